What follows belongs to an exercise in optimizing a design on an open flow for small area; a production flow would make more cautious choices. At most, simulation tests tie the RTL to the original design; equivalence was not proved. The runs stand in the order in which they began. Some may have run side by side, so a run need not build on the results above it, and the first need not be the original design. The series may have gaps, and a smaller design here may also do less where the tests do not look. Function not checked in runs 4 and 5: the RTL went through the layout flow alone. No driver is modelled on the clock port, so clocking that relies on it looks cheaper here than on a real chip.

<file path="design/flow/config.mk">
export PLATFORM = sky130hd
export DESIGN_NAME = illum_rx
export DESIGN_NICKNAME = illum_rx
export VERILOG_FILES = /design/flow/design.v
export SDC_FILE = /design/flow/constraint.sdc
export NUM_CORES = 4
export LEC_CHECK = 0
export CAP_MARGIN = 20
export CORE_MARGIN = 2
export CORE_UTILIZATION = 40
export SLEW_MARGIN = 20
</file>
<file path="design/flow/run.sh">
#!/bin/bash
# synth_recipe.tcl (not shown) runs the flow's synth.tcl, then flattens the netlist and writes it again
# the make line also repeats each setting of config.mk as NAME=value (left out here)
make -C /OpenROAD-flow-scripts/flow DESIGN_CONFIG=/design/flow/config.mk WORK_HOME=/design/flow/orfs CLKGATE_MAP_FILE= SYNTH_SCRIPT=/design/flow/synth_recipe.tcl finish
</file>
<file path="design/flow/design.v">
module illum_rx (
    input  wire        clk,
    input  wire        rst,               
    input  wire        in_valid,
    input  wire [7:0]  in_data,
    input  wire        in_long,           
    input  wire        in_check_framing,  
    output reg         out_valid,
    output reg         out_long,
    output reg  [2:0]  out_err,
    output reg  [7:0]  out_bcc,
    output reg  [6:0]  out_head,
    output reg  [15:0] out_cmd,
    output reg  [31:0] out_param,
    output reg  [2:0]  out_status,
    output reg         out_low_battery,
    output reg         out_d1_absent,
    output reg         out_d1_neg,
    output reg  [13:0] out_d1_mant,
    output reg  [3:0]  out_d1_exp,
    output reg         out_d2_absent,
    output reg         out_d2_neg,
    output reg  [13:0] out_d2_mant,
    output reg  [3:0]  out_d2_exp,
    output reg         out_d3_absent,
    output reg         out_d3_neg,
    output reg  [13:0] out_d3_mant,
    output reg  [3:0]  out_d3_exp
);
    localparam [2:0] ERR_NONE     = 3'd0;
    localparam [2:0] ERR_FRAMING  = 3'd1;
    localparam [2:0] ERR_CHECKSUM = 3'd2;
    localparam [2:0] ERR_HEAD     = 3'd3;
    localparam [2:0] ERR_MEAS1    = 3'd4;
    localparam [2:0] ERR_MEAS2    = 3'd5;
    localparam [2:0] ERR_MEAS3    = 3'd6;
    localparam [2:0] ST_OK        = 3'd0;
    localparam [2:0] ST_OVERRANGE = 3'd1;
    localparam [2:0] ST_HEADOFF   = 3'd2;
    localparam [2:0] ST_EEPROM1   = 3'd3;
    localparam [2:0] ST_EEPROM2   = 3'd4;
    localparam [2:0] ST_UNKNOWN   = 3'd7;
    localparam [7:0] STX = 8'h02;
    localparam [7:0] ETX = 8'h03;
    localparam [7:0] CR  = 8'h0D;
    localparam [7:0] LF  = 8'h0A;
    reg [7:0] fbuf [0:31];
    reg [4:0] count;        
    reg       frame_long;   
    reg       frame_chk;    
    reg       done;         
    wire       cur_long = (count == 5'd0) ? in_long : frame_long;
    wire [4:0] last_idx = cur_long ? 5'd31 : 5'd13;
    always @(posedge clk) begin
        if (rst) begin
            count      <= 5'd0;
            frame_long <= 1'b0;
            frame_chk  <= 1'b0;
            done       <= 1'b0;
        end else begin
            done <= 1'b0;
            if (in_valid) begin
                fbuf[count] <= in_data;
                if (count == 5'd0) begin
                    frame_long <= in_long;
                    frame_chk  <= in_check_framing;
                end
                if (count == last_idx) begin
                    count <= 5'd0;
                    done  <= 1'b1;
                end else begin
                    count <= count + 5'd1;
                end
            end
        end
    end
    function is_digit(input [7:0] b);
        is_digit = (b >= 8'h30) && (b <= 8'h39);
    endfunction
    function is_hex(input [7:0] b);
        is_hex = ((b >= 8'h30) && (b <= 8'h39)) ||
                 ((b >= 8'h41) && (b <= 8'h46)) ||
                 ((b >= 8'h61) && (b <= 8'h66));
    endfunction
    function [3:0] hexval(input [7:0] b);
        if (b <= 8'h39)      hexval = b[3:0];              
        else                 hexval = b[3:0] + 4'd9;       
    endfunction
    function [3:0] digit(input [7:0] b);
        digit = b[3:0];
    endfunction
    function meas_absent(input [47:0] m);
        meas_absent = (m == {6{8'h20}});
    endfunction
    function meas_bad(input [47:0] m);
        meas_bad = !meas_absent(m) &&
                   !(is_digit(m[39:32]) && is_digit(m[31:24]) &&
                     is_digit(m[23:16]) && is_digit(m[15:8]) &&
                     is_digit(m[7:0]));
    endfunction
    function [13:0] meas_mant(input [47:0] m);
        meas_mant = 14'd1000 * digit(m[39:32]) + 14'd100 * digit(m[31:24]) +
                    14'd10 * digit(m[23:16]) + {10'd0, digit(m[15:8])};
    endfunction
    function [3:0] meas_exp(input [47:0] m);
        meas_exp = digit(m[7:0]) - 4'd4;
    endfunction
    integer i;
    reg [7:0]  bcc_calc;
    reg [7:0]  bcc_rx;
    reg        bcc_ok;
    reg        framing_ok;
    reg        head_ok;
    reg [47:0] m1, m2, m3;
    reg [2:0]  err;
    reg [2:0]  status;
    reg        low_bat;
    always @(*) begin
        bcc_calc = 8'h00;
        if (frame_long) begin
            for (i = 1; i <= 27; i = i + 1)
                bcc_calc = bcc_calc ^ fbuf[i];
            bcc_ok = is_hex(fbuf[28]) && is_hex(fbuf[29]);
            bcc_rx = {hexval(fbuf[28]), hexval(fbuf[29])};
            framing_ok = (fbuf[0] == STX) && (fbuf[27] == ETX) &&
                         (fbuf[30] == CR) && (fbuf[31] == LF);
        end else begin
            for (i = 1; i <= 9; i = i + 1)
                bcc_calc = bcc_calc ^ fbuf[i];
            bcc_ok = is_hex(fbuf[10]) && is_hex(fbuf[11]);
            bcc_rx = {hexval(fbuf[10]), hexval(fbuf[11])};
            framing_ok = (fbuf[0] == STX) && (fbuf[9] == ETX) &&
                         (fbuf[12] == CR) && (fbuf[13] == LF);
        end
        bcc_ok  = bcc_ok && (bcc_rx == bcc_calc);
        head_ok = is_digit(fbuf[1]) && is_digit(fbuf[2]);
        m1 = {fbuf[9],  fbuf[10], fbuf[11], fbuf[12], fbuf[13], fbuf[14]};
        m2 = {fbuf[15], fbuf[16], fbuf[17], fbuf[18], fbuf[19], fbuf[20]};
        m3 = {fbuf[21], fbuf[22], fbuf[23], fbuf[24], fbuf[25], fbuf[26]};
        if (frame_chk && !framing_ok)       err = ERR_FRAMING;
        else if (!bcc_ok)                   err = ERR_CHECKSUM;
        else if (!head_ok)                  err = ERR_HEAD;
        else if (frame_long && meas_bad(m1)) err = ERR_MEAS1;
        else if (frame_long && meas_bad(m2)) err = ERR_MEAS2;
        else if (frame_long && meas_bad(m3)) err = ERR_MEAS3;
        else                                err = ERR_NONE;
        case (fbuf[6])
            8'h20, 8'h37: status = ST_OK;
            8'h35:        status = ST_OVERRANGE;
            8'h31:        status = ST_HEADOFF;
            8'h32:        status = ST_EEPROM1;
            8'h33:        status = ST_EEPROM2;
            default:      status = ST_UNKNOWN;
        endcase
        case (fbuf[8])
            8'h30, 8'h32: low_bat = 1'b0;
            8'h31, 8'h33: low_bat = 1'b1;
            default: begin
                low_bat = 1'b0;
                status  = ST_UNKNOWN;
            end
        endcase
    end
    always @(posedge clk) begin
        if (rst) begin
            out_valid <= 1'b0;
        end else begin
            out_valid <= done;
        end
    end
    always @(posedge clk) begin
        if (done) begin
            out_long        <= frame_long;
            out_err         <= err;
            out_bcc         <= bcc_calc;
            out_head        <= 7'd10 * digit(fbuf[1]) + {3'd0, digit(fbuf[2])};
            out_cmd         <= {fbuf[3], fbuf[4]};
            out_param       <= {fbuf[5], fbuf[6], fbuf[7], fbuf[8]};
            out_status      <= status;
            out_low_battery <= low_bat;
            out_d1_absent   <= meas_absent(m1);
            out_d1_neg      <= (m1[47:40] == 8'h2D);
            out_d1_mant     <= meas_mant(m1);
            out_d1_exp      <= meas_exp(m1);
            out_d2_absent   <= meas_absent(m2);
            out_d2_neg      <= (m2[47:40] == 8'h2D);
            out_d2_mant     <= meas_mant(m2);
            out_d2_exp      <= meas_exp(m2);
            out_d3_absent   <= meas_absent(m3);
            out_d3_neg      <= (m3[47:40] == 8'h2D);
            out_d3_mant     <= meas_mant(m3);
            out_d3_exp      <= meas_exp(m3);
        end
    end
endmodule
</file>
<file path="design/flow/constraint.sdc">
create_clock -name core_clock -period 10.0 [get_ports {clk}]
set_input_delay 2.0000 -clock core_clock [delete_from_list [all_inputs] [get_ports {clk}]]
set_output_delay 2.0000 -clock core_clock [all_outputs]
set_load 0.01 [all_outputs]
</file>
==> results of run 1 <==
==> layout make-up <==
cell class,instances,area [sq um]
fillers,4599,27510
clock inverters,28,389.1
inverters,154,578.1
clock buffers,52,1131
repair buffers,149,1454
well taps,688,860.8
multi-input cells,983,8820
flip-flops and latches,396,11810
==> registers in the layout, indices dropped and copies added, names as in the netlist, 4 cells and up <==
register,flops
out_d2_exp,4
out_d3_mant,14
out_param,32
fbuf,256
out_d3_exp,4
out_head,7
out_d1_mant,14
count,5
out_d2_mant,14
out_bcc,8
out_cmd,16
out_d1_exp,4
==> per-stage QoR <==
step	std cells	instance area [sq um]	util (%)	hold slack, ns
after floorplan	1540	21230	-	0.4473
after global placement	2370	23520	44.75	0.4548
after detailed placement	2370	23520	44.75	0.4582
after CTS	2450	25040	47.65	0.4728
after global routing	2450	25040	47.65	0.4820
final	2450	25040	47.65	0.4719
==> routing by layer <==
layer,vias up,share of wire [%],track usage [%]
met5,-,0,0
met4,0,2.7,5.739
met3,71,6.1,2.991
met2,370,46,29.00
met1,6189,45,26.12
li1,5838,-,-
==> cell families (layout without fill, tap and decap cells) <==
logic type | Yosys count | after routing | synth area share (%)
AOI/OAI and AO/OA | 154 | 154 | 4.297
DFF | 396 | 396 | 55.60
adders and majority gates | 263 | 263 | 17.38
buffers and inverters | 161 | 383 | 2.847
muxes | 17 | 17 | 0.8194
xor gates and xnor gates | 270 | 270 | 12.18
and+or+nand+nor | 279 | 279 | 6.873
==> path summary, 6_finish.rpt <==
kind | slack [ns] | depth (start not counted) | to | startpoint
max reg2reg | 5.14 | 17 | out_d1_mant[13] | fbuf[10][2]
max | 5.14 | 17 | out_d1_mant[13] | fbuf[10][2]
min reg2reg | 0.47 | 0 | out_cmd[4] | fbuf[4][4]
min | 0.47 | 0 | out_cmd[4] | fbuf[4][4]
==> worst max-delay path, stage by stage, from the launching register on <==
cell and delay, ns:
edfxtp_1 0.65, inv_1 0.21, ha_1 0.33, inv_1 0.05, fa_1 0.50, fa_1 0.55
inv_1 0.05, fa_1 0.43, ha_1 0.30, ha_1 0.33, a21boi_1 0.15, o21ai_0 0.24
a21boi_1 0.12, o21ai_0 0.18, nand2b_1 0.11, a21o_1 0.18, a21oi_1 0.16, xnor2_1 0.08
==> Yosys cell counts, types with 7 or more instances <==
| cell | n | share of area (%) |
|---|---|---|
| a21o_1 | 14 | 0.50 |
| a21oi_1 | 53 | 1.2 |
| and3_1 | 7 | 0.21 |
| dfxtp_1 | 9 | 0.85 |
| edfxtp_1 | 387 | 55 |
| fa_1 | 53 | 5.0 |
| ha_1 | 210 | 12 |
| inv_1 | 153 | 2.7 |
| mux2i_1 | 14 | 0.66 |
| nand2_1 | 50 | 0.88 |
| nand2b_1 | 16 | 0.47 |
| nand3_1 | 21 | 0.50 |
| nand4_1 | 14 | 0.41 |
| nor2_1 | 83 | 1.5 |
| nor2b_1 | 14 | 0.41 |
| nor3_1 | 12 | 0.28 |
| nor4_1 | 22 | 0.65 |
| nor4b_1 | 11 | 0.45 |
| o21ai_0 | 45 | 1.1 |
| xnor2_1 | 218 | 9.0 |
| xnor3_1 | 15 | 1.6 |
| xor2_1 | 35 | 1.4 |
==> results by group, run 1 <==
Route
  – Via density: between 5 and 6
  – Post-DRT Antenna Nets: 0
  – Final WL: 49,550 um
  – Pre-antenna DRT Iters: 5
  – # DRC: 0
  – Total vias in the final route: around 12,000
  – Iteration-0 DRC Markers: 902
  – Per-cell routed wire length: about 20 um

Worst setup path
  – Critical Path Start Type: flip-flop
  – CP Capture Type: flip-flop
  – Required @ worst endpoint: 10.34 ns
  – CP max FO: 10
  – Worst EP arrival: 5.20 ns
  – CP Class: flip-flop to flip-flop

CTS
  – CTS H-tree depth: 2
  – Clock transition at path regs: 0.06 ns
  – CTS Hold Buffers Added: 0
  – Gates resized, CTS repair: 0
  – CTS Buf Count: between 40 and 50
  – CTS tree: done
  – Max clock buf depth: 3
  – Clock Sinks: approximately 400
  – Postcts setup bufs: 0
  – Root buf cell: clkbuf_16
  – Later-pin clock latency in the skew report: ~0.6 ns

Timing
  – Worst rel slew slack: 33.06%
  – Tmin final: 4.855 ns
  – Final Hold Fails: 0
  – Highest clock rate: approximately 0.21 GHz
  – TNS Setup: 0 ns
  – Unrepaired setup endpoints after global routing: false
  – Worst Tran Pin Value: 1.004 ns
  – Setup slack after layout: between 5 and 6 ns
  – Final period utilization: between 40 and 50%
  – Post-Route Skew: 0.03971 ns
  – Final setup violation count: 0
  – Slew Viols, Final: 0

Synth
  – Flops & latches, synth: 396
  – Mapped Area: roughly 21,000 sq um
  – Netlist cell types: between 50 and 60
  – Mapped Nets: 1,816
  – Syn_area_per_cell: roughly 14 sq um
  – EDFF count, synth: between 300 and 400
  – Most used flip-flop cell after synthesis: edfxtp_1
  – Share of flip-flops with an asynchronous set or reset: 0%
  – Post-synthesis sequential area ratio: 55.60%
  – Yosys warns: 1
  – Post-Synthesis Cells: 1,540

Layout
  – Commonest non-fill, non-tap cell in the layout: edfxtp_1
  – Layout cell share with drive strength beyond 1: under 10%
  – Final net count: about 2,000
  – Area grow syn2layout: 17.96%
  – # diodes: 0
  – Commonest non-fill, non-tap cells in the layout: edfxtp_1, xnor2_1, ha_1, inv_1, clkdlybuf4s50_1

GRT
  – First-pass GRT wire length: 75,070 um
  – Vias in the first global route: 12,560
  – Largest net degree at the start of global routing: 75
  – Total GRT Usage: 18.40%
  – Global route overflow: 0
  – Initial antenna violation count: 0

Place
  – Post-place setup slack: 5.122 ns
  – Final HPWL DP: 35,480 um
  – Routability cong.: between 0.8 and 0.9
  – Buffers on Ports: 144

Floorplan
  – Total die area: around 55,000 sq um
  – Io pins: about 150
  – Die W: 234.4 um
  – Starting Density: 40.39%
  – Core area: around 53,000 sq um
  – Site row count: 84
  – Die Y: 234.4 um

Run
  – Max-cap violations: 0

Worst hold path
  – Worst min path class: flip-flop to flip-flop

Run status
  – Status: finished clean
Power of run 1 is not shown: the default activity estimate is doubtful for this run.
==> run 2, diff against run 1 <==
==> design/flow/design.v (replaced) <==
module illum_rx (
    input  wire        clk,
    input  wire        rst,               
    input  wire        in_valid,
    input  wire [7:0]  in_data,
    input  wire        in_long,           
    input  wire        in_check_framing,  
    output reg         out_valid,
    output reg         out_long,
    output reg  [2:0]  out_err,
    output reg  [7:0]  out_bcc,
    output reg  [6:0]  out_head,
    output reg  [15:0] out_cmd,
    output reg  [31:0] out_param,
    output reg  [2:0]  out_status,
    output reg         out_low_battery,
    output wire        out_d1_absent,
    output reg         out_d1_neg,
    output reg  [13:0] out_d1_mant,
    output wire [3:0]  out_d1_exp,
    output wire        out_d2_absent,
    output reg         out_d2_neg,
    output reg  [13:0] out_d2_mant,
    output wire [3:0]  out_d2_exp,
    output wire        out_d3_absent,
    output reg         out_d3_neg,
    output reg  [13:0] out_d3_mant,
    output wire [3:0]  out_d3_exp
);
    localparam [7:0] STX = 8'h02;
    localparam [7:0] ETX = 8'h03;
    localparam [7:0] CR  = 8'h0D;
    localparam [7:0] LF  = 8'h0A;
    localparam [7:0] SP  = 8'h20;
    localparam [2:0] S_H1 = 3'b000;
    localparam [2:0] S_H2 = 3'b001;
    localparam [2:0] S_F1 = 3'b100;
    localparam [2:0] S_F2 = 3'b101;
    localparam [2:0] S_F3 = 3'b110;
    localparam [2:0] S_T  = 3'b010;
    reg [2:0] seg;
    reg [2:0] ph;
    reg       chk;       
    reg       sp_ok;     
    reg [3:0] e1, e2, e3;
    assign out_d1_exp = e1;
    assign out_d2_exp = e2;
    assign out_d3_exp = e3;
    assign out_d1_absent = e1[3] & ~e1[2];
    assign out_d2_absent = e2[3] & ~e2[2];
    assign out_d3_absent = e3[3] & ~e3[2];
    wire [7:0] b = in_data;
    wire       is_dig = (b[7:4] == 4'h3) && (b[3:0] <= 4'd9);
    wire       is_sp  = (b == SP);
    wire p0 = ~ph[2] & ~ph[0];
    wire p1 = ~ph[1] &  ph[0];
    wire p2 = ~ph[2] &  ph[1];
    wire p3 =  ph[2] &  ph[0];
    wire p4 =  ph[1] & ~ph[0];
    wire p5 =  ph[2] & ~ph[1];
    wire in_h1 = (seg == S_H1);
    wire in_h2 = (seg == S_H2);
    wire in_f  = seg[2];
    wire in_t  = (seg == S_T);
    wire seg_end = (in_h2 & p2) | (in_t & p4) | p5;
    reg  [2:0] seg_nx;
    always @(*) begin
        case (seg)
            S_H1:    seg_nx = S_H2;
            S_H2:    seg_nx = out_long ? S_F1 : S_T;
            S_F1:    seg_nx = S_F2;
            S_F2:    seg_nx = S_F3;
            S_F3:    seg_nx = S_T;
            default: seg_nx = S_H1;
        endcase
    end
    always @(posedge clk) begin
        if (rst) begin
            seg       <= S_H1;
            ph        <= 3'b000;
            out_valid <= 1'b0;
        end else begin
            out_valid <= in_valid & in_t & p4;
            if (in_valid) begin
                if (seg_end) begin
                    seg <= seg_nx;
                    ph  <= 3'b000;
                end else begin
                    ph  <= {ph[1:0], ~ph[2]};
                end
            end
        end
    end
    wire        first = (in_h1 & p1) | (in_f & p1);
    wire [9:0]  x = out_d3_mant[9:0] & {10{~first}};
    wire [13:0] h;
    wire [13:0] cy;
    assign h[0]  = b[0];
    assign h[1]  = x[0] ^ b[1];
    assign cy[2] = x[0] & b[1];
    assign h[2]  = x[1] ^ b[2] ^ cy[2];
    assign cy[3] = ((x[1] & b[2]) | (x[1] & cy[2]) | (b[2] & cy[2])) | b[3];
    genvar gi;
    generate
        for (gi = 3; gi <= 10; gi = gi + 1) begin : g_fa
            wire a_ = x[gi-3];
            wire b_ = x[gi-1];
            assign h[gi]    = a_ ^ b_ ^ cy[gi];
            assign cy[gi+1] = (a_ & b_) | (a_ & cy[gi]) | (b_ & cy[gi]);
        end
    endgenerate
    assign h[11]  = x[8] ^ cy[11];
    assign cy[12] = x[8] & cy[11];
    assign h[12]  = x[9] ^ cy[12];
    assign h[13]  = x[9] & cy[12];
    wire [3:0] nib = p1 ? out_bcc[7:4] : out_bcc[3:0];
    wire       hex_ok = (b[7:4] == 4'h3) ? (b[3:0] == nib && !(nib[3] && (nib[2] || nib[1]))) :
                        (b[7:6] == 2'b01 && b[4:3] == 2'b00) ?
                            (nib[3] && (nib[2] || nib[1]) && nib[2:0] == b[2:0] + 3'd1) : 1'b0;
    wire meas_bad = (sp_ok & ~is_sp & ~p1) | (~is_dig & ~(sp_ok & is_sp));
    always @(posedge clk) begin
        if (in_valid) begin
            if (in_h1 & p0) begin
                out_long <= in_long;
                chk      <= in_check_framing;
            end
            if (in_h1 & p1)
                out_bcc <= b;
            else if (~(in_h1 & p0) & ~(in_t & ~p0))
                out_bcc <= out_bcc ^ b;
            if (in_h1 & p1)
                out_d3_mant <= h;
            if (in_h1 & p2)
                out_head <= h[6:0];
            if ((in_h1 & (p3 | p4 | p5)) | in_h2)
                {out_cmd, out_param} <= {out_cmd[7:0], out_param, b};
            if (in_f & p0) begin
                out_d1_neg  <= out_d2_neg;
                out_d2_neg  <= out_d3_neg;
                out_d3_neg  <= (b == 8'h2D);
                out_d1_mant <= out_d2_mant;
                out_d2_mant <= out_d3_mant;
                e1 <= e2;
                e2 <= e3;
                sp_ok <= is_sp;
            end
            if (in_f & (p1 | p2 | p3 | p4)) begin
                out_d3_mant <= h;
                sp_ok <= sp_ok & is_sp;
            end
            if (in_f & p5)
                e3 <= (sp_ok & is_sp) ? 4'b1000 : {~(b[3] ^ b[2]), ~b[2], b[1:0]};
            if (in_h1 & p0)
                out_err <= (in_check_framing && b != STX) ? 3'd1 : 3'd0;
            if (in_h1 & (p1 | p2) & ~is_dig & (out_err == 3'd0))
                out_err <= 3'd3;
            if (in_f & ~p0 & meas_bad & (out_err == 3'd0))
                out_err <= seg;
            if (in_t & (p1 | p2) & ~hex_ok & (out_err != 3'd1))
                out_err <= 3'd2;
            if (in_t & chk & ((p0 & b != ETX) | (p3 & b != CR) | (p4 & b != LF)))
                out_err <= 3'd1;
        end
    end
    wire [7:0] s1 = out_param[23:16];
    wire [7:0] s3 = out_param[7:0];
    always @(*) begin
        case (s1)
            8'h20, 8'h37: out_status = 3'd0;
            8'h35:        out_status = 3'd1;
            8'h31:        out_status = 3'd2;
            8'h32:        out_status = 3'd3;
            8'h33:        out_status = 3'd4;
            default:      out_status = 3'd7;
        endcase
        case (s3)
            8'h30, 8'h32: out_low_battery = 1'b0;
            8'h31, 8'h33: out_low_battery = 1'b1;
            default: begin
                out_low_battery = 1'b0;
                out_status      = 3'd7;
            end
        endcase
    end
endmodule
==> run 2 against run 1 <==
  * Still clean on timing, DRC and antenna
  * Global-route usage is 1.8 points lower
  * Synthesized cell count is 78% lower
  * Via count is 73% lower
  * Die area is 74% lower
  * Clock-buffer cell count is 34 lower
  * Flip-flop and latch count is 263 lower
  * Sequential share of layout area is 3.9 points higher
  * Final cell count is 72% lower
  * Worst hold slack worse by 0.029 ns
  * Critical path type is now input port to flip-flop
  * Highest routed layer unchanged
==> results by group, run 2 <==
Synth
  – Commonest cells in the netlist: edfxtp_1, nand2_1, nor2_1 (was edfxtp_1, xnor2_1, ha_1)
  – Synth area leader: edfxtp_1 (unchanged)
  – Syn_area_per_cell: 15.73 sq um (was 13.78 sq um)
  – EDFF count, synth: 126 (was 387)
  – Post-synthesis sequential area ratio: 73.58% (was 55.60%)
  – Post-Synthesis Cells: 339 (was 1,540)
  – Yosys warns: 1 (unchanged)
  – Area contributors post-synth: edfxtp_1, fa_1, dfxtp_1, ha_1, xnor2_1 (was edfxtp_1, ha_1, xnor2_1, fa_1, inv_1)
  – Most used flip-flop cell after synthesis: edfxtp_1 (unchanged)
  – Netlist cell types: 47 (was 53)
  – Top-count cell post-synth: edfxtp_1 (unchanged)
  – Top cell type's share of synthesized area: 70.95% (was 54.75%)
  – Share of flip-flops with an asynchronous set or reset: 0% (unchanged)
  – Mapped Nets: 372 (was 1,816)
  – Flops & latches, synth: 133 (was 396)
  – Mapped Area: 5333 sq um (was 21,230 sq um)

Layout
  – Area grow syn2layout: 44.18% (was 17.96%)
  – Final net count: 530 (was 2,004)
  – Largest register FFs: 32 (was 256)
  – Fillers: 1,033 (was 4,599)
  – Layout cell share with drive strength beyond 1: 7.843% (was 4.881%)
  – Commonest non-fill, non-tap cells in the layout: clkdlybuf4s50_1, edfxtp_1, nand2_1, nor2_1, inv_1 (was edfxtp_1, xnor2_1, ha_1, inv_1, clkdlybuf4s50_1)
  – # diodes: 0 (unchanged)
  – Commonest non-fill, non-tap cell in the layout: clkdlybuf4s50_1 (was edfxtp_1)
  – Design Area, Final: 7689 sq um (was 25,040 sq um)

GRT
  – Total GRT Usage: 16.64% (was 18.40%)
  – Vias in the first global route: 3,278 (was 12,560)
  – Largest net degree at the start of global routing: 49 (was 75)
  – First-pass GRT wire length: 17,860 um (was 75,070 um)
  – Global route overflow: 0 (unchanged)
  – Initial antenna violation count: 0 (unchanged)

Route
  – Per-cell routed wire length: 16.53 um (was 20.22 um)
  – # DRC: 0 (unchanged)
  – Iteration-0 DRC Markers: 275 (was 902)
  – Via density: 4.937 (was 5.089)
  – Total vias in the final route: 3,387 (was 12,470)
  – Pre-antenna DRT Iters: 6 (was 5)
  – Post-DRT Antenna Nets: 0 (unchanged)
  – Final WL: 11,340 um (was 49,550 um)

Timing
  – Final Hold Fails: 0 (unchanged)
  – Final period utilization: 66.06% (was 48.55%)
  – Worst Tran Pin Value: 0.7868 ns (was 1.004 ns)
  – Worst rel slew slack: 47.35% (was 33.06%)
  – Slew Viols, Final: 0 (unchanged)
  – Unrepaired setup endpoints after global routing: false (unchanged)
  – Post-Route Skew: 0.005530 ns (was 0.03971 ns)
  – Highest clock rate: 0.1514 GHz (was 0.2060 GHz)
  – TNS Setup: 0 ns (unchanged)
  – Final setup violation count: 0 (unchanged)
  – Tmin final: 6.606 ns (was 4.855 ns)

CTS
  – Max clock buf depth: 2 (was 3)
  – Postcts setup bufs: 0 (unchanged)
  – CTS Buf Count: 17 (was 44)
  – CTS tree: done (unchanged)
  – Later-pin clock latency in the skew report: 0.41 ns (was 0.60 ns)
  – CTS Hold Buffers Added: 0 (unchanged)
  – Clock transition at path regs: 0.05 ns (was 0.06 ns)
  – Gates resized, CTS repair: 0 (unchanged)
  – Root buf cell: clkbuf_16 (unchanged)
  – Clock Sinks: 133 (was 396)
  – CTS H-tree depth: 4 (was 2)

Place
  – Routability cong.: 0.8765 (was 0.8465)
  – Buffers on Ports: 144 (unchanged)
  – Final HPWL DP: 8121 um (was 35,480 um)
  – Area post-placement: 6997 sq um (was 23,520 sq um)

Worst setup path
  – Critical Path Start Type: input port (was flip-flop)
  – CP peak stage delay: 0.59 ns (was 0.65 ns)
  – Crit path cell chain: clkdlybuf4s50_1 > ha_1 > inv_1 > fa_1 > nor2b_1 > fa_1 > inv_1 > fa_1 > fa_1 > fa_1 > fa_1 > fa_1 > fa_1 > fa_1 > ha_1 > ha_1 (was inv_1 > ha_1 > inv_1 > fa_1 > fa_1 > inv_1 > fa_1 > ha_1 > ha_1 > a21boi_1 > o21ai_0 > a21boi_1 > o21ai_0 > nand2b_1 > a21o_1 > a21oi_1 > xnor2_1)
  – Critical Path Slowest Stage Cell: clkdlybuf4s50_1 (was edfxtp_1)
  – Critical path's most frequent cell: fa_1
  – CP Capture Type: flip-flop (unchanged)
  – Worst r2r dst: out_d3_mant[12] (was out_d1_mant[13])
  – Required @ worst endpoint: 10.15 ns (was 10.34 ns)
  – Worst EP arrival: 6.76 ns (was 5.20 ns)
  – R2R depth: 18 (was 17)
  – Worst R2R Setup Slack: 4.34 ns (was 5.14 ns)
  – CP max FO: 7 (was 10)
  – Worst r2r src: ph[0] (was fbuf[10][2])
  – CP Class: input port to flip-flop (was flip-flop to flip-flop)

Worst hold path
  – Worst min path class: flip-flop to flip-flop (unchanged)
  – Endpoint, Worst Hold: out_d1_mant[6] (was out_cmd[4])
  – Hold Path Depth: 0 (unchanged)
  – Min-delay src: out_d2_mant[6] (was fbuf[4][4])

Run status
  – Status: finished clean (unchanged)

Floorplan
  – Io pins: 145 (unchanged)
  – Die W: 119.5 um (was 234.4 um)
  – Total die area: 14,270 sq um (was 54,920 sq um)
  – Core area: 13,140 sq um (was 52,550 sq um)
  – Starting Density: 40.59% (was 40.39%)
  – Die Y: 119.5 um (was 234.4 um)
  – Site row count: 42 (was 84)

Run
  – Max-cap violations: 0 (unchanged)
[run 2: changes by cell type in the layout (fill, tap and decap cells not counted), sizes merged, moves of 34 or more]
cell    change
edfxtp    -261
nor2       -63
a21oi      -40
o21ai      -39
xnor2     -208
clkbuf     -34
inv       -136
xor2       -35
fa         -44
ha        -199
[run 2: final cells by class]
type	count	area, sq um	area share (%)
clock buffers	18	429.2	5.582
clock inverters	14	256.5	3.336
inverters	19	71.32	0.9276
multi-input cells	180	1331	17.31
flip-flops and latches	133	3924	51.03
well taps	176	220.2	2.864
repair buffers	146	1456	18.94
[run 2: routing by layer]
layer	routed length, um	track usage [%]	vias to the layer above	part of all wire (%)
met5	0	0	-	0
met3	614	4.646	23	5.4
li1	-	-	1592	-
met2	5483	26.07	122	48
met4	314	8.529	0	2.8
met1	4929	21.17	1650	43
[run 2: worst max path at each step]
stage / startpoint / to / slack, ns / cells after the start
3_5_place_dp: in_data[1] / out_d3_mant[12] / 2.99 / 16
6_report: in_data[1] / out_d3_mant[12] / 3.39 / 16
4_1_cts: in_data[1] / out_d3_mant[12] / 3.43 / 16
5_1_grt: in_data[1] / out_d3_mant[12] / 3.23 / 16
2_1_floorplan: in_valid / e1[0] / 3.56 / 2
3_3_place_gp: in_data[1] / out_d3_mant[12] / 3.08 / 16
[run 2: logic make-up after synthesis]
logic type / Yosys count / synth area share [%]
compound gates: 41 / 5.373
fa+ha+maj: 20 / 5.960
simple gates: 102 / 9.949
buf+inv: 26 / 1.994
flops: 133 / 73.58
xor+xnor: 12 / 1.971
mux: 5 / 1.173
[run 2: stage by stage]
stage                     instances  hold slack [ns]  setup slack, ns  utilization (%)
final                           686           0.4428            3.394            58.52
after floorplan                 339           0.4990            3.556                -
after detailed placement        654           0.4344            2.986            53.26
after CTS                       686           0.4466            3.432            58.48
after global placement          654           0.4285            3.081            53.26
after global routing            686           0.4496            3.235            58.52
[run 2: worst max-delay path, delay by kind of cell]
family | cells | cell delay (ns)
buffers and inverters | 3 | 0.70
and+or+nand+nor | 1 | 0.16
adders and majority gates | 12 | 3.89
Power of run 2 is not shown: the default activity estimate is doubtful for this run.
==> run 3, diff against run 2 <==
==> design/flow/flow/run.sh (new file) <==
#!/bin/bash
# Standard ORFS layout (standard.sh, standard synthesis unchanged),
# with smaller cells for the port buffers and the clock tree, and no CTS
# dummy loads. Each step's full output stays in orfs/logs; make's own output
# goes to flow.log here.
set -euo pipefail
cd "$(dirname "$0")/.."
export BUFFER_PORTS_ARGS="-buffer_cell sky130_fd_sc_hd__buf_1"
export CTS_ARGS="-sink_clustering_enable -repair_clock_nets -dont_use_dummy_load -buf_list sky130_fd_sc_hd__clkbuf_4"
bash standard.sh finish > flow.log 2>&1
==> design/flow/standard.sh (new file) <==
#!/bin/bash
# synth_recipe.tcl (not shown) runs the flow's synth.tcl, then flattens the netlist and writes it again
# the make line also repeats each setting of config.mk as NAME=value (left out here)
make -C /OpenROAD-flow-scripts/flow DESIGN_CONFIG=/design/flow/config.mk WORK_HOME=/design/flow/orfs CLKGATE_MAP_FILE= SYNTH_SCRIPT=/design/flow/synth_recipe.tcl "${@:-finish}"
removed: design/flow/run.sh
==> run 3 against run 2 <==
  * Utilization down 11 points
  * Final cell count down 2.2%
  * Sequential share of layout area up 12 points
  * Non-clock buffer count unchanged
  * Clock skew up 0.022 ns
  * First-iteration DRC count down 37%
  * Still clean
  * Synthesized cell count unchanged
  * Highest routed layer unchanged
==> results by group, run 3 <==
Synth
  – Most used flip-flop cell after synthesis: edfxtp_1 (unchanged)
  – Mapped Nets: 372 (unchanged)
  – Netlist cell types: 47 (unchanged)
  – Post-synthesis xor/xnor area fraction: 1.971% (unchanged)
  – Top cell type's share of synthesized area: 70.95% (unchanged)
  – EDFF count, synth: 126 (unchanged)
  – Mapped Area: 5333 sq um (unchanged)
  – Post-Synthesis Cells: 339 (unchanged)
  – Mux cell area share after synthesis: 1.173% (unchanged)
  – Post-synthesis simple-gate area fraction: 9.948% (unchanged)
  – Compound-Gate Fraction of Synth Area: 5.373% (unchanged)
  – Flops & latches, synth: 133 (unchanged)
  – Post-synthesis sequential area ratio: 73.58% (unchanged)
  – Commonest cells in the netlist: edfxtp_1, nand2_1, nor2_1 (unchanged)
  – Largest family of logic cells by synthesized area: simple AND/OR/NAND/NOR gates (unchanged)
  – Area contributors post-synth: edfxtp_1, fa_1, dfxtp_1, ha_1, xnor2_1 (unchanged)
  – Adder-Cell Fraction of Synth Area: 5.960% (unchanged)
  – Share of flip-flops with an asynchronous set or reset: 0% (unchanged)
  – Top-count cell post-synth: edfxtp_1 (unchanged)
  – Synth area leader: edfxtp_1 (unchanged)
  – Yosys warns: 1 (unchanged)
  – Syn_area_per_cell: 15.73 sq um (unchanged)

Timing
  – Worst Tran Pin Value: 0.7309 ns (was 0.7868 ns)
  – Slew Viols, Final: 0 (unchanged)
  – Post-Route Skew: 0.02767 ns (was 0.005530 ns)
  – Unrepaired setup endpoints after global routing: false (unchanged)
  – Final period utilization: 60.51% (was 66.06%)
  – Setup slack after layout: 3.949 ns (was 3.394 ns)
  – TNS Setup: 0 ns (unchanged)
  – Worst rel slew slack: 51.10% (was 47.35%)
  – Highest clock rate: 0.1653 GHz (was 0.1514 GHz)
  – Tmin final: 6.051 ns (was 6.606 ns)
  – Final setup violation count: 0 (unchanged)
  – Final Hold Fails: 0 (unchanged)

Floorplan
  – Core area: 13,140 sq um (unchanged)
  – Die W: 119.5 um (unchanged)
  – Starting Density: 40.59% (unchanged)
  – Io pins: 145 (unchanged)
  – Site row count: 42 (unchanged)
  – Total die area: 14,270 sq um (unchanged)
  – Die Y: 119.5 um (unchanged)

Route
  – Final WL: 10,600 um (was 11,340 um)
  – Iteration-0 DRC Markers: 174 (was 275)
  – Total vias in the final route: 3,290 (was 3,387)
  – Pre-antenna DRT Iters: 4 (was 6)
  – # DRC: 0 (unchanged)
  – Post-DRT Antenna Nets: 0 (unchanged)
  – Per-cell routed wire length: 15.79 um (was 16.53 um)
  – Via density: 4.903 (was 4.937)

CTS
  – Clock Sinks: 133 (unchanged)
  – Root buf cell: clkbuf_4 (was clkbuf_16)
  – Clock transition at path regs: 0.10 ns (was 0.05 ns)
  – CTS Buf Count: 17 (unchanged)
  – Postcts setup bufs: 0 (unchanged)
  – CTS tree: done (unchanged)
  – CTS Hold Buffers Added: 0 (unchanged)
  – CTS H-tree depth: 4 (unchanged)
  – Gates resized, CTS repair: 0 (unchanged)
  – Later-pin clock latency in the skew report: 0.52 ns (was 0.41 ns)
  – Max clock buf depth: 2 (unchanged)

Worst setup path
  – Crit path cell chain: buf_1 > ha_1 > inv_1 > fa_1 > nor2b_1 > fa_1 > inv_1 > fa_1 > fa_1 > fa_1 > fa_1 > fa_1 > fa_1 > fa_1 > ha_1 > ha_1 (was clkdlybuf4s50_1 > ha_1 > inv_1 > fa_1 > nor2b_1 > fa_1 > inv_1 > fa_1 > fa_1 > fa_1 > fa_1 > fa_1 > fa_1 > fa_1 > ha_1 > ha_1)
  – CP max FO: 7 (unchanged)
  – Worst EP arrival: 6.31 ns (was 6.76 ns)
  – Worst r2r src: ph[0] (unchanged)
  – Crit path from: in_data[1] (unchanged)
  – Required @ worst endpoint: 10.26 ns (was 10.15 ns)
  – Critical Path Slowest Stage Cell: fa_1 (was clkdlybuf4s50_1)
  – CP Class: input port to flip-flop (unchanged)
  – Critical path's most frequent cell: fa_1 (unchanged)
  – Worst r2r dst: out_d3_mant[12] (unchanged)
  – Critical Path Start Type: input port (unchanged)
  – CP Depth: 16 (unchanged)
  – CP Capture Type: flip-flop (unchanged)
  – Worst R2R Setup Slack: 4.43 ns (was 4.34 ns)
  – CP endpoint: out_d3_mant[12] (unchanged)
  – Buf/Inv on CP: 3 (unchanged)
  – R2R depth: 18 (unchanged)
  – Crit-path leading delay family: adder cells (unchanged)
  – CP peak stage delay: 0.42 ns (was 0.59 ns)

Place
  – Area post-placement: 6096 sq um (was 6997 sq um)
  – Post-place setup slack: 3.432 ns (was 2.986 ns)
  – Buffers on Ports: 144 (unchanged)
  – Final HPWL DP: 7639 um (was 8121 um)
  – Routability cong.: 0.8629 (was 0.8765)

Layout
  – Final net count: 530 (unchanged)
  – Commonest non-fill, non-tap cells in the layout: buf_1, edfxtp_1, nand2_1, nor2_1, inv_1 (was clkdlybuf4s50_1, edfxtp_1, nand2_1, nor2_1, inv_1)
  – Sequential Area: 3924 sq um (unchanged)
  – Design Area, Final: 6230 sq um (was 7689 sq um)
  – Area grow syn2layout: 16.82% (was 44.18%)
  – Commonest non-fill, non-tap cell in the layout: buf_1 (was clkdlybuf4s50_1)
  – Fin util: 47.42% (was 58.52%)
  – Area occupied by multi-input gates: 1331 sq um (unchanged)
  – Fillers: 1,214 (was 1,033)
  – Layout cell share with drive strength beyond 1: 5.455% (was 7.843%)
  – # diodes: 0 (unchanged)
  – Largest register FFs: 32 (unchanged)

GRT
  – First-pass GRT wire length: 16,520 um (was 17,860 um)
  – Vias in the first global route: 3,221 (was 3,278)
  – Largest net degree at the start of global routing: 49 (unchanged)
  – Initial antenna violation count: 0 (unchanged)
  – Total GRT Usage: 15.13% (was 16.64%)
  – Global route overflow: 0 (unchanged)

Run
  – Max-cap violations: 0 (unchanged)

Worst hold path
  – Worst min path class: flip-flop to flip-flop (unchanged)
  – Hold Path Depth: 0 (unchanged)

Run status
  – Status: finished clean (unchanged)
==> run 3: worst min-delay path by stage <==
stage,slack (ns),from,end
floorplan,0.50,e2[0],e1[0]
detailed placement,0.43,out_d2_mant[8],out_d1_mant[8]
CTS,0.44,out_d2_mant[8],out_d1_mant[8]
global route,0.45,out_d3_mant[13],out_d2_mant[13]
global placement,0.43,out_d2_mant[5],out_d1_mant[5]
finish,0.44,out_d3_mant[13],out_d2_mant[13]
==> run 3: logic make-up (layout without fill, tap and decap cells) <==
family	Yosys count	in the layout
adders and majority gates	20	20
muxes	5	5
AOI/OAI and AO/OA	41	41
xor gates and xnor gates	12	12
DFF	133	133
buffers and inverters	26	182
and+or+nand+nor	102	102
==> run 3: layout make-up <==
type | count | share of cell area (%)
Sequential cell | 133 | 62.98
Multi-Input combinational cell | 180 | 21.37
Timing Repair Buffer | 146 | 8.917
Tap cell | 176 | 3.535
Clock buffer | 17 | 2.049
Inverter | 19 | 1.145
==> run 3: stage by stage <==
stage	hold WS [ns]	instances
2_1_floorplan	0.4990	339
3_3_place_gp	0.4263	654
3_5_place_dp	0.4349	654
4_1_cts	0.4432	671
5_1_grt	0.4544	671
6_report	0.4402	671
==> run 3: layer usage <==
metal,track usage [%],share of wire (%),vias to the layer above
met5,0,0,-
met4,6.029,1.9,0
met3,5.029,5.5,20
met2,23.64,47,118
met1,19.53,45,1571
li1,-,-,1581
Power of run 3 is not shown: the default activity estimate is doubtful for this run.
==> run 4, diff against run 3 <==
--- a/design/flow/design.v
+++ b/design/flow/design.v
@@ -41,8 +41,9 @@
     reg [2:0] seg;
     reg [2:0] ph;
     reg       chk;       
-    reg       sp_ok;     
     reg [3:0] e1, e2, e3;
+    wire      sp_ok = e3[0];
+    wire      sp_nx = is_sp & (p0 | sp_ok);
     assign out_d1_exp = e1;
     assign out_d2_exp = e2;
     assign out_d3_exp = e3;
@@ -142,14 +143,14 @@
                 out_d2_mant <= out_d3_mant;
                 e1 <= e2;
                 e2 <= e3;
-                sp_ok <= is_sp;
             end
             if (in_f & (p1 | p2 | p3 | p4)) begin
                 out_d3_mant <= h;
-                sp_ok <= sp_ok & is_sp;
             end
+            if (in_f)
+                e3[0] <= p5 ? b[0] : sp_nx;
             if (in_f & p5)
-                e3 <= (sp_ok & is_sp) ? 4'b1000 : {~(b[3] ^ b[2]), ~b[2], b[1:0]};
+                e3[3:1] <= sp_nx ? 3'b100 : {~(b[3] ^ b[2]), ~b[2], b[1]};
             if (in_h1 & p0)
                 out_err <= (in_check_framing && b != STX) ? 3'd1 : 3'd0;
             if (in_h1 & (p1 | p2) & ~is_dig & (out_err == 3'd0))
--- a/design/flow/flow/run.sh
+++ b/design/flow/flow/run.sh
@@ -6,5 +6,5 @@
 set -euo pipefail
 cd "$(dirname "$0")/.."
 export BUFFER_PORTS_ARGS="-buffer_cell sky130_fd_sc_hd__buf_1"
-export CTS_ARGS="-sink_clustering_enable -repair_clock_nets -dont_use_dummy_load -buf_list sky130_fd_sc_hd__clkbuf_4"
+export CTS_ARGS="-sink_clustering_enable -repair_clock_nets -dont_use_dummy_load -buf_list sky130_fd_sc_hd__clkbuf_8 -sink_clustering_size 40 -sink_clustering_max_diameter 200"
 bash standard.sh finish > flow.log 2>&1
==> run 4 against run 3 <==
  * Final cell count grew 0.15%
  * Register-to-register slack lost 0.08 ns
  * Fmax shrank 2.0%
  * Die area shrank 0.64%
  * Via count shrank 2.2%
  * Area after synthesis shrank 0.66%
  * Utilization grew 0.54 points
  * Non-clock buffer count is the same
  * First-iteration DRC count grew 46%
  * Sequential share of layout area shrank 0.94 points
  * Critical path depth is the same
  * Final area grew 0.74%
==> results by group, run 4 <==
Worst setup path
  – Required @ worst endpoint: 10.19 ns (was 10.26 ns)
  – Worst EP arrival: 6.36 ns (was 6.31 ns)
  – R2R depth: 18 (unchanged)
  – CP endpoint: out_d3_mant[12] (unchanged)
  – CP Capture Type: flip-flop (unchanged)
  – CP max FO: 6 (was 7)
  – Critical Path Start Type: input port (unchanged)
  – Worst r2r src: ph[0] (unchanged)
  – Crit path from: in_data[1] (unchanged)
  – CP Class: input port to flip-flop (unchanged)
  – Worst r2r dst: out_d3_mant[12] (unchanged)
  – Worst R2R Setup Slack: 4.35 ns (was 4.43 ns)

GRT
  – Total GRT Usage: 15.40% (was 15.13%)
  – First-pass GRT wire length: 16,590 um (was 16,520 um)
  – Initial antenna violation count: 0 (unchanged)
  – Vias in the first global route: 3,097 (was 3,221)
  – Global route overflow: 0 (unchanged)
  – Largest net degree at the start of global routing: 49 (unchanged)

Layout
  – Largest register FFs: 32 (unchanged)
  – Final net count: 531 (was 530)
  – Fillers: 1,181 (was 1,214)
  – # diodes: 0 (unchanged)
  – Area grow syn2layout: 18.47% (was 16.82%)
  – Layout cell share with drive strength beyond 1: 5.040% (was 5.455%)
  – Commonest non-fill, non-tap cells in the layout: buf_1, edfxtp_1, nand2_1, nor2_1, inv_1 (unchanged)
  – Fin util: 47.96% (was 47.42%)
  – Commonest non-fill, non-tap cell in the layout: buf_1 (unchanged)

Timing
  – Worst Hold Margin: 0.4369 ns (was 0.4402 ns)
  – Highest clock rate: 0.1620 GHz (was 0.1653 GHz)
  – Tmin final: 6.172 ns (was 6.051 ns)
  – Final setup violation count: 0 (unchanged)
  – Final Hold Fails: 0 (unchanged)
  – Worst rel slew slack: 43.61% (was 51.10%)
  – Unrepaired setup endpoints after global routing: false (unchanged)
  – Post-Route Skew: 0.02307 ns (was 0.02767 ns)
  – TNS Setup: 0 ns (unchanged)
  – Final period utilization: 61.72% (was 60.51%)
  – Worst Tran Pin Value: 0.8458 ns (was 0.7309 ns)
  – Slew Viols, Final: 0 (unchanged)

Synth
  – Mapped Nets: 375 (was 372)
  – Share of flip-flops with an asynchronous set or reset: 0% (unchanged)
  – EDFF count, synth: 125 (was 126)
  – Mapped Area: 5298 sq um (was 5333 sq um)
  – Area contributors post-synth: edfxtp_1, fa_1, dfxtp_1, ha_1, nand2_1 (was edfxtp_1, fa_1, dfxtp_1, ha_1, xnor2_1)
  – Netlist cell types: 45 (was 47)
  – Syn_area_per_cell: 15.49 sq um (was 15.73 sq um)
  – Yosys warns: 1 (unchanged)
  – Top-count cell post-synth: edfxtp_1 (unchanged)
  – Commonest cells in the netlist: edfxtp_1, nand2_1, nor2_1 (unchanged)
  – Post-synthesis sequential area ratio: 73.50% (was 73.58%)
  – Post-Synthesis Cells: 342 (was 339)
  – Synth area leader: edfxtp_1 (unchanged)
  – Flops & latches, synth: 132 (was 133)
  – Most used flip-flop cell after synthesis: edfxtp_1 (unchanged)
  – Top cell type's share of synthesized area: 70.85% (was 70.95%)

Route
  – Iteration-0 DRC Markers: 254 (was 174)
  – Final WL: 10,550 um (was 10,600 um)
  – Total vias in the final route: 3,219 (was 3,290)
  – Post-DRT Antenna Nets: 0 (unchanged)
  – Per-cell routed wire length: 15.70 um (was 15.79 um)
  – Pre-antenna DRT Iters: 4 (unchanged)
  – Via density: 4.790 (was 4.903)
  – # DRC: 0 (unchanged)

Floorplan
  – Die Y: 119.1 um (was 119.5 um)
  – Site row count: 42 (unchanged)
  – Starting Density: 40.49% (was 40.59%)
  – Total die area: 14,180 sq um (was 14,270 sq um)
  – Die W: 119.1 um (was 119.5 um)
  – Io pins: 145 (unchanged)
  – Core area: 13,090 sq um (was 13,140 sq um)

CTS
  – Clock transition at path regs: 0.07 ns (was 0.10 ns)
  – Max clock buf depth: 2 (unchanged)
  – Gates resized, CTS repair: 0 (unchanged)
  – Root buf cell: clkbuf_8 (was clkbuf_4)
  – CTS H-tree depth: 4 (unchanged)
  – Later-pin clock latency in the skew report: 0.43 ns (was 0.52 ns)
  – CTS Buf Count: 17 (unchanged)
  – Clock Sinks: 132 (was 133)
  – CTS tree: done (unchanged)
  – Postcts setup bufs: 0 (unchanged)
  – CTS Hold Buffers Added: 0 (unchanged)

Place
  – Final HPWL DP: 7639 um (about the same)
  – Buffers on Ports: 144 (unchanged)
  – Routability cong.: 0.8909 (was 0.8629)

Worst hold path
  – Min-delay src: out_param[28] (was out_d3_mant[13])
  – Worst min path class: flip-flop to flip-flop (unchanged)

Run
  – Max-cap violations: 0 (unchanged)

Run status
  – Status: finished clean (unchanged)
-- run 4: cell count changes in the layout (fill, tap and decap cells not counted), sizes merged, moves of 4 or more --
cell    before  now
and3         6    0
a21oi       13    9
nor2b        6   10
nor2        20   25
a211oi       3    7
nand3        7    3
-- run 4: layer usage --
layer / wire length, um / vias to the layer above / global-route usage, %
met5: 0 / - / 0
met4: 159 / 0 / 5.580
met3: 696 / 15 / 5.125
met2: 4851 / 126 / 23.31
met1: 4843 / 1522 / 20.77
li1: - / 1556 / -
-- run 4: how the worst min path moves through the flow --
stage | endpoint | slack (ns) | cells past startpoint
final | out_cmd[4] | 0.44 | 0
after CTS | out_cmd[4] | 0.44 | 0
after global routing | out_cmd[4] | 0.44 | 0
after global placement | out_d1_mant[5] | 0.43 | 0
after floorplan | e1[0] | 0.50 | 0
after detailed placement | out_cmd[15] | 0.43 | 0
-- run 4: kinds of logic (layout without fill, tap and decap cells) --
kind of cell,count (synthesis),after routing,share of synthesized area (%)
buffers and inverters,28,182,2.196
DFF,132,132,73.50
AOI/OAI and AO/OA,43,43,5.338
and+or+nand+nor,102,102,9.825
adders and majority gates,20,20,5.999
xor gates and xnor gates,13,13,2.149
muxes,4,4,0.9920
-- run 4: layout make-up --
type / instances / area (sq um) / area share, %
sequential: 132 / 3894 / 62.04
multi-input combinational: 182 / 1301 / 20.73
timing repair buffer: 146 / 555.5 / 8.852
clock buffer: 17 / 234.0 / 3.728
tap: 176 / 220.2 / 3.509
inverter: 19 / 71.32 / 1.136
-- run 4: critical path, stage by stage --
cell and delay, ns:
buf_1 0.19, ha_1 0.25, inv_1 0.06, fa_1 0.14, nor2b_1 0.17, fa_1 0.19, inv_1 0.05, fa_1 0.38
fa_1 0.40, fa_1 0.43, fa_1 0.40, fa_1 0.41, fa_1 0.41, fa_1 0.40, ha_1 0.19, ha_1 0.27
-- run 4: metrics by stage --
stage	setup WS, ns	cell area [sq um]	cells
2_1_floorplan	1.977	5299	342
3_3_place_gp	3.541	6040	655
3_5_place_dp	3.386	6040	655
4_1_cts	3.889	6274	672
5_1_grt	3.668	6276	672
6_report	3.828	6276	672
Power of run 4 is not shown: the default activity estimate is doubtful for this run.
==> run 5, diff against run 4 <==
==> design/flow/flow/run.sh (replaced) <==
#!/bin/bash
# Standard ORFS layout (standard.sh, standard synthesis unchanged),
# with smaller cells for the port buffers and the clock tree, and no CTS
# dummy loads. Each step's full output stays in orfs/logs; make's own output
# goes to flow.log here.
set -euo pipefail
cd "$(dirname "$0")/.."
export BUFFER_PORTS_ARGS="-buffer_cell sky130_fd_sc_hd__buf_1"
export CTS_ARGS="-sink_clustering_enable -repair_clock_nets -dont_use_dummy_load -buf_list sky130_fd_sc_hd__clkbuf_16 -sink_clustering_size 100 -sink_clustering_max_diameter 300"
bash standard.sh finish > flow.log 2>&1
==> run 5 against run 4 <==
  * Still clean on timing, DRC and antenna
  * Fmax shrank 0.28%
  * Critical path depth unchanged
  * Die area did not move
  * Routed wire length rose by 0.22%
  * Flip-flop and latch count stayed put
  * Area after synthesis unchanged
  * Non-clock buffer count unchanged
  * Register-to-register slack gained 0.03 ns
  * Global-route usage increased by 0.23 points
  * Worst setup slack worse by 0.017 ns
  * Critical endpoint unchanged
  * Largest cell class unchanged
==> results by group, run 5 <==
CTS
  – CTS Buf Count: 17 (unchanged)
  – Root buf cell: clkbuf_16 (was clkbuf_8)
  – Max clock buf depth: 2 (unchanged)
  – Gates resized, CTS repair: 0 (unchanged)
  – CTS H-tree depth: 4 (unchanged)
  – CTS tree: done (unchanged)
  – CTS Hold Buffers Added: 0 (unchanged)
  – Later-pin clock latency in the skew report: 0.41 ns (was 0.43 ns)
  – Clock Sinks: 132 (unchanged)
  – Clock transition at path regs: 0.06 ns (was 0.07 ns)
  – Postcts setup bufs: 0 (unchanged)

Worst hold path
  – Hold Path Depth: 0 (unchanged)
  – Endpoint, Worst Hold: out_cmd[4] (unchanged)
  – Min-delay src: out_param[28] (unchanged)
  – Worst min path class: flip-flop to flip-flop (unchanged)

Worst setup path
  – CP Capture Type: flip-flop (unchanged)
  – R2R depth: 18 (unchanged)
  – Buf/Inv on CP: 3 (unchanged)
  – Required @ worst endpoint: 10.16 ns (was 10.19 ns)
  – Critical path's most frequent cell: fa_1 (unchanged)
  – Worst R2R Setup Slack: 4.38 ns (was 4.35 ns)
  – Crit-path leading delay family: adder cells (unchanged)
  – Crit path cell chain: buf_1 > ha_1 > inv_1 > fa_1 > nor2b_1 > fa_1 > inv_1 > fa_1 > fa_1 > fa_1 > fa_1 > fa_1 > fa_1 > fa_1 > ha_1 > ha_1 (unchanged)
  – Critical Path Start Type: input port (unchanged)
  – Worst r2r dst: out_d3_mant[12] (unchanged)
  – CP peak stage delay: 0.43 ns (about the same)
  – Worst EP arrival: 6.35 ns (was 6.36 ns)
  – Worst r2r src: ph[0] (unchanged)
  – CP Class: input port to flip-flop (unchanged)
  – CP max FO: 6 (unchanged)
  – Critical Path Slowest Stage Cell: fa_1 (unchanged)

Timing
  – Final Hold Fails: 0 (unchanged)
  – Final period utilization: 61.89% (was 61.72%)
  – Post-Route Skew: 0.01573 ns (was 0.02307 ns)
  – Final setup violation count: 0 (unchanged)
  – Worst Tran Pin Value: 0.8326 ns (was 0.8458 ns)
  – Highest clock rate: 0.1616 GHz (was 0.1620 GHz)
  – TNS Setup: 0 ns (unchanged)
  – Tmin final: 6.189 ns (was 6.172 ns)
  – Slew Viols, Final: 0 (unchanged)
  – Worst rel slew slack: 44.50% (was 43.61%)
  – Unrepaired setup endpoints after global routing: false (unchanged)

Layout
  – Area occupied by multi-input gates: 1301 sq um (unchanged)
  – Sequential Area: 3894 sq um (unchanged)
  – Layout cell share with drive strength beyond 1: 5.040% (unchanged)
  – Area grow syn2layout: 22.08% (was 18.47%)
  – Largest register FFs: 32 (unchanged)
  – Fillers: 1,163 (was 1,181)
  – Commonest non-fill, non-tap cell in the layout: buf_1 (unchanged)
  – Commonest non-fill, non-tap cells in the layout: buf_1, edfxtp_1, nand2_1, nor2_1, inv_1 (unchanged)
  – # diodes: 0 (unchanged)
  – Final net count: 531 (unchanged)

Synth
  – EDFF count, synth: 125 (unchanged)
  – Flops & latches, synth: 132 (unchanged)
  – Top-count cell post-synth: edfxtp_1 (unchanged)
  – Mapped Nets: 375 (unchanged)
  – Area contributors post-synth: edfxtp_1, fa_1, dfxtp_1, ha_1, nand2_1 (unchanged)
  – Post-synthesis sequential area ratio: 73.50% (unchanged)
  – Share of flip-flops with an asynchronous set or reset: 0% (unchanged)
  – Netlist cell types: 45 (unchanged)
  – Commonest cells in the netlist: edfxtp_1, nand2_1, nor2_1 (unchanged)
  – Most used flip-flop cell after synthesis: edfxtp_1 (unchanged)
  – Synth area leader: edfxtp_1 (unchanged)
  – Post-Synthesis Cells: 342 (unchanged)
  – Mapped Area: 5298 sq um (unchanged)
  – Syn_area_per_cell: 15.49 sq um (unchanged)
  – Yosys warns: 1 (unchanged)
  – Top cell type's share of synthesized area: 70.85% (unchanged)

Floorplan
  – Die W: 119.1 um (unchanged)
  – Total die area: 14,180 sq um (unchanged)
  – Starting Density: 40.49% (unchanged)
  – Site row count: 42 (unchanged)
  – Core area: 13,090 sq um (unchanged)
  – Io pins: 145 (unchanged)
  – Die Y: 119.1 um (unchanged)

GRT
  – First-pass GRT wire length: 16,710 um (was 16,590 um)
  – Global route overflow: 0 (unchanged)
  – Vias in the first global route: 3,121 (was 3,097)
  – Largest net degree at the start of global routing: 49 (unchanged)
  – Initial antenna violation count: 0 (unchanged)
  – Total GRT Usage: 15.63% (was 15.40%)

Route
  – Pre-antenna DRT Iters: 4 (unchanged)
  – Final WL: 10,570 um (was 10,550 um)
  – Iteration-0 DRC Markers: 276 (was 254)
  – Post-DRT Antenna Nets: 0 (unchanged)
  – # DRC: 0 (unchanged)
  – Per-cell routed wire length: 15.74 um (was 15.70 um)
  – Via density: 4.814 (was 4.790)
  – Total vias in the final route: 3,235 (was 3,219)

Run
  – Max-cap violations: 0 (unchanged)

Place
  – Buffers on Ports: 144 (unchanged)
  – Routability cong.: 0.8909 (unchanged)
  – Final HPWL DP: 7639 um (unchanged)

Run status
  – Status: finished clean (unchanged)
## run 5: changes by cell type in the layout (fill, tap and decap cells not counted)
| cell | before | now |
|---|---|---|
| clkbuf_8 | 17 | 0 |
| clkbuf_16 | 0 | 17 |
## run 5: kinds of logic (layout without fill, tap and decap cells)
kind of cell    Yosys count  count (layout)  share of synthesized area [%]
xor+xnor                 13              13                          2.149
simple gates            102             102                          9.825
flops                   132             132                          73.50
mux                       4               4                         0.9920
buf+inv                  28             182                          2.196
compound gates           43              43                          5.338
fa+ha+maj                20              20                          5.999
## run 5: area by class of cell
cell class / count / share of cell area (%)
Sequential cell: 132 / 60.21
Multi-Input combinational cell: 182 / 20.12
Timing Repair Buffer: 146 / 8.590
Clock buffer: 17 / 6.578
Tap cell: 176 / 3.405
Inverter: 19 / 1.103
## run 5: layer usage
layer	GRT usage (%)	routed length, um
met5	0	0
met4	7.813	207
met3	4.550	601
met2	23.35	4908
met1	20.87	4857
## run 5: worst max-delay path by stage
stage	end	depth (start not counted)	startpoint
final	out_d3_mant[12]	16	in_data[1]
after global placement	out_d3_mant[12]	16	in_data[1]
after CTS	out_d3_mant[12]	16	in_data[1]
after floorplan	out_cmd[0]	2	in_valid
after detailed placement	out_d3_mant[12]	16	in_data[1]
after global routing	out_d3_mant[12]	16	in_data[1]
## run 5: metrics by stage
stage | hold slack (ns) | instance area [sq um] | cells | utilization (%) | setup slack, ns
floorplan | 0.4990 | 5299 | 342 | - | 1.977
global placement | 0.4264 | 6040 | 655 | 46.16 | 3.541
detailed placement | 0.4311 | 6040 | 655 | 46.16 | 3.386
CTS | 0.4386 | 6465 | 672 | 49.41 | 3.840
global route | 0.4430 | 6467 | 672 | 49.43 | 3.628
finish | 0.4367 | 6467 | 672 | 49.43 | 3.811
Power of run 5 is not shown: the default activity estimate is doubtful for this run.
==> run 6, diff against run 5 <==
--- a/design/flow/design.v
+++ b/design/flow/design.v
@@ -115,9 +115,10 @@
     assign h[12]  = x[9] ^ cy[12];
     assign h[13]  = x[9] & cy[12];
     wire [3:0] nib = p1 ? out_bcc[7:4] : out_bcc[3:0];
-    wire       hex_ok = (b[7:4] == 4'h3) ? (b[3:0] == nib && !(nib[3] && (nib[2] || nib[1]))) :
-                        (b[7:6] == 2'b01 && b[4:3] == 2'b00) ?
-                            (nib[3] && (nib[2] || nib[1]) && nib[2:0] == b[2:0] + 3'd1) : 1'b0;
+    wire       nib_let = nib[3] & (nib[2] | nib[1]);
+    wire [2:0] nib_m1  = nib[2:0] - 3'd1;
+    wire       hex_ok  = nib_let ? ((b[7:6] == 2'b01) && (b[4:3] == 2'b00) && (b[2:0] == nib_m1))
+                                 : ((b[7:4] == 4'h3) && (b[3:0] == nib));
     wire meas_bad = (sp_ok & ~is_sp & ~p1) | (~is_dig & ~(sp_ok & is_sp));
     always @(posedge clk) begin
         if (in_valid) begin
@@ -125,9 +126,9 @@
                 out_long <= in_long;
                 chk      <= in_check_framing;
             end
-            if (in_h1 & p1)
-                out_bcc <= b;
-            else if (~(in_h1 & p0) & ~(in_t & ~p0))
+            if (in_h1 & p0)
+                out_bcc <= 8'h00;
+            else if (~(in_t & ~p0))
                 out_bcc <= out_bcc ^ b;
             if (in_h1 & p1)
                 out_d3_mant <= h;
==> design/flow/flow/run.sh (replaced) <==
#!/bin/bash
# Standard ORFS layout (standard.sh, standard synthesis unchanged),
# with smaller cells for the port buffers and the clock tree, and no CTS
# dummy loads. Each step's full output stays in orfs/logs; make's own output
# goes to flow.log here.
set -euo pipefail
cd "$(dirname "$0")/.."
export BUFFER_PORTS_ARGS="-buffer_cell sky130_fd_sc_hd__buf_1"
export CTS_ARGS="-sink_clustering_enable -repair_clock_nets -dont_use_dummy_load -buf_list sky130_fd_sc_hd__clkbuf_4"
bash standard.sh finish > flow.log 2>&1
==> run 6 against run 5 <==
  * Register-to-register slack worse by 0.05 ns
  * Worst hold slack improved by 0.0046 ns
  * Clock-buffer cell count is the same
  * Critical endpoint unchanged
  * Largest cell class unchanged
  * Highest routed layer unchanged
==> results by group, run 6 <==
Worst setup path
  – Worst R2R Setup Slack: 4.33 ns (was 4.38 ns)
  – Worst r2r src: ph[0] (unchanged)
  – R2R depth: 19 (was 18)
  – CP max FO: 13 (was 6)
  – CP Class: input port to flip-flop (unchanged)
  – Required @ worst endpoint: 10.26 ns (was 10.16 ns)
  – CP Capture Type: flip-flop (unchanged)
  – Worst r2r dst: out_d3_mant[12] (unchanged)
  – Worst EP arrival: 6.53 ns (was 6.35 ns)
  – Critical Path Start Type: input port (unchanged)

CTS
  – Clock transition at path regs: 0.10 ns (was 0.06 ns)
  – Postcts setup bufs: 0 (unchanged)
  – CTS Buf Count: 17 (unchanged)
  – Later-pin clock latency in the skew report: 0.52 ns (was 0.41 ns)
  – Clock Sinks: 132 (unchanged)
  – Max clock buf depth: 2 (unchanged)
  – CTS H-tree depth: 4 (unchanged)
  – CTS Hold Buffers Added: 0 (unchanged)
  – CTS tree: done (unchanged)
  – Root buf cell: clkbuf_4 (was clkbuf_16)
  – Gates resized, CTS repair: 0 (unchanged)

Route
  – # DRC: 0 (unchanged)
  – Via density: 4.853 (was 4.814)
  – Final WL: 10,230 um (was 10,570 um)
  – Pre-antenna DRT Iters: 4 (unchanged)
  – Iteration-0 DRC Markers: 238 (was 276)
  – Total vias in the final route: 3,198 (was 3,235)
  – Per-cell routed wire length: 15.52 um (was 15.74 um)
  – Post-DRT Antenna Nets: 0 (unchanged)

Synth
  – Flops & latches, synth: 132 (unchanged)
  – Top cell type's share of synthesized area: 71.53% (was 70.85%)
  – Area contributors post-synth: edfxtp_1, fa_1, dfxtp_1, xnor2_1, nor2_1 (was edfxtp_1, fa_1, dfxtp_1, ha_1, nand2_1)
  – Most used flip-flop cell after synthesis: edfxtp_1 (unchanged)
  – Adder-Cell Fraction of Synth Area: 5.103% (was 5.999%)
  – Post-synthesis xor/xnor area fraction: 2.504% (was 2.149%)
  – Mux cell area share after synthesis: 1.192% (was 0.9920%)
  – Post-synthesis simple-gate area fraction: 10.09% (was 9.825%)
  – Mapped Nets: 364 (was 375)
  – Syn_area_per_cell: 15.66 sq um (was 15.49 sq um)
  – Post-synthesis sequential area ratio: 74.20% (was 73.50%)
  – Compound-Gate Fraction of Synth Area: 4.340% (was 5.338%)
  – Post-Synthesis Cells: 335 (was 342)
  – Synth area leader: edfxtp_1 (unchanged)
  – Largest family of logic cells by synthesized area: simple AND/OR/NAND/NOR gates (unchanged)
  – EDFF count, synth: 125 (unchanged)
  – Commonest cells in the netlist: edfxtp_1, nor2_1, nand2_1 (was edfxtp_1, nand2_1, nor2_1)
  – Mapped Area: 5248 sq um (was 5298 sq um)
  – Top-count cell post-synth: edfxtp_1 (unchanged)
  – Yosys warns: 1 (unchanged)
  – Share of flip-flops with an asynchronous set or reset: 0% (unchanged)
  – Netlist cell types: 39 (was 45)

Layout
  – Fillers: 1,152 (was 1,163)
  – Area grow syn2layout: 16.05% (was 22.08%)
  – Layout cell share with drive strength beyond 1: 5.339% (was 5.040%)
  – Fin cells: 659 (was 672)
  – Final net count: 518 (was 531)
  – Commonest non-fill, non-tap cells in the layout: buf_1, edfxtp_1, nor2_1, nand2_1, clkbuf_4 (was buf_1, edfxtp_1, nand2_1, nor2_1, inv_1)
  – Largest register FFs: 32 (unchanged)
  – Commonest non-fill, non-tap cell in the layout: buf_1 (unchanged)
  – # diodes: 0 (unchanged)

Timing
  – Final setup violation count: 0 (unchanged)
  – Tmin final: 6.268 ns (was 6.189 ns)
  – TNS Setup: 0 ns (unchanged)
  – Slew Viols, Final: 0 (unchanged)
  – Worst Tran Pin Value: 1.020 ns (was 0.8326 ns)
  – Worst rel slew slack: 31.45% (was 44.50%)
  – Highest clock rate: 0.1595 GHz (was 0.1616 GHz)
  – Post-Route Skew: 0.02498 ns (was 0.01573 ns)
  – Final period utilization: 62.68% (was 61.89%)
  – Unrepaired setup endpoints after global routing: false (unchanged)
  – Worst Hold Margin: 0.4413 ns (was 0.4367 ns)
  – Final Hold Fails: 0 (unchanged)

Floorplan
  – Die Y: 118.5 um (was 119.1 um)
  – Starting Density: 41.25% (was 40.49%)
  – Io pins: 145 (unchanged)
  – Total die area: 14,050 sq um (was 14,180 sq um)
  – Die W: 118.5 um (was 119.1 um)
  – Site row count: 41 (was 42)
  – Core area: 12,720 sq um (was 13,090 sq um)

Worst hold path
  – Min-delay src: out_d2_mant[7] (was out_param[28])
  – Endpoint, Worst Hold: out_d1_mant[7] (was out_cmd[4])
  – Hold Path Depth: 0 (unchanged)
  – Worst min path class: flip-flop to flip-flop (unchanged)

GRT
  – Global route overflow: 0 (unchanged)
  – Total GRT Usage: 14.86% (was 15.63%)
  – Vias in the first global route: 3,044 (was 3,121)
  – Largest net degree at the start of global routing: 49 (unchanged)
  – First-pass GRT wire length: 15,840 um (was 16,710 um)
  – Initial antenna violation count: 0 (unchanged)

Place
  – Post-placement cell count: 642 (was 655)
  – Buffers on Ports: 144 (unchanged)
  – Routability cong.: 0.8618 (was 0.8909)
  – Final HPWL DP: 7316 um (was 7639 um)

Run status
  – Status: finished clean (unchanged)

Run
  – Max-cap violations: 0 (unchanged)
-- run 6: worst max path at each step --
stage	start	to	slack (ns)	cells after the start
2_1_floorplan	in_valid	out_cmd[0]	1.90	2
3_3_place_gp	in_data[1]	out_d3_mant[12]	3.37	16
3_5_place_dp	in_data[1]	out_d3_mant[12]	3.26	16
4_1_cts	in_data[1]	out_d3_mant[12]	3.79	16
5_1_grt	in_data[1]	out_d3_mant[12]	3.66	16
6_report	in_data[1]	out_d3_mant[12]	3.73	16
-- run 6: through the flow --
step	area [sq um]	worst slack, ns	utilization, %
after floorplan	5249	1.903	-
after global placement	5962	3.372	46.86
after detailed placement	5962	3.262	46.86
after CTS	6090	3.795	47.87
after global routing	6090	3.655	47.87
final	6090	3.732	47.87
-- run 6: metal layers --
metal	share of wire, %	vias up	GRT usage (%)
li1	-	1533	-
met2	47	121	21.80
met3	5.6	16	5.116
met1	46	1528	19.81
met4	1.7	0	7.068
met5	0	-	0
-- run 6: critical path: stages --
cell	delay [ns]
buf_1	0.32
ha_1	0.33
inv_1	0.06
fa_1	0.14
nor2b_1	0.16
fa_1	0.20
inv_1	0.05
fa_1	0.37
fa_1	0.40
fa_1	0.42
fa_1	0.40
fa_1	0.41
fa_1	0.40
fa_1	0.38
ha_1	0.20
ha_1	0.26
-- run 6: logic make-up after synthesis --
family	count (synthesis)
multiplexers	5
AO/OA/AOI/OAI	35
XOR/XNOR	15
flip-flops	132
buffers and inverters	29
adder cells (fa/ha/maj)	16
AND/OR/NAND/NOR	103
-- run 6: area by class of cell --
| cell class | count | area (sq um) | area share [%] |
|---|---|---|---|
| sequential | 132 | 3894 | 63.94 |
| multi-input combinational | 174 | 1226 | 20.14 |
| inverter | 17 | 63.81 | 1.048 |
| timing repair buffer | 147 | 563.0 | 9.246 |
| clock buffer | 17 | 127.6 | 2.096 |
| tap | 172 | 215.2 | 3.534 |
Power of run 6 is not shown: the default activity estimate is doubtful for this run.
==> run 7, diff against run 6 <==
--- a/design/flow/config.mk
+++ b/design/flow/config.mk
@@ -5,7 +5,7 @@
 export SDC_FILE = /design/flow/constraint.sdc
 export NUM_CORES = 4
 export LEC_CHECK = 0
-export CAP_MARGIN = 20
+export CAP_MARGIN = 0
 export CORE_MARGIN = 2
 export CORE_UTILIZATION = 40
-export SLEW_MARGIN = 20
+export SLEW_MARGIN = 0
==> run 7 against run 6 <==
  * Still clean on timing, DRC and antenna
  * Area after synthesis stayed put
  * Synthesized cell count stayed put
  * Fmax stayed put
  * Sequential share of layout area stayed put
  * Critical path depth stayed put
  * Global-route usage stayed put
  * Worst hold slack stayed put
  * Worst setup slack stayed put
  * Critical path type unchanged
  * Largest cell class unchanged
==> results by group, run 7 <==
Layout
  – Commonest non-fill, non-tap cells in the layout: buf_1, edfxtp_1, nor2_1, nand2_1, clkbuf_4 (unchanged)
  – # diodes: 0 (unchanged)
  – Fillers: 1,152 (unchanged)
  – Final net count: 518 (unchanged)
  – Commonest non-fill, non-tap cell in the layout: buf_1 (unchanged)
  – Area grow syn2layout: 16.05% (unchanged)
  – Layout cell share with drive strength beyond 1: 5.339% (unchanged)
  – Largest register FFs: 32 (unchanged)

Worst setup path
  – Required @ worst endpoint: 10.26 ns (about the same)
  – CP peak stage delay: 0.42 ns (about the same)
  – CP Capture Type: flip-flop (unchanged)
  – Crit-path leading delay family: adder cells (unchanged)
  – CP Class: input port to flip-flop (unchanged)
  – Worst r2r src: ph[0] (unchanged)
  – Critical Path Start Type: input port (unchanged)
  – Worst EP arrival: 6.53 ns (about the same)
  – Crit path cell chain: buf_1 > ha_1 > inv_1 > fa_1 > nor2b_1 > fa_1 > inv_1 > fa_1 > fa_1 > fa_1 > fa_1 > fa_1 > fa_1 > fa_1 > ha_1 > ha_1 (unchanged)
  – Crit path from: in_data[1] (unchanged)
  – Critical path's most frequent cell: fa_1 (unchanged)
  – CP max FO: 13 (unchanged)
  – Critical Path Slowest Stage Cell: fa_1 (unchanged)
  – Buf/Inv on CP: 3 (unchanged)

GRT
  – Total GRT Usage: 14.86% (unchanged)
  – Largest net degree at the start of global routing: 49 (unchanged)
  – Global route overflow: 0 (unchanged)
  – Initial antenna violation count: 0 (unchanged)
  – First-pass GRT wire length: 15,840 um (unchanged)
  – Vias in the first global route: 3,044 (unchanged)

Timing
  – Tmin final: 6.268 ns (unchanged)
  – Final Hold Fails: 0 (unchanged)
  – Unrepaired setup endpoints after global routing: false (unchanged)
  – Highest clock rate: 0.1595 GHz (unchanged)
  – Post-Route Skew: 0.02498 ns (unchanged)
  – Final period utilization: 62.68% (unchanged)
  – TNS Setup: 0 ns (unchanged)
  – Slew Viols, Final: 0 (unchanged)
  – Final setup violation count: 0 (unchanged)
  – Worst rel slew slack: 31.45% (unchanged)
  – Worst Tran Pin Value: 1.020 ns (unchanged)

Floorplan
  – Die W: 118.5 um (unchanged)
  – Total die area: 14,050 sq um (unchanged)
  – Core area: 12,720 sq um (unchanged)
  – Die Y: 118.5 um (unchanged)
  – Starting Density: 41.25% (unchanged)
  – Io pins: 145 (unchanged)
  – Site row count: 41 (unchanged)

Synth
  – Commonest cells in the netlist: edfxtp_1, nor2_1, nand2_1 (unchanged)
  – EDFF count, synth: 125 (unchanged)
  – Synth area leader: edfxtp_1 (unchanged)
  – Post-Synthesis Cells: 335 (unchanged)
  – Area contributors post-synth: edfxtp_1, fa_1, dfxtp_1, xnor2_1, nor2_1 (unchanged)
  – Netlist cell types: 39 (unchanged)
  – Post-synthesis sequential area ratio: 74.20% (unchanged)
  – Mapped Area: 5248 sq um (unchanged)
  – Share of flip-flops with an asynchronous set or reset: 0% (unchanged)
  – Syn_area_per_cell: 15.66 sq um (unchanged)
  – Top-count cell post-synth: edfxtp_1 (unchanged)
  – Most used flip-flop cell after synthesis: edfxtp_1 (unchanged)
  – Flops & latches, synth: 132 (unchanged)
  – Yosys warns: 1 (unchanged)
  – Top cell type's share of synthesized area: 71.53% (unchanged)
  – Mapped Nets: 364 (unchanged)

Route
  – # DRC: 0 (unchanged)
  – Total vias in the final route: 3,198 (unchanged)
  – Post-DRT Antenna Nets: 0 (unchanged)
  – Pre-antenna DRT Iters: 4 (unchanged)
  – Iteration-0 DRC Markers: 238 (unchanged)
  – Final WL: 10,230 um (unchanged)
  – Per-cell routed wire length: 15.52 um (unchanged)
  – Via density: 4.853 (unchanged)

Run
  – Max-cap violations: 0 (unchanged)

Worst hold path
  – Worst min path class: flip-flop to flip-flop (unchanged)
  – Min-delay src: out_d2_mant[7] (unchanged)

CTS
  – CTS tree: done (unchanged)
  – CTS Hold Buffers Added: 0 (unchanged)
  – CTS H-tree depth: 4 (unchanged)
  – CTS Buf Count: 17 (unchanged)
  – Gates resized, CTS repair: 0 (unchanged)
  – Root buf cell: clkbuf_4 (unchanged)
  – Clock transition at path regs: 0.10 ns (about the same)
  – Clock Sinks: 132 (unchanged)
  – Postcts setup bufs: 0 (unchanged)
  – Later-pin clock latency in the skew report: 0.52 ns (about the same)
  – Max clock buf depth: 2 (unchanged)

Run status
  – Status: finished clean (unchanged)

Place
  – Final HPWL DP: 7316 um (unchanged)
  – Buffers on Ports: 144 (unchanged)
  – Routability cong.: 0.8618 (unchanged)
-- run 7: stage by stage --
stage          hold WS, ns  setup WS [ns]  util, %  area [sq um]  instances
4_1_cts             0.4434          3.795    47.87          6090        659
3_5_place_dp        0.4317          3.262    46.86          5962        642
6_report            0.4413          3.732    47.87          6090        659
5_1_grt             0.4556          3.655    47.87          6090        659
2_1_floorplan       0.4912          1.903        -          5249        335
3_3_place_gp        0.4285          3.372    46.86          5962        642
-- run 7: cells by family (layout without fill, tap and decap cells) --
family          count (synthesis)  after routing  share of synthesized area, %
mux                             5              5                         1.192
compound gates                 35             35                         4.340
fa+ha+maj                      16             16                         5.102
xor+xnor                       15             15                         2.504
flops                         132            132                         74.20
simple gates                  103            103                         10.09
buf+inv                        29            181                         2.575
-- run 7: worst paths after layout --
path	endpoint	slack, ns	cells after the start
setup reg to reg	out_d3_mant[12]	4.33	19
hold reg to reg	out_d1_mant[7]	0.44	0
setup / recovery	out_d3_mant[12]	3.73	16
hold / removal	out_d1_mant[7]	0.44	0
-- run 7: area by class of cell --
type	instances	area (sq um)	share of cell area (%)
clock buffer	17	127.6	2.096
inverter	17	63.81	1.048
sequential	132	3894	63.94
timing repair buffer	147	563.0	9.246
tap	172	215.2	3.534
multi-input combinational	174	1226	20.14
-- run 7: per-layer routing --
metal  global-route usage, %  share of wire [%]  vias up  routed length, um
li1                        -                  -     1533                  -
met1                   19.81                 46     1528               4712
met2                   21.80                 47      121               4759
met3                   5.116                5.6       16                577
met4                   7.068                1.7        0                176
met5                       0                  0        -                  0
Power of run 7 is not shown: the default activity estimate is doubtful for this run.
==> run 8, diff against run 7 <==
--- a/design/flow/flow/run.sh
+++ b/design/flow/flow/run.sh
@@ -6,5 +6,6 @@
 set -euo pipefail
 cd "$(dirname "$0")/.."
 export BUFFER_PORTS_ARGS="-buffer_cell sky130_fd_sc_hd__buf_1"
+export RECOVER_POWER=100
 export CTS_ARGS="-sink_clustering_enable -repair_clock_nets -dont_use_dummy_load -buf_list sky130_fd_sc_hd__clkbuf_4"
 bash standard.sh finish > flow.log 2>&1
--- a/design/flow/config.mk
+++ b/design/flow/config.mk
@@ -5,7 +5,7 @@
 export SDC_FILE = /design/flow/constraint.sdc
 export NUM_CORES = 4
 export LEC_CHECK = 0
-export CAP_MARGIN = 0
+export CAP_MARGIN = 20
 export CORE_MARGIN = 2
 export CORE_UTILIZATION = 40
-export SLEW_MARGIN = 0
+export SLEW_MARGIN = 20
==> run 8 against run 7 <==
  * Worst setup slack better by 0.0013 ns
  * Critical path type unchanged
  * Clock skew is 0.0024 ns higher
  * The layout now fails its checks (capacitance limit, slew limit)
  * Routed wire length is 0.38% higher
  * Sequential share of layout area is 0.16 points higher
  * Synthesized cell count stayed put
  * Die area stayed put
  * Area after synthesis stayed put
  * First-iteration DRC count is 17% higher
  * Non-clock buffer count stayed put
  * Critical path depth stayed put
==> results by group, run 8 <==
GRT
  – Global route overflow: 0 (unchanged)
  – Met2 Use GR: 21.80% (unchanged)
  – Vias in the first global route: 3,044 (unchanged)
  – Met3 usage: 5.116% (unchanged)
  – Total GRT Usage: 14.86% (unchanged)
  – Busiest grt layer: met2 (unchanged)
  – GRT met1 Usage: 19.81% (unchanged)
  – Largest net degree at the start of global routing: 49 (unchanged)
  – Initial antenna violation count: 0 (unchanged)
  – First-pass GRT wire length: 15,840 um (unchanged)

Worst setup path
  – CP Capture Type: flip-flop (unchanged)
  – Worst r2r dst: out_d3_mant[12] (unchanged)
  – Critical Path Start Type: input port (unchanged)
  – Worst EP arrival: 6.52 ns (was 6.53 ns)
  – CP max FO: 13 (unchanged)
  – Required @ worst endpoint: 10.26 ns (about the same)
  – Worst R2R Setup Slack: 4.33 ns (about the same)
  – Worst r2r src: ph[0] (unchanged)
  – CP Class: input port to flip-flop (unchanged)
  – R2R depth: 19 (unchanged)

Timing
  – Tmin final: 6.267 ns (was 6.268 ns)
  – Slew Viols, Final: 89 (was 0)
  – Highest clock rate: 0.1596 GHz (was 0.1595 GHz)
  – Final setup violation count: 0 (unchanged)
  – Worst Hold Margin: 0.4392 ns (was 0.4413 ns)
  – Worst rel slew slack: -67.08% (was 31.45%)
  – Final period utilization: 62.67% (was 62.68%)
  – Unrepaired setup endpoints after global routing: false (unchanged)
  – Post-Route Skew: 0.02735 ns (was 0.02498 ns)
  – TNS Setup: 0 ns (unchanged)
  – Worst Tran Pin Value: 2.505 ns (was 1.020 ns)
  – Final Hold Fails: 0 (unchanged)

Floorplan
  – Site row count: 41 (unchanged)
  – Total die area: 14,050 sq um (unchanged)
  – Die Y: 118.5 um (unchanged)
  – Die W: 118.5 um (unchanged)
  – Io pins: 145 (unchanged)
  – Core area: 12,720 sq um (unchanged)
  – Starting Density: 41.25% (unchanged)

Place
  – Post-placement cell count: 642 (unchanged)
  – Buffers on Ports: 144 (unchanged)
  – Routability cong.: 0.8618 (unchanged)
  – Final HPWL DP: 7316 um (unchanged)

Synth
  – Netlist cell types: 39 (unchanged)
  – Post-synthesis sequential area ratio: 74.20% (unchanged)
  – Mapped Area: 5248 sq um (unchanged)
  – Share of flip-flops with an asynchronous set or reset: 0% (unchanged)
  – Mapped Nets: 364 (unchanged)
  – EDFF count, synth: 125 (unchanged)
  – Top cell type's share of synthesized area: 71.53% (unchanged)
  – Post-Synthesis Cells: 335 (unchanged)
  – Yosys warns: 1 (unchanged)
  – Flops & latches, synth: 132 (unchanged)
  – Top-count cell post-synth: edfxtp_1 (unchanged)
  – Area contributors post-synth: edfxtp_1, fa_1, dfxtp_1, xnor2_1, nor2_1 (unchanged)
  – Most used flip-flop cell after synthesis: edfxtp_1 (unchanged)
  – Syn_area_per_cell: 15.66 sq um (unchanged)
  – Commonest cells in the netlist: edfxtp_1, nor2_1, nand2_1 (unchanged)
  – Synth area leader: edfxtp_1 (unchanged)

Worst hold path
  – Worst min path class: flip-flop to flip-flop (unchanged)
  – Hold Path Depth: 0 (unchanged)
  – Endpoint, Worst Hold: out_d1_mant[7] (unchanged)
  – Min-delay src: out_d2_mant[7] (unchanged)

Layout
  – Area grow syn2layout: 15.76% (was 16.05%)
  – Commonest non-fill, non-tap cells in the layout: buf_1, edfxtp_1, nor2_1, nand2_1, clkbuf_4 (unchanged)
  – Fin cells: 659 (unchanged)
  – Largest register FFs: 32 (unchanged)
  – Final net count: 518 (unchanged)
  – Commonest non-fill, non-tap cell in the layout: buf_1 (unchanged)
  – # diodes: 0 (unchanged)
  – Layout cell share with drive strength beyond 1: 4.517% (was 5.339%)

Run status
  – Status: complete, but fails checks (was finished clean)
  – Fail Reasons: capacitance limit, slew limit

Route
  – Final WL: 10,260 um (was 10,230 um)
  – Total vias in the final route: 3,193 (was 3,198)
  – # DRC: 0 (unchanged)
  – Pre-antenna DRT Iters: 4 (unchanged)
  – Post-DRT Antenna Nets: 0 (unchanged)
  – Iteration-0 DRC Markers: 279 (was 238)
  – Via density: 4.845 (was 4.853)
  – Per-cell routed wire length: 15.58 um (was 15.52 um)

CTS
  – Clock Sinks: 132 (unchanged)
  – Later-pin clock latency in the skew report: 0.51 ns (was 0.52 ns)
  – Root buf cell: clkbuf_4 (unchanged)
  – CTS tree: done (unchanged)
  – CTS Hold Buffers Added: 0 (unchanged)
  – Gates resized, CTS repair: 0 (unchanged)
  – Clock transition at path regs: 0.10 ns (about the same)
  – Max clock buf depth: 2 (unchanged)
  – CTS H-tree depth: 4 (unchanged)
  – CTS Buf Count: 17 (unchanged)
  – Postcts setup bufs: 0 (unchanged)

Run
  – Max-cap violations: 2 (was 0)
[run 8: cell count changes in the layout (fill, tap and decap cells not counted), moves of 2 or more]
cell | previous run | this run
clkbuf_1 | 0 | 11
buf_4 | 3 | 1
and2_1 | 11 | 8
and2_0 | 0 | 4
buf_1 | 144 | 135
[run 8: cells by family after synthesis]
logic type | count (synthesis) | share of synthesized area [%]
flops | 132 | 74.20
simple gates | 103 | 10.09
compound gates | 35 | 4.340
buf+inv | 29 | 2.575
fa+ha+maj | 16 | 5.102
xor+xnor | 15 | 2.504
mux | 5 | 1.192
[run 8: area by class of cell]
type                    instances  area (sq um)
flip-flops and latches        132          3894
fillers                      1159          6648
well taps                     172         215.2
inverters                      17         63.81
multi-input cells             174          1219
repair buffers                147         555.5
clock buffers                  17         127.6
[run 8: stage by stage]
step	setup WS, ns	util (%)	cell area, sq um
after floorplan	1.903	-	5249
after global placement	3.372	46.86	5962
after detailed placement	3.262	46.86	5962
after CTS	3.795	47.87	6090
after global routing	3.656	47.75	6075
final	3.733	47.75	6075
[run 8: routing by layer]
| metal | share of wire, % | routed length [um] |
|---|---|---|
| met4 | 1.1 | 110 |
| met5 | 0 | 0 |
| met3 | 5.1 | 521 |
| met1 | 47 | 4810 |
| met2 | 47 | 4821 |
[run 8: worst max-delay path by stage]
stage	end	startpoint	cells past startpoint
6_report	out_d3_mant[12]	in_data[1]	16
5_1_grt	out_d3_mant[12]	in_data[1]	16
4_1_cts	out_d3_mant[12]	in_data[1]	16
3_5_place_dp	out_d3_mant[12]	in_data[1]	16
3_3_place_gp	out_d3_mant[12]	in_data[1]	16
2_1_floorplan	out_cmd[0]	in_valid	2
[run 8: critical path: stages]
cell and delay (ns):
clkbuf_1 0.32, ha_1 0.33, inv_1 0.06, fa_1 0.14, nor2b_1 0.16, fa_1 0.20, inv_1 0.05, fa_1 0.37
fa_1 0.40, fa_1 0.42, fa_1 0.40, fa_1 0.41, fa_1 0.40, fa_1 0.38, ha_1 0.20, ha_1 0.26
Power of run 8 is not shown: the default activity estimate is doubtful for this run.
==> run 9, diff against run 8 <==
--- a/design/flow/flow/run.sh
+++ b/design/flow/flow/run.sh
@@ -6,6 +6,5 @@
 set -euo pipefail
 cd "$(dirname "$0")/.."
 export BUFFER_PORTS_ARGS="-buffer_cell sky130_fd_sc_hd__buf_1"
-export RECOVER_POWER=100
 export CTS_ARGS="-sink_clustering_enable -repair_clock_nets -dont_use_dummy_load -buf_list sky130_fd_sc_hd__clkbuf_4"
 bash standard.sh finish > flow.log 2>&1
--- a/design/flow/config.mk
+++ b/design/flow/config.mk
@@ -7,5 +7,5 @@
 export LEC_CHECK = 0
 export CAP_MARGIN = 20
 export CORE_MARGIN = 2
-export CORE_UTILIZATION = 40
+export CORE_UTILIZATION = 55
 export SLEW_MARGIN = 20
==> run 9 against run 8 <==
  * Now clean on timing, DRC and antenna
  * Final area down 0.68%
  * First-iteration DRC count down 55%
  * Clock-buffer cell count unchanged
  * Fmax up 1.2%
  * Flip-flop and latch count unchanged
  * Clock skew up 0.0095 ns
  * Critical endpoint unchanged
  * Largest cell class unchanged
  * Highest routed layer unchanged
==> results by group, run 9 <==
Run status
  – Status: finished clean (was complete, but fails checks)

Route
  – Per-cell routed wire length: 15.93 um (was 15.58 um)
  – Via density: 5.211 (was 4.845)
  – Final WL: 9798 um (was 10,260 um)
  – # DRC: 0 (unchanged)
  – Total vias in the final route: 3,205 (was 3,193)
  – Pre-antenna DRT Iters: 4 (unchanged)
  – Iteration-0 DRC Markers: 125 (was 279)
  – Post-DRT Antenna Nets: 0 (unchanged)

Synth
  – Share of flip-flops with an asynchronous set or reset: 0% (unchanged)
  – Mapped Area: 5248 sq um (unchanged)
  – Top cell type's share of synthesized area: 71.53% (unchanged)
  – Top-count cell post-synth: edfxtp_1 (unchanged)
  – Synth area leader: edfxtp_1 (unchanged)
  – Post-synthesis sequential area ratio: 74.20% (unchanged)
  – Commonest cells in the netlist: edfxtp_1, nor2_1, nand2_1 (unchanged)
  – Yosys warns: 1 (unchanged)
  – Mapped Nets: 364 (unchanged)
  – Flops & latches, synth: 132 (unchanged)
  – Area contributors post-synth: edfxtp_1, fa_1, dfxtp_1, xnor2_1, nor2_1 (unchanged)
  – EDFF count, synth: 125 (unchanged)
  – Syn_area_per_cell: 15.66 sq um (unchanged)
  – Netlist cell types: 39 (unchanged)
  – Post-Synthesis Cells: 335 (unchanged)
  – Most used flip-flop cell after synthesis: edfxtp_1 (unchanged)

Worst setup path
  – CP Capture Type: flip-flop (unchanged)
  – Required @ worst endpoint: 10.21 ns (was 10.26 ns)
  – CP Class: input port to flip-flop (unchanged)
  – Critical Path Start Type: input port (unchanged)
  – Crit-path leading delay family: adder cells (unchanged)
  – Buf/Inv on CP: 3 (unchanged)
  – Worst EP arrival: 6.40 ns (was 6.52 ns)
  – Critical path's most frequent cell: fa_1 (unchanged)
  – CP max FO: 13 (unchanged)
  – Critical Path Slowest Stage Cell: fa_1 (unchanged)
  – CP peak stage delay: 0.41 ns (was 0.42 ns)
  – Crit path cell chain: buf_1 > ha_1 > inv_1 > fa_1 > nor2b_1 > fa_1 > inv_1 > fa_1 > fa_1 > fa_1 > fa_1 > fa_1 > fa_1 > fa_1 > ha_1 > ha_1 (was clkbuf_1 > ha_1 > inv_1 > fa_1 > nor2b_1 > fa_1 > inv_1 > fa_1 > fa_1 > fa_1 > fa_1 > fa_1 > fa_1 > fa_1 > ha_1 > ha_1)

Timing
  – Final period utilization: 61.92% (was 62.67%)
  – Final setup violation count: 0 (unchanged)
  – Worst rel slew slack: 34.63% (was -67.08%)
  – Final Hold Fails: 0 (unchanged)
  – Post-Route Skew: 0.03687 ns (was 0.02735 ns)
  – Slew Viols, Final: 0 (was 89)
  – TNS Setup: 0 ns (unchanged)
  – Worst Hold Margin: 0.4315 ns (was 0.4392 ns)
  – Worst Tran Pin Value: 0.9731 ns (was 2.505 ns)
  – Highest clock rate: 0.1615 GHz (was 0.1596 GHz)
  – Tmin final: 6.192 ns (was 6.267 ns)
  – Unrepaired setup endpoints after global routing: false (unchanged)

Layout
  – Final net count: 517 (was 518)
  – # diodes: 0 (unchanged)
  – Commonest non-fill, non-tap cell in the layout: buf_1 (unchanged)
  – Commonest non-fill, non-tap cells in the layout: buf_1, edfxtp_1, nor2_1, nand2_1, clkbuf_4 (unchanged)
  – Layout cell share with drive strength beyond 1: 5.350% (was 4.517%)
  – Area grow syn2layout: 14.97% (was 15.76%)
  – Largest register FFs: 32 (unchanged)
  – Fin cells: 615 (was 659)

Place
  – Routability cong.: 0.8814 (was 0.8618)
  – Post-placement cell count: 598 (was 642)
  – Final HPWL DP: 7251 um (was 7316 um)
  – Buffers on Ports: 144 (unchanged)

GRT
  – Initial antenna violation count: 0 (unchanged)
  – Largest net degree at the start of global routing: 49 (unchanged)
  – Vias in the first global route: 3,017 (was 3,044)
  – First-pass GRT wire length: 15,180 um (was 15,840 um)
  – Global route overflow: 0 (unchanged)
  – Total GRT Usage: 19.69% (was 14.86%)

Floorplan
  – Total die area: 10,340 sq um (was 14,050 sq um)
  – Core area: 9240 sq um (was 12,720 sq um)
  – Starting Density: 56.79% (was 41.25%)
  – Site row count: 35 (was 41)
  – Io pins: 145 (unchanged)
  – Die Y: 101.7 um (was 118.5 um)
  – Die W: 101.7 um (was 118.5 um)

CTS
  – CTS Buf Count: 17 (unchanged)
  – Gates resized, CTS repair: 0 (unchanged)
  – Clock transition at path regs: 0.11 ns (was 0.10 ns)
  – CTS tree: done (unchanged)
  – Clock Sinks: 132 (unchanged)
  – Max clock buf depth: 2 (unchanged)
  – Postcts setup bufs: 0 (unchanged)
  – CTS H-tree depth: 4 (unchanged)
  – CTS Hold Buffers Added: 0 (unchanged)
  – Later-pin clock latency in the skew report: 0.48 ns (was 0.51 ns)
  – Root buf cell: clkbuf_4 (unchanged)

Run
  – Max-cap violations: 0 (was 2)

Worst hold path
  – Worst min path class: flip-flop to flip-flop (unchanged)
run 9: changes by cell type in the layout (fill, tap and decap cells not counted), moves of 3 or more:
cell / previous run / this run
clkbuf_1: 11 / 0
and2_0: 4 / 0
and2_1: 8 / 11
buf_1: 135 / 144
run 9: path summary, 6_finish.rpt:
kind | from | endpoint | slack, ns | depth (start not counted)
hold reg to reg | out_d2_mant[9] | out_d1_mant[9] | 0.43 | 0
hold / removal | out_d2_mant[9] | out_d1_mant[9] | 0.43 | 0
setup / recovery | in_data[1] | out_d3_mant[12] | 3.81 | 16
setup reg to reg | ph[0] | out_d3_mant[12] | 4.09 | 18
run 9: kinds of logic after synthesis:
group / Yosys count / share of synthesized area [%]
AO/OA/AOI/OAI: 35 / 4.340
multiplexers: 5 / 1.192
AND/OR/NAND/NOR: 103 / 10.09
adder cells (fa/ha/maj): 16 / 5.102
flip-flops: 132 / 74.20
buffers and inverters: 29 / 2.575
XOR/XNOR: 15 / 2.504
run 9: worst reg2reg max path: cells and delay by family (launching register included):
kind	cells	cell delay [ns]
and+or+nand+nor	3	0.81
adders and majority gates	12	3.74
DFF	1	0.59
AOI/OAI and AO/OA	1	0.39
buffers and inverters	2	0.11
run 9: metrics by stage:
step	area (sq um)	util [%]	worst slack, ns
6_report	6033	65.29	3.808
5_1_grt	6033	65.29	3.633
4_1_cts	6028	65.24	3.855
3_5_place_dp	5901	63.86	3.357
3_3_place_gp	5901	63.86	3.443
2_1_floorplan	5249	-	1.903
run 9: final cells by class:
type                       instances  area [sq um]
timing repair buffer             146         555.5
clock buffer                      17         127.6
inverter                          17         63.81
sequential                       132          3894
tap                              129         161.4
multi-input combinational        174          1231
fill                             731          3207
run 9: metal layers:
metal | global-route usage (%) | part of all wire [%] | routed length (um)
met1 | 24.87 | 40 | 3899
met2 | 33.50 | 53 | 5174
met3 | 5.245 | 6.2 | 612
met4 | 6.029 | 1.1 | 112
met5 | 0 | 0 | 0
Power of run 9 is not shown: the default activity estimate is doubtful for this run.
==> run 10, diff against run 9 <==
--- a/design/flow/design.v
+++ b/design/flow/design.v
@@ -92,7 +92,7 @@
             end
         end
     end
-    wire        first = (in_h1 & p1) | (in_f & p1);
+    wire        first = p1;
     wire [9:0]  x = out_d3_mant[9:0] & {10{~first}};
     wire [13:0] h;
     wire [13:0] cy;
@@ -148,9 +148,9 @@
             if (in_f & (p1 | p2 | p3 | p4)) begin
                 out_d3_mant <= h;
             end
-            if (in_f)
+            if (~in_t)
                 e3[0] <= p5 ? b[0] : sp_nx;
-            if (in_f & p5)
+            if (p5)
                 e3[3:1] <= sp_nx ? 3'b100 : {~(b[3] ^ b[2]), ~b[2], b[1]};
             if (in_h1 & p0)
                 out_err <= (in_check_framing && b != STX) ? 3'd1 : 3'd0;
--- a/design/flow/config.mk
+++ b/design/flow/config.mk
@@ -7,5 +7,5 @@
 export LEC_CHECK = 0
 export CAP_MARGIN = 20
 export CORE_MARGIN = 2
-export CORE_UTILIZATION = 55
+export CORE_UTILIZATION = 40
 export SLEW_MARGIN = 20
==> run 10 against run 9 <==
  * Die area increased by 35%
  * Via count decreased by 1.2%
  * Worst setup slack improved by 0.053 ns
  * Area after synthesis decreased by 0.64%
  * Synthesized cell count decreased by 3.0%
  * First-iteration DRC count increased by 76%
  * Largest cell class unchanged
==> results by group, run 10 <==
Run status
  – Status: finished clean (unchanged)

GRT
  – Total GRT Usage: 15.19% (was 19.69%)
  – First-pass GRT wire length: 15,940 um (was 15,180 um)
  – Vias in the first global route: 2,999 (was 3,017)
  – Initial antenna violation count: 1 (was 0)
  – Global route overflow: 0 (unchanged)
  – Largest net degree at the start of global routing: 49 (unchanged)

Synth
  – Most used flip-flop cell after synthesis: edfxtp_1 (unchanged)
  – Yosys warns: 1 (unchanged)
  – Share of flip-flops with an asynchronous set or reset: 0% (unchanged)
  – Flops & latches, synth: 132 (unchanged)
  – Top-count cell post-synth: edfxtp_1 (unchanged)
  – Top cell type's share of synthesized area: 71.99% (was 71.53%)
  – Netlist cell types: 42 (was 39)
  – Area contributors post-synth: edfxtp_1, fa_1, dfxtp_1, xnor2_1, nor2_1 (unchanged)
  – Post-Synthesis Cells: 325 (was 335)
  – Commonest cells in the netlist: edfxtp_1, nor2_1, inv_1 (was edfxtp_1, nor2_1, nand2_1)
  – Mapped Nets: 354 (was 364)
  – Post-synthesis sequential area ratio: 74.68% (was 74.20%)
  – Syn_area_per_cell: 16.04 sq um (was 15.66 sq um)
  – Synth area leader: edfxtp_1 (unchanged)
  – EDFF count, synth: 125 (unchanged)
  – Mapped Area: 5214 sq um (was 5248 sq um)

Worst hold path
  – Worst min path class: flip-flop to flip-flop (unchanged)

Floorplan
  – Die Y: 118.2 um (was 101.7 um)
  – Total die area: 13,960 sq um (was 10,340 sq um)
  – Core area: 12,670 sq um (was 9240 sq um)
  – Site row count: 41 (was 35)
  – Io pins: 145 (unchanged)
  – Die W: 118.2 um (was 101.7 um)
  – Starting Density: 41.15% (was 56.79%)

Worst setup path
  – Critical Path Start Type: input port (unchanged)
  – CP max FO: 11 (was 13)
  – Worst EP arrival: 6.39 ns (was 6.40 ns)
  – CP Class: input port to flip-flop (unchanged)
  – CP Capture Type: flip-flop (unchanged)
  – Required @ worst endpoint: 10.25 ns (was 10.21 ns)

Timing
  – TNS Setup: 0 ns (unchanged)
  – Highest clock rate: 0.1629 GHz (was 0.1615 GHz)
  – Unrepaired setup endpoints after global routing: false (unchanged)
  – Worst rel slew slack: 34.94% (was 34.63%)
  – Slew Viols, Final: 0 (unchanged)
  – Worst Tran Pin Value: 0.9733 ns (was 0.9731 ns)
  – Final period utilization: 61.39% (was 61.92%)
  – Final setup violation count: 0 (unchanged)
  – Final Hold Fails: 0 (unchanged)
  – Setup slack after layout: 3.861 ns (was 3.808 ns)
  – Post-Route Skew: 0.03183 ns (was 0.03687 ns)
  – Tmin final: 6.139 ns (was 6.192 ns)

CTS
  – Max clock buf depth: 2 (unchanged)
  – CTS H-tree depth: 4 (unchanged)
  – CTS tree: done (unchanged)
  – CTS Buf Count: 17 (unchanged)
  – CTS Hold Buffers Added: 0 (unchanged)
  – Root buf cell: clkbuf_4 (unchanged)
  – Gates resized, CTS repair: 0 (unchanged)
  – Later-pin clock latency in the skew report: 0.52 ns (was 0.48 ns)
  – Clock transition at path regs: 0.09 ns (was 0.11 ns)
  – Clock Sinks: 132 (unchanged)
  – Postcts setup bufs: 0 (unchanged)

Layout
  – Fin util: 48.02% (was 65.29%)
  – Final net count: 509 (was 517)
  – Design Area, Final: 6085 sq um (was 6033 sq um)
  – Area grow syn2layout: 16.70% (was 14.97%)
  – Largest register FFs: 32 (unchanged)
  – Layout cell share with drive strength beyond 1: 6.067% (was 5.350%)
  – Commonest non-fill, non-tap cells in the layout: buf_1, edfxtp_1, nor2_1, clkbuf_4, inv_1 (was buf_1, edfxtp_1, nor2_1, nand2_1, clkbuf_4)
  – Commonest non-fill, non-tap cell in the layout: buf_1 (unchanged)

Route
  – Top Layer Used: met4 (unchanged)
  – Final WL: 10,090 um (was 9798 um)
  – Via density: 4.862 (was 5.211)
  – Met3 wire length: 536 um (was 612 um)
  – Post-DRT Antenna Nets: 0 (unchanged)
  – Per-cell routed wire length: 15.49 um (was 15.93 um)
  – # DRC: 0 (unchanged)
  – Pre-antenna DRT Iters: 4 (unchanged)
  – Total vias in the final route: 3,165 (was 3,205)
  – Iteration-0 DRC Markers: 220 (was 125)
  – M1 WL: 4398 um (was 3899 um)
  – Met2 routed WL: 4896 um (was 5174 um)

Place
  – Final HPWL DP: 7400 um (was 7251 um)
  – Area post-placement: 5954 sq um (was 5901 sq um)
  – Post-place setup slack: 3.350 ns (was 3.357 ns)
  – Routability cong.: 0.8249 (was 0.8814)
  – Buffers on Ports: 144 (unchanged)

Run
  – Max-cap violations: 0 (unchanged)
[run 10: metal layers]
metal,up-vias,GRT usage [%]
met5,-,0
met4,0,7.530
met3,19,5.019
met2,107,23.70
met1,1533,19.03
li1,1506,-
[run 10: worst max-delay path: stages]
cell and delay [ns]:
buf_1 0.25, ha_1 0.29, inv_1 0.06, fa_1 0.14, nor2b_1 0.16, fa_1 0.19, inv_1 0.05, fa_1 0.37
fa_1 0.39, fa_1 0.41, fa_1 0.40, fa_1 0.43, fa_1 0.40, fa_1 0.38, ha_1 0.19, ha_1 0.26
[run 10: layout make-up]
class | instances | area, sq um
diodes | 1 | 2.502
clock buffers | 17 | 127.6
fillers | 1138 | 6586
inverters | 16 | 60.06
multi-input cells | 166 | 1222
flip-flops and latches | 132 | 3894
well taps | 172 | 215.2
repair buffers | 147 | 563.0
[run 10: path summary, 6_finish.rpt]
check	from	endpoint	slack, ns	cells past startpoint
min	out_d2_mant[5]	out_d1_mant[5]	0.43	0
max reg2reg	ph[0]	out_d3_mant[12]	4.30	17
max	in_data[1]	out_d3_mant[12]	3.86	16
min reg2reg	out_d2_mant[5]	out_d1_mant[5]	0.43	0
[run 10: per-stage QoR]
stage,cells,hold slack [ns]
finish,651,0.4326
global route,651,0.4555
floorplan,325,0.4923
global placement,633,0.4280
detailed placement,633,0.4310
CTS,650,0.4421
[run 10: cell families (layout without fill, tap and decap cells)]
group / after synthesis / count (layout) / share of synthesized area [%]
xor gates and xnor gates: 15 / 15 / 2.520
and+or+nand+nor: 96 / 96 / 9.743
muxes: 6 / 6 / 1.608
buffers and inverters: 27 / 180 / 2.208
DFF: 132 / 132 / 74.68
adders and majority gates: 16 / 16 / 5.135
AOI/OAI and AO/OA: 33 / 33 / 4.104
other: 0 / 1 / 0
Power of run 10 is not shown: the default activity estimate is doubtful for this run.
==> run 11, diff against run 10 <==
==> design/flow/flow/run.sh (replaced) <==
#!/bin/bash
# Standard ORFS layout (standard.sh, standard synthesis unchanged),
# with smaller cells for the port buffers and the clock tree, and no CTS
# dummy loads. Each step's full output stays in orfs/logs; make's own output
# goes to flow.log here. flow/downsize.tcl runs before the placement-stage
# repair_design.
set -euo pipefail
cd "$(dirname "$0")/.."
export BUFFER_PORTS_ARGS="-buffer_cell sky130_fd_sc_hd__buf_1"
export CTS_ARGS="-sink_clustering_enable -repair_clock_nets -dont_use_dummy_load -buf_list sky130_fd_sc_hd__clkbuf_4"
export PRE_RESIZE_TCL="$PWD/flow/downsize.tcl"
bash standard.sh finish > flow.log 2>&1
==> design/flow/flow/downsize.tcl (new file) <==
# Before the placement-stage repair: give every combinational cell the
# smallest drive of its family; repair_design then sizes up or buffers only
# where slew, capacitance or fanout need it.
set lib_cells {}
foreach lc [get_lib_cells sky130_fd_sc_hd__*] { lappend lib_cells [get_name $lc] }
set dont_use $::env(DONT_USE_CELLS)
set n 0
foreach inst [[ord::get_db_block] getInsts] {
  set m [[$inst getMaster] getName]
  if {![regexp {^(sky130_fd_sc_hd__[a-z0-9]+)_([0-9]+)$} $m -> fam drive]} continue
  if {[string match "*df*" $fam] || [string match "*clk*" $fam] || [string match "*tap*" $fam] || [string match "*conb*" $fam]} continue
  set best $m
  set best_area [[$inst getMaster] getWidth]
  foreach d {0 1 2} {
    set c ${fam}_$d
    if {[lsearch -exact $lib_cells $c] < 0 || [lsearch -exact $dont_use $c] >= 0} continue
    set mm [[ord::get_db] findMaster $c]
    if {$mm eq "NULL"} continue
    if {[$mm getWidth] < $best_area} { set best $c; set best_area [$mm getWidth] }
  }
  if {$best ne $m} {
    replace_cell [$inst getName] $best
    incr n
  }
}
puts "downsize: replaced $n cells"
==> run 11 against run 10 <==
  * Critical path type unchanged
  * Largest cell class unchanged
  * First-iteration DRC count shrank 1.8%
  * Via count rose by 0.32%
  * Highest routed layer unchanged
  * Non-clock buffer count rose by 3
  * Critical endpoint unchanged
==> results by group, run 11 <==
CTS
  – Postcts setup bufs: 0 (unchanged)
  – Root buf cell: clkbuf_4 (unchanged)
  – CTS tree: done (unchanged)
  – Later-pin clock latency in the skew report: 0.53 ns (was 0.52 ns)
  – CTS Hold Buffers Added: 0 (unchanged)
  – CTS Buf Count: 17 (unchanged)
  – Clock Sinks: 132 (unchanged)
  – Clock transition at path regs: 0.09 ns (about the same)
  – CTS H-tree depth: 4 (unchanged)
  – Gates resized, CTS repair: 0 (unchanged)
  – Max clock buf depth: 2 (unchanged)

Synth
  – Mapped Area: 5214 sq um (unchanged)
  – Area contributors post-synth: edfxtp_1, fa_1, dfxtp_1, xnor2_1, nor2_1 (unchanged)
  – Syn_area_per_cell: 16.04 sq um (unchanged)
  – Post-synthesis sequential area ratio: 74.68% (unchanged)
  – EDFF count, synth: 125 (unchanged)
  – Post-Synthesis Cells: 325 (unchanged)
  – Synth area leader: edfxtp_1 (unchanged)
  – Top cell type's share of synthesized area: 71.99% (unchanged)
  – Most used flip-flop cell after synthesis: edfxtp_1 (unchanged)
  – Commonest cells in the netlist: edfxtp_1, nor2_1, inv_1 (unchanged)
  – Share of flip-flops with an asynchronous set or reset: 0% (unchanged)
  – Flops & latches, synth: 132 (unchanged)
  – Yosys warns: 1 (unchanged)
  – Top-count cell post-synth: edfxtp_1 (unchanged)
  – Mapped Nets: 354 (unchanged)
  – Netlist cell types: 42 (unchanged)

Timing
  – TNS Setup: 0 ns (unchanged)
  – Highest clock rate: 0.1629 GHz (about the same)
  – Worst Tran Pin Value: 0.7716 ns (was 0.9733 ns)
  – Final Hold Fails: 0 (unchanged)
  – Final period utilization: 61.38% (was 61.39%)
  – Worst rel slew slack: 48.56% (was 34.94%)
  – Tmin final: 6.138 ns (was 6.139 ns)
  – Post-Route Skew: 0.04235 ns (was 0.03183 ns)
  – Slew Viols, Final: 0 (unchanged)
  – Final setup violation count: 0 (unchanged)
  – Unrepaired setup endpoints after global routing: false (unchanged)

Worst hold path
  – Worst min path class: flip-flop to flip-flop (unchanged)

Worst setup path
  – Worst R2R Setup Slack: 4.39 ns (was 4.30 ns)
  – Required @ worst endpoint: 10.24 ns (was 10.25 ns)
  – CP max FO: 11 (unchanged)
  – CP Class: input port to flip-flop (unchanged)
  – Worst EP arrival: 6.38 ns (was 6.39 ns)
  – CP Capture Type: flip-flop (unchanged)
  – Critical Path Start Type: input port (unchanged)

Route
  – # DRC: 0 (unchanged)
  – Pre-antenna DRT Iters: 4 (unchanged)
  – Via density: 4.855 (was 4.862)
  – Total vias in the final route: 3,175 (was 3,165)
  – Final WL: 10,230 um (was 10,090 um)
  – Per-cell routed wire length: 15.65 um (was 15.49 um)
  – Iteration-0 DRC Markers: 216 (was 220)
  – Post-DRT Antenna Nets: 0 (unchanged)

Layout
  – Commonest non-fill, non-tap cells in the layout: buf_1, edfxtp_1, nor2_1, clkbuf_4, inv_1 (unchanged)
  – Layout cell share with drive strength beyond 1: 4.990% (was 6.067%)
  – Area grow syn2layout: 16.63% (was 16.70%)
  – Largest register FFs: 32 (unchanged)
  – Commonest non-fill, non-tap cell in the layout: buf_1 (unchanged)
  – Design Area, Final: 6081 sq um (was 6085 sq um)
  – Final net count: 512 (was 509)
  – Fin util: 47.99% (was 48.02%)
  – Fillers: 1,152 (was 1,138)

GRT
  – GRT met1 Usage: 18.75% (was 19.03%)
  – Total GRT Usage: 15.04% (was 15.19%)
  – Met2 Use GR: 23.01% (was 23.70%)
  – Largest net degree at the start of global routing: 35 (was 49)
  – Met3 usage: 5.985% (was 5.019%)
  – Initial antenna violation count: 1 (unchanged)
  – Busiest grt layer: met2 (unchanged)
  – Vias in the first global route: 3,013 (was 2,999)
  – First-pass GRT wire length: 15,810 um (was 15,940 um)
  – Global route overflow: 0 (unchanged)

Floorplan
  – Site row count: 41 (unchanged)
  – Die W: 118.2 um (unchanged)
  – Core area: 12,670 sq um (unchanged)
  – Die Y: 118.2 um (unchanged)
  – Starting Density: 41.15% (unchanged)
  – Total die area: 13,960 sq um (unchanged)
  – Io pins: 145 (unchanged)

Run status
  – Status: finished clean (unchanged)

Place
  – Area post-placement: 5951 sq um (was 5954 sq um)
  – Buffers on Ports: 144 (unchanged)
  – Routability cong.: 0.8249 (unchanged)
  – Final HPWL DP: 7588 um (was 7400 um)

Run
  – Max-cap violations: 0 (unchanged)
[run 11: cell counts after synthesis]
No cell type changed its count.
[run 11: logic make-up (layout without fill, tap and decap cells)]
family	after synthesis	in the layout	share of synthesized area, %
flops	132	132	74.68
simple gates	96	96	9.743
compound gates	33	33	4.104
buf+inv	27	183	2.208
fa+ha+maj	16	16	5.135
xor+xnor	15	15	2.520
mux	6	6	1.608
other cells	0	1	0
[run 11: critical path, cell delays in order]
cell	delay (ns)
buf_1	0.24
ha_1	0.29
inv_1	0.06
fa_1	0.14
nor2b_1	0.18
fa_1	0.19
inv_1	0.05
fa_1	0.37
fa_1	0.39
fa_1	0.41
fa_1	0.39
fa_1	0.43
fa_1	0.40
fa_1	0.39
ha_1	0.19
ha_1	0.26
[run 11: path summary, 6_finish.rpt]
kind | start | end | cells past startpoint
hold / removal | out_d2_mant[5] | out_d1_mant[5] | 0
setup reg to reg | ph[0] | out_d3_mant[12] | 17
setup / recovery | in_data[1] | out_d3_mant[12] | 16
hold reg to reg | out_d2_mant[5] | out_d1_mant[5] | 0
[run 11: cell type report]
cell class	count	area [sq um]	share of cell area [%]
repair buffers	150	599.3	9.856
inverters	16	60.06	0.9877
clock buffers	17	127.6	2.099
multi-input cells	166	1182	19.44
well taps	172	215.2	3.539
diodes	1	2.502	0.04115
flip-flops and latches	132	3894	64.03
[run 11: metal layers]
layer / wire, um / vias up / part of all wire (%)
li1: - / 1505 / -
met1: 4466 / 1525 / 44
met2: 4860 / 130 / 47
met3: 645 / 15 / 6.3
met4: 263 / 0 / 2.6
met5: 0 / - / 0
[run 11: through the flow]
stage / worst slack, ns / hold slack [ns] / cells
global route: 3.729 / 0.4384 / 654
global placement: 3.485 / 0.4280 / 633
finish: 3.862 / 0.4323 / 654
CTS: 3.930 / 0.4375 / 653
detailed placement: 3.359 / 0.4302 / 636
floorplan: 1.877 / 0.4923 / 325
Power of run 11 is not shown: the default activity estimate is doubtful for this run.
==> run 12, diff against run 11 <==
--- a/design/flow/flow/run.sh
+++ b/design/flow/flow/run.sh
@@ -8,5 +8,6 @@
 cd "$(dirname "$0")/.."
 export BUFFER_PORTS_ARGS="-buffer_cell sky130_fd_sc_hd__buf_1"
 export CTS_ARGS="-sink_clustering_enable -repair_clock_nets -dont_use_dummy_load -buf_list sky130_fd_sc_hd__clkbuf_4"
+export DOWNSIZE_MAX_FANOUT=1000
 export PRE_RESIZE_TCL="$PWD/flow/downsize.tcl"
 bash standard.sh finish > flow.log 2>&1
--- a/design/flow/flow/downsize.tcl
+++ b/design/flow/flow/downsize.tcl
@@ -1,6 +1,7 @@
-# Before the placement-stage repair: give every combinational cell the
-# smallest drive of its family; repair_design then sizes up or buffers only
-# where slew, capacitance or fanout need it.
+# Before the placement-stage repair: give combinational cells the smallest
+# drive of their family, and keep that repair to small buffers; it then
+# sizes up or buffers only where slew, capacitance or fanout need it.
+set max_fanout $::env(DOWNSIZE_MAX_FANOUT)
 set lib_cells {}
 foreach lc [get_lib_cells sky130_fd_sc_hd__*] { lappend lib_cells [get_name $lc] }
 set dont_use $::env(DONT_USE_CELLS)
@@ -9,6 +10,11 @@
   set m [[$inst getMaster] getName]
   if {![regexp {^(sky130_fd_sc_hd__[a-z0-9]+)_([0-9]+)$} $m -> fam drive]} continue
   if {[string match "*df*" $fam] || [string match "*clk*" $fam] || [string match "*tap*" $fam] || [string match "*conb*" $fam]} continue
+  set fo 0
+  foreach it [$inst getITerms] {
+    if {[$it isOutputSignal] && [$it getNet] ne "NULL"} { set fo [expr {$fo + [llength [[$it getNet] getITerms]] - 1}] }
+  }
+  if {$fo > $max_fanout} continue
   set best $m
   set best_area [[$inst getMaster] getWidth]
   foreach d {0 1 2} {
@@ -24,3 +30,4 @@
   }
 }
 puts "downsize: replaced $n cells"
+set_dont_use [get_lib_cells {sky130_fd_sc_hd__buf_6 sky130_fd_sc_hd__buf_8 sky130_fd_sc_hd__buf_12 sky130_fd_sc_hd__buf_16}]
==> run 12 against run 11 <==
  * Flip-flop and latch count unchanged
  * Routed wire length down 0.57%
  * Critical path depth unchanged
  * Highest routed layer unchanged
==> results by group, run 12 <==
Run status
  – Status: finished clean (unchanged)

CTS
  – Clock transition at path regs: 0.09 ns (about the same)
  – Root buf cell: clkbuf_4 (unchanged)
  – CTS Hold Buffers Added: 0 (unchanged)
  – Gates resized, CTS repair: 0 (unchanged)
  – CTS H-tree depth: 4 (unchanged)
  – CTS Buf Count: 17 (unchanged)
  – Max clock buf depth: 2 (unchanged)
  – Clock Sinks: 132 (unchanged)
  – Later-pin clock latency in the skew report: 0.51 ns (was 0.53 ns)
  – CTS tree: done (unchanged)
  – Postcts setup bufs: 0 (unchanged)

Synth
  – Top cell type's share of synthesized area: 71.99% (unchanged)
  – Yosys warns: 1 (unchanged)
  – Most used flip-flop cell after synthesis: edfxtp_1 (unchanged)
  – EDFF count, synth: 125 (unchanged)
  – Synth area leader: edfxtp_1 (unchanged)
  – Post-Synthesis Cells: 325 (unchanged)
  – Area contributors post-synth: edfxtp_1, fa_1, dfxtp_1, xnor2_1, nor2_1 (unchanged)
  – Syn_area_per_cell: 16.04 sq um (unchanged)
  – Mapped Area: 5214 sq um (unchanged)
  – Share of flip-flops with an asynchronous set or reset: 0% (unchanged)
  – Post-synthesis sequential area ratio: 74.68% (unchanged)
  – Netlist cell types: 42 (unchanged)
  – Top-count cell post-synth: edfxtp_1 (unchanged)
  – Mapped Nets: 354 (unchanged)
  – Commonest cells in the netlist: edfxtp_1, nor2_1, inv_1 (unchanged)
  – Flops & latches, synth: 132 (unchanged)

Worst setup path
  – Critical Path Start Type: input port (unchanged)
  – Worst R2R Setup Slack: 4.49 ns (was 4.39 ns)
  – CP Class: input port to flip-flop (unchanged)
  – Required @ worst endpoint: 10.25 ns (was 10.24 ns)
  – CP max FO: 11 (unchanged)
  – CP peak stage delay: 0.43 ns (about the same)
  – Critical path's most frequent cell: fa_1 (unchanged)
  – CP Capture Type: flip-flop (unchanged)
  – Critical Path Slowest Stage Cell: fa_1 (unchanged)
  – Crit path cell chain: buf_1 > ha_1 > inv_1 > fa_1 > nor2b_1 > fa_1 > inv_1 > fa_1 > fa_1 > fa_1 > fa_1 > fa_1 > fa_1 > fa_1 > ha_1 > ha_1 (unchanged)
  – Worst EP arrival: 6.35 ns (was 6.38 ns)

Timing
  – TNS Setup: 0 ns (unchanged)
  – Highest clock rate: 0.1640 GHz (was 0.1629 GHz)
  – Post-Route Skew: 0.03403 ns (was 0.04235 ns)
  – Worst Tran Pin Value: 0.7868 ns (was 0.7716 ns)
  – Unrepaired setup endpoints after global routing: false (unchanged)
  – Final Hold Fails: 0 (unchanged)
  – Tmin final: 6.099 ns (was 6.138 ns)
  – Final setup violation count: 0 (unchanged)
  – Worst rel slew slack: 47.54% (was 48.56%)
  – Final period utilization: 60.99% (was 61.38%)
  – Slew Viols, Final: 0 (unchanged)

Run
  – Max-cap violations: 0 (unchanged)

GRT
  – Initial antenna violation count: 1 (unchanged)
  – Global route overflow: 0 (unchanged)
  – Total GRT Usage: 15.04% (about the same)
  – First-pass GRT wire length: 15,840 um (was 15,810 um)
  – Vias in the first global route: 3,015 (was 3,013)
  – Largest net degree at the start of global routing: 35 (unchanged)

Route
  – Post-DRT Antenna Nets: 0 (unchanged)
  – Pre-antenna DRT Iters: 5 (was 4)
  – Per-cell routed wire length: 15.56 um (was 15.65 um)
  – Total vias in the final route: 3,174 (was 3,175)
  – Iteration-0 DRC Markers: 209 (was 216)
  – # DRC: 0 (unchanged)
  – Final WL: 10,180 um (was 10,230 um)
  – Via density: 4.853 (was 4.855)

Place
  – Final HPWL DP: 7587 um (was 7588 um)
  – Buffers on Ports: 144 (unchanged)
  – Routability cong.: 0.8249 (unchanged)

Layout
  – Commonest non-fill, non-tap cells in the layout: buf_1, edfxtp_1, nor2_1, clkbuf_4, inv_1 (unchanged)
  – Largest register FFs: 32 (unchanged)
  – Layout cell share with drive strength beyond 1: 4.990% (unchanged)
  – Final net count: 512 (unchanged)
  – Commonest non-fill, non-tap cell in the layout: buf_1 (unchanged)
  – Area grow syn2layout: 17.11% (was 16.63%)

Floorplan
  – Site row count: 41 (unchanged)
  – Die W: 118.2 um (unchanged)
  – Starting Density: 41.15% (unchanged)
  – Die Y: 118.2 um (unchanged)
  – Io pins: 145 (unchanged)
  – Core area: 12,670 sq um (unchanged)
  – Total die area: 13,960 sq um (unchanged)

Worst hold path
  – Worst min path class: flip-flop to flip-flop (unchanged)
==> run 12: worst paths after layout <==
kind,endpoint,startpoint,depth (start not counted)
worst max-delay path,out_d3_mant[12],in_data[1],16
worst min-delay path,out_d1_mant[3],out_d2_mant[3],0
worst max register to register,out_d3_mant[12],ph[0],17
worst min register to register,out_d1_mant[3],out_d2_mant[3],0
==> run 12: cell families after synthesis <==
| family | Yosys count | synth area share [%] |
|---|---|---|
| XOR/XNOR | 15 | 2.520 |
| adder cells (fa/ha/maj) | 16 | 5.135 |
| flip-flops | 132 | 74.68 |
| AO/OA/AOI/OAI | 33 | 4.104 |
| AND/OR/NAND/NOR | 96 | 9.743 |
| buffers and inverters | 27 | 2.208 |
| multiplexers | 6 | 1.608 |
==> run 12: per-layer routing <==
layer / wire length, um / part of all wire (%) / track usage [%] / vias up
li1: - / - / - / 1506
met1: 4469 / 44 / 18.91 / 1527
met2: 4901 / 48 / 23.59 / 123
met3: 590 / 5.8 / 5.357 / 18
met4: 216 / 2.1 / 6.401 / 0
met5: 0 / 0 / 0 / -
==> run 12: worst max-delay path: cells and delay by family <==
| kind | cells | cell delay [ns] |
|---|---|---|
| fa+ha+maj | 12 | 3.82 |
| buf+inv | 3 | 0.35 |
| simple gates | 1 | 0.17 |
==> run 12: through the flow <==
| step | setup WS (ns) | cell area (sq um) | instances | hold WS, ns | util (%) |
|---|---|---|---|---|---|
| floorplan | 1.877 | 5215 | 325 | 0.4923 | - |
| global placement | 3.485 | 5954 | 633 | 0.4280 | 46.99 |
| detailed placement | 3.376 | 5976 | 636 | 0.4325 | 47.16 |
| CTS | 3.957 | 6103 | 653 | 0.4266 | 48.17 |
| global route | 3.743 | 6106 | 654 | 0.4306 | 48.19 |
| finish | 3.901 | 6106 | 654 | 0.4248 | 48.19 |
==> run 12: area by class of cell <==
class / count / area (sq um)
multi-input combinational: 166 / 1182
antenna: 1 / 2.502
sequential: 132 / 3894
fill: 1142 / 6565
timing repair buffer: 150 / 624.3
tap: 172 / 215.2
inverter: 16 / 60.06
clock buffer: 17 / 127.6
Power of run 12 is not shown: the default activity estimate is doubtful for this run.
==> run 13, diff against run 12 <==
--- a/design/flow/flow/run.sh
+++ b/design/flow/flow/run.sh
@@ -8,6 +8,6 @@
 cd "$(dirname "$0")/.."
 export BUFFER_PORTS_ARGS="-buffer_cell sky130_fd_sc_hd__buf_1"
 export CTS_ARGS="-sink_clustering_enable -repair_clock_nets -dont_use_dummy_load -buf_list sky130_fd_sc_hd__clkbuf_4"
-export DOWNSIZE_MAX_FANOUT=1000
+export DOWNSIZE_MAX_FANOUT=6
 export PRE_RESIZE_TCL="$PWD/flow/downsize.tcl"
 bash standard.sh finish > flow.log 2>&1
==> run 13 against run 12 <==
  * Still clean
  * Sequential share of layout area up 0.65 points
  * First-iteration DRC count grew 6.7%
  * Worst setup slack lost 0.031 ns
  * Routed wire length is 0.65% lower
  * Register-to-register slack got worse by 0.08 ns
  * Clock skew rose by 0.0020 ns
  * Clock-buffer cell count stayed put
==> results by group, run 13 <==
Floorplan
  – Starting Density: 41.15% (unchanged)
  – Total die area: 13,960 sq um (unchanged)
  – Die W: 118.2 um (unchanged)
  – Site row count: 41 (unchanged)
  – Io pins: 145 (unchanged)
  – Die Y: 118.2 um (unchanged)
  – Core area: 12,670 sq um (unchanged)

Synth
  – Syn_area_per_cell: 16.04 sq um (unchanged)
  – Most used flip-flop cell after synthesis: edfxtp_1 (unchanged)
  – Share of flip-flops with an asynchronous set or reset: 0% (unchanged)
  – Post-synthesis sequential area ratio: 74.68% (unchanged)
  – Top-count cell post-synth: edfxtp_1 (unchanged)
  – Post-Synthesis Cells: 325 (unchanged)
  – Flops & latches, synth: 132 (unchanged)
  – Commonest cells in the netlist: edfxtp_1, nor2_1, inv_1 (unchanged)
  – Mapped Nets: 354 (unchanged)
  – Synth area leader: edfxtp_1 (unchanged)
  – Mapped Area: 5214 sq um (unchanged)
  – Netlist cell types: 42 (unchanged)
  – Yosys warns: 1 (unchanged)
  – Top cell type's share of synthesized area: 71.99% (unchanged)
  – Area contributors post-synth: edfxtp_1, fa_1, dfxtp_1, xnor2_1, nor2_1 (unchanged)
  – EDFF count, synth: 125 (unchanged)

Route
  – Met3 wire length: 576 um (was 590 um)
  – Post-DRT Antenna Nets: 0 (unchanged)
  – # DRC: 0 (unchanged)
  – Total vias in the final route: 3,141 (was 3,174)
  – Pre-antenna DRT Iters: 4 (was 5)
  – Final WL: 10,110 um (was 10,180 um)
  – Per-cell routed wire length: 15.53 um (was 15.56 um)
  – M1 WL: 4398 um (was 4469 um)
  – Met2 routed WL: 4958 um (was 4901 um)
  – Top Layer Used: met4 (unchanged)
  – Iteration-0 DRC Markers: 223 (was 209)
  – Via density: 4.825 (was 4.853)

Worst setup path
  – Crit path from: in_data[1] (unchanged)
  – CP Class: input port to flip-flop (unchanged)
  – Worst R2R Setup Slack: 4.41 ns (was 4.49 ns)
  – Critical Path Start Type: input port (unchanged)
  – Worst r2r dst: out_d3_mant[12] (unchanged)
  – CP max FO: 11 (unchanged)
  – Worst EP arrival: 6.37 ns (was 6.35 ns)
  – Required @ worst endpoint: 10.24 ns (was 10.25 ns)
  – R2R depth: 17 (unchanged)
  – CP Capture Type: flip-flop (unchanged)
  – Worst r2r src: ph[0] (unchanged)

Worst hold path
  – Hold Path Depth: 0 (unchanged)
  – Endpoint, Worst Hold: out_d1_mant[5] (was out_d1_mant[3])
  – Worst min path class: flip-flop to flip-flop (unchanged)
  – Min-delay src: out_d2_mant[5] (was out_d2_mant[3])

CTS
  – Clock transition at path regs: 0.09 ns (about the same)
  – Gates resized, CTS repair: 0 (unchanged)
  – Max clock buf depth: 2 (unchanged)
  – Clock Sinks: 132 (unchanged)
  – CTS Hold Buffers Added: 0 (unchanged)
  – CTS tree: done (unchanged)
  – Later-pin clock latency in the skew report: 0.52 ns (was 0.51 ns)
  – Postcts setup bufs: 0 (unchanged)
  – CTS Buf Count: 17 (unchanged)
  – Root buf cell: clkbuf_4 (unchanged)
  – CTS H-tree depth: 4 (unchanged)

Run
  – Max-cap violations: 0 (unchanged)

Place
  – Routability cong.: 0.8249 (unchanged)
  – Area post-placement: 5914 sq um (was 5976 sq um)
  – Buffers on Ports: 144 (unchanged)
  – Post-place setup slack: 3.361 ns (was 3.376 ns)
  – Final HPWL DP: 7431 um (was 7587 um)

Timing
  – Tmin final: 6.130 ns (was 6.099 ns)
  – Final period utilization: 61.30% (was 60.99%)
  – Final setup violation count: 0 (unchanged)
  – Slew Viols, Final: 0 (unchanged)
  – TNS Setup: 0 ns (unchanged)
  – Worst rel slew slack: 34.36% (was 47.54%)
  – Post-Route Skew: 0.03602 ns (was 0.03403 ns)
  – Highest clock rate: 0.1631 GHz (was 0.1640 GHz)
  – Final Hold Fails: 0 (unchanged)
  – Worst Tran Pin Value: 0.9821 ns (was 0.7868 ns)
  – Unrepaired setup endpoints after global routing: false (unchanged)
  – Setup slack after layout: 3.870 ns (was 3.901 ns)

GRT
  – Largest net degree at the start of global routing: 49 (was 35)
  – First-pass GRT wire length: 15,950 um (was 15,840 um)
  – Global route overflow: 0 (unchanged)
  – Initial antenna violation count: 1 (unchanged)
  – Total GRT Usage: 15.11% (was 15.04%)
  – Vias in the first global route: 3,019 (was 3,015)

Layout
  – Final net count: 509 (was 512)
  – Commonest non-fill, non-tap cells in the layout: buf_1, edfxtp_1, nor2_1, clkbuf_4, inv_1 (unchanged)
  – Design Area, Final: 6045 sq um (was 6106 sq um)
  – Layout cell share with drive strength beyond 1: 4.603% (was 4.990%)
  – Commonest non-fill, non-tap cell in the layout: buf_1 (unchanged)
  – Area grow syn2layout: 15.93% (was 17.11%)
  – Largest register FFs: 32 (unchanged)

Run status
  – Status: finished clean (unchanged)
[run 13: area by class of cell]
type / count / area, sq um
Antenna cell: 1 / 2.502
Clock buffer: 17 / 127.6
Fill cell: 1174 / 6626
Inverter: 16 / 60.06
Multi-Input combinational cell: 166 / 1182
Sequential cell: 132 / 3894
Tap cell: 172 / 215.2
Timing Repair Buffer: 147 / 563.0
[run 13: critical path: stages]
cell     delay [ns]
buf_1          0.24
ha_1           0.29
inv_1          0.06
fa_1           0.14
nor2b_1        0.16
fa_1           0.19
inv_1          0.05
fa_1           0.38
fa_1           0.39
fa_1           0.41
fa_1           0.40
fa_1           0.43
fa_1           0.40
fa_1           0.38
ha_1           0.20
ha_1           0.26
[run 13: worst max-delay path by stage]
stage | to | slack [ns]
2_1_floorplan | out_cmd[0] | 1.88
3_3_place_gp | out_d3_mant[12] | 3.48
3_5_place_dp | out_d3_mant[12] | 3.36
4_1_cts | out_d3_mant[12] | 3.94
5_1_grt | out_d3_mant[12] | 3.72
6_report | out_d3_mant[12] | 3.87
[run 13: routing by layer]
layer	track usage [%]	vias to the layer above
met5	0	-
met4	6.852	0
li1	-	1501
met2	23.66	114
met3	5.405	14
met1	18.83	1512
[run 13: stage by stage]
step,instances,hold WS [ns],util (%)
floorplan,325,0.4923,-
global placement,633,0.4280,46.99
detailed placement,633,0.4302,46.68
CTS,650,0.4368,47.68
global route,651,0.4452,47.70
finish,651,0.4344,47.70
[run 13: logic make-up (layout without fill, tap and decap cells)]
logic type	after synthesis	count (layout)	synth area share, %
compound gates	33	33	4.104
other cells	0	1	0
simple gates	96	96	9.743
xor+xnor	15	15	2.520
buf+inv	27	180	2.208
fa+ha+maj	16	16	5.135
flops	132	132	74.68
mux	6	6	1.608
Power of run 13 is not shown: the default activity estimate is doubtful for this run.
==> run 14, diff against run 13 <==
--- a/design/flow/flow/run.sh
+++ b/design/flow/flow/run.sh
@@ -9,5 +9,6 @@
 export BUFFER_PORTS_ARGS="-buffer_cell sky130_fd_sc_hd__buf_1"
 export CTS_ARGS="-sink_clustering_enable -repair_clock_nets -dont_use_dummy_load -buf_list sky130_fd_sc_hd__clkbuf_4"
 export DOWNSIZE_MAX_FANOUT=6
+export PRE_GLOBAL_PLACE_TCL="$PWD/flow/downsize.tcl"
 export PRE_RESIZE_TCL="$PWD/flow/downsize.tcl"
 bash standard.sh finish > flow.log 2>&1
--- a/design/flow/flow/downsize.tcl
+++ b/design/flow/flow/downsize.tcl
@@ -30,4 +30,4 @@
   }
 }
 puts "downsize: replaced $n cells"
-set_dont_use [get_lib_cells {sky130_fd_sc_hd__buf_6 sky130_fd_sc_hd__buf_8 sky130_fd_sc_hd__buf_12 sky130_fd_sc_hd__buf_16}]
+set_dont_use [get_lib_cells {sky130_fd_sc_hd__buf_4 sky130_fd_sc_hd__bufbuf_8 sky130_fd_sc_hd__bufbuf_16 sky130_fd_sc_hd__buf_6 sky130_fd_sc_hd__buf_8 sky130_fd_sc_hd__buf_12 sky130_fd_sc_hd__buf_16}]
==> run 14 against run 13 <==
  * Worst hold slack worse by 0.0054 ns
  * Worst setup slack better by 0.0076 ns
  * Critical path depth unchanged
  * Final area down 0.14%
  * Non-clock buffer count unchanged
  * Routed wire length down 0.72%
  * Register-to-register slack better by 0.05 ns
  * Flip-flop and latch count unchanged
  * First-iteration DRC count down 18%
  * Final cell count unchanged
  * Critical path type unchanged
  * Global-route usage down 0.25 points
==> results by group, run 14 <==
CTS
  – Clock transition at path regs: 0.09 ns (about the same)
  – Max clock buf depth: 2 (unchanged)
  – CTS tree: done (unchanged)
  – Later-pin clock latency in the skew report: 0.53 ns (was 0.52 ns)
  – CTS Buf Count: 17 (unchanged)
  – Gates resized, CTS repair: 0 (unchanged)
  – Postcts setup bufs: 0 (unchanged)
  – Clock Sinks: 132 (unchanged)
  – Root buf cell: clkbuf_4 (unchanged)
  – CTS H-tree depth: 4 (unchanged)
  – CTS Hold Buffers Added: 0 (unchanged)

Floorplan
  – Io pins: 145 (unchanged)
  – Die Y: 118.2 um (unchanged)
  – Starting Density: 41.15% (unchanged)
  – Site row count: 41 (unchanged)
  – Core area: 12,670 sq um (unchanged)
  – Die W: 118.2 um (unchanged)
  – Total die area: 13,960 sq um (unchanged)

Route
  – # DRC: 0 (unchanged)
  – Total vias in the final route: 3,144 (was 3,141)
  – Via density: 4.829 (was 4.825)
  – Per-cell routed wire length: 15.42 um (was 15.53 um)
  – Iteration-0 DRC Markers: 183 (was 223)
  – Post-DRT Antenna Nets: 0 (unchanged)
  – Final WL: 10,040 um (was 10,110 um)
  – Pre-antenna DRT Iters: 6 (was 4)

Layout
  – Sequential Area: 3894 sq um (unchanged)
  – Layout cell share with drive strength beyond 1: 4.393% (was 4.603%)
  – Final net count: 509 (unchanged)
  – Area grow syn2layout: 15.77% (was 15.93%)
  – Commonest non-fill, non-tap cells in the layout: buf_1, edfxtp_1, nor2_1, clkbuf_4, inv_1 (unchanged)
  – Fin util: 47.64% (was 47.70%)
  – Area occupied by multi-input gates: 1182 sq um (unchanged)
  – Largest register FFs: 32 (unchanged)
  – Commonest non-fill, non-tap cell in the layout: buf_1 (unchanged)
  – Design Area, Final: 6036 sq um (was 6045 sq um)
  – Fillers: 1,159 (was 1,174)

Timing
  – Highest clock rate: 0.1633 GHz (was 0.1631 GHz)
  – Post-Route Skew: 0.02927 ns (was 0.03602 ns)
  – Tmin final: 6.123 ns (was 6.130 ns)
  – Worst Tran Pin Value: 0.9838 ns (was 0.9821 ns)
  – Final period utilization: 61.23% (was 61.30%)
  – Unrepaired setup endpoints after global routing: false (unchanged)
  – Final setup violation count: 0 (unchanged)
  – Worst rel slew slack: 34.42% (was 34.36%)
  – Slew Viols, Final: 0 (unchanged)
  – Final Hold Fails: 0 (unchanged)
  – TNS Setup: 0 ns (unchanged)

Place
  – Final HPWL DP: 7363 um (was 7431 um)
  – Area post-placement: 5906 sq um (was 5914 sq um)
  – Buffers on Ports: 144 (unchanged)
  – Routability cong.: 0.8415 (was 0.8249)

GRT
  – Largest net degree at the start of global routing: 48 (was 49)
  – First-pass GRT wire length: 15,660 um (was 15,950 um)
  – Vias in the first global route: 2,931 (was 3,019)
  – Total GRT Usage: 14.86% (was 15.11%)
  – Global route overflow: 0 (unchanged)
  – Initial antenna violation count: 1 (unchanged)

Synth
  – Top-count cell post-synth: edfxtp_1 (unchanged)
  – Synth area leader: edfxtp_1 (unchanged)
  – Post-Synthesis Cells: 325 (unchanged)
  – Yosys warns: 1 (unchanged)
  – Area contributors post-synth: edfxtp_1, fa_1, dfxtp_1, xnor2_1, nor2_1 (unchanged)
  – Post-synthesis sequential area ratio: 74.68% (unchanged)
  – Mapped Nets: 354 (unchanged)
  – Syn_area_per_cell: 16.04 sq um (unchanged)
  – Share of flip-flops with an asynchronous set or reset: 0% (unchanged)
  – Commonest cells in the netlist: edfxtp_1, nor2_1, inv_1 (unchanged)
  – Netlist cell types: 42 (unchanged)
  – Mapped Area: 5214 sq um (unchanged)
  – Most used flip-flop cell after synthesis: edfxtp_1 (unchanged)
  – Top cell type's share of synthesized area: 71.99% (unchanged)
  – EDFF count, synth: 125 (unchanged)
  – Flops & latches, synth: 132 (unchanged)

Worst setup path
  – CP Capture Type: flip-flop (unchanged)
  – CP max FO: 11 (unchanged)
  – Required @ worst endpoint: 10.26 ns (was 10.24 ns)
  – CP Class: input port to flip-flop (unchanged)
  – Worst EP arrival: 6.38 ns (was 6.37 ns)
  – Critical Path Start Type: input port (unchanged)

Run status
  – Status: finished clean (unchanged)

Run
  – Max-cap violations: 0 (unchanged)

Worst hold path
  – Worst min path class: flip-flop to flip-flop (unchanged)
==> run 14: metrics by stage <==
stage,hold WS (ns),instances,worst slack (ns)
floorplan,0.4923,325,1.877
global placement,0.4282,633,3.480
detailed placement,0.4340,633,3.363
CTS,0.4387,650,3.933
global route,0.4461,651,3.725
finish,0.4290,651,3.877
==> run 14: worst paths after layout <==
path             startpoint         endpoint  slack, ns  cells after the start
max              in_data[1]  out_d3_mant[12]       3.88                     16
min          out_d2_mant[5]   out_d1_mant[5]       0.43                      0
max reg2reg           ph[0]  out_d3_mant[12]       4.46                     17
min reg2reg  out_d2_mant[5]   out_d1_mant[5]       0.43                      0
==> run 14: kinds of logic (layout without fill, tap and decap cells) <==
logic type                 after synthesis  after routing  share of synthesized area, %
and+or+nand+nor                         96             96                         9.743
AOI/OAI and AO/OA                       33             33                         4.104
buffers and inverters                   27            180                         2.208
muxes                                    6              6                         1.608
xor gates and xnor gates                15             15                         2.520
adders and majority gates               16             16                         5.135
other                                    0              1                             0
DFF                                    132            132                         74.68
==> run 14: per-layer routing <==
layer	share of wire (%)	vias up	GRT usage, %
li1	-	1504	-
met1	44	1504	18.86
met2	48	120	22.54
met3	6.4	16	5.454
met4	2.1	0	7.229
met5	0	-	0
==> run 14: final cells by class <==
class / count / area share [%]
Antenna cell: 1 / 0.04146
Clock buffer: 17 / 2.114
Sequential cell: 132 / 64.51
Timing Repair Buffer: 147 / 9.183
Tap cell: 172 / 3.565
Multi-Input combinational cell: 166 / 19.59
Inverter: 16 / 0.9950
==> run 14: critical path: stages <==
cell and delay, ns:
buf_1 0.25, ha_1 0.29, inv_1 0.06, fa_1 0.14, nor2b_1 0.17, fa_1 0.19, inv_1 0.05, fa_1 0.37
fa_1 0.39, fa_1 0.41, fa_1 0.39, fa_1 0.40, fa_1 0.41, fa_1 0.39, ha_1 0.19, ha_1 0.26
Power of run 14 is not shown: the default activity estimate is doubtful for this run.
==> run 15, diff against run 14 <==
--- a/design/flow/flow/downsize.tcl
+++ b/design/flow/flow/downsize.tcl
@@ -30,4 +30,4 @@
   }
 }
 puts "downsize: replaced $n cells"
-set_dont_use [get_lib_cells {sky130_fd_sc_hd__buf_4 sky130_fd_sc_hd__bufbuf_8 sky130_fd_sc_hd__bufbuf_16 sky130_fd_sc_hd__buf_6 sky130_fd_sc_hd__buf_8 sky130_fd_sc_hd__buf_12 sky130_fd_sc_hd__buf_16}]
+set_dont_use [get_lib_cells {sky130_fd_sc_hd__bufbuf_8 sky130_fd_sc_hd__bufbuf_16 sky130_fd_sc_hd__buf_6 sky130_fd_sc_hd__buf_8 sky130_fd_sc_hd__buf_12 sky130_fd_sc_hd__buf_16}]
==> run 15 against run 14 <==
  * Register-to-register slack got worse by 0.04 ns
  * Final cell count unchanged
  * Utilization stayed put
  * Critical path depth is the same
  * Die area stayed put
  * Critical path type unchanged
  * Critical endpoint unchanged
  * Largest cell class unchanged
==> results by group, run 15 <==
Synth
  – Post-synthesis sequential area ratio: 74.68% (unchanged)
  – Adder-Cell Fraction of Synth Area: 5.136% (unchanged)
  – Post-synthesis simple-gate area fraction: 9.743% (unchanged)
  – Mapped Area: 5214 sq um (unchanged)
  – Synth area leader: edfxtp_1 (unchanged)
  – Post-synthesis xor/xnor area fraction: 2.520% (unchanged)
  – Most used flip-flop cell after synthesis: edfxtp_1 (unchanged)
  – Yosys warns: 1 (unchanged)
  – EDFF count, synth: 125 (unchanged)
  – Top-count cell post-synth: edfxtp_1 (unchanged)
  – Largest family of logic cells by synthesized area: simple AND/OR/NAND/NOR gates (unchanged)
  – Flops & latches, synth: 132 (unchanged)
  – Mux cell area share after synthesis: 1.608% (unchanged)
  – Syn_area_per_cell: 16.04 sq um (unchanged)
  – Post-Synthesis Cells: 325 (unchanged)
  – Compound-Gate Fraction of Synth Area: 4.104% (unchanged)
  – Commonest cells in the netlist: edfxtp_1, nor2_1, inv_1 (unchanged)
  – Top cell type's share of synthesized area: 71.99% (unchanged)
  – Netlist cell types: 42 (unchanged)
  – Mapped Nets: 354 (unchanged)
  – Share of flip-flops with an asynchronous set or reset: 0% (unchanged)
  – Area contributors post-synth: edfxtp_1, fa_1, dfxtp_1, xnor2_1, nor2_1 (unchanged)

Timing
  – Worst rel slew slack: 30.34% (was 34.42%)
  – Worst Tran Pin Value: 1.045 ns (was 0.9838 ns)
  – Setup slack after layout: 3.828 ns (was 3.877 ns)
  – Unrepaired setup endpoints after global routing: false (unchanged)
  – Tmin final: 6.172 ns (was 6.123 ns)
  – Final period utilization: 61.72% (was 61.23%)
  – Post-Route Skew: 0.02713 ns (was 0.02927 ns)
  – Highest clock rate: 0.1620 GHz (was 0.1633 GHz)
  – TNS Setup: 0 ns (unchanged)
  – Slew Viols, Final: 0 (unchanged)
  – Final Hold Fails: 0 (unchanged)
  – Final setup violation count: 0 (unchanged)

Worst setup path
  – Worst R2R Setup Slack: 4.42 ns (was 4.46 ns)
  – CP Class: input port to flip-flop (unchanged)
  – CP max FO: 11 (unchanged)
  – Worst EP arrival: 6.41 ns (was 6.38 ns)
  – Critical Path Slowest Stage Cell: fa_1 (unchanged)
  – CP peak stage delay: 0.42 ns (was 0.41 ns)
  – R2R depth: 17 (unchanged)
  – Critical Path Start Type: input port (unchanged)
  – Crit path cell chain: buf_1 > ha_1 > inv_1 > fa_1 > nor2b_1 > fa_1 > inv_1 > fa_1 > fa_1 > fa_1 > fa_1 > fa_1 > fa_1 > fa_1 > ha_1 > ha_1 (unchanged)
  – Critical path's most frequent cell: fa_1 (unchanged)
  – Required @ worst endpoint: 10.24 ns (was 10.26 ns)
  – CP Capture Type: flip-flop (unchanged)

Route
  – Per-cell routed wire length: 15.64 um (was 15.42 um)
  – Pre-antenna DRT Iters: 4 (was 6)
  – Total vias in the final route: 3,142 (was 3,144)
  – Via density: 4.826 (was 4.829)
  – Iteration-0 DRC Markers: 208 (was 183)
  – Final WL: 10,180 um (was 10,040 um)
  – # DRC: 0 (unchanged)
  – Post-DRT Antenna Nets: 0 (unchanged)

Run
  – Max-cap violations: 0 (unchanged)

Floorplan
  – Site row count: 41 (unchanged)
  – Starting Density: 41.15% (unchanged)
  – Total die area: 13,960 sq um (unchanged)
  – Io pins: 145 (unchanged)
  – Die W: 118.2 um (unchanged)
  – Die Y: 118.2 um (unchanged)
  – Core area: 12,670 sq um (unchanged)

CTS
  – Postcts setup bufs: 0 (unchanged)
  – CTS Buf Count: 17 (unchanged)
  – Gates resized, CTS repair: 0 (unchanged)
  – Clock Sinks: 132 (unchanged)
  – Clock transition at path regs: 0.10 ns (was 0.09 ns)
  – Root buf cell: clkbuf_4 (unchanged)
  – CTS Hold Buffers Added: 0 (unchanged)
  – Later-pin clock latency in the skew report: 0.51 ns (was 0.53 ns)
  – CTS H-tree depth: 4 (unchanged)
  – CTS tree: done (unchanged)
  – Max clock buf depth: 2 (unchanged)

Layout
  – Layout cell share with drive strength beyond 1: 4.393% (unchanged)
  – Commonest non-fill, non-tap cell in the layout: buf_1 (unchanged)
  – Final net count: 509 (unchanged)
  – Largest register FFs: 32 (unchanged)
  – Commonest non-fill, non-tap cells in the layout: buf_1, edfxtp_1, nor2_1, clkbuf_4, inv_1 (unchanged)
  – Area grow syn2layout: 15.77% (unchanged)

GRT
  – Total GRT Usage: 15.08% (was 14.86%)
  – First-pass GRT wire length: 15,950 um (was 15,660 um)
  – Initial antenna violation count: 0 (was 1)
  – Vias in the first global route: 2,998 (was 2,931)
  – Global route overflow: 0 (unchanged)
  – Largest net degree at the start of global routing: 49 (was 48)

Place
  – Routability cong.: 0.8371 (was 0.8415)
  – Final HPWL DP: 7440 um (was 7363 um)
  – Post-place setup slack: 3.326 ns (was 3.363 ns)
  – Buffers on Ports: 144 (unchanged)

Run status
  – Status: finished clean (unchanged)

Worst hold path
  – Worst min path class: flip-flop to flip-flop (unchanged)
  – Hold Path Depth: 0 (unchanged)
==> run 15: cell counts after synthesis <==
Identical to the previous run, type by type.
==> run 15: layer usage <==
metal	GRT usage (%)	vias up	wire length, um
met3	5.502	10	620
met5	0	-	0
met1	19.15	1515	4447
met2	23.19	113	4947
li1	-	1504	-
met4	6.702	0	166
==> run 15: final cells by class <==
type	count	area, sq um
fillers	1171	6635
flip-flops and latches	132	3894
multi-input cells	166	1182
repair buffers	147	554.3
well taps	172	215.2
clock buffers	17	127.6
inverters	16	60.06
diodes	1	2.502
==> run 15: stage by stage <==
step	cells	utilization, %	hold WS [ns]	area [sq um]
final	651	47.64	0.4253	6036
after floorplan	325	-	0.4923	5215
after detailed placement	633	46.61	0.4316	5906
after global placement	633	46.70	0.4284	5917
after CTS	650	47.62	0.4255	6033
after global routing	650	47.62	0.4256	6033
==> run 15: kinds of logic after synthesis <==
group / count (synthesis)
mux: 6
buf+inv: 27
simple gates: 96
flops: 132
xor+xnor: 15
fa+ha+maj: 16
compound gates: 33
==> run 15: critical path, delay by kind of cell <==
family	cells	cell delay, ns
fa+ha+maj	12	3.86
simple gates	1	0.18
buf+inv	3	0.36
==> run 15: path summary, 6_finish.rpt <==
check | startpoint | endpoint
setup / recovery | in_data[1] | out_d3_mant[12]
hold / removal | out_d2_mant[5] | out_d1_mant[5]
setup reg to reg | ph[0] | out_d3_mant[12]
hold reg to reg | out_d2_mant[5] | out_d1_mant[5]
Power of run 15 is not shown: the default activity estimate is doubtful for this run.
==> run 16, diff against run 15 <==
--- a/design/flow/flow/run.sh
+++ b/design/flow/flow/run.sh
@@ -8,7 +8,7 @@
 cd "$(dirname "$0")/.."
 export BUFFER_PORTS_ARGS="-buffer_cell sky130_fd_sc_hd__buf_1"
 export CTS_ARGS="-sink_clustering_enable -repair_clock_nets -dont_use_dummy_load -buf_list sky130_fd_sc_hd__clkbuf_4"
-export DOWNSIZE_MAX_FANOUT=6
+export DOWNSIZE_MAX_FANOUT=1000
 export PRE_GLOBAL_PLACE_TCL="$PWD/flow/downsize.tcl"
 export PRE_RESIZE_TCL="$PWD/flow/downsize.tcl"
 bash standard.sh finish > flow.log 2>&1
==> run 16 against run 15 <==
  * Highest routed layer unchanged
  * Global-route usage rose by 0.30 points
  * Die area is the same
  * Flip-flop and latch count is the same
  * Area after synthesis stayed put
  * Sequential share of layout area decreased by 0.21 points
  * Routed wire length grew 1.9%
==> results by group, run 16 <==
Layout
  – Layout cell share with drive strength beyond 1: 4.990% (was 4.393%)
  – Commonest non-fill, non-tap cell in the layout: buf_1 (unchanged)
  – Area grow syn2layout: 16.15% (was 15.77%)
  – Largest register FFs: 32 (unchanged)
  – Design Area, Final: 6056 sq um (was 6036 sq um)
  – Fillers: 1,158 (was 1,171)
  – Final net count: 512 (was 509)
  – Commonest non-fill, non-tap cells in the layout: buf_1, edfxtp_1, nor2_1, clkbuf_4, inv_1 (unchanged)

Synth
  – Syn_area_per_cell: 16.04 sq um (unchanged)
  – Most used flip-flop cell after synthesis: edfxtp_1 (unchanged)
  – Commonest cells in the netlist: edfxtp_1, nor2_1, inv_1 (unchanged)
  – EDFF count, synth: 125 (unchanged)
  – Top-count cell post-synth: edfxtp_1 (unchanged)
  – Post-synthesis xor/xnor area fraction: 2.520% (unchanged)
  – Mapped Nets: 354 (unchanged)
  – Yosys warns: 1 (unchanged)
  – Mapped Area: 5214 sq um (unchanged)
  – Netlist cell types: 42 (unchanged)
  – Adder-Cell Fraction of Synth Area: 5.136% (unchanged)
  – Area contributors post-synth: edfxtp_1, fa_1, dfxtp_1, xnor2_1, nor2_1 (unchanged)
  – Post-Synthesis Cells: 325 (unchanged)
  – Flops & latches, synth: 132 (unchanged)
  – Share of flip-flops with an asynchronous set or reset: 0% (unchanged)
  – Compound-Gate Fraction of Synth Area: 4.104% (unchanged)
  – Post-synthesis simple-gate area fraction: 9.743% (unchanged)
  – Post-synthesis sequential area ratio: 74.68% (unchanged)
  – Top cell type's share of synthesized area: 71.99% (unchanged)
  – Mux cell area share after synthesis: 1.608% (unchanged)
  – Synth area leader: edfxtp_1 (unchanged)
  – Largest family of logic cells by synthesized area: simple AND/OR/NAND/NOR gates (unchanged)

Run
  – Max-cap violations: 0 (unchanged)

Run status
  – Status: finished clean (unchanged)

CTS
  – Later-pin clock latency in the skew report: 0.51 ns (about the same)
  – CTS Buf Count: 17 (unchanged)
  – Clock Sinks: 132 (unchanged)
  – CTS tree: done (unchanged)
  – Root buf cell: clkbuf_4 (unchanged)
  – CTS H-tree depth: 4 (unchanged)
  – Postcts setup bufs: 0 (unchanged)
  – Max clock buf depth: 2 (unchanged)
  – CTS Hold Buffers Added: 0 (unchanged)
  – Gates resized, CTS repair: 0 (unchanged)
  – Clock transition at path regs: 0.09 ns (was 0.10 ns)

Timing
  – Final setup violation count: 0 (unchanged)
  – Slew Viols, Final: 0 (unchanged)
  – Worst Hold Margin: 0.4249 ns (was 0.4253 ns)
  – TNS Setup: 0 ns (unchanged)
  – Worst rel slew slack: 48.05% (was 30.34%)
  – Setup slack after layout: 3.855 ns (was 3.828 ns)
  – Post-Route Skew: 0.02801 ns (was 0.02713 ns)
  – Tmin final: 6.145 ns (was 6.172 ns)
  – Worst Tran Pin Value: 0.7792 ns (was 1.045 ns)
  – Final period utilization: 61.45% (was 61.72%)
  – Highest clock rate: 0.1627 GHz (was 0.1620 GHz)
  – Final Hold Fails: 0 (unchanged)
  – Unrepaired setup endpoints after global routing: false (unchanged)

Worst setup path
  – Worst EP arrival: 6.40 ns (was 6.41 ns)
  – CP max FO: 11 (unchanged)
  – Critical Path Start Type: input port (unchanged)
  – CP Capture Type: flip-flop (unchanged)
  – CP Class: input port to flip-flop (unchanged)
  – Required @ worst endpoint: 10.25 ns (was 10.24 ns)

Route
  – Via density: 4.838 (was 4.826)
  – Total vias in the final route: 3,164 (was 3,142)
  – Met2 routed WL: 4908 um (was 4947 um)
  – Met3 wire length: 634 um (was 620 um)
  – Iteration-0 DRC Markers: 210 (was 208)
  – M1 WL: 4583 um (was 4447 um)
  – Per-cell routed wire length: 15.87 um (was 15.64 um)
  – Pre-antenna DRT Iters: 4 (unchanged)
  – Top Layer Used: met4 (unchanged)
  – Post-DRT Antenna Nets: 0 (unchanged)
  – # DRC: 0 (unchanged)
  – Final WL: 10,380 um (was 10,180 um)

Floorplan
  – Total die area: 13,960 sq um (unchanged)
  – Io pins: 145 (unchanged)
  – Core area: 12,670 sq um (unchanged)
  – Site row count: 41 (unchanged)
  – Starting Density: 41.15% (unchanged)
  – Die W: 118.2 um (unchanged)
  – Die Y: 118.2 um (unchanged)

GRT
  – Total GRT Usage: 15.37% (was 15.08%)
  – Vias in the first global route: 3,005 (was 2,998)
  – Global route overflow: 0 (unchanged)
  – Initial antenna violation count: 1 (was 0)
  – First-pass GRT wire length: 16,330 um (was 15,950 um)
  – Largest net degree at the start of global routing: 35 (was 49)

Place
  – Buffers on Ports: 144 (unchanged)
  – Post-place setup slack: 3.339 ns (was 3.326 ns)
  – Final HPWL DP: 7616 um (was 7440 um)
  – Routability cong.: 0.8393 (was 0.8371)
  – Area post-placement: 5926 sq um (was 5906 sq um)

Worst hold path
  – Worst min path class: flip-flop to flip-flop (unchanged)
[run 16: cell counts after synthesis]
Identical to the previous run, type by type.
[run 16: final timing paths]
kind	cells past startpoint	endpoint	slack (ns)	start
hold reg to reg	0	out_d1_mant[5]	0.42	out_d2_mant[5]
hold / removal	0	out_d1_mant[5]	0.42	out_d2_mant[5]
setup / recovery	16	out_d3_mant[12]	3.85	in_data[1]
setup reg to reg	17	out_d3_mant[12]	4.39	ph[0]
[run 16: layer usage]
layer  vias to the layer above  track usage (%)
met5                         -                0
met3                        20            5.309
met2                       126            23.01
met1                      1515            19.89
li1                       1503                -
met4                         0            7.756
[run 16: cells by family after synthesis]
| group | count (synthesis) |
|---|---|
| flops | 132 |
| simple gates | 96 |
| compound gates | 33 |
| buf+inv | 27 |
| fa+ha+maj | 16 |
| xor+xnor | 15 |
| mux | 6 |
[run 16: metrics by stage]
stage,cells,util (%)
after global placement,633,46.70
after CTS,653,47.77
after detailed placement,636,46.77
final,654,47.79
after floorplan,325,-
after global routing,654,47.79
[run 16: worst max-delay path: stages]
cell	delay, ns
buf_1	0.24
ha_1	0.29
inv_1	0.06
fa_1	0.14
nor2b_1	0.19
fa_1	0.20
inv_1	0.05
fa_1	0.39
fa_1	0.40
fa_1	0.41
fa_1	0.39
fa_1	0.42
fa_1	0.39
fa_1	0.38
ha_1	0.19
ha_1	0.26
[run 16: area by class of cell]
cell class | instances | area, sq um | area share (%)
diodes | 1 | 2.502 | 0.04132
inverters | 16 | 60.06 | 0.9917
repair buffers | 150 | 574.3 | 9.483
multi-input cells | 166 | 1182 | 19.52
well taps | 172 | 215.2 | 3.554
flip-flops and latches | 132 | 3894 | 64.30
clock buffers | 17 | 127.6 | 2.107
Power of run 16 is not shown: the default activity estimate is doubtful for this run.
==> run 17, diff against run 16 <==
--- a/design/flow/flow/run.sh
+++ b/design/flow/flow/run.sh
@@ -8,7 +8,7 @@
 cd "$(dirname "$0")/.."
 export BUFFER_PORTS_ARGS="-buffer_cell sky130_fd_sc_hd__buf_1"
 export CTS_ARGS="-sink_clustering_enable -repair_clock_nets -dont_use_dummy_load -buf_list sky130_fd_sc_hd__clkbuf_4"
-export DOWNSIZE_MAX_FANOUT=1000
+export DOWNSIZE_MAX_FANOUT=12
 export PRE_GLOBAL_PLACE_TCL="$PWD/flow/downsize.tcl"
 export PRE_RESIZE_TCL="$PWD/flow/downsize.tcl"
 bash standard.sh finish > flow.log 2>&1
==> run 17 against run 16 <==
  * Still clean
  * Clock-buffer cell count stayed put
  * Synthesized cell count stayed put
  * Register-to-register slack better by 0.04 ns
  * Clock skew is 0.0016 ns lower
  * Routed wire length is 2.4% lower
  * Worst setup slack worse by 0.011 ns
  * Fmax is 0.17% lower
  * Final area is 0.29% lower
  * Critical path depth stayed put
  * Area after synthesis stayed put
==> results by group, run 17 <==
Route
  – Via density: 4.845 (was 4.838)
  – Final WL: 10,130 um (was 10,380 um)
  – Post-DRT Antenna Nets: 0 (unchanged)
  – Iteration-0 DRC Markers: 191 (was 210)
  – Per-cell routed wire length: 15.56 um (was 15.87 um)
  – Total vias in the final route: 3,154 (was 3,164)
  – Pre-antenna DRT Iters: 4 (unchanged)
  – # DRC: 0 (unchanged)

Run
  – Max-cap violations: 0 (unchanged)

Synth
  – Mapped Nets: 354 (unchanged)
  – Commonest cells in the netlist: edfxtp_1, nor2_1, inv_1 (unchanged)
  – Post-Synthesis Cells: 325 (unchanged)
  – Area contributors post-synth: edfxtp_1, fa_1, dfxtp_1, xnor2_1, nor2_1 (unchanged)
  – Netlist cell types: 42 (unchanged)
  – EDFF count, synth: 125 (unchanged)
  – Mapped Area: 5214 sq um (unchanged)
  – Synth area leader: edfxtp_1 (unchanged)
  – Post-synthesis sequential area ratio: 74.68% (unchanged)
  – Top-count cell post-synth: edfxtp_1 (unchanged)
  – Share of flip-flops with an asynchronous set or reset: 0% (unchanged)
  – Yosys warns: 1 (unchanged)
  – Most used flip-flop cell after synthesis: edfxtp_1 (unchanged)
  – Syn_area_per_cell: 16.04 sq um (unchanged)
  – Flops & latches, synth: 132 (unchanged)
  – Top cell type's share of synthesized area: 71.99% (unchanged)

CTS
  – Later-pin clock latency in the skew report: 0.50 ns (was 0.51 ns)
  – CTS Hold Buffers Added: 0 (unchanged)
  – Postcts setup bufs: 0 (unchanged)
  – Max clock buf depth: 2 (unchanged)
  – Clock Sinks: 132 (unchanged)
  – CTS tree: done (unchanged)
  – CTS Buf Count: 17 (unchanged)
  – CTS H-tree depth: 4 (unchanged)
  – Clock transition at path regs: 0.09 ns (about the same)
  – Gates resized, CTS repair: 0 (unchanged)
  – Root buf cell: clkbuf_4 (unchanged)

Worst hold path
  – Worst min path class: flip-flop to flip-flop (unchanged)
  – Min-delay src: out_d2_mant[3] (was out_d2_mant[5])

Worst setup path
  – Worst EP arrival: 6.39 ns (was 6.40 ns)
  – Required @ worst endpoint: 10.24 ns (was 10.25 ns)
  – Worst r2r src: ph[0] (unchanged)
  – CP peak stage delay: 0.41 ns (was 0.42 ns)
  – CP max FO: 11 (unchanged)
  – Critical path's most frequent cell: fa_1 (unchanged)
  – Crit path from: in_data[1] (unchanged)
  – Critical Path Start Type: input port (unchanged)
  – Critical Path Slowest Stage Cell: fa_1 (unchanged)
  – Crit path cell chain: buf_1 > ha_1 > inv_1 > fa_1 > nor2b_1 > fa_1 > inv_1 > fa_1 > fa_1 > fa_1 > fa_1 > fa_1 > fa_1 > fa_1 > ha_1 > ha_1 (unchanged)
  – CP Class: input port to flip-flop (unchanged)
  – CP Capture Type: flip-flop (unchanged)

Layout
  – Final net count: 510 (was 512)
  – Layout cell share with drive strength beyond 1: 4.593% (was 4.990%)
  – Area grow syn2layout: 15.81% (was 16.15%)
  – Largest register FFs: 32 (unchanged)
  – Fillers: 1,157 (was 1,158)
  – # diodes: 0 (was 1)
  – Sequential Area: 3894 sq um (unchanged)
  – Commonest non-fill, non-tap cell in the layout: buf_1 (unchanged)
  – Commonest non-fill, non-tap cells in the layout: buf_1, edfxtp_1, nor2_1, clkbuf_4, inv_1 (unchanged)
  – Fin util: 47.65% (was 47.79%)
  – Design Area, Final: 6038 sq um (was 6056 sq um)
  – Area occupied by multi-input gates: 1182 sq um (unchanged)

Place
  – Buffers on Ports: 144 (unchanged)
  – Area post-placement: 5911 sq um (was 5926 sq um)
  – Routability cong.: 0.8371 (was 0.8393)
  – Final HPWL DP: 7434 um (was 7616 um)

Floorplan
  – Die W: 118.2 um (unchanged)
  – Total die area: 13,960 sq um (unchanged)
  – Starting Density: 41.15% (unchanged)
  – Site row count: 41 (unchanged)
  – Core area: 12,670 sq um (unchanged)
  – Io pins: 145 (unchanged)
  – Die Y: 118.2 um (unchanged)

Timing
  – Unrepaired setup endpoints after global routing: false (unchanged)
  – Worst Tran Pin Value: 1.027 ns (was 0.7792 ns)
  – Post-Route Skew: 0.02643 ns (was 0.02801 ns)
  – TNS Setup: 0 ns (unchanged)
  – Final setup violation count: 0 (unchanged)
  – Slew Viols, Final: 0 (unchanged)
  – Worst rel slew slack: 31.53% (was 48.05%)
  – Final period utilization: 61.56% (was 61.45%)
  – Final Hold Fails: 0 (unchanged)
  – Highest clock rate: 0.1624 GHz (was 0.1627 GHz)
  – Tmin final: 6.156 ns (was 6.145 ns)
  – Worst Hold Margin: 0.4269 ns (was 0.4249 ns)

GRT
  – Largest net degree at the start of global routing: 49 (was 35)
  – Vias in the first global route: 3,004 (was 3,005)
  – Initial antenna violation count: 0 (was 1)
  – First-pass GRT wire length: 15,930 um (was 16,330 um)
  – Total GRT Usage: 15.10% (was 15.37%)
  – Global route overflow: 0 (unchanged)

Run status
  – Status: finished clean (unchanged)
[run 17: path summary, 6_finish.rpt]
path	endpoint	slack [ns]	cells after the start
max reg2reg	out_d3_mant[12]	4.43	17
max	out_d3_mant[12]	3.84	16
min	out_d1_mant[3]	0.43	0
min reg2reg	out_d1_mant[3]	0.43	0
[run 17: kinds of logic (layout without fill, tap and decap cells)]
logic type / count (synthesis) / count (layout) / share of synthesized area (%)
adder cells (fa/ha/maj): 16 / 16 / 5.135
flip-flops: 132 / 132 / 74.68
AND/OR/NAND/NOR: 96 / 96 / 9.743
AO/OA/AOI/OAI: 33 / 33 / 4.104
buffers and inverters: 27 / 181 / 2.208
XOR/XNOR: 15 / 15 / 2.520
multiplexers: 6 / 6 / 1.608
[run 17: per-layer routing]
metal / vias to the layer above / GRT usage, % / routed length, um
li1: 1503 / - / -
met1: 1521 / 19.06 / 4555
met2: 117 / 23.37 / 4862
met3: 13 / 5.357 / 530
met4: 0 / 6.928 / 180
met5: - / 0 / 0
[run 17: per-stage QoR]
stage          instances  worst slack (ns)
6_report             651             3.844
5_1_grt              651             3.741
4_1_cts              651             3.893
3_5_place_dp         634             3.345
3_3_place_gp         633             3.480
2_1_floorplan        325             1.877
[run 17: final cells by class]
class / count / share of cell area [%]
sequential: 132 / 64.48
multi-input combinational: 166 / 19.58
timing repair buffer: 148 / 9.262
tap: 172 / 3.564
clock buffer: 17 / 2.114
inverter: 16 / 0.9946
[run 17: worst max-delay path: cells and delay by family]
| family | cells | cell delay [ns] |
|---|---|---|
| adders and majority gates | 12 | 3.84 |
| buffers and inverters | 3 | 0.36 |
| and+or+nand+nor | 1 | 0.18 |
Power of run 17 is not shown: the default activity estimate is doubtful for this run.
==> run 18, diff against run 17 <==
--- a/design/flow/design.v
+++ b/design/flow/design.v
@@ -130,8 +130,6 @@
                 out_bcc <= 8'h00;
             else if (~(in_t & ~p0))
                 out_bcc <= out_bcc ^ b;
-            if (in_h1 & p1)
-                out_d3_mant <= h;
             if (in_h1 & p2)
                 out_head <= h[6:0];
             if ((in_h1 & (p3 | p4 | p5)) | in_h2)
@@ -145,9 +143,8 @@
                 e1 <= e2;
                 e2 <= e3;
             end
-            if (in_f & (p1 | p2 | p3 | p4)) begin
+            if ((p1 | p2 | p3 | p4) & ~in_t)
                 out_d3_mant <= h;
-            end
             if (~in_t)
                 e3[0] <= p5 ? b[0] : sp_nx;
             if (p5)
--- a/design/flow/flow/run.sh
+++ b/design/flow/flow/run.sh
@@ -8,7 +8,7 @@
 cd "$(dirname "$0")/.."
 export BUFFER_PORTS_ARGS="-buffer_cell sky130_fd_sc_hd__buf_1"
 export CTS_ARGS="-sink_clustering_enable -repair_clock_nets -dont_use_dummy_load -buf_list sky130_fd_sc_hd__clkbuf_4"
-export DOWNSIZE_MAX_FANOUT=12
+export DOWNSIZE_MAX_FANOUT=6
 export PRE_GLOBAL_PLACE_TCL="$PWD/flow/downsize.tcl"
 export PRE_RESIZE_TCL="$PWD/flow/downsize.tcl"
 bash standard.sh finish > flow.log 2>&1
==> run 18 against run 17 <==
  * Final area shrank 0.33%
  * Critical path depth is the same
  * Still clean
  * Critical endpoint unchanged
  * Clock-buffer cell count is the same
==> results by group, run 18 <==
GRT
  – Vias in the first global route: 3,000 (was 3,004)
  – Initial antenna violation count: 0 (unchanged)
  – Global route overflow: 0 (unchanged)
  – First-pass GRT wire length: 16,080 um (was 15,930 um)
  – Total GRT Usage: 15.07% (was 15.10%)
  – Largest net degree at the start of global routing: 40 (was 49)

Synth
  – Post-synthesis sequential area ratio: 73.99% (was 74.68%)
  – Post-Synthesis Cells: 322 (was 325)
  – Most used flip-flop cell after synthesis: edfxtp_1 (unchanged)
  – Mapped Nets: 351 (was 354)
  – Area contributors post-synth: edfxtp_1, fa_1, dfxtp_1, xnor2_1, nor2_1 (unchanged)
  – Flops & latches, synth: 132 (unchanged)
  – Top-count cell post-synth: edfxtp_1 (unchanged)
  – Netlist cell types: 53 (was 42)
  – Top cell type's share of synthesized area: 71.33% (was 71.99%)
  – Syn_area_per_cell: 16.34 sq um (was 16.04 sq um)
  – Yosys warns: 1 (unchanged)
  – EDFF count, synth: 125 (unchanged)
  – Mapped Area: 5263 sq um (was 5214 sq um)
  – Synth area leader: edfxtp_1 (unchanged)
  – Commonest cells in the netlist: edfxtp_1, nor2_1, inv_1 (unchanged)
  – Share of flip-flops with an asynchronous set or reset: 0% (unchanged)

Worst setup path
  – Worst R2R Setup Slack: 4.42 ns (was 4.43 ns)
  – Critical Path Start Type: input port (unchanged)
  – CP Capture Type: flip-flop (unchanged)
  – Required @ worst endpoint: 10.26 ns (was 10.24 ns)
  – Worst EP arrival: 6.34 ns (was 6.39 ns)
  – R2R depth: 17 (unchanged)
  – Worst r2r src: ph[0] (unchanged)
  – CP max FO: 11 (unchanged)
  – Worst r2r dst: out_d3_mant[12] (unchanged)
  – CP Class: input port to flip-flop (unchanged)

CTS
  – Root buf cell: clkbuf_4 (unchanged)
  – CTS Hold Buffers Added: 0 (unchanged)
  – Max clock buf depth: 2 (unchanged)
  – CTS H-tree depth: 4 (unchanged)
  – CTS Buf Count: 17 (unchanged)
  – Postcts setup bufs: 0 (unchanged)
  – Gates resized, CTS repair: 0 (unchanged)
  – Clock transition at path regs: 0.12 ns (was 0.09 ns)
  – Later-pin clock latency in the skew report: 0.50 ns (about the same)
  – CTS tree: done (unchanged)
  – Clock Sinks: 132 (unchanged)

Layout
  – Largest register FFs: 32 (unchanged)
  – # diodes: 0 (unchanged)
  – Commonest non-fill, non-tap cells in the layout: buf_1, edfxtp_1, nor2_1, clkbuf_4, inv_1 (unchanged)
  – Final net count: 504 (was 510)
  – Fillers: 1,200 (was 1,157)
  – Layout cell share with drive strength beyond 1: 4.651% (was 4.593%)
  – Commonest non-fill, non-tap cell in the layout: buf_1 (unchanged)
  – Area grow syn2layout: 14.36% (was 15.81%)

Timing
  – Post-Route Skew: 0.02887 ns (was 0.02643 ns)
  – Slew Viols, Final: 0 (unchanged)
  – Worst Tran Pin Value: 0.9888 ns (was 1.027 ns)
  – Worst rel slew slack: 34.08% (was 31.53%)
  – Tmin final: 6.076 ns (was 6.156 ns)
  – Highest clock rate: 0.1646 GHz (was 0.1624 GHz)
  – TNS Setup: 0 ns (unchanged)
  – Unrepaired setup endpoints after global routing: false (unchanged)
  – Final period utilization: 60.76% (was 61.56%)
  – Final setup violation count: 0 (unchanged)
  – Final Hold Fails: 0 (unchanged)

Place
  – Routability cong.: 0.8179 (was 0.8371)
  – Buffers on Ports: 144 (unchanged)
  – Final HPWL DP: 7517 um (was 7434 um)

Floorplan
  – Die W: 118.7 um (was 118.2 um)
  – Starting Density: 41.37% (was 41.15%)
  – Site row count: 41 (unchanged)
  – Total die area: 14,090 sq um (was 13,960 sq um)
  – Io pins: 145 (unchanged)
  – Die Y: 118.7 um (was 118.2 um)
  – Core area: 12,720 sq um (was 12,670 sq um)

Worst hold path
  – Worst min path class: flip-flop to flip-flop (unchanged)
  – Min-delay src: out_param[30] (was out_d2_mant[3])
  – Hold Path Depth: 0 (unchanged)
  – Endpoint, Worst Hold: out_cmd[6] (was out_d1_mant[3])

Run
  – Max-cap violations: 0 (unchanged)

Run status
  – Status: finished clean (unchanged)

Route
  – Post-DRT Antenna Nets: 0 (unchanged)
  – Total vias in the final route: 3,158 (was 3,154)
  – Iteration-0 DRC Markers: 223 (was 191)
  – Pre-antenna DRT Iters: 6 (was 4)
  – Final WL: 10,330 um (was 10,130 um)
  – Via density: 4.896 (was 4.845)
  – Per-cell routed wire length: 16.01 um (was 15.56 um)
  – # DRC: 0 (unchanged)
-- run 18: cell types whose count changed in the layout (fill, tap and decap cells not counted), moves of 3 or more --
cell and change:
buf_2 -3, nand2b_1 -3, o21ai_0 -4, o21ai_1 +3, or3_1 -3
-- run 18: routing by layer --
metal | GRT usage (%) | vias to the layer above | wire, um
met5 | 0 | - | 0
met4 | 5.878 | 0 | 148
met3 | 5.357 | 10 | 674
met2 | 22.81 | 128 | 4906
met1 | 19.88 | 1527 | 4596
li1 | - | 1493 | -
-- run 18: worst max-delay path, cell delays in order --
cell and delay [ns]:
buf_1 0.24, ha_1 0.29, inv_1 0.06, fa_1 0.14, nor2b_1 0.16, fa_1 0.18, inv_1 0.05, fa_1 0.37
fa_1 0.39, fa_1 0.40, fa_1 0.39, fa_1 0.42, fa_1 0.40, fa_1 0.38, ha_1 0.19, ha_1 0.27
-- run 18: cell type report --
| class | instances | area (sq um) | area share [%] |
|---|---|---|---|
| sequential | 132 | 3894 | 64.70 |
| multi-input combinational | 164 | 1181 | 19.63 |
| timing repair buffer | 145 | 544.3 | 9.044 |
| tap | 172 | 215.2 | 3.576 |
| clock buffer | 17 | 127.6 | 2.121 |
| inverter | 15 | 56.30 | 0.9356 |
-- run 18: logic make-up (layout without fill, tap and decap cells) --
kind of cell | count (synthesis) | after routing | synth area share, %
AOI/OAI and AO/OA | 34 | 34 | 4.446
xor gates and xnor gates | 15 | 15 | 2.497
adders and majority gates | 16 | 16 | 5.088
buffers and inverters | 26 | 177 | 2.377
DFF | 132 | 132 | 73.99
muxes | 6 | 6 | 1.688
and+or+nand+nor | 93 | 93 | 9.914
-- run 18: worst max path at each step --
stage                                 end  startpoint  slack (ns)
after floorplan           out_d3_mant[12]  in_data[1]        3.96
after global placement    out_d3_mant[12]  in_data[1]        3.51
after detailed placement  out_d3_mant[12]  in_data[1]        3.42
after CTS                 out_d3_mant[12]  in_data[1]        4.03
after global routing      out_d3_mant[12]  in_data[1]        3.86
final                     out_d3_mant[12]  in_data[1]        3.92
-- run 18: stage by stage --
step / area, sq um / utilization, % / hold slack, ns / instances / setup WS, ns
finish: 6018 / 47.31 / 0.4403 / 645 / 3.924
global route: 6018 / 47.31 / 0.4540 / 645 / 3.863
CTS: 6018 / 47.31 / 0.4437 / 645 / 4.026
detailed placement: 5891 / 46.30 / 0.4326 / 628 / 3.417
global placement: 5891 / 46.30 / 0.4283 / 628 / 3.510
floorplan: 5263 / - / 0.4990 / 322 / 3.960
Power of run 18 is not shown: the default activity estimate is doubtful for this run.
==> run 19, diff against run 18 <==
--- a/design/flow/config.mk
+++ b/design/flow/config.mk
@@ -7,5 +7,5 @@
 export LEC_CHECK = 0
 export CAP_MARGIN = 20
 export CORE_MARGIN = 2
-export CORE_UTILIZATION = 40
+export CORE_UTILIZATION = 55
 export SLEW_MARGIN = 20
==> run 19 against run 18 <==
  * Via count increased by 0.28%
  * Final area fell by 0.89%
  * Utilization increased by 17 points
  * Critical path type unchanged
  * Largest cell class unchanged
==> results by group, run 19 <==
Place
  – Buffers on Ports: 144 (unchanged)
  – Routability cong.: 0.8194 (was 0.8179)
  – Final HPWL DP: 7036 um (was 7517 um)
  – Post-place setup slack: 3.363 ns (was 3.417 ns)

Route
  – Post-DRT Antenna Nets: 0 (unchanged)
  – Final WL: 9651 um (was 10,330 um)
  – Per-cell routed wire length: 16.03 um (was 16.01 um)
  – Total vias in the final route: 3,167 (was 3,158)
  – # DRC: 0 (unchanged)
  – Via density: 5.261 (was 4.896)
  – Pre-antenna DRT Iters: 4 (was 6)
  – Iteration-0 DRC Markers: 103 (was 223)

Synth
  – EDFF count, synth: 125 (unchanged)
  – Post-Synthesis Cells: 322 (unchanged)
  – Share of flip-flops with an asynchronous set or reset: 0% (unchanged)
  – Netlist cell types: 53 (unchanged)
  – Synth area leader: edfxtp_1 (unchanged)
  – Flops & latches, synth: 132 (unchanged)
  – Yosys warns: 1 (unchanged)
  – Top cell type's share of synthesized area: 71.33% (unchanged)
  – Mapped Area: 5263 sq um (unchanged)
  – Mapped Nets: 351 (unchanged)
  – Post-synthesis sequential area ratio: 73.99% (unchanged)
  – Top-count cell post-synth: edfxtp_1 (unchanged)
  – Syn_area_per_cell: 16.34 sq um (unchanged)
  – Area contributors post-synth: edfxtp_1, fa_1, dfxtp_1, xnor2_1, nor2_1 (unchanged)
  – Most used flip-flop cell after synthesis: edfxtp_1 (unchanged)
  – Commonest cells in the netlist: edfxtp_1, nor2_1, inv_1 (unchanged)

CTS
  – Clock transition at path regs: 0.12 ns (about the same)
  – CTS H-tree depth: 4 (unchanged)
  – Gates resized, CTS repair: 0 (unchanged)
  – Max clock buf depth: 2 (unchanged)
  – Postcts setup bufs: 0 (unchanged)
  – Clock Sinks: 132 (unchanged)
  – Root buf cell: clkbuf_4 (unchanged)
  – CTS Buf Count: 17 (unchanged)
  – Later-pin clock latency in the skew report: 0.50 ns (about the same)
  – CTS tree: done (unchanged)
  – CTS Hold Buffers Added: 0 (unchanged)

Floorplan
  – Die W: 101.8 um (was 118.7 um)
  – Total die area: 10,370 sq um (was 14,090 sq um)
  – Io pins: 145 (unchanged)
  – Core area: 9240 sq um (was 12,720 sq um)
  – Die Y: 101.8 um (was 118.7 um)
  – Starting Density: 56.95% (was 41.37%)
  – Site row count: 35 (was 41)

Layout
  – Commonest non-fill, non-tap cells in the layout: buf_1, edfxtp_1, nor2_1, clkbuf_4, inv_1 (unchanged)
  – Fin util: 64.55% (was 47.31%)
  – Area grow syn2layout: 13.34% (was 14.36%)
  – Layout cell share with drive strength beyond 1: 4.651% (unchanged)
  – Largest register FFs: 32 (unchanged)
  – Final net count: 504 (unchanged)
  – Sequential Area: 3894 sq um (unchanged)
  – Commonest non-fill, non-tap cell in the layout: buf_1 (unchanged)
  – Area occupied by multi-input gates: 1181 sq um (unchanged)
  – # diodes: 0 (unchanged)
  – Fillers: 718 (was 1,200)

Run
  – Max-cap violations: 0 (unchanged)

Timing
  – Worst Hold Margin: 0.4325 ns (was 0.4403 ns)
  – Highest clock rate: 0.1619 GHz (was 0.1646 GHz)
  – TNS Setup: 0 ns (unchanged)
  – Final Hold Fails: 0 (unchanged)
  – Worst Tran Pin Value: 0.9643 ns (was 0.9888 ns)
  – Worst rel slew slack: 35.71% (was 34.08%)
  – Post-Route Skew: 0.03415 ns (was 0.02887 ns)
  – Setup slack after layout: 3.825 ns (was 3.924 ns)
  – Slew Viols, Final: 0 (unchanged)
  – Tmin final: 6.175 ns (was 6.076 ns)
  – Final period utilization: 61.75% (was 60.76%)
  – Unrepaired setup endpoints after global routing: false (unchanged)
  – Final setup violation count: 0 (unchanged)

GRT
  – First-pass GRT wire length: 14,230 um (was 16,080 um)
  – Initial antenna violation count: 0 (unchanged)
  – Total GRT Usage: 18.74% (was 15.07%)
  – Vias in the first global route: 2,854 (was 3,000)
  – Global route overflow: 0 (unchanged)
  – Largest net degree at the start of global routing: 40 (unchanged)

Worst setup path
  – CP Capture Type: flip-flop (unchanged)
  – CP peak stage delay: 0.40 ns (was 0.42 ns)
  – Required @ worst endpoint: 10.22 ns (was 10.26 ns)
  – Buf/Inv on CP: 3 (unchanged)
  – Critical Path Start Type: input port (unchanged)
  – Crit path cell chain: buf_1 > ha_1 > inv_1 > fa_1 > nor2b_1 > fa_1 > inv_1 > fa_1 > fa_1 > fa_1 > fa_1 > fa_1 > fa_1 > fa_1 > ha_1 > ha_1 (unchanged)
  – Crit-path leading delay family: adder cells (unchanged)
  – Critical path's most frequent cell: fa_1 (unchanged)
  – Critical Path Slowest Stage Cell: fa_1 (unchanged)
  – Worst EP arrival: 6.40 ns (was 6.34 ns)
  – CP max FO: 11 (unchanged)
  – CP Class: input port to flip-flop (unchanged)

Worst hold path
  – Worst min path class: flip-flop to flip-flop (unchanged)

Run status
  – Status: finished clean (unchanged)
run 19: metrics by stage:
stage          std cells  area (sq um)
2_1_floorplan        322          5263
3_3_place_gp         585          5837
3_5_place_dp         585          5837
4_1_cts              602          5964
5_1_grt              602          5964
6_report             602          5964
run 19: final timing paths:
kind	start	to	slack [ns]	cells after the start
setup / recovery	in_data[1]	out_d3_mant[12]	3.82	16
hold / removal	out_param[8]	out_param[16]	0.43	0
setup reg to reg	ph[0]	out_d3_mant[12]	4.36	17
hold reg to reg	out_param[8]	out_param[16]	0.43	0
run 19: kinds of logic (layout without fill, tap and decap cells):
kind of cell | count (synthesis) | after routing | share of synthesized area (%)
compound gates | 34 | 34 | 4.446
fa+ha+maj | 16 | 16 | 5.088
xor+xnor | 15 | 15 | 2.497
buf+inv | 26 | 177 | 2.377
mux | 6 | 6 | 1.688
simple gates | 93 | 93 | 9.914
flops | 132 | 132 | 73.99
run 19: worst register-to-register path: cells and delay by family, from the launching register on:
family                   cells  cell delay (ns)
AND/OR/NAND/NOR              3             1.01
flip-flops                   1             0.50
buffers and inverters        2             0.11
adder cells (fa/ha/maj)     12             3.72
run 19: area by class of cell:
| class | count | share of cell area, % |
|---|---|---|
| inverters | 15 | 0.9440 |
| repair buffers | 145 | 9.125 |
| flip-flops and latches | 132 | 65.28 |
| multi-input cells | 164 | 19.80 |
| clock buffers | 17 | 2.140 |
| well taps | 129 | 2.706 |
run 19: routing by layer:
metal,wire length (um),global-route usage (%),vias to the layer above
li1,-,-,1494
met1,3966,23.26,1534
met2,5034,31.88,132
met3,563,4.651,7
met4,86,7.385,0
met5,0,0,-
Power of run 19 is not shown: the default activity estimate is doubtful for this run.
==> run 20, diff against run 19 <==
==> design/flow/flow/run.sh (replaced) <==
#!/bin/bash
# Layout flow:
#  1. the standard synthesis, unchanged (standard.sh synth).
#  2. Area resynthesis of the combinational logic only: the netlist's
#     combinational cells are read back as logic and remapped by ABC with an
#     area-oriented script; every register (and every adder cell) stays the
#     same instance, with the same name and cell type.
#  3. The standard ORFS layout of that netlist (standard.sh finish), with
#     buf_1 port buffers, a clkbuf_4 clock tree without dummy loads, and
#     flow/downsize.tcl before the placement repairs.
# Logs: synth.log, resynth.log and flow.log here; each ORFS step's own log
# stays in orfs/logs.
set -euo pipefail
cd "$(dirname "$0")/.."
WORK=$PWD
R=$WORK/orfs/results/$FLOW_PLATFORM/illum_rx/base
LIB=$FLOW_HOME/platforms/$FLOW_PLATFORM/lib/sky130_fd_sc_hd__tt_025C_1v80.lib
YOSYS=$FLOW_HOME/../tools/install/yosys/bin/yosys

export BUFFER_PORTS_ARGS="-buffer_cell sky130_fd_sc_hd__buf_1"
export CTS_ARGS="-sink_clustering_enable -repair_clock_nets -dont_use_dummy_load -buf_list sky130_fd_sc_hd__clkbuf_4"
export DOWNSIZE_MAX_FANOUT=6
export PRE_GLOBAL_PLACE_TCL="$WORK/flow/downsize.tcl"
export PRE_RESIZE_TCL="$WORK/flow/downsize.tcl"

bash standard.sh synth > synth.log 2>&1

mkdir -p resynth
cp "$R/1_2_yosys.v" resynth/standard.v
python3 flow/mkmodels.py "$LIB" resynth/comb_models.v
printf '%s\n' "strash" "dch -f" "amap" "strash" "dch -f" "amap" "topo" > resynth/area.abc
DU=""
for c in $(cat flow/dont_use.txt); do DU="$DU -dont_use $c"; done
cat > resynth/resynth.ys <<EOY
read_liberty -lib $LIB
read_verilog -overwrite $WORK/resynth/comb_models.v
read_verilog $WORK/resynth/standard.v
hierarchy -top $FLOW_TOP
flatten
rename -hide w:*
delete t:\$scopeinfo
techmap
opt -purge
abc -liberty $LIB $DU -script $WORK/resynth/area.abc
opt_clean -purge
splitnets
opt_clean -purge
hilomap -singleton -hicell sky130_fd_sc_hd__conb_1 HI -locell sky130_fd_sc_hd__conb_1 LO
tee -o $WORK/resynth/stat.txt stat -liberty $LIB
write_verilog -noattr -noexpr -nohex -nodec $WORK/resynth/resynth.v
EOY
"$YOSYS" -s resynth/resynth.ys > resynth.log 2>&1

diff <(grep -oE 'sky130_fd_sc_hd__[a-z0-9_]*df[a-z0-9_]* +[^ ]+' resynth/standard.v | sort) \
     <(grep -oE 'sky130_fd_sc_hd__[a-z0-9_]*df[a-z0-9_]* +[^ ]+' resynth/resynth.v | sort) >> resynth.log

cp resynth/resynth.v "$R/1_2_yosys.v"
rm -f "$R/1_synth.odb" "$R/1_synth.sdc"
bash standard.sh finish > flow.log 2>&1
==> design/flow/flow/dont_use.txt (new file) <==
sky130_fd_sc_hd__probe_p_8 sky130_fd_sc_hd__probec_p_8 sky130_fd_sc_hd__lpflow_bleeder_1 sky130_fd_sc_hd__lpflow_clkbufkapwr_1 sky130_fd_sc_hd__lpflow_clkbufkapwr_16 sky130_fd_sc_hd__lpflow_clkbufkapwr_2 sky130_fd_sc_hd__lpflow_clkbufkapwr_4 sky130_fd_sc_hd__lpflow_clkbufkapwr_8 sky130_fd_sc_hd__lpflow_clkinvkapwr_1 sky130_fd_sc_hd__lpflow_clkinvkapwr_16 sky130_fd_sc_hd__lpflow_clkinvkapwr_2 sky130_fd_sc_hd__lpflow_clkinvkapwr_4 sky130_fd_sc_hd__lpflow_clkinvkapwr_8 sky130_fd_sc_hd__lpflow_decapkapwr_12 sky130_fd_sc_hd__lpflow_decapkapwr_3 sky130_fd_sc_hd__lpflow_decapkapwr_4 sky130_fd_sc_hd__lpflow_decapkapwr_6 sky130_fd_sc_hd__lpflow_decapkapwr_8 sky130_fd_sc_hd__lpflow_inputiso0n_1 sky130_fd_sc_hd__lpflow_inputiso0p_1 sky130_fd_sc_hd__lpflow_inputiso1n_1 sky130_fd_sc_hd__lpflow_inputiso1p_1 sky130_fd_sc_hd__lpflow_inputisolatch_1 sky130_fd_sc_hd__lpflow_isobufsrc_1 sky130_fd_sc_hd__lpflow_isobufsrc_16 sky130_fd_sc_hd__lpflow_isobufsrc_2 sky130_fd_sc_hd__lpflow_isobufsrc_4 sky130_fd_sc_hd__lpflow_isobufsrc_8 sky130_fd_sc_hd__lpflow_isobufsrckapwr_16 sky130_fd_sc_hd__lpflow_lsbuf_lh_hl_isowell_tap_1 sky130_fd_sc_hd__lpflow_lsbuf_lh_hl_isowell_tap_2 sky130_fd_sc_hd__lpflow_lsbuf_lh_hl_isowell_tap_4 sky130_fd_sc_hd__lpflow_lsbuf_lh_isowell_4 sky130_fd_sc_hd__lpflow_lsbuf_lh_isowell_tap_1 sky130_fd_sc_hd__lpflow_lsbuf_lh_isowell_tap_2 sky130_fd_sc_hd__lpflow_lsbuf_lh_isowell_tap_4
==> design/flow/flow/mkmodels.py (new file) <==
# Writes a Verilog model of every combinational cell of a liberty file, from
# its pins' function attributes: python3 mkmodels.py LIB OUT.v
# Sequential cells and the multi-output adder cells get no model, so they stay
# black boxes when the netlist is flattened.
import re,sys
lib=open(sys.argv[1]).read()
# split cells
out=[]
skip=[]
for m in re.finditer(r'\n\s*cell\s*\(\s*"?(sky130_fd_sc_hd__\w+)"?\s*\)\s*\{', lib):
    name=m.group(1)
    start=m.end()
    # find matching brace
    depth=1; i=start
    while depth:
        c=lib[i]
        if c=='{': depth+=1
        elif c=='}': depth-=1
        i+=1
    body=lib[start:i]
    if re.search(r'\b(ff|latch|statetable)\s*\(',body) or 'fa_' in name or name.endswith(('__ha_1','__ha_2','__ha_4')):
        skip.append(name); continue
    pins=[]
    for pm in re.finditer(r'\n\s*pin\s*\(\s*"?(\w+)"?\s*\)\s*\{',body):
        pn=pm.group(1); s=pm.end(); d=1; j=s
        while d:
            c=body[j]
            if c=='{': d+=1
            elif c=='}': d-=1
            j+=1
        pb=body[s:j]
        dr=re.search(r'direction\s*:\s*"?(\w+)"?',pb).group(1)
        fn=re.search(r'\bfunction\s*:\s*"([^"]*)"',pb)
        pins.append((pn,dr,fn.group(1) if fn else None))
    outs=[p for p in pins if p[1]=='output']
    ins=[p for p in pins if p[1]=='input']
    if not outs or any(p[2] is None for p in outs):
        skip.append(name); continue
    def conv(f):
        f=f.replace('!','~').replace('*','&').replace('+','|')
        # liberty implicit AND by space between operands e.g. "A B"
        f=re.sub(r'(?<=[\w)])\s+(?=[\w(~])',' & ',f)
        return f
    ports=", ".join([f"input {p[0]}" for p in ins]+[f"output {p[0]}" for p in outs])
    s=f"module {name}({ports});\n"
    for p in outs: s+=f"  assign {p[0]} = {conv(p[2])};\n"
    s+="endmodule\n"
    out.append(s)
open(sys.argv[2],'w').write("".join(out))
print(len(out),'models; skipped',len(skip))
--- a/design/flow/config.mk
+++ b/design/flow/config.mk
@@ -7,5 +7,5 @@
 export LEC_CHECK = 0
 export CAP_MARGIN = 20
 export CORE_MARGIN = 2
-export CORE_UTILIZATION = 55
+export CORE_UTILIZATION = 40
 export SLEW_MARGIN = 20
==> run 20 against run 19 <==
  * First-iteration DRC count grew to 2.7 times the previous value
  * Worst setup slack worse by 0.013 ns
  * Critical path depth is 5 higher
  * Sequential share of layout area is 0.49 points lower
  * Register-to-register slack worse by 0.55 ns
  * Clock-buffer cell count stayed put
  * Global-route usage is 2.7 points lower
==> results by group, run 20 <==
CTS
  – Root buf cell: clkbuf_4 (unchanged)
  – CTS H-tree depth: 4 (unchanged)
  – Gates resized, CTS repair: 0 (unchanged)
  – Later-pin clock latency in the skew report: 0.52 ns (was 0.50 ns)
  – Max clock buf depth: 2 (unchanged)
  – CTS tree: done (unchanged)
  – Postcts setup bufs: 0 (unchanged)
  – CTS Buf Count: 17 (unchanged)
  – CTS Hold Buffers Added: 0 (unchanged)
  – Clock transition at path regs: 0.08 ns (was 0.12 ns)
  – Clock Sinks: 132 (unchanged)

Run status
  – Status: finished clean (unchanged)

GRT
  – First-pass GRT wire length: 15,790 um (was 14,230 um)
  – Vias in the first global route: 3,091 (was 2,854)
  – Global route overflow: 0 (unchanged)
  – Total GRT Usage: 16.02% (was 18.74%)
  – Largest net degree at the start of global routing: 49 (was 40)
  – Initial antenna violation count: 1 (was 0)

Layout
  – Fillers: 1,158 (was 718)
  – Commonest non-fill, non-tap cells in the layout: buf_1, edfxtp_1, clkinv_1, nor2_1, nand2_1 (was buf_1, edfxtp_1, nor2_1, clkbuf_4, inv_1)
  – Area grow syn2layout: 18.18% (was 13.34%)
  – Area occupied by multi-input gates: 1070 sq um (was 1181 sq um)
  – Sequential Area: 3894 sq um (unchanged)
  – Final net count: 526 (was 504)
  – Largest register FFs: 32 (unchanged)
  – Commonest non-fill, non-tap cell in the layout: buf_1 (unchanged)
  – Layout cell share with drive strength beyond 1: 4.242% (was 4.651%)

Floorplan
  – Site row count: 41 (was 35)
  – Total die area: 13,630 sq um (was 10,370 sq um)
  – Io pins: 145 (unchanged)
  – Starting Density: 40.62% (was 56.95%)
  – Die Y: 116.8 um (was 101.8 um)
  – Die W: 116.8 um (was 101.8 um)
  – Core area: 12,520 sq um (was 9240 sq um)

Worst setup path
  – CP Class: flip-flop to flip-flop (was input port to flip-flop)
  – Critical Path Start Type: flip-flop (was input port)
  – CP max FO: 15 (was 11)
  – Worst EP arrival: 6.45 ns (was 6.40 ns)
  – CP Capture Type: flip-flop (unchanged)
  – Required @ worst endpoint: 10.26 ns (was 10.22 ns)

Timing
  – Slew Viols, Final: 0 (unchanged)
  – Highest clock rate: 0.1616 GHz (was 0.1619 GHz)
  – Final setup violation count: 0 (unchanged)
  – Tmin final: 6.188 ns (was 6.175 ns)
  – Final period utilization: 61.88% (was 61.75%)
  – Worst rel slew slack: 28.75% (was 35.71%)
  – Final Hold Fails: 0 (unchanged)
  – Post-Route Skew: 0.03310 ns (was 0.03415 ns)
  – Unrepaired setup endpoints after global routing: false (unchanged)
  – Worst Tran Pin Value: 1.061 ns (was 0.9643 ns)
  – TNS Setup: 0 ns (unchanged)

Route
  – # DRC: 0 (unchanged)
  – Total vias in the final route: 3,300 (was 3,167)
  – Pre-antenna DRT Iters: 4 (unchanged)
  – Post-DRT Antenna Nets: 0 (unchanged)
  – Per-cell routed wire length: 15.59 um (was 16.03 um)
  – Iteration-0 DRC Markers: 282 (was 103)
  – Final WL: 10,460 um (was 9651 um)
  – Via density: 4.918 (was 5.261)

Synth
  – Mapped Nets: 360 (was 351)
  – Syn_area_per_cell: 15.36 sq um (was 16.34 sq um)
  – Yosys warns: 1 (unchanged)
  – Post-Synthesis Cells: 331 (was 322)
  – Mapped Area: 5085 sq um (was 5263 sq um)

Run
  – Max-cap violations: 0 (unchanged)

Place
  – Final HPWL DP: 7701 um (was 7036 um)
  – Routability cong.: 0.8036 (was 0.8194)
  – Buffers on Ports: 144 (unchanged)

Worst hold path
  – Worst min path class: flip-flop to flip-flop (unchanged)
==> run 20: worst max-delay path, stage by stage (launching register included) <==
cell	delay, ns
dfxtp_1	0.38
clkinv_1	0.17
nor2_1	0.12
buf_1	0.54
clkinv_1	0.43
nand2_1	0.22
clkinv_1	0.08
ha_1	0.18
clkinv_1	0.05
fa_1	0.14
nor2b_1	0.18
fa_1	0.20
clkinv_1	0.07
fa_1	0.37
fa_1	0.39
fa_1	0.39
fa_1	0.39
fa_1	0.40
fa_1	0.39
fa_1	0.37
ha_1	0.19
ha_1	0.27
==> run 20: path summary, 6_finish.rpt <==
kind                  start              end  slack, ns  depth (start not counted)
max reg2reg           ph[0]  out_d3_mant[12]       3.81                         21
min reg2reg  out_d2_mant[5]   out_d1_mant[5]       0.42                          0
min          out_d2_mant[5]   out_d1_mant[5]       0.42                          0
max                   ph[0]  out_d3_mant[12]       3.81                         21
==> run 20: layout make-up <==
class / instances / share of cell area, %
repair buffers: 147 / 9.223
flip-flops and latches: 132 / 64.79
multi-input cells: 162 / 17.80
inverters: 37 / 2.311
well taps: 172 / 3.581
clock buffers: 17 / 2.124
diodes: 4 / 0.1666
==> run 20: routing by layer <==
layer | track usage [%] | routed length [um]
met5 | 0 | 0
met4 | 7.451 | 209
met3 | 5.605 | 641
met2 | 24.43 | 5081
met1 | 20.66 | 4530
==> run 20: metrics by stage <==
stage          util (%)  instances  setup slack [ns]  instance area, sq um  hold WS [ns]
6_report          48.01        671             3.812                  6010        0.4224
5_1_grt           48.01        671             3.394                  6010        0.4359
4_1_cts           47.83        667             3.861                  5987        0.4188
3_5_place_dp      46.81        650             3.442                  5859        0.4311
3_3_place_gp      46.89        650             3.516                  5869        0.4257
2_1_floorplan         -        331             3.897                  5085        0.4782
Power of run 20 is not shown: the default activity estimate is doubtful for this run.
==> run 21, diff against run 20 <==
--- a/design/flow/design.v
+++ b/design/flow/design.v
@@ -126,10 +126,6 @@
                 out_long <= in_long;
                 chk      <= in_check_framing;
             end
-            if (in_h1 & p0)
-                out_bcc <= 8'h00;
-            else if (~(in_t & ~p0))
-                out_bcc <= out_bcc ^ b;
             if (in_h1 & p2)
                 out_head <= h[6:0];
             if ((in_h1 & (p3 | p4 | p5)) | in_h2)
@@ -161,6 +157,10 @@
                 out_err <= 3'd1;
         end
     end
+    wire bcc_clr = in_valid & in_h1 & p0;
+    wire bcc_acc = in_valid & ~(in_t & ~p0);
+    always @(posedge clk)
+        out_bcc <= (out_bcc ^ (b & {8{bcc_acc}})) & {8{~bcc_clr}};
     wire [7:0] s1 = out_param[23:16];
     wire [7:0] s3 = out_param[7:0];
     always @(*) begin
--- a/design/flow/flow/run.sh
+++ b/design/flow/flow/run.sh
@@ -28,7 +28,7 @@
 mkdir -p resynth
 cp "$R/1_2_yosys.v" resynth/standard.v
 python3 flow/mkmodels.py "$LIB" resynth/comb_models.v
-printf '%s\n' "strash" "dch -f" "amap" "strash" "dch -f" "amap" "topo" > resynth/area.abc
+printf '%s\n' "strash" "&get -n" "&deepsyn -T 30" "&put" "dch -f" "amap" "strash" "dch -f" "amap" "topo" > resynth/area.abc
 DU=""
 for c in $(cat flow/dont_use.txt); do DU="$DU -dont_use $c"; done
 cat > resynth/resynth.ys <<EOY
@@ -49,11 +49,17 @@
 tee -o $WORK/resynth/stat.txt stat -liberty $LIB
 write_verilog -noattr -noexpr -nohex -nodec $WORK/resynth/resynth.v
 EOY
-"$YOSYS" -s resynth/resynth.ys > resynth.log 2>&1
-
-diff <(grep -oE 'sky130_fd_sc_hd__[a-z0-9_]*df[a-z0-9_]* +[^ ]+' resynth/standard.v | sort) \
-     <(grep -oE 'sky130_fd_sc_hd__[a-z0-9_]*df[a-z0-9_]* +[^ ]+' resynth/resynth.v | sort) >> resynth.log
-
-cp resynth/resynth.v "$R/1_2_yosys.v"
-rm -f "$R/1_synth.odb" "$R/1_synth.sdc"
+# Use the resynthesized netlist only if yosys finished, every cell is a
+# library cell, and the registers are exactly the standard synthesis's.
+if "$YOSYS" -s resynth/resynth.ys > resynth.log 2>&1 &&
+   ! grep -qE '^ *\\?\$' resynth/resynth.v &&
+   diff <(grep -oE 'sky130_fd_sc_hd__[a-z0-9_]*df[a-z0-9_]* +[^ ]+' resynth/standard.v | sort) \
+        <(grep -oE 'sky130_fd_sc_hd__[a-z0-9_]*df[a-z0-9_]* +[^ ]+' resynth/resynth.v | sort) >> resynth.log
+then
+  echo "using the resynthesized netlist" >> resynth.log
+  cp resynth/resynth.v "$R/1_2_yosys.v"
+  rm -f "$R/1_synth.odb" "$R/1_synth.sdc"
+else
+  echo "resynthesis rejected; keeping the standard netlist" >> resynth.log
+fi
 bash standard.sh finish > flow.log 2>&1
==> run 21 against run 20 <==
  * Flip-flop and latch count is the same
  * First-iteration DRC count fell by 34%
  * Still clean on timing, DRC and antenna
  * Critical endpoint unchanged
  * Clock skew increased by 0.0034 ns
  * Largest cell class unchanged
  * Fmax increased by 1.2%
  * Register-to-register slack improved by 0.07 ns
  * Final cell count fell by 1.3%
  * Worst hold slack better by 0.0043 ns
==> results by group, run 21 <==
Run status
  – Status: finished clean (unchanged)

Route
  – Per-cell routed wire length: 15.60 um (was 15.59 um)
  – Pre-antenna DRT Iters: 5 (was 4)
  – # DRC: 0 (unchanged)
  – Iteration-0 DRC Markers: 186 (was 282)
  – Final WL: 10,330 um (was 10,460 um)
  – Total vias in the final route: 3,164 (was 3,300)
  – Post-DRT Antenna Nets: 0 (unchanged)
  – Via density: 4.779 (was 4.918)

GRT
  – Largest net degree at the start of global routing: 40 (was 49)
  – GRT met1 Usage: 20.19% (was 20.66%)
  – Met3 usage: 5.178% (was 5.605%)
  – Global route overflow: 0 (unchanged)
  – Busiest grt layer: met2 (unchanged)
  – Total GRT Usage: 16.14% (was 16.02%)
  – Met2 Use GR: 25.73% (was 24.43%)
  – Vias in the first global route: 3,004 (was 3,091)
  – Initial antenna violation count: 1 (unchanged)
  – First-pass GRT wire length: 15,810 um (was 15,790 um)

Place
  – Routability cong.: 0.8589 (was 0.8036)
  – Post-placement cell count: 643 (was 650)
  – Area post-placement: 5808 sq um (was 5859 sq um)
  – Final HPWL DP: 7812 um (was 7701 um)
  – Buffers on Ports: 144 (unchanged)

Worst setup path
  – CP Class: flip-flop to flip-flop (unchanged)
  – CP max FO: 11 (was 15)
  – Critical Path Start Type: flip-flop (unchanged)
  – Required @ worst endpoint: 10.29 ns (was 10.26 ns)
  – Worst EP arrival: 6.40 ns (was 6.45 ns)
  – CP Capture Type: flip-flop (unchanged)

CTS
  – Postcts setup bufs: 0 (unchanged)
  – Clock transition at path regs: 0.11 ns (was 0.08 ns)
  – Clock Sinks: 132 (unchanged)
  – CTS Buf Count: 17 (unchanged)
  – CTS H-tree depth: 4 (unchanged)
  – Max clock buf depth: 2 (unchanged)
  – Gates resized, CTS repair: 0 (unchanged)
  – Root buf cell: clkbuf_4 (unchanged)
  – CTS tree: done (unchanged)
  – Later-pin clock latency in the skew report: 0.52 ns (about the same)
  – CTS Hold Buffers Added: 0 (unchanged)

Floorplan
  – Site row count: 40 (was 41)
  – Starting Density: 41.42% (was 40.62%)
  – Core area: 12,110 sq um (was 12,520 sq um)
  – Io pins: 145 (unchanged)
  – Die Y: 116.0 um (was 116.8 um)
  – Die W: 116.0 um (was 116.8 um)
  – Total die area: 13,450 sq um (was 13,630 sq um)

Timing
  – Unrepaired setup endpoints after global routing: false (unchanged)
  – Final period utilization: 61.17% (was 61.88%)
  – TNS Setup: 0 ns (unchanged)
  – Slew Viols, Final: 0 (unchanged)
  – Highest clock rate: 0.1635 GHz (was 0.1616 GHz)
  – Final setup violation count: 0 (unchanged)
  – Worst Tran Pin Value: 0.9627 ns (was 1.061 ns)
  – Tmin final: 6.117 ns (was 6.188 ns)
  – Worst rel slew slack: 35.82% (was 28.75%)
  – Post-Route Skew: 0.03654 ns (was 0.03310 ns)
  – Final Hold Fails: 0 (unchanged)

Synth
  – Mapped Nets: 359 (was 360)
  – Syn_area_per_cell: 15.20 sq um (was 15.36 sq um)
  – Yosys warns: 1 (unchanged)
  – Mapped Area: 5016 sq um (was 5085 sq um)
  – Post-Synthesis Cells: 330 (was 331)

Layout
  – Design Area, Final: 5966 sq um (was 6010 sq um)
  – Fin cells: 662 (was 671)
  – Final net count: 524 (was 526)
  – Fillers: 1,095 (was 1,158)
  – Fin util: 49.26% (was 48.01%)
  – Layout cell share with drive strength beyond 1: 4.462% (was 4.242%)
  – Commonest non-fill, non-tap cells in the layout: buf_1, edfxtp_1, nor2_1, clkinv_1, nand2_1 (was buf_1, edfxtp_1, clkinv_1, nor2_1, nand2_1)
  – Commonest non-fill, non-tap cell in the layout: buf_1 (unchanged)
  – Area grow syn2layout: 18.93% (was 18.18%)
  – Largest register FFs: 32 (unchanged)

Run
  – Max-cap violations: 0 (unchanged)

Worst hold path
  – Worst min path class: flip-flop to flip-flop (unchanged)
[run 21: cell type report]
cell class	instances	area, sq um	share of cell area (%)
flip-flops and latches	132	3814	63.93
multi-input cells	170	1135	19.02
repair buffers	146	571.8	9.585
well taps	168	210.2	3.523
clock buffers	17	127.6	2.139
inverters	28	105.1	1.762
diodes	1	2.502	0.04195
[run 21: final timing paths]
check | start | to | slack (ns) | cells past startpoint
min | out_param[30] | out_cmd[6] | 0.43 | 0
min reg2reg | out_param[30] | out_cmd[6] | 0.43 | 0
max | ph[0] | out_d3_mant[12] | 3.88 | 20
max reg2reg | ph[0] | out_d3_mant[12] | 3.88 | 20
[run 21: routing by layer]
layer | wire [um] | vias up
li1 | - | 1549
met1 | 4483 | 1493
met2 | 5044 | 106
met3 | 612 | 16
met4 | 187 | 0
met5 | 0 | -
[run 21: per-stage QoR]
step                hold WS, ns  worst slack, ns
global route             0.4328            3.357
global placement         0.4272            3.515
floorplan                0.4809            3.934
finish                   0.4267            3.883
CTS                      0.4272            3.891
detailed placement       0.4317            3.395
[run 21: worst max-delay path: stages (launching register included)]
cell and delay [ns]:
dfxtp_1 0.36, clkinv_1 0.19, nor2_1 0.62, clkinv_1 0.36, nand2_1 0.21, clkinv_1 0.08, ha_1 0.18, clkinv_1 0.05
fa_1 0.15, nor2b_1 0.17, fa_1 0.20, clkinv_1 0.07, fa_1 0.37, fa_1 0.39, fa_1 0.40, fa_1 0.39
fa_1 0.41, fa_1 0.42, fa_1 0.39, ha_1 0.20, ha_1 0.28
Power of run 21 is not shown: the default activity estimate is doubtful for this run.
==> run 22, diff against run 21 <==
--- a/design/flow/flow/run.sh
+++ b/design/flow/flow/run.sh
@@ -22,6 +22,8 @@
 export DOWNSIZE_MAX_FANOUT=6
 export PRE_GLOBAL_PLACE_TCL="$WORK/flow/downsize.tcl"
 export PRE_RESIZE_TCL="$WORK/flow/downsize.tcl"
+export PRE_CTS_TCL="$WORK/flow/small_bufs.tcl"
+export PRE_GLOBAL_ROUTE_TCL="$WORK/flow/small_bufs.tcl"
 
 bash standard.sh synth > synth.log 2>&1
 
==> design/flow/flow/small_bufs.tcl (new file) <==
# Keep later repairs to small buffers too.
set_dont_use [get_lib_cells {sky130_fd_sc_hd__bufbuf_8 sky130_fd_sc_hd__bufbuf_16 sky130_fd_sc_hd__buf_6 sky130_fd_sc_hd__buf_8 sky130_fd_sc_hd__buf_12 sky130_fd_sc_hd__buf_16}]
==> run 22 against run 21 <==
  * Die area did not move
  * Critical path depth did not move
  * Fmax barely moved
  * Utilization fell by 0.11 points
  * Area after synthesis did not move
  * Worst hold slack barely moved
  * Global-route usage did not move
  * First-iteration DRC count rose by 3.2%
  * Largest cell class unchanged
==> results by group, run 22 <==
Run status
  – Status: finished clean (unchanged)

Place
  – Buffers on Ports: 144 (unchanged)
  – Routability cong.: 0.8589 (unchanged)
  – Final HPWL DP: 7812 um (unchanged)

GRT
  – Initial antenna violation count: 1 (unchanged)
  – Vias in the first global route: 3,004 (unchanged)
  – First-pass GRT wire length: 15,810 um (unchanged)
  – Total GRT Usage: 16.14% (unchanged)
  – Largest net degree at the start of global routing: 40 (unchanged)
  – Global route overflow: 0 (unchanged)

Worst setup path
  – CP Capture Type: flip-flop (unchanged)
  – Worst EP arrival: 6.41 ns (was 6.40 ns)
  – CP max FO: 11 (unchanged)
  – CP Class: flip-flop to flip-flop (unchanged)
  – Critical Path Start Type: flip-flop (unchanged)
  – Required @ worst endpoint: 10.29 ns (about the same)

Synth
  – Mapped Area: 5016 sq um (unchanged)
  – Yosys warns: 1 (unchanged)
  – Post-Synthesis Cells: 330 (unchanged)
  – Syn_area_per_cell: 15.20 sq um (unchanged)
  – Mapped Nets: 359 (unchanged)

Timing
  – Worst Tran Pin Value: 0.9904 ns (was 0.9627 ns)
  – Tmin final: 6.121 ns (was 6.117 ns)
  – Unrepaired setup endpoints after global routing: false (unchanged)
  – Slew Viols, Final: 0 (unchanged)
  – Worst rel slew slack: 33.97% (was 35.82%)
  – TNS Setup: 0 ns (unchanged)
  – Final period utilization: 61.21% (was 61.17%)
  – Final Hold Fails: 0 (unchanged)
  – Final setup violation count: 0 (unchanged)
  – Highest clock rate: 0.1634 GHz (was 0.1635 GHz)
  – Post-Route Skew: 0.03872 ns (was 0.03654 ns)

Layout
  – Largest register FFs: 32 (unchanged)
  – Fillers: 1,097 (was 1,095)
  – Sequential Area: 3814 sq um (unchanged)
  – Commonest non-fill, non-tap cells in the layout: buf_1, edfxtp_1, nor2_1, clkinv_1, nand2_1 (unchanged)
  – Area grow syn2layout: 18.66% (was 18.93%)
  – Area occupied by multi-input gates: 1135 sq um (unchanged)
  – Final net count: 524 (unchanged)
  – Layout cell share with drive strength beyond 1: 4.462% (unchanged)
  – Commonest non-fill, non-tap cell in the layout: buf_1 (unchanged)

CTS
  – Postcts setup bufs: 0 (unchanged)
  – Clock transition at path regs: 0.11 ns (about the same)
  – CTS tree: done (unchanged)
  – Gates resized, CTS repair: 0 (unchanged)
  – Clock Sinks: 132 (unchanged)
  – Later-pin clock latency in the skew report: 0.52 ns (about the same)
  – CTS Hold Buffers Added: 0 (unchanged)
  – CTS Buf Count: 17 (unchanged)

Route
  – Post-DRT Antenna Nets: 0 (unchanged)
  – Total vias in the final route: 3,160 (was 3,164)
  – Via density: 4.773 (was 4.779)
  – Pre-antenna DRT Iters: 4 (was 5)
  – # DRC: 0 (unchanged)
  – Final WL: 10,340 um (was 10,330 um)
  – Per-cell routed wire length: 15.62 um (was 15.60 um)
  – Iteration-0 DRC Markers: 192 (was 186)

Floorplan
  – Die Y: 116.0 um (unchanged)
  – Site row count: 40 (unchanged)
  – Die W: 116.0 um (unchanged)
  – Core area: 12,110 sq um (unchanged)
  – Total die area: 13,450 sq um (unchanged)
  – Io pins: 145 (unchanged)
  – Starting Density: 41.42% (unchanged)

Run
  – Max-cap violations: 0 (unchanged)

Worst hold path
  – Worst min path class: flip-flop to flip-flop (unchanged)
[run 22: through the flow]
step | std cells | worst slack (ns) | instance area (sq um) | hold WS [ns] | utilization (%)
CTS | 660 | 3.891 | 5936 | 0.4272 | 49.01
global route | 662 | 3.357 | 5952 | 0.4328 | 49.14
detailed placement | 643 | 3.395 | 5808 | 0.4317 | 47.95
global placement | 643 | 3.515 | 5801 | 0.4272 | 47.89
finish | 662 | 3.879 | 5952 | 0.4266 | 49.14
floorplan | 330 | 3.934 | 5016 | 0.4809 | -
[run 22: layout make-up]
class | instances | share of cell area, %
Inverter | 28 | 1.766
Tap cell | 168 | 3.532
Sequential cell | 132 | 64.07
Antenna cell | 1 | 0.04204
Multi-Input combinational cell | 170 | 19.07
Clock buffer | 17 | 2.144
Timing Repair Buffer | 146 | 9.376
[run 22: layer usage]
layer / vias up / track usage (%) / wire, um
li1: 1547 / - / -
met5: - / 0 / 0
met2: 116 / 25.73 / 5023
met3: 18 / 5.178 / 665
met4: 0 / 7.460 / 179
met1: 1479 / 20.19 / 4471
[run 22: final timing paths]
kind	endpoint	slack, ns	startpoint	cells after the start
min reg2reg	out_cmd[6]	0.43	out_param[30]	0
min	out_cmd[6]	0.43	out_param[30]	0
max	out_d3_mant[12]	3.88	ph[0]	20
max reg2reg	out_d3_mant[12]	3.88	ph[0]	20
[run 22: critical path: stages (launching register included)]
cell	delay, ns
dfxtp_1	0.36
clkinv_1	0.19
nor2_1	0.62
clkinv_1	0.36
nand2_1	0.21
clkinv_1	0.08
ha_1	0.18
clkinv_1	0.05
fa_1	0.15
nor2b_1	0.17
fa_1	0.20
clkinv_1	0.07
fa_1	0.37
fa_1	0.39
fa_1	0.40
fa_1	0.39
fa_1	0.41
fa_1	0.42
fa_1	0.39
ha_1	0.20
ha_1	0.28
Power of run 22 is not shown: the default activity estimate is doubtful for this run.
==> run 23, diff against run 22 <==
--- a/design/flow/config.mk
+++ b/design/flow/config.mk
@@ -5,7 +5,7 @@
 export SDC_FILE = /design/flow/constraint.sdc
 export NUM_CORES = 4
 export LEC_CHECK = 0
-export CAP_MARGIN = 20
+export CAP_MARGIN = 0
 export CORE_MARGIN = 2
 export CORE_UTILIZATION = 40
-export SLEW_MARGIN = 20
+export SLEW_MARGIN = 0
==> run 23 against run 22 <==
  * Routed wire length rose by 1.2%
  * Largest cell class unchanged
  * Critical path type unchanged
  * Utilization fell by 0.18 points
  * Flip-flop and latch count did not move
==> results by group, run 23 <==
GRT
  – Global route overflow: 0 (unchanged)
  – Initial antenna violation count: 1 (unchanged)
  – Largest net degree at the start of global routing: 40 (unchanged)
  – First-pass GRT wire length: 15,770 um (was 15,810 um)
  – Total GRT Usage: 16.06% (was 16.14%)
  – Vias in the first global route: 3,034 (was 3,004)

Timing
  – Tmin final: 6.147 ns (was 6.121 ns)
  – Final period utilization: 61.47% (was 61.21%)
  – Worst Tran Pin Value: 1.169 ns (was 0.9904 ns)
  – Final Hold Fails: 0 (unchanged)
  – Worst rel slew slack: 21.95% (was 33.97%)
  – Final setup violation count: 0 (unchanged)
  – Post-Route Skew: 0.03582 ns (was 0.03872 ns)
  – Unrepaired setup endpoints after global routing: false (unchanged)
  – Slew Viols, Final: 0 (unchanged)
  – TNS Setup: 0 ns (unchanged)
  – Highest clock rate: 0.1627 GHz (was 0.1634 GHz)

Layout
  – Fillers: 1,109 (was 1,097)
  – Area grow syn2layout: 18.23% (was 18.66%)
  – Fin cells: 661 (was 662)
  – Fin util: 48.97% (was 49.14%)
  – Area occupied by multi-input gates: 1127 sq um (was 1135 sq um)
  – Largest register FFs: 32 (unchanged)
  – Final net count: 523 (was 524)
  – Commonest non-fill, non-tap cells in the layout: buf_1, edfxtp_1, nor2_1, clkinv_1, nand2_1 (unchanged)
  – Layout cell share with drive strength beyond 1: 4.268% (was 4.462%)
  – Sequential Area: 3814 sq um (unchanged)
  – Commonest non-fill, non-tap cell in the layout: buf_1 (unchanged)

Worst setup path
  – Critical Path Start Type: flip-flop (unchanged)
  – CP peak stage delay: 0.62 ns (about the same)
  – Crit path cell chain: clkinv_1 > nor2_1 > clkinv_1 > nand2_1 > clkinv_1 > ha_1 > clkinv_1 > fa_1 > nor2b_1 > fa_1 > clkinv_1 > fa_1 > fa_1 > fa_1 > fa_1 > fa_1 > fa_1 > fa_1 > ha_1 > ha_1 (unchanged)
  – Critical Path Slowest Stage Cell: nor2_1 (unchanged)
  – Worst EP arrival: 6.43 ns (was 6.41 ns)
  – Crit-path leading delay family: adder cells (unchanged)
  – CP Capture Type: flip-flop (unchanged)
  – Buf/Inv on CP: 5 (unchanged)
  – Critical path's most frequent cell: fa_1 (unchanged)
  – CP max FO: 11 (unchanged)
  – Required @ worst endpoint: 10.28 ns (was 10.29 ns)
  – CP Class: flip-flop to flip-flop (unchanged)

CTS
  – Later-pin clock latency in the skew report: 0.52 ns (about the same)
  – CTS Hold Buffers Added: 0 (unchanged)
  – CTS Buf Count: 17 (unchanged)
  – Gates resized, CTS repair: 0 (unchanged)
  – Clock Sinks: 132 (unchanged)
  – CTS tree: done (unchanged)
  – Clock transition at path regs: 0.11 ns (about the same)
  – Postcts setup bufs: 0 (unchanged)

Floorplan
  – Die Y: 116.0 um (unchanged)
  – Site row count: 40 (unchanged)
  – Core area: 12,110 sq um (unchanged)
  – Starting Density: 41.42% (unchanged)
  – Die W: 116.0 um (unchanged)
  – Io pins: 145 (unchanged)
  – Total die area: 13,450 sq um (unchanged)

Route
  – Final WL: 10,470 um (was 10,340 um)
  – Iteration-0 DRC Markers: 199 (was 192)
  – Total vias in the final route: 3,168 (was 3,160)
  – Post-DRT Antenna Nets: 0 (unchanged)
  – Per-cell routed wire length: 15.83 um (was 15.62 um)
  – Pre-antenna DRT Iters: 4 (unchanged)
  – Via density: 4.793 (was 4.773)
  – # DRC: 0 (unchanged)

Run status
  – Status: finished clean (unchanged)

Place
  – Routability cong.: 0.8589 (unchanged)
  – Post-placement cell count: 643 (unchanged)
  – Final HPWL DP: 7797 um (was 7812 um)
  – Buffers on Ports: 144 (unchanged)

Synth
  – Post-Synthesis Cells: 330 (unchanged)
  – Mapped Area: 5016 sq um (unchanged)
  – Yosys warns: 1 (unchanged)
  – Syn_area_per_cell: 15.20 sq um (unchanged)
  – Mapped Nets: 359 (unchanged)

Worst hold path
  – Worst min path class: flip-flop to flip-flop (unchanged)

Run
  – Max-cap violations: 0 (unchanged)
## run 23: cell type report
class,instances,area share (%)
multi-input cells,170,19.01
clock buffers,17,2.152
repair buffers,145,9.177
diodes,1,0.04219
flip-flops and latches,132,64.30
well taps,168,3.544
inverters,28,1.772
## run 23: final timing paths
check	startpoint	endpoint	slack, ns	depth (start not counted)
max	ph[0]	out_d3_mant[12]	3.85	20
min	out_param[30]	out_cmd[6]	0.43	0
max reg2reg	ph[0]	out_d3_mant[12]	3.85	20
min reg2reg	out_param[30]	out_cmd[6]	0.43	0
## run 23: worst register-to-register path, cell delays in order (launching register included)
cell and delay, ns:
dfxtp_1 0.36, clkinv_1 0.17, nor2_1 0.62, clkinv_1 0.38, nand2_1 0.23, clkinv_1 0.08, ha_1 0.18, clkinv_1 0.05
fa_1 0.15, nor2b_1 0.17, fa_1 0.19, clkinv_1 0.07, fa_1 0.37, fa_1 0.40, fa_1 0.40, fa_1 0.40
fa_1 0.42, fa_1 0.42, fa_1 0.39, ha_1 0.20, ha_1 0.28
## run 23: layer usage
layer / routed length, um / vias to the layer above / track usage (%)
met5: 0 / - / 0
met3: 733 / 16 / 5.073
met4: 195 / 0 / 7.778
met2: 5114 / 133 / 25.61
li1: - / 1539 / -
met1: 4424 / 1480 / 19.99
## run 23: metrics by stage
step | hold WS, ns | instance area [sq um] | worst slack, ns
after global routing | 0.4373 | 5931 | 3.434
final | 0.4264 | 5931 | 3.853
after CTS | 0.4272 | 5928 | 3.933
after detailed placement | 0.4317 | 5801 | 3.391
after global placement | 0.4272 | 5801 | 3.515
after floorplan | 0.4809 | 5016 | 3.934
Power of run 23 is not shown: the default activity estimate is doubtful for this run.
==> run 24, diff against run 23 <==
--- a/design/flow/flow/run.sh
+++ b/design/flow/flow/run.sh
@@ -30,10 +30,15 @@
 mkdir -p resynth
 cp "$R/1_2_yosys.v" resynth/standard.v
 python3 flow/mkmodels.py "$LIB" resynth/comb_models.v
-printf '%s\n' "strash" "&get -n" "&deepsyn -T 30" "&put" "dch -f" "amap" "strash" "dch -f" "amap" "topo" > resynth/area.abc
 DU=""
 for c in $(cat flow/dont_use.txt); do DU="$DU -dont_use $c"; done
-cat > resynth/resynth.ys <<EOY
+# Four resynthesis runs with different ABC seeds, in parallel; the smallest
+# one that passes the checks below is used.
+for k in 1 2 3 4; do
+  d=resynth/s$k
+  mkdir -p $d
+  printf '%s\n' "strash" "&get -n" "&deepsyn -S $k -T 30" "&put" "dch -f" "amap" "strash" "dch -f" "amap" "topo" > $d/area.abc
+  cat > $d/resynth.ys <<EOY
 read_liberty -lib $LIB
 read_verilog -overwrite $WORK/resynth/comb_models.v
 read_verilog $WORK/resynth/standard.v
@@ -43,23 +48,36 @@
 delete t:\$scopeinfo
 techmap
 opt -purge
-abc -liberty $LIB $DU -script $WORK/resynth/area.abc
+abc -liberty $LIB $DU -script $WORK/$d/area.abc
 opt_clean -purge
 splitnets
 opt_clean -purge
 hilomap -singleton -hicell sky130_fd_sc_hd__conb_1 HI -locell sky130_fd_sc_hd__conb_1 LO
-tee -o $WORK/resynth/stat.txt stat -liberty $LIB
-write_verilog -noattr -noexpr -nohex -nodec $WORK/resynth/resynth.v
+tee -o $WORK/$d/stat.txt stat -liberty $LIB
+write_verilog -noattr -noexpr -nohex -nodec $WORK/$d/resynth.v
 EOY
-# Use the resynthesized netlist only if yosys finished, every cell is a
-# library cell, and the registers are exactly the standard synthesis's.
-if "$YOSYS" -s resynth/resynth.ys > resynth.log 2>&1 &&
-   ! grep -qE '^ *\\?\$' resynth/resynth.v &&
-   diff <(grep -oE 'sky130_fd_sc_hd__[a-z0-9_]*df[a-z0-9_]* +[^ ]+' resynth/standard.v | sort) \
-        <(grep -oE 'sky130_fd_sc_hd__[a-z0-9_]*df[a-z0-9_]* +[^ ]+' resynth/resynth.v | sort) >> resynth.log
-then
-  echo "using the resynthesized netlist" >> resynth.log
-  cp resynth/resynth.v "$R/1_2_yosys.v"
+  ( "$YOSYS" -s $d/resynth.ys > resynth_s$k.log 2>&1 || true ) &
+done
+wait
+
+# A run counts only if yosys finished, every cell is a library cell, and the
+# registers are exactly the standard synthesis's.
+regs() { grep -oE 'sky130_fd_sc_hd__[a-z0-9_]*df[a-z0-9_]* +[^ ]+' "$1" | sort; }
+best=""; best_area=""
+for k in 1 2 3 4; do
+  d=resynth/s$k
+  [[ -s $d/resynth.v && -s $d/stat.txt ]] || continue
+  grep -qE '^ *\\?\$' $d/resynth.v && continue
+  diff <(regs resynth/standard.v) <(regs $d/resynth.v) > /dev/null || continue
+  a=$(grep 'Chip area' $d/stat.txt | awk '{print $NF}')
+  echo "seed $k: area $a" >> resynth.log
+  if [[ -z "$best" ]] || awk -v a="$a" -v b="$best_area" 'BEGIN { exit !(a < b) }'; then
+    best=$d; best_area=$a
+  fi
+done
+if [[ -n "$best" ]]; then
+  echo "using $best ($best_area)" >> resynth.log
+  cp $best/resynth.v "$R/1_2_yosys.v"
   rm -f "$R/1_synth.odb" "$R/1_synth.sdc"
 else
   echo "resynthesis rejected; keeping the standard netlist" >> resynth.log
==> run 24 against run 23 <==
  * Flip-flop and latch count is the same
  * Synthesized cell count is the same
  * Non-clock buffer count grew 2
  * Clock-buffer cell count is the same
  * Via count grew 3.3%
  * First-iteration DRC count shrank 8.5%
  * Routed wire length grew 3.0%
  * Final area is essentially flat
  * Critical endpoint unchanged
==> results by group, run 24 <==
Route
  – Pre-antenna DRT Iters: 4 (unchanged)
  – Per-cell routed wire length: 16.29 um (was 15.83 um)
  – Iteration-0 DRC Markers: 182 (was 199)
  – Post-DRT Antenna Nets: 0 (unchanged)
  – Via density: 4.941 (was 4.793)
  – Final WL: 10,780 um (was 10,470 um)
  – Total vias in the final route: 3,271 (was 3,168)
  – # DRC: 0 (unchanged)

Layout
  – Area occupied by multi-input gates: 1107 sq um (was 1127 sq um)
  – Layout cell share with drive strength beyond 1: 4.049% (was 4.268%)
  – # diodes: 0 (was 1)
  – Area grow syn2layout: 18.31% (was 18.23%)
  – Fin util: 48.94% (was 48.97%)
  – Commonest non-fill, non-tap cell in the layout: buf_1 (unchanged)
  – Fillers: 1,102 (was 1,109)
  – Design Area, Final: 5927 sq um (was 5931 sq um)
  – Largest register FFs: 32 (unchanged)
  – Sequential Area: 3814 sq um (unchanged)
  – Final net count: 525 (was 523)
  – Commonest non-fill, non-tap cells in the layout: buf_1, edfxtp_1, nor2_1, clkinv_1, clkbuf_4 (was buf_1, edfxtp_1, nor2_1, clkinv_1, nand2_1)

Floorplan
  – Die W: 115.9 um (was 116.0 um)
  – Starting Density: 41.36% (was 41.42%)
  – Site row count: 40 (unchanged)
  – Total die area: 13,440 sq um (was 13,450 sq um)
  – Core area: 12,110 sq um (unchanged)
  – Die Y: 115.9 um (was 116.0 um)
  – Io pins: 145 (unchanged)

Run status
  – Status: finished clean (unchanged)

GRT
  – Met2 Use GR: 26.20% (was 25.61%)
  – Busiest grt layer: met2 (unchanged)
  – Initial antenna violation count: 0 (was 1)
  – First-pass GRT wire length: 16,220 um (was 15,770 um)
  – Met3 usage: 5.753% (was 5.073%)
  – Largest net degree at the start of global routing: 33 (was 40)
  – Total GRT Usage: 16.46% (was 16.06%)
  – GRT met1 Usage: 19.82% (was 19.99%)
  – Vias in the first global route: 3,101 (was 3,034)
  – Global route overflow: 0 (unchanged)

CTS
  – CTS tree: done (unchanged)
  – Clock transition at path regs: 0.10 ns (was 0.11 ns)
  – Gates resized, CTS repair: 0 (unchanged)
  – Clock Sinks: 132 (unchanged)
  – Postcts setup bufs: 0 (unchanged)
  – Later-pin clock latency in the skew report: 0.51 ns (was 0.52 ns)
  – CTS Buf Count: 17 (unchanged)
  – CTS Hold Buffers Added: 0 (unchanged)

Synth
  – Mapped Nets: 359 (unchanged)
  – Yosys warns: 1 (unchanged)
  – Mapped Area: 5010 sq um (was 5016 sq um)
  – Syn_area_per_cell: 15.18 sq um (was 15.20 sq um)
  – Post-Synthesis Cells: 330 (unchanged)

Worst setup path
  – Critical path's most frequent cell: fa_1 (unchanged)
  – Worst r2r src: ph[0] (unchanged)
  – Worst EP arrival: 6.33 ns (was 6.43 ns)
  – Critical Path Slowest Stage Cell: nor2_1 (unchanged)
  – Critical Path Start Type: flip-flop (unchanged)
  – Crit-path leading delay family: adder cells (unchanged)
  – Crit path cell chain: clkinv_1 > nor2_1 > clkinv_1 > nand2_1 > clkinv_1 > ha_1 > clkinv_1 > fa_1 > nor2b_1 > fa_1 > clkinv_1 > fa_1 > fa_1 > fa_1 > fa_1 > fa_1 > fa_1 > fa_1 > ha_1 > ha_1 (unchanged)
  – Buf/Inv on CP: 5 (unchanged)
  – CP Class: flip-flop to flip-flop (unchanged)
  – CP peak stage delay: 0.59 ns (was 0.62 ns)
  – CP Capture Type: flip-flop (unchanged)
  – Worst R2R Setup Slack: 3.93 ns (was 3.85 ns)
  – R2R depth: 20 (unchanged)
  – CP max FO: 11 (unchanged)
  – Required @ worst endpoint: 10.26 ns (was 10.28 ns)
  – Worst r2r dst: out_d3_mant[12] (unchanged)

Run
  – Max-cap violations: 0 (unchanged)

Place
  – Final HPWL DP: 8003 um (was 7797 um)
  – Post-place setup slack: 3.494 ns (was 3.391 ns)
  – Routability cong.: 0.8781 (was 0.8589)
  – Buffers on Ports: 144 (unchanged)
  – Area post-placement: 5799 sq um (was 5801 sq um)

Timing
  – Post-Route Skew: 0.03124 ns (was 0.03582 ns)
  – Unrepaired setup endpoints after global routing: false (unchanged)
  – Worst rel slew slack: 25.48% (was 21.95%)
  – Final setup violation count: 0 (unchanged)
  – TNS Setup: 0 ns (unchanged)
  – Worst Tran Pin Value: 1.116 ns (was 1.169 ns)
  – Slew Viols, Final: 0 (unchanged)
  – Highest clock rate: 0.1648 GHz (was 0.1627 GHz)
  – Setup slack after layout: 3.931 ns (was 3.853 ns)
  – Tmin final: 6.069 ns (was 6.147 ns)
  – Final Hold Fails: 0 (unchanged)
  – Final period utilization: 60.69% (was 61.47%)

Worst hold path
  – Worst min path class: flip-flop to flip-flop (unchanged)
  – Min-delay src: out_param[10] (was out_param[30])
  – Hold Path Depth: 0 (unchanged)
  – Endpoint, Worst Hold: out_param[18] (was out_cmd[6])
## run 24: worst max path at each step
stage,from,slack [ns],cells past startpoint,end
2_1_floorplan,in_data[1],3.93,15,out_d3_mant[12]
3_3_place_gp,in_data[1],3.54,16,out_d3_mant[12]
3_5_place_dp,in_data[1],3.49,16,out_d3_mant[12]
4_1_cts,ph[0],3.93,20,out_d3_mant[12]
5_1_grt,ph[0],3.43,20,out_d3_mant[12]
6_report,ph[0],3.93,20,out_d3_mant[12]
## run 24: metrics by stage
stage | hold slack (ns) | instances
after floorplan | 0.4483 | 330
after global placement | 0.4277 | 645
after detailed placement | 0.4295 | 645
after CTS | 0.4171 | 662
after global routing | 0.4452 | 662
final | 0.4144 | 662
## run 24: cell type report
type / count / share of cell area (%)
Clock buffer: 17 / 2.153
Tap cell: 168 / 3.547
Timing Repair Buffer: 147 / 9.310
Inverter: 31 / 1.963
Sequential cell: 132 / 64.34
Multi-Input combinational cell: 167 / 18.68
## run 24: worst reg2reg max path: stages, from the launching register on
cell      delay, ns
dfxtp_1        0.36
clkinv_1       0.17
nor2_1         0.59
clkinv_1       0.34
nand2_1        0.22
clkinv_1       0.09
ha_1           0.18
clkinv_1       0.05
fa_1           0.14
nor2b_1        0.17
fa_1           0.21
clkinv_1       0.08
fa_1           0.38
fa_1           0.39
fa_1           0.39
fa_1           0.43
fa_1           0.42
fa_1           0.40
fa_1           0.37
ha_1           0.19
ha_1           0.26
## run 24: metal layers
layer | share of wire, % | wire length [um]
met5 | 0 | 0
met3 | 6.3 | 679
met2 | 48 | 5142
met4 | 3.1 | 335
met1 | 43 | 4626
Power of run 24 is not shown: the default activity estimate is doubtful for this run.
==> run 25, diff against run 24 <==
--- a/design/flow/flow/downsize.tcl
+++ b/design/flow/flow/downsize.tcl
@@ -30,4 +30,4 @@
   }
 }
 puts "downsize: replaced $n cells"
-set_dont_use [get_lib_cells {sky130_fd_sc_hd__bufbuf_8 sky130_fd_sc_hd__bufbuf_16 sky130_fd_sc_hd__buf_6 sky130_fd_sc_hd__buf_8 sky130_fd_sc_hd__buf_12 sky130_fd_sc_hd__buf_16}]
+source [file join [file dirname [info script]] small_bufs.tcl]
==> design/flow/flow/small_bufs.tcl (replaced) <==
# Keep repairs to small cells: no buffers above buf_4, and no logic cell
# of drive 4 or more (a small buffer fixes a slow net for less area).
set big {}
foreach lc [get_lib_cells sky130_fd_sc_hd__*] {
  set n [get_name $lc]
  if {[string match "*clkbuf*" $n] || [string match "*clkinv*" $n] || [string match "*df*" $n]} continue
  if {[regexp {_(\d+)$} $n -> d] && $d >= 4 && ![string match "sky130_fd_sc_hd__buf_4" $n]} { lappend big $lc }
}
set_dont_use $big
==> run 25 against run 24 <==
  * Still clean
  * First-iteration DRC count increased by 41%
  * Die area unchanged
  * Final cell count unchanged
  * Synthesized cell count stayed put
  * Non-clock buffer count unchanged
  * Routed wire length shrank 0.91%
  * Register-to-register slack got worse by 0.02 ns
  * Area after synthesis unchanged
  * Worst hold slack better by 0.019 ns
==> results by group, run 25 <==
Floorplan
  – Total die area: 13,440 sq um (unchanged)
  – Starting Density: 41.36% (unchanged)
  – Io pins: 145 (unchanged)
  – Site row count: 40 (unchanged)
  – Die Y: 115.9 um (unchanged)
  – Die W: 115.9 um (unchanged)
  – Core area: 12,110 sq um (unchanged)

Timing
  – Post-Route Skew: 0.02358 ns (was 0.03124 ns)
  – Worst Hold Margin: 0.4331 ns (was 0.4144 ns)
  – Highest clock rate: 0.1641 GHz (was 0.1648 GHz)
  – Final setup violation count: 0 (unchanged)
  – Final period utilization: 60.93% (was 60.69%)
  – Tmin final: 6.093 ns (was 6.069 ns)
  – Unrepaired setup endpoints after global routing: false (unchanged)
  – Worst rel slew slack: 23.39% (was 25.48%)
  – Worst Tran Pin Value: 1.147 ns (was 1.116 ns)
  – Final Hold Fails: 0 (unchanged)
  – TNS Setup: 0 ns (unchanged)
  – Slew Viols, Final: 0 (unchanged)

Route
  – Final WL: 10,690 um (was 10,780 um)
  – Via density: 4.964 (was 4.941)
  – Total vias in the final route: 3,286 (was 3,271)
  – Per-cell routed wire length: 16.14 um (was 16.29 um)
  – Iteration-0 DRC Markers: 257 (was 182)
  – # DRC: 0 (unchanged)
  – Post-DRT Antenna Nets: 0 (unchanged)
  – Pre-antenna DRT Iters: 4 (unchanged)

Worst setup path
  – Worst r2r src: ph[0] (unchanged)
  – Worst R2R Setup Slack: 3.91 ns (was 3.93 ns)
  – Worst EP arrival: 6.38 ns (was 6.33 ns)
  – Required @ worst endpoint: 10.28 ns (was 10.26 ns)
  – R2R depth: 20 (unchanged)
  – Worst r2r dst: out_d3_mant[12] (unchanged)
  – CP Capture Type: flip-flop (unchanged)
  – Crit path from: ph[0] (unchanged)
  – Critical Path Start Type: flip-flop (unchanged)
  – CP Class: flip-flop to flip-flop (unchanged)
  – CP max FO: 11 (unchanged)

CTS
  – Later-pin clock latency in the skew report: 0.52 ns (was 0.51 ns)
  – Clock Sinks: 132 (unchanged)
  – Gates resized, CTS repair: 0 (unchanged)
  – CTS Buf Count: 17 (unchanged)
  – Postcts setup bufs: 0 (unchanged)
  – Clock transition at path regs: 0.10 ns (about the same)
  – CTS Hold Buffers Added: 0 (unchanged)
  – CTS tree: done (unchanged)

Synth
  – Syn_area_per_cell: 15.18 sq um (unchanged)
  – Mapped Area: 5010 sq um (unchanged)
  – Yosys warns: 1 (unchanged)
  – Post-Synthesis Cells: 330 (unchanged)
  – Mapped Nets: 359 (unchanged)

GRT
  – First-pass GRT wire length: 16,330 um (was 16,220 um)
  – Largest net degree at the start of global routing: 49 (was 33)
  – Global route overflow: 0 (unchanged)
  – Total GRT Usage: 16.48% (was 16.46%)
  – Initial antenna violation count: 0 (unchanged)
  – Vias in the first global route: 3,147 (was 3,101)

Layout
  – Layout cell share with drive strength beyond 1: 4.049% (unchanged)
  – Commonest non-fill, non-tap cell in the layout: buf_1 (unchanged)
  – Commonest non-fill, non-tap cells in the layout: buf_1, edfxtp_1, nor2_1, clkinv_1, clkbuf_4 (unchanged)
  – Final net count: 525 (unchanged)
  – Largest register FFs: 32 (unchanged)
  – # diodes: 0 (unchanged)
  – Area grow syn2layout: 17.93% (was 18.31%)

Place
  – Routability cong.: 0.8863 (was 0.8781)
  – Final HPWL DP: 8035 um (was 8003 um)
  – Buffers on Ports: 144 (unchanged)

Worst hold path
  – Endpoint, Worst Hold: out_d1_mant[4] (was out_param[18])
  – Worst min path class: flip-flop to flip-flop (unchanged)
  – Hold Path Depth: 0 (unchanged)
  – Min-delay src: out_d2_mant[4] (was out_param[10])

Run
  – Max-cap violations: 0 (unchanged)

Run status
  – Status: finished clean (unchanged)
## run 25: cell types whose count changed in the layout (fill, tap and decap cells not counted)
cell	delta
buf_2	+1
buf_1	-1
nor2_4	-1
a31oi_4	-1
nor2_2	+1
a31oi_1	+1
## run 25: worst max-delay path by stage
stage                       to  slack [ns]  depth (start not counted)
3_5_place_dp   out_d3_mant[12]        3.50                         16
5_1_grt        out_d3_mant[12]        3.53                         20
4_1_cts        out_d3_mant[12]        3.92                         20
6_report       out_d3_mant[12]        3.91                         20
2_1_floorplan  out_d3_mant[12]        3.93                         15
3_3_place_gp   out_d3_mant[12]        3.54                         16
## run 25: cell type report
cell class              count  area (sq um)
inverters                  31         116.4
fillers                  1137          6203
well taps                 168         210.2
repair buffers            147         553.0
multi-input cells         167          1087
clock buffers              17         127.6
flip-flops and latches    132          3814
## run 25: routing by layer
metal	track usage (%)	part of all wire [%]
met5	0	0
met4	7.937	2.5
met3	5.701	7.4
met2	25.89	48
met1	20.54	42
## run 25: critical path: stages, from the launching register on
cell      delay, ns
dfxtp_1        0.37
clkinv_1       0.16
nor2_1         0.62
clkinv_1       0.38
nand2_1        0.22
clkinv_1       0.09
ha_1           0.18
clkinv_1       0.05
fa_1           0.15
nor2b_1        0.16
fa_1           0.20
clkinv_1       0.07
fa_1           0.39
fa_1           0.39
fa_1           0.40
fa_1           0.41
fa_1           0.41
fa_1           0.40
fa_1           0.37
ha_1           0.19
ha_1           0.26
## run 25: stage by stage
step	utilization, %	setup WS [ns]	instance area [sq um]	std cells
after floorplan	-	3.934	5010	330
after global placement	47.78	3.542	5787	645
after detailed placement	47.73	3.502	5781	645
after CTS	48.78	3.924	5908	662
after global routing	48.78	3.528	5908	662
final	48.78	3.907	5908	662
Power of run 25 is not shown: the default activity estimate is doubtful for this run.
==> run 26, diff against run 25 <==
--- a/design/flow/flow/run.sh
+++ b/design/flow/flow/run.sh
@@ -3,12 +3,14 @@
 #  1. the standard synthesis, unchanged (standard.sh synth).
 #  2. Area resynthesis of the combinational logic only: the netlist's
 #     combinational cells are read back as logic and remapped by ABC with an
-#     area-oriented script; every register (and every adder cell) stays the
-#     same instance, with the same name and cell type.
+#     area-oriented script (four ABC seeds, the smallest result kept);
+#     every register (and every full-adder cell) stays the same instance,
+#     with the same name and cell type.
 #  3. The standard ORFS layout of that netlist (standard.sh finish), with
 #     buf_1 port buffers, a clkbuf_4 clock tree without dummy loads, and
-#     flow/downsize.tcl before the placement repairs.
-# Logs: synth.log, resynth.log and flow.log here; each ORFS step's own log
+#     flow/downsize.tcl before the placement repairs and flow/small_bufs.tcl
+#     before the later ones.
+# Logs: synth.log, resynth_s1..4.log, resynth.log and flow.log here; each ORFS step's own log
 # stays in orfs/logs.
 set -euo pipefail
 cd "$(dirname "$0")/.."
--- a/design/flow/flow/mkmodels.py
+++ b/design/flow/flow/mkmodels.py
@@ -1,7 +1,7 @@
 # Writes a Verilog model of every combinational cell of a liberty file, from
 # its pins' function attributes: python3 mkmodels.py LIB OUT.v
-# Sequential cells and the multi-output adder cells get no model, so they stay
-# black boxes when the netlist is flattened.
+# Sequential cells and the full adders get no model, so they stay black boxes
+# when the netlist is flattened.
 import re,sys
 lib=open(sys.argv[1]).read()
 # split cells
@@ -18,7 +18,7 @@
         elif c=='}': depth-=1
         i+=1
     body=lib[start:i]
-    if re.search(r'\b(ff|latch|statetable)\s*\(',body) or 'fa_' in name or name.endswith(('__ha_1','__ha_2','__ha_4')):
+    if re.search(r'\b(ff|latch|statetable)\s*\(',body) or 'fa_' in name:
         skip.append(name); continue
     pins=[]
     for pm in re.finditer(r'\n\s*pin\s*\(\s*"?(\w+)"?\s*\)\s*\{',body):
==> run 26 against run 25 <==
  * Clock-buffer cell count unchanged
  * Highest routed layer unchanged
  * Flip-flop and latch count unchanged
  * Synthesized cell count is 0.61% lower
  * Via count is 2.0% lower
  * Still clean
==> results by group, run 26 <==
Layout
  – Commonest non-fill, non-tap cell in the layout: buf_1 (unchanged)
  – # diodes: 0 (unchanged)
  – Commonest non-fill, non-tap cells in the layout: buf_1, edfxtp_1, nor2_1, clkinv_1, clkbuf_4 (unchanged)
  – Fillers: 1,099 (was 1,137)
  – Final net count: 516 (was 525)
  – Area occupied by multi-input gates: 1031 sq um (was 1087 sq um)
  – Sequential Area: 3814 sq um (unchanged)
  – Area grow syn2layout: 18.16% (was 17.93%)
  – Largest register FFs: 32 (unchanged)
  – Layout cell share with drive strength beyond 1: 4.065% (was 4.049%)

CTS
  – Later-pin clock latency in the skew report: 0.50 ns (was 0.52 ns)
  – CTS Hold Buffers Added: 0 (unchanged)
  – CTS Buf Count: 17 (unchanged)
  – Clock transition at path regs: 0.09 ns (was 0.10 ns)
  – CTS tree: done (unchanged)
  – Postcts setup bufs: 0 (unchanged)
  – Gates resized, CTS repair: 0 (unchanged)
  – Clock Sinks: 132 (unchanged)

Worst setup path
  – Crit path cell chain: buf_1 > clkinv_1 > fa_1 > nor2b_1 > fa_1 > clkinv_1 > fa_1 > fa_1 > fa_1 > fa_1 > fa_1 > fa_1 > fa_1 > nand2_1 > clkinv_1 > nor2_1 > nor2_1 (was clkinv_1 > nor2_1 > clkinv_1 > nand2_1 > clkinv_1 > ha_1 > clkinv_1 > fa_1 > nor2b_1 > fa_1 > clkinv_1 > fa_1 > fa_1 > fa_1 > fa_1 > fa_1 > fa_1 > fa_1 > ha_1 > ha_1)
  – Critical Path Slowest Stage Cell: fa_1 (was nor2_1)
  – Worst R2R Setup Slack: 4.34 ns (was 3.91 ns)
  – Worst r2r src: ph[0] (unchanged)
  – Required @ worst endpoint: 10.26 ns (was 10.28 ns)
  – Worst EP arrival: 6.06 ns (was 6.38 ns)
  – Critical Path Start Type: input port (was flip-flop)
  – CP Class: input port to flip-flop (was flip-flop to flip-flop)
  – Worst r2r dst: out_d3_mant[12] (unchanged)
  – R2R depth: 21 (was 20)
  – Critical path's most frequent cell: fa_1 (unchanged)
  – CP max FO: 9 (was 11)
  – CP peak stage delay: 0.42 ns (was 0.62 ns)
  – CP Capture Type: flip-flop (unchanged)

Floorplan
  – Starting Density: 41.01% (was 41.36%)
  – Die Y: 115.2 um (was 115.9 um)
  – Die W: 115.2 um (was 115.9 um)
  – Total die area: 13,270 sq um (was 13,440 sq um)
  – Site row count: 40 (unchanged)
  – Io pins: 145 (unchanged)
  – Core area: 12,060 sq um (was 12,110 sq um)

Place
  – Routability cong.: 0.8301 (was 0.8863)
  – Final HPWL DP: 7640 um (was 8035 um)
  – Buffers on Ports: 144 (unchanged)

Timing
  – Worst Tran Pin Value: 1.186 ns (was 1.147 ns)
  – Slew Viols, Final: 0 (unchanged)
  – Final period utilization: 57.98% (was 60.93%)
  – Worst rel slew slack: 20.78% (was 23.39%)
  – TNS Setup: 0 ns (unchanged)
  – Tmin final: 5.798 ns (was 6.093 ns)
  – Final setup violation count: 0 (unchanged)
  – Highest clock rate: 0.1725 GHz (was 0.1641 GHz)
  – Unrepaired setup endpoints after global routing: false (unchanged)
  – Post-Route Skew: 0.01577 ns (was 0.02358 ns)
  – Final Hold Fails: 0 (unchanged)

Route
  – Pre-antenna DRT Iters: 4 (unchanged)
  – Per-cell routed wire length: 15.41 um (was 16.14 um)
  – Final WL: 10,170 um (was 10,690 um)
  – Post-DRT Antenna Nets: 0 (unchanged)
  – Total vias in the final route: 3,219 (was 3,286)
  – # DRC: 0 (unchanged)
  – Via density: 4.877 (was 4.964)
  – Iteration-0 DRC Markers: 242 (was 257)

Run status
  – Status: finished clean (unchanged)

Synth
  – Yosys warns: 1 (unchanged)
  – Post-Synthesis Cells: 328 (was 330)
  – Syn_area_per_cell: 15.08 sq um (was 15.18 sq um)
  – Mapped Nets: 350 (was 359)
  – Mapped Area: 4946 sq um (was 5010 sq um)

Run
  – Max-cap violations: 0 (unchanged)

GRT
  – Initial antenna violation count: 0 (unchanged)
  – Largest net degree at the start of global routing: 49 (unchanged)
  – Global route overflow: 0 (unchanged)
  – Total GRT Usage: 15.80% (was 16.48%)
  – Vias in the first global route: 2,946 (was 3,147)
  – First-pass GRT wire length: 15,620 um (was 16,330 um)

Worst hold path
  – Worst min path class: flip-flop to flip-flop (unchanged)
  – Endpoint, Worst Hold: out_d1_mant[5] (was out_d1_mant[4])
  – Hold Path Depth: 0 (unchanged)
  – Min-delay src: out_d2_mant[5] (was out_d2_mant[4])
[run 26: cell type report]
class                           count  share of cell area [%]
Tap cell                          168                   3.597
Inverter                           29                   1.863
Clock buffer                       17                   2.184
Timing Repair Buffer              147                   9.463
Sequential cell                   132                   65.25
Multi-Input combinational cell    167                   17.64
[run 26: critical path: cells and delay by family]
kind                       cells  cell delay (ns)
adders and majority gates      9             3.15
buffers and inverters          4             0.49
and+or+nand+nor                4             0.40
[run 26: worst max-delay path by stage]
stage                       to  startpoint  slack, ns  depth (start not counted)
3_3_place_gp   out_d3_mant[12]  in_data[2]       3.80                         17
2_1_floorplan  out_d3_mant[12]  in_data[2]       4.23                         16
4_1_cts        out_d3_mant[12]  in_data[2]       4.29                         17
6_report       out_d3_mant[12]  in_data[2]       4.20                         17
5_1_grt        out_d3_mant[12]       ph[0]       3.95                         21
3_5_place_dp   out_d3_mant[12]  in_data[2]       3.71                         17
[run 26: routing by layer]
layer | global-route usage (%) | share of wire, % | vias up
met5 | 0 | 0 | -
met3 | 5.008 | 6.3 | 12
met2 | 24.55 | 48 | 117
met4 | 6.988 | 1.5 | 0
met1 | 20.47 | 44 | 1543
li1 | - | - | 1547
[run 26: per-stage QoR]
step	setup WS [ns]	area (sq um)	instances	hold slack, ns	util, %
after CTS	4.293	5844	660	0.4326	48.45
after detailed placement	3.712	5717	643	0.4310	47.40
after floorplan	4.227	4946	328	0.4932	-
after global placement	3.798	5723	643	0.4286	47.45
after global routing	3.950	5844	660	0.4478	48.45
final	4.202	5844	660	0.4330	48.45
Power of run 26 is not shown: the default activity estimate is doubtful for this run.
==> run 27, diff against run 26 <==
--- a/design/flow/flow/run.sh
+++ b/design/flow/flow/run.sh
@@ -3,14 +3,13 @@
 #  1. the standard synthesis, unchanged (standard.sh synth).
 #  2. Area resynthesis of the combinational logic only: the netlist's
 #     combinational cells are read back as logic and remapped by ABC with an
-#     area-oriented script (four ABC seeds, the smallest result kept);
-#     every register (and every full-adder cell) stays the same instance,
-#     with the same name and cell type.
+#     area-oriented script (eight runs, the smallest result kept); every
+#     register stays the same instance, with the same name and cell type.
 #  3. The standard ORFS layout of that netlist (standard.sh finish), with
 #     buf_1 port buffers, a clkbuf_4 clock tree without dummy loads, and
 #     flow/downsize.tcl before the placement repairs and flow/small_bufs.tcl
 #     before the later ones.
-# Logs: synth.log, resynth_s1..4.log, resynth.log and flow.log here; each ORFS step's own log
+# Logs: synth.log, resynth_s1..8.log, resynth.log and flow.log here; each ORFS step's own log
 # stays in orfs/logs.
 set -euo pipefail
 cd "$(dirname "$0")/.."
@@ -32,17 +31,24 @@
 mkdir -p resynth
 cp "$R/1_2_yosys.v" resynth/standard.v
 python3 flow/mkmodels.py "$LIB" resynth/comb_models.v
+# the same models plus the full adder, so that ABC may also restructure it
+cp resynth/comb_models.v resynth/comb_models_fa.v
+echo 'module sky130_fd_sc_hd__fa_1(input A, input B, input CIN, output COUT, output SUM); assign SUM = A ^ B ^ CIN; assign COUT = (A & B) | (A & CIN) | (B & CIN); endmodule' >> resynth/comb_models_fa.v
 DU=""
 for c in $(cat flow/dont_use.txt); do DU="$DU -dont_use $c"; done
-# Four resynthesis runs with different ABC seeds, in parallel; the smallest
-# one that passes the checks below is used.
-for k in 1 2 3 4; do
+# Eight resynthesis runs, four at a time: four ABC seeds, with the full
+# adder cells kept (runs 1-4) or read back as logic too (runs 5-8). The
+# smallest one that passes the checks below is used.
+for k in 1 2 3 4 5 6 7 8; do
   d=resynth/s$k
+  models=$WORK/resynth/comb_models.v
+  if [[ $k -gt 4 ]]; then models=$WORK/resynth/comb_models_fa.v; fi
+  seed=$(( (k - 1) % 4 + 1 ))
   mkdir -p $d
-  printf '%s\n' "strash" "&get -n" "&deepsyn -S $k -T 30" "&put" "dch -f" "amap" "strash" "dch -f" "amap" "topo" > $d/area.abc
+  printf '%s\n' "strash" "&get -n" "&deepsyn -S $seed -T 30" "&put" "dch -f" "amap" "strash" "dch -f" "amap" "topo" > $d/area.abc
   cat > $d/resynth.ys <<EOY
 read_liberty -lib $LIB
-read_verilog -overwrite $WORK/resynth/comb_models.v
+read_verilog -overwrite $models
 read_verilog $WORK/resynth/standard.v
 hierarchy -top $FLOW_TOP
 flatten
@@ -59,6 +65,7 @@
 write_verilog -noattr -noexpr -nohex -nodec $WORK/$d/resynth.v
 EOY
   ( "$YOSYS" -s $d/resynth.ys > resynth_s$k.log 2>&1 || true ) &
+  if [[ $k -eq 4 ]]; then wait; fi
 done
 wait
 
@@ -66,7 +73,7 @@
 # registers are exactly the standard synthesis's.
 regs() { grep -oE 'sky130_fd_sc_hd__[a-z0-9_]*df[a-z0-9_]* +[^ ]+' "$1" | sort; }
 best=""; best_area=""
-for k in 1 2 3 4; do
+for k in 1 2 3 4 5 6 7 8; do
   d=resynth/s$k
   [[ -s $d/resynth.v && -s $d/stat.txt ]] || continue
   grep -qE '^ *\\?\$' $d/resynth.v && continue
==> run 27 against run 26 <==
  * Register-to-register slack gained 1.1 ns
  * Critical endpoint unchanged
  * Worst hold slack lost 0.010 ns
  * Still clean
  * Global-route usage grew 0.52 points
  * Routed wire length grew 4.8%
  * Sequential share of layout area grew 0.42 points
  * Critical path type unchanged
==> results by group, run 27 <==
Floorplan
  – Site row count: 40 (unchanged)
  – Die W: 115.1 um (was 115.2 um)
  – Core area: 12,010 sq um (was 12,060 sq um)
  – Starting Density: 41.08% (was 41.01%)
  – Total die area: 13,240 sq um (was 13,270 sq um)
  – Die Y: 115.1 um (was 115.2 um)
  – Io pins: 145 (unchanged)

Worst setup path
  – Worst EP arrival: 5.10 ns (was 6.06 ns)
  – Worst R2R Setup Slack: 5.40 ns (was 4.34 ns)
  – Required @ worst endpoint: 10.25 ns (was 10.26 ns)
  – CP max FO: 8 (was 9)
  – CP Class: input port to flip-flop (unchanged)
  – Critical Path Start Type: input port (unchanged)
  – CP Capture Type: flip-flop (unchanged)
  – Worst r2r src: ph[0] (unchanged)
  – Crit path from: in_data[1] (was in_data[2])

GRT
  – Largest net degree at the start of global routing: 49 (unchanged)
  – GRT met1 Usage: 19.73% (was 20.47%)
  – First-pass GRT wire length: 16,080 um (was 15,620 um)
  – Global route overflow: 0 (unchanged)
  – Vias in the first global route: 3,096 (was 2,946)
  – Met3 usage: 5.588% (was 5.008%)
  – Total GRT Usage: 16.32% (was 15.80%)
  – Met2 Use GR: 26.16% (was 24.55%)
  – Busiest grt layer: met2 (unchanged)
  – Initial antenna violation count: 0 (unchanged)

Timing
  – Unrepaired setup endpoints after global routing: false (unchanged)
  – TNS Setup: 0 ns (unchanged)
  – Slew Viols, Final: 0 (unchanged)
  – Final setup violation count: 0 (unchanged)
  – Post-Route Skew: 0.02788 ns (was 0.01577 ns)
  – Final period utilization: 48.54% (was 57.98%)
  – Highest clock rate: 0.2060 GHz (was 0.1725 GHz)
  – Worst Tran Pin Value: 1.143 ns (was 1.186 ns)
  – Worst Hold Margin: 0.4227 ns (was 0.4330 ns)
  – Worst rel slew slack: 23.78% (was 20.78%)
  – Final Hold Fails: 0 (unchanged)
  – Tmin final: 4.854 ns (was 5.798 ns)

Synth
  – Mapped Area: 4935 sq um (was 4946 sq um)
  – Syn_area_per_cell: 13.94 sq um (was 15.08 sq um)
  – Post-Synthesis Cells: 354 (was 328)
  – Yosys warns: 1 (unchanged)
  – Mapped Nets: 367 (was 350)

Layout
  – Fin cells: 665 (was 660)
  – Largest register FFs: 32 (unchanged)
  – Commonest non-fill, non-tap cells in the layout: buf_1, edfxtp_1, nor2_1, clkinv_1, a21oi_1 (was buf_1, edfxtp_1, nor2_1, clkinv_1, clkbuf_4)
  – Area grow syn2layout: 17.67% (was 18.16%)
  – Final net count: 533 (was 516)
  – Layout cell share with drive strength beyond 1: 3.861% (was 4.065%)
  – Design Area, Final: 5807 sq um (was 5844 sq um)
  – # diodes: 0 (unchanged)
  – Commonest non-fill, non-tap cell in the layout: buf_1 (unchanged)

CTS
  – Later-pin clock latency in the skew report: 0.53 ns (was 0.50 ns)
  – CTS tree: done (unchanged)
  – CTS Hold Buffers Added: 0 (unchanged)
  – Clock Sinks: 132 (unchanged)
  – Clock transition at path regs: 0.11 ns (was 0.09 ns)
  – Gates resized, CTS repair: 0 (unchanged)
  – CTS Buf Count: 17 (unchanged)
  – Postcts setup bufs: 0 (unchanged)

Worst hold path
  – Worst min path class: flip-flop to flip-flop (unchanged)
  – Min-delay src: out_d3_neg (was out_d2_mant[5])

Route
  – Pre-antenna DRT Iters: 4 (unchanged)
  – Final WL: 10,660 um (was 10,170 um)
  – Total vias in the final route: 3,443 (was 3,219)
  – Post-DRT Antenna Nets: 0 (unchanged)
  – # DRC: 0 (unchanged)
  – Via density: 5.177 (was 4.877)
  – Per-cell routed wire length: 16.03 um (was 15.41 um)
  – Iteration-0 DRC Markers: 204 (was 242)

Place
  – Routability cong.: 0.9295 (was 0.8301)
  – Post-placement cell count: 648 (was 643)
  – Final HPWL DP: 7730 um (was 7640 um)
  – Area post-placement: 5679 sq um (was 5717 sq um)
  – Buffers on Ports: 144 (unchanged)

Run status
  – Status: finished clean (unchanged)

Run
  – Max-cap violations: 0 (unchanged)
-- run 27: cell types whose count changed in the layout (fill, tap and decap cells not counted), moves of 3 or more --
| cell | before | now |
|---|---|---|
| nor2b_1 | 14 | 6 |
| a21oi_1 | 10 | 20 |
| nor2_1 | 52 | 60 |
| nand2_1 | 12 | 16 |
| nor3_1 | 11 | 7 |
| a22o_1 | 0 | 3 |
| a211oi_1 | 8 | 18 |
| fa_1 | 9 | 0 |
| nor4b_1 | 4 | 1 |
| o21ai_0 | 3 | 15 |
| clkinv_1 | 29 | 32 |
-- run 27: final timing paths --
check	end	depth (start not counted)
setup reg to reg	out_d3_mant[12]	27
setup / recovery	out_d3_mant[12]	24
hold / removal	out_d2_neg	0
hold reg to reg	out_d2_neg	0
-- run 27: critical path, stage by stage --
cell,delay [ns]
buf_1,0.27
a22oi_1,0.14
a31oi_1,0.20
nand2_1,0.09
clkinv_1,0.04
o21ai_0,0.13
o22ai_1,0.19
nand2_1,0.10
o21ai_0,0.11
nor2_1,0.08
a21oi_1,0.16
nor2_1,0.08
a21oi_1,0.17
nor2_1,0.08
a21oi_1,0.16
nor2_1,0.09
a21oi_1,0.17
nor2_1,0.09
a21oi_1,0.18
nor2_1,0.09
a21oi_1,0.17
nor2_1,0.10
o21ai_0,0.15
a21oi_1,0.06
-- run 27: area by class of cell --
type | count | area [sq um]
well taps | 147 | 183.9
inverters | 32 | 120.1
multi-input cells | 190 | 1008
repair buffers | 147 | 553.0
clock buffers | 17 | 127.6
flip-flops and latches | 132 | 3814
fillers | 1120 | 6205
-- run 27: stage by stage --
| stage | util (%) | setup slack (ns) |
|---|---|---|
| 6_report | 48.34 | 5.146 |
| 5_1_grt | 48.34 | 4.823 |
| 4_1_cts | 48.34 | 5.247 |
| 3_5_place_dp | 47.28 | 4.678 |
| 3_3_place_gp | 47.33 | 4.921 |
| 2_1_floorplan | - | 4.979 |
-- run 27: per-layer routing --
layer,up-vias,wire length [um]
li1,1663,-
met1,1624,4458
met2,134,5221
met3,22,717
met4,0,262
met5,-,0
Power of run 27 is not shown: the default activity estimate is doubtful for this run.
==> run 28, diff against run 27 <==
--- a/design/flow/design.v
+++ b/design/flow/design.v
@@ -145,17 +145,20 @@
                 e3[0] <= p5 ? b[0] : sp_nx;
             if (p5)
                 e3[3:1] <= sp_nx ? 3'b100 : {~(b[3] ^ b[2]), ~b[2], b[1]};
-            if (in_h1 & p0)
-                out_err <= (in_check_framing && b != STX) ? 3'd1 : 3'd0;
-            if (in_h1 & (p1 | p2) & ~is_dig & (out_err == 3'd0))
-                out_err <= 3'd3;
-            if (in_f & ~p0 & meas_bad & (out_err == 3'd0))
-                out_err <= seg;
-            if (in_t & (p1 | p2) & ~hex_ok & (out_err != 3'd1))
-                out_err <= 3'd2;
-            if (in_t & chk & ((p0 & b != ETX) | (p3 & b != CR) | (p4 & b != LF)))
-                out_err <= 3'd1;
         end
+    end
+    wire       frm_bad = in_t & chk & ((p0 & b != ETX) | (p3 & b != CR) | (p4 & b != LF));
+    wire       e_ld    = in_valid & in_h1 & p0;
+    wire       e_frm   = in_valid & frm_bad;
+    wire       e_chk   = in_valid & in_t & (p1 | p2) & ~hex_ok & (out_err != 3'd1);
+    wire       e_pay   = in_valid & ((in_h1 & (p1 | p2) & ~is_dig) | (in_f & ~p0 & meas_bad)) &
+                         (out_err == 3'd0);
+    wire       e_keep  = ~(e_ld | e_frm | e_chk | e_pay);
+    wire [2:0] e_code  = in_f ? seg : 3'd3;
+    always @(posedge clk) begin
+        out_err[0] <= (e_ld & in_check_framing & (b != STX)) | e_frm | (e_pay & e_code[0]) | (e_keep & out_err[0]);
+        out_err[1] <= e_chk | (e_pay & e_code[1]) | (e_keep & out_err[1]);
+        out_err[2] <= (e_pay & e_code[2]) | (e_keep & out_err[2]);
     end
     wire bcc_clr = in_valid & in_h1 & p0;
     wire bcc_acc = in_valid & ~(in_t & ~p0);
==> run 28 against run 27 <==
  * First-iteration DRC count down 11%
  * Area after synthesis down 0.43%
  * Clock-buffer cell count unchanged
  * Via count down 0.35%
  * Synthesized cell count down 0.85%
  * Flip-flop and latch count unchanged
  * Die area down 0.42%
  * Routed wire length down 3.1%
  * Non-clock buffer count up 1
  * Register-to-register slack better by 0.09 ns
  * Final cell count down 0.30%
  * Largest cell class unchanged
==> results by group, run 28 <==
CTS
  – CTS Hold Buffers Added: 0 (unchanged)
  – Clock transition at path regs: 0.10 ns (was 0.11 ns)
  – Postcts setup bufs: 0 (unchanged)
  – Clock Sinks: 132 (unchanged)
  – Later-pin clock latency in the skew report: 0.52 ns (was 0.53 ns)
  – CTS Buf Count: 17 (unchanged)
  – CTS tree: done (unchanged)
  – Gates resized, CTS repair: 0 (unchanged)

GRT
  – Global route overflow: 0 (unchanged)
  – Total GRT Usage: 16.08% (was 16.32%)
  – First-pass GRT wire length: 15,920 um (was 16,080 um)
  – Largest net degree at the start of global routing: 49 (unchanged)
  – Initial antenna violation count: 0 (unchanged)
  – Vias in the first global route: 3,139 (was 3,096)

Route
  – Iteration-0 DRC Markers: 181 (was 204)
  – # DRC: 0 (unchanged)
  – Per-cell routed wire length: 15.59 um (was 16.03 um)
  – Via density: 5.175 (was 5.177)
  – Final WL: 10,330 um (was 10,660 um)
  – Total vias in the final route: 3,431 (was 3,443)
  – Pre-antenna DRT Iters: 4 (unchanged)
  – Post-DRT Antenna Nets: 0 (unchanged)

Worst setup path
  – CP peak stage delay: 0.32 ns (was 0.27 ns)
  – Critical path's most frequent cell: nor2_1
  – R2R depth: 26 (was 27)
  – Worst r2r src: ph[0] (unchanged)
  – Required @ worst endpoint: 10.26 ns (was 10.25 ns)
  – CP max FO: 8 (unchanged)
  – CP Class: input port to flip-flop (unchanged)
  – Critical Path Slowest Stage Cell: buf_1 (unchanged)
  – Critical Path Start Type: input port (unchanged)
  – Buf/Inv on CP: 1 (was 2)
  – Worst r2r dst: out_d3_mant[12] (unchanged)
  – Crit-path leading delay family: compound AO/OA/AOI/OAI gates (unchanged)
  – Worst EP arrival: 5.19 ns (was 5.10 ns)
  – Worst R2R Setup Slack: 5.49 ns (was 5.40 ns)
  – Crit path cell chain: buf_1 > nand2_1 > o21ai_0 > o21ai_0 > nor2_1 > o21bai_1 > o22ai_1 > nand2_1 > o21ai_0 > nor2_1 > a21oi_1 > nor2_1 > a21oi_1 > nor2_1 > a21oi_1 > nor2_1 > a21oi_1 > nor2_1 > a21oi_1 > nor2_1 > a21oi_1 > nor2_1 > o21ai_0 > a21oi_1 (was buf_1 > a22oi_1 > a31oi_1 > nand2_1 > clkinv_1 > o21ai_0 > o22ai_1 > nand2_1 > o21ai_0 > nor2_1 > a21oi_1 > nor2_1 > a21oi_1 > nor2_1 > a21oi_1 > nor2_1 > a21oi_1 > nor2_1 > a21oi_1 > nor2_1 > a21oi_1 > nor2_1 > o21ai_0 > a21oi_1)
  – CP Capture Type: flip-flop (unchanged)

Layout
  – Fillers: 1,114 (was 1,120)
  – Sequential Area: 3784 sq um (was 3814 sq um)
  – # diodes: 0 (unchanged)
  – Commonest non-fill, non-tap cell in the layout: buf_1 (unchanged)
  – Largest register FFs: 32 (unchanged)
  – Area occupied by multi-input gates: 1018 sq um (was 1008 sq um)
  – Design Area, Final: 5788 sq um (was 5807 sq um)
  – Area grow syn2layout: 17.80% (was 17.67%)
  – Final net count: 531 (was 533)
  – Commonest non-fill, non-tap cells in the layout: buf_1, edfxtp_1, nor2_1, clkinv_1, a21oi_1 (unchanged)
  – Layout cell share with drive strength beyond 1: 3.876% (was 3.861%)
  – Fin cells: 663 (was 665)

Place
  – Post-place setup slack: 4.584 ns (was 4.678 ns)
  – Buffers on Ports: 144 (unchanged)
  – Area post-placement: 5660 sq um (was 5679 sq um)
  – Post-placement cell count: 646 (was 648)
  – Final HPWL DP: 7434 um (was 7730 um)
  – Routability cong.: 0.8537 (was 0.9295)

Timing
  – Slew Viols, Final: 0 (unchanged)
  – Post-Route Skew: 0.02993 ns (was 0.02788 ns)
  – Final Hold Fails: 0 (unchanged)
  – Worst Tran Pin Value: 1.180 ns (was 1.143 ns)
  – Highest clock rate: 0.2026 GHz (was 0.2060 GHz)
  – Tmin final: 4.935 ns (was 4.854 ns)
  – Worst rel slew slack: 21.22% (was 23.78%)
  – Final setup violation count: 0 (unchanged)
  – TNS Setup: 0 ns (unchanged)
  – Unrepaired setup endpoints after global routing: false (unchanged)
  – Setup slack after layout: 5.065 ns (was 5.146 ns)
  – Final period utilization: 49.35% (was 48.54%)

Synth
  – Syn_area_per_cell: 14.00 sq um (was 13.94 sq um)
  – Mapped Nets: 364 (was 367)
  – Mapped Area: 4913 sq um (was 4935 sq um)
  – Yosys warns: 1 (unchanged)
  – Post-Synthesis Cells: 351 (was 354)

Floorplan
  – Starting Density: 40.91% (was 41.08%)
  – Site row count: 40 (unchanged)
  – Die W: 114.8 um (was 115.1 um)
  – Die Y: 114.8 um (was 115.1 um)
  – Core area: 12,010 sq um (unchanged)
  – Total die area: 13,190 sq um (was 13,240 sq um)
  – Io pins: 145 (unchanged)

Run
  – Max-cap violations: 0 (unchanged)

Worst hold path
  – Endpoint, Worst Hold: out_d1_mant[2] (was out_d2_neg)
  – Min-delay src: out_d2_mant[2] (was out_d3_neg)
  – Worst min path class: flip-flop to flip-flop (unchanged)
  – Hold Path Depth: 0 (unchanged)

Run status
  – Status: finished clean (unchanged)
[run 28: per-stage QoR]
| stage | hold WS [ns] | utilization (%) |
|---|---|---|
| after global routing | 0.4544 | 48.19 |
| final | 0.4398 | 48.19 |
| after floorplan | 0.4820 | - |
| after detailed placement | 0.4310 | 47.13 |
| after global placement | 0.4292 | 47.22 |
| after CTS | 0.4427 | 48.19 |
[run 28: worst max path at each step]
stage,slack (ns),cells after the start,endpoint,startpoint
2_1_floorplan,4.62,2,e1[0],in_valid
3_3_place_gp,4.80,24,out_d3_mant[12],in_data[1]
3_5_place_dp,4.58,24,out_d3_mant[12],in_data[1]
4_1_cts,5.16,24,out_d3_mant[12],in_data[1]
5_1_grt,4.57,23,out_d3_mant[11],in_data[1]
6_report,5.07,24,out_d3_mant[12],in_data[1]
[run 28: area by class of cell]
class / instances / share of cell area [%]
multi-input cells: 188 / 17.60
inverters: 31 / 2.010
well taps: 147 / 3.178
flip-flops and latches: 132 / 65.37
repair buffers: 148 / 9.641
clock buffers: 17 / 2.205
[run 28: layer usage]
metal  track usage (%)  vias to the layer above  part of all wire [%]
met4             6.265                        0                   1.2
met1             20.43                     1615                    45
met5                 0                        -                     0
li1                  -                     1674                     -
met2             25.44                      131                    48
met3             5.693                       11                   5.9
Power of run 28 is not shown: the default activity estimate is doubtful for this run.

-- afterwards: timing with drivers on the ports --
No port has a modelled driver above. Below, the same layouts with a new extraction and two added sets of constraints.
Step 1 (the two cells are an assumption about what drives the block):
set clk [get_ports {clk}]
set_driving_cell -lib_cell sky130_fd_sc_hd__clkbuf_16 $clk
set_driving_cell -lib_cell sky130_fd_sc_hd__buf_2 [delete_from_list [all_inputs] $clk]
Step 2 moves the port delays by t, midway between the first and last clock arrival at a register: inputs arrive t later, outputs are due t later. That takes back most of the time a late clock gives input paths.
Slacks: ideal / step 1 / step 2; pairs: ideal / step 1.
run | t, ns | slack for setup (ns) | cell pins on the clock port's net
run 1 | 0.639 | 5.145 / 5.145 / 5.145 | 1
run 2 | 0.444 | 3.394 / 3.403 / 2.959 | 1
run 3 | 0.536 | 3.949 / 3.958 / 3.422 | 1
run 4 | 0.456 | 3.828 / 3.843 / 3.387 | 1
run 5 | 0.444 | 3.811 / 3.831 / 3.387 | 1
run 6 | 0.530 | 3.732 / 3.743 / 3.214 | 1
run 7 | 0.530 | 3.732 / 3.743 / 3.214 | 1
run 8 | 0.525 | 3.733 / 3.743 / 3.218 | 1
run 9 | 0.495 | 3.808 / 3.823 / 3.328 | 1
run 10 | 0.542 | 3.861 / 3.849 / 3.307 | 1
run 11 | 0.540 | 3.862 / 3.851 / 3.311 | 1
run 12 | 0.534 | 3.901 / 3.891 / 3.358 | 1
run 13 | 0.532 | 3.870 / 3.859 / 3.327 | 1
run 14 | 0.544 | 3.877 / 3.870 / 3.326 | 1
run 15 | 0.528 | 3.828 / 3.821 / 3.294 | 1
run 16 | 0.530 | 3.855 / 3.840 / 3.310 | 1
run 17 | 0.526 | 3.844 / 3.835 / 3.309 | 1
run 18 | 0.524 | 3.924 / 3.919 / 3.396 | 1
run 19 | 0.513 | 3.825 / 3.824 / 3.311 | 1
run 20 | 0.553 | 3.812 / 3.812 / 3.428 | 1
run 21 | 0.544 | 3.883 / 3.883 / 3.390 | 1
run 22 | 0.541 | 3.879 / 3.879 / 3.390 | 1
run 23 | 0.539 | 3.853 / 3.853 / 3.368 | 1
run 24 | 0.522 | 3.931 / 3.931 / 3.415 | 1
run 25 | 0.538 | 3.907 / 3.907 / 3.457 | 1
run 26 | 0.524 | 4.202 / 4.207 / 3.683 | 1
run 27 | 0.543 | 5.146 / 5.134 / 4.591 | 1
run 28 | 0.536 | 5.065 / 5.073 / 4.537 | 1
The setup slack of run 27, which loses most, moves by -0.012 ns with the drivers and by -0.555 ns with both steps.
